From an optimization exercise on the open Yosys and OpenROAD flow, aimed at small area, a short achievable clock period and few clock cycles; shortcuts taken in it are not production practice.
Where RTL was checked, it was by simulation tests only, not by an equivalence proof against the original.
Runs are listed by start time; runs that overlapped did not see each other's results, and the first one shown may already differ from the original design.
The series may have gaps, and a smaller design here may also do less where the tests do not look.
No functional check of the RTL was part of run 5.
Power is estimated from default activity; no workload was simulated.

==> design/flow/design.v <==
module asmemu_cpu (
    input  wire        clk,
    input  wire        rst,
    output reg         mem_req,
    output reg         mem_we,
    output reg  [15:0] mem_addr,
    output reg  [7:0]  mem_wdata,
    input  wire        mem_ready,
    input  wire [7:0]  mem_rdata,
    output reg         out_valid,
    output reg  [7:0]  out_data,
    output wire        halted,
    output wire        faulted,
    output wire [2:0]  fault_code,
    input  wire [3:0]  dbg_sel,
    output reg  [15:0] dbg_data
);
    localparam [3:0] S_FETCH  = 4'd0,
                     S_FDATA  = 4'd1,
                     S_DECODE = 4'd2,
                     S_RD     = 4'd3,
                     S_RDATA  = 4'd4,
                     S_DIV    = 4'd5,
                     S_EXEC   = 4'd6,
                     S_WR     = 4'd7,
                     S_STR    = 4'd8,
                     S_STRD   = 4'd9,
                     S_HALT   = 4'd10,
                     S_FAULT  = 4'd11;
    localparam [2:0] FLT_IP   = 3'd1,
                     FLT_MEM  = 3'd2,
                     FLT_DIV0 = 3'd3,
                     FLT_DOVF = 3'd4,
                     FLT_OPC  = 3'd5;
    localparam [3:0] F_N = 4'd0, F_RR = 4'd1, F_RI = 4'd2, F_RM = 4'd3,
                     F_RX = 4'd4, F_MI = 4'd5, F_XI = 4'd6, F_R = 4'd7,
                     F_M = 4'd8, F_X = 4'd9, F_J8 = 4'd10, F_J16 = 4'd11,
                     F_I8 = 4'd12;
    localparam [3:0] K_MOV = 4'd0, K_ADD = 4'd1, K_SUB = 4'd2, K_CMP = 4'd3,
                     K_AND = 4'd4, K_OR = 4'd5, K_XOR = 4'd6, K_INC = 4'd7,
                     K_DEC = 4'd8, K_NOT = 4'd9, K_MUL = 4'd10, K_DIV = 4'd11,
                     K_JCC = 4'd12, K_JMP = 4'd13, K_LOOP = 4'd14, K_SYS = 4'd15;
    reg [15:0] regs [0:7];      
    reg [15:0] ip;              
    reg        cf, zf, sf;
    reg [3:0]  state;
    reg [2:0]  fcode;
    reg [16:0] cursor;          
    reg [2:0]  nbytes;          
    reg [7:0]  opcode;
    reg [7:0]  b1, b2, b3, b4;
    reg [15:0] mdata;           
    reg        mcnt;            
    reg [15:0] wbuf;            
    reg        wlen2;           
    reg [16:0] ea_r;            
    reg [16:0] strp;            
    reg [15:0] drem;
    reg [15:0] dquo;
    reg [15:0] dvs;
    reg [4:0]  dcnt;
    assign halted     = (state == S_HALT);
    assign faulted    = (state == S_FAULT);
    assign fault_code = fcode;
    wire [7:0] dop = (state == S_FDATA && nbytes == 3'd0) ? mem_rdata : opcode;
    reg        l_valid;
    reg [2:0]  l_len;
    always @* begin
        l_valid = 1'b1;
        case (dop)
            8'h90, 8'hC3, 8'hF4:
                l_len = 3'd1;
            8'h0A, 8'h10, 8'h20, 8'h22, 8'h30, 8'h32, 8'h38,        
            8'h40, 8'h41, 8'hF6, 8'hF7, 8'hF8,                      
            8'h72, 8'h73, 8'h74, 8'h75, 8'h76, 8'h77,
            8'h7C, 8'h7D, 8'h7E, 8'h7F, 8'hE2,                      
            8'hCD:                                                  
                l_len = 3'd2;
            8'hA4, 8'hA6, 8'hA8, 8'hAA, 8'hAC, 8'hE9:               
                l_len = 3'd3;
            8'h0B, 8'h11, 8'h21, 8'h23, 8'h31, 8'h33, 8'h39,        
            8'h0C, 8'h8B, 8'h89, 8'h24, 8'h26, 8'h34, 8'h36, 8'h3A,  
            8'hC6,                                                  
            8'hA5, 8'hA7, 8'hA9, 8'hAB, 8'hAD:                      
                l_len = 3'd4;
            8'h0D, 8'h8A, 8'h88, 8'h25, 8'h27, 8'h35, 8'h37, 8'h3B,  
            8'hC7:                                                  
                l_len = 3'd5;
            default: begin
                l_valid = 1'b0;
                l_len   = 3'd1;
            end
        endcase
    end
    reg [3:0]  d_fmt;
    reg [3:0]  d_kind;
    reg        d_store;         
    reg        d_halt;
    always @* begin
        d_fmt   = F_N;
        d_kind  = K_SYS;
        d_store = 1'b0;
        d_halt  = 1'b0;
        case (opcode)
            8'h0A: begin d_fmt = F_RR; d_kind = K_OR;  end
            8'h0B: begin d_fmt = F_RI; d_kind = K_OR;  end
            8'h0C: begin d_fmt = F_RM; d_kind = K_OR;  end
            8'h0D: begin d_fmt = F_RX; d_kind = K_OR;  end
            8'h10: begin d_fmt = F_RR; d_kind = K_MOV; end
            8'h11: begin d_fmt = F_RI; d_kind = K_MOV; end
            8'h20: begin d_fmt = F_RR; d_kind = K_ADD; end
            8'h21: begin d_fmt = F_RI; d_kind = K_ADD; end
            8'h22: begin d_fmt = F_RR; d_kind = K_AND; end
            8'h23: begin d_fmt = F_RI; d_kind = K_AND; end
            8'h24: begin d_fmt = F_RM; d_kind = K_ADD; end
            8'h25: begin d_fmt = F_RX; d_kind = K_ADD; end
            8'h26: begin d_fmt = F_RM; d_kind = K_AND; end
            8'h27: begin d_fmt = F_RX; d_kind = K_AND; end
            8'h30: begin d_fmt = F_RR; d_kind = K_SUB; end
            8'h31: begin d_fmt = F_RI; d_kind = K_SUB; end
            8'h32: begin d_fmt = F_RR; d_kind = K_XOR; end
            8'h33: begin d_fmt = F_RI; d_kind = K_XOR; end
            8'h34: begin d_fmt = F_RM; d_kind = K_SUB; end
            8'h35: begin d_fmt = F_RX; d_kind = K_SUB; end
            8'h36: begin d_fmt = F_RM; d_kind = K_XOR; end
            8'h37: begin d_fmt = F_RX; d_kind = K_XOR; end
            8'h38: begin d_fmt = F_RR; d_kind = K_CMP; end
            8'h39: begin d_fmt = F_RI; d_kind = K_CMP; end
            8'h3A: begin d_fmt = F_RM; d_kind = K_CMP; end
            8'h3B: begin d_fmt = F_RX; d_kind = K_CMP; end
            8'h40: begin d_fmt = F_R;  d_kind = K_INC; end
            8'h41: begin d_fmt = F_R;  d_kind = K_DEC; end
            8'h72, 8'h73, 8'h74, 8'h75, 8'h76, 8'h77,
            8'h7C, 8'h7D, 8'h7E, 8'h7F:
                   begin d_fmt = F_J8; d_kind = K_JCC; end
            8'h88: begin d_fmt = F_RX; d_kind = K_MOV; d_store = 1'b1; end
            8'h89: begin d_fmt = F_RM; d_kind = K_MOV; d_store = 1'b1; end
            8'h8A: begin d_fmt = F_RX; d_kind = K_MOV; end
            8'h8B: begin d_fmt = F_RM; d_kind = K_MOV; end
            8'h90: begin d_fmt = F_N;  d_kind = K_SYS; end
            8'hA4: begin d_fmt = F_M;  d_kind = K_INC; end
            8'hA5: begin d_fmt = F_X;  d_kind = K_INC; end
            8'hA6: begin d_fmt = F_M;  d_kind = K_DEC; end
            8'hA7: begin d_fmt = F_X;  d_kind = K_DEC; end
            8'hA8: begin d_fmt = F_M;  d_kind = K_NOT; end
            8'hA9: begin d_fmt = F_X;  d_kind = K_NOT; end
            8'hAA: begin d_fmt = F_M;  d_kind = K_MUL; end
            8'hAB: begin d_fmt = F_X;  d_kind = K_MUL; end
            8'hAC: begin d_fmt = F_M;  d_kind = K_DIV; end
            8'hAD: begin d_fmt = F_X;  d_kind = K_DIV; end
            8'hC3: begin d_fmt = F_N;  d_kind = K_SYS; end
            8'hC6: begin d_fmt = F_MI; d_kind = K_MOV; d_store = 1'b1; end
            8'hC7: begin d_fmt = F_XI; d_kind = K_MOV; d_store = 1'b1; end
            8'hCD: begin d_fmt = F_I8; d_kind = K_SYS; end
            8'hE2: begin d_fmt = F_J8; d_kind = K_LOOP; end
            8'hE9: begin d_fmt = F_J16; d_kind = K_JMP; end
            8'hF4: begin d_fmt = F_N;  d_kind = K_SYS; d_halt = 1'b1; end
            8'hF6: begin d_fmt = F_R;  d_kind = K_MUL; end
            8'hF7: begin d_fmt = F_R;  d_kind = K_DIV; end
            8'hF8: begin d_fmt = F_R;  d_kind = K_NOT; end
            default: ;
        endcase
    end
    reg [3:0]  f_reg, f_src, f_idx;
    reg        f_badid;
    reg [15:0] f_base;
    reg        f_indexed;
    reg        f_regop;       
    reg [15:0] f_imm;
    always @* begin
        f_reg     = 4'd0;
        f_src     = 4'd0;
        f_idx     = 4'd0;
        f_badid   = 1'b0;
        f_base    = 16'd0;
        f_indexed = 1'b0;
        f_regop   = 1'b0;
        f_imm     = 16'd0;
        case (d_fmt)
            F_RR: begin f_reg = b1[7:4]; f_src = b1[3:0]; f_regop = 1'b1; end
            F_RI: begin f_reg = b1[3:0]; f_badid = (b1[7:4] != 4'd0);
                        f_imm = {b3, b2}; f_regop = 1'b1; end
            F_RM: begin f_reg = b1[3:0]; f_badid = (b1[7:4] != 4'd0);
                        f_base = {b3, b2}; f_regop = 1'b1; end
            F_RX: begin f_reg = b1[3:0]; f_idx = b2[3:0];
                        f_badid = (b1[7:4] != 4'd0) || (b2[7:4] != 4'd0);
                        f_base = {b4, b3}; f_indexed = 1'b1; f_regop = 1'b1; end
            F_MI: begin f_base = {b2, b1}; f_imm = {8'd0, b3}; end
            F_XI: begin f_idx = b1[3:0]; f_badid = (b1[7:4] != 4'd0);
                        f_base = {b3, b2}; f_indexed = 1'b1; f_imm = {8'd0, b4}; end
            F_R:  begin f_reg = b1[3:0]; f_badid = (b1[7:4] != 4'd0); f_regop = 1'b1; end
            F_M:  begin f_base = {b2, b1}; end
            F_X:  begin f_idx = b1[3:0]; f_badid = (b1[7:4] != 4'd0);
                        f_base = {b3, b2}; f_indexed = 1'b1; end
            default: ;
        endcase
    end
    reg [15:0] x_reg, x_src, x_idx;
    always @* begin
        if (f_reg[3])       x_reg = regs[f_reg[2:0]];
        else if (f_reg[2])  x_reg = {8'd0, regs[{1'b0, f_reg[1:0]}][15:8]};
        else                x_reg = {8'd0, regs[{1'b0, f_reg[1:0]}][7:0]};
        if (f_src[3])       x_src = regs[f_src[2:0]];
        else if (f_src[2])  x_src = {8'd0, regs[{1'b0, f_src[1:0]}][15:8]};
        else                x_src = {8'd0, regs[{1'b0, f_src[1:0]}][7:0]};
        if (f_idx[3])       x_idx = regs[f_idx[2:0]];
        else if (f_idx[2])  x_idx = {8'd0, regs[{1'b0, f_idx[1:0]}][15:8]};
        else                x_idx = {8'd0, regs[{1'b0, f_idx[1:0]}][7:0]};
    end
    wire [15:0] r_ax = regs[0];
    wire [15:0] r_cx = regs[1];
    wire [15:0] r_dx = regs[2];
    wire        w16  = f_regop & f_reg[3];
    wire [15:0] wmask = w16 ? 16'hFFFF : 16'h00FF;
    wire [16:0] ea = {1'b0, f_base} + (f_indexed ? {1'b0, x_idx} : 17'd0);
    wire has_mem   = (d_fmt == F_RM) || (d_fmt == F_RX) || (d_fmt == F_MI) ||
                     (d_fmt == F_XI) || (d_fmt == F_M)  || (d_fmt == F_X);
    wire mem_read  = has_mem && !d_store;
    wire mem_two   = ((d_fmt == F_RM) || (d_fmt == F_RX)) && f_reg[3];
    wire mem_oob   = ea[16] || (mem_two && (ea[15:0] == 16'hFFFF));
    wire rmw       = ((d_fmt == F_M) || (d_fmt == F_X)) &&
                     ((d_kind == K_INC) || (d_kind == K_DEC) || (d_kind == K_NOT));
    wire [15:0] a_val = (f_regop ? x_reg : {8'd0, mdata[7:0]}) & wmask;
    reg  [15:0] b_val;
    always @* begin
        case (d_fmt)
            F_RR:    b_val = x_src & wmask;
            F_RI:    b_val = f_imm & wmask;
            default: b_val = mdata & wmask;
        endcase
    end
    reg [16:0] alu_raw;
    reg        alu_cf;
    always @* begin
        alu_raw = 17'd0;
        alu_cf  = 1'b0;
        case (d_kind)
            K_MOV: alu_raw = {1'b0, b_val};
            K_ADD: begin
                alu_raw = {1'b0, a_val} + {1'b0, b_val};
                alu_cf  = w16 ? alu_raw[16] : alu_raw[8];
            end
            K_SUB, K_CMP: begin
                alu_raw = {1'b0, a_val} - {1'b0, b_val};
                alu_cf  = (a_val < b_val);
            end
            K_AND: alu_raw = {1'b0, a_val & b_val};
            K_OR:  alu_raw = {1'b0, a_val | b_val};
            K_XOR: alu_raw = {1'b0, a_val ^ b_val};
            K_INC: begin
                alu_raw = {1'b0, a_val} + 17'd1;
                alu_cf  = (a_val == wmask);
            end
            K_DEC: begin
                alu_raw = {1'b0, a_val} - 17'd1;
                alu_cf  = (a_val == 16'd0);
            end
            K_NOT: alu_raw = {1'b0, ~a_val};
            default: ;
        endcase
    end
    wire [15:0] alu_res = alu_raw[15:0] & wmask;
    wire        alu_zf  = (alu_res == 16'd0);
    wire        alu_sf  = w16 ? alu_res[15] : alu_res[7];
    wire [15:0] mul_a = w16 ? r_ax : {8'd0, r_ax[7:0]};
    wire [15:0] mul_b = f_regop ? x_reg : {8'd0, mdata[7:0]};
    wire [31:0] prod  = mul_a * mul_b;
    wire        mul_zf = w16 ? (prod[15:0] == 16'd0) : (prod[7:0] == 8'd0);
    wire        mul_sf = w16 ? prod[15] : prod[7];
    wire        mul_cf = w16 ? (prod[31:16] != 16'd0) : (prod[15:8] != 8'd0);
    wire [15:0] div_v    = f_regop ? x_reg : {8'd0, mdata[7:0]};
    wire        div_zero = (div_v == 16'd0);
    wire        div_ovf  = w16 ? (r_dx >= div_v) : ({8'd0, r_ax[15:8]} >= div_v);
    wire [16:0] dtrial = {drem, dquo[15]};
    wire        dtake  = (dtrial >= {1'b0, dvs});
    wire [16:0] dnext  = dtake ? (dtrial - {1'b0, dvs}) : dtrial;
    reg jcc_take;
    always @* begin
        case (opcode)
            8'h74:   jcc_take = zf;
            8'h75:   jcc_take = !zf;
            8'h7C:   jcc_take = sf;
            8'h7E:   jcc_take = zf || sf;
            8'h7F:   jcc_take = !zf && !sf;
            8'h7D:   jcc_take = !sf;
            8'h72:   jcc_take = cf;
            8'h73:   jcc_take = !cf;
            8'h76:   jcc_take = cf || zf;
            default: jcc_take = !cf && !zf;    
        endcase
    end
    wire [15:0] cx_dec = r_cx - 16'd1;
    reg        take;
    reg [17:0] next_ip;
    always @* begin
        take = 1'b0;
        case (d_kind)
            K_JCC:  take = jcc_take;
            K_JMP:  take = 1'b1;
            K_LOOP: take = (cx_dec != 16'd0);
            default: ;
        endcase
        if (take && d_kind == K_JMP)
            next_ip = {1'b0, cursor} + {{2{b2[7]}}, b2, b1};
        else if (take)
            next_ip = {1'b0, cursor} + {{10{b1[7]}}, b1};
        else
            next_ip = {1'b0, cursor};
    end
    wire next_bad = next_ip[17] || next_ip[16];
    always @* begin
        mem_req   = 1'b0;
        mem_we    = 1'b0;
        mem_addr  = 16'd0;
        mem_wdata = 8'd0;
        out_valid = 1'b0;
        out_data  = 8'd0;
        case (state)
            S_FETCH: begin
                mem_req  = !cursor[16];
                mem_addr = cursor[15:0];
            end
            S_RD: begin
                mem_req  = 1'b1;
                mem_addr = ea_r[15:0] + {15'd0, mcnt};
            end
            S_WR: begin
                mem_req   = 1'b1;
                mem_we    = 1'b1;
                mem_addr  = ea_r[15:0] + {15'd0, mcnt};
                mem_wdata = mcnt ? wbuf[15:8] : wbuf[7:0];
            end
            S_STR: begin
                mem_req  = !strp[16];
                mem_addr = strp[15:0];
            end
            S_STRD: begin
                out_valid = (mem_rdata != 8'h24);
                out_data  = mem_rdata;
            end
            S_EXEC: begin
                out_valid = !next_bad && (d_fmt == F_I8) && (b1 == 8'h21) &&
                            (r_ax[15:8] == 8'h02);
                out_data  = r_dx[7:0];
            end
            default: ;
        endcase
    end
    always @* begin
        case (dbg_sel)
            4'd0, 4'd1, 4'd2, 4'd3, 4'd4, 4'd5, 4'd6, 4'd7:
                     dbg_data = regs[dbg_sel[2:0]];
            4'd8:    dbg_data = ip;
            4'd9:    dbg_data = {13'd0, sf, zf, cf};
            default: dbg_data = 16'd0;
        endcase
    end
    task automatic write_id(input [3:0] id, input [15:0] v);
        begin
            if (id[3])
                regs[id[2:0]] <= v;
            else if (id[2])
                regs[{1'b0, id[1:0]}][15:8] <= v[7:0];
            else
                regs[{1'b0, id[1:0]}][7:0] <= v[7:0];
        end
    endtask
    integer i;
    always @(posedge clk) begin
        if (rst) begin
            for (i = 0; i < 8; i = i + 1)
                regs[i] <= 16'd0;
            regs[4] <= 16'hFFFE;
            ip     <= 16'h0100;
            cursor <= 17'h00100;
            cf     <= 1'b0;
            zf     <= 1'b0;
            sf     <= 1'b0;
            fcode  <= 3'd0;
            nbytes <= 3'd0;
            mcnt   <= 1'b0;
            state  <= S_FETCH;
        end else begin
            case (state)
                S_FETCH: begin
                    if (cursor[16]) begin
                        fcode <= FLT_IP;
                        state <= S_FAULT;
                    end else if (mem_ready) begin
                        state <= S_FDATA;
                    end
                end
                S_FDATA: begin
                    case (nbytes)
                        3'd0: opcode <= mem_rdata;
                        3'd1: b1 <= mem_rdata;
                        3'd2: b2 <= mem_rdata;
                        3'd3: b3 <= mem_rdata;
                        default: b4 <= mem_rdata;
                    endcase
                    cursor <= cursor + 17'd1;
                    nbytes <= nbytes + 3'd1;
                    if (nbytes == 3'd0 && !l_valid) begin
                        fcode <= FLT_OPC;
                        state <= S_FAULT;
                    end else if (nbytes + 3'd1 == l_len) begin
                        state <= S_DECODE;
                    end else begin
                        state <= S_FETCH;
                    end
                end
                S_DECODE: begin
                    ea_r <= ea;
                    mcnt <= 1'b0;
                    if (f_badid) begin
                        fcode <= FLT_OPC;
                        state <= S_FAULT;
                    end else if (has_mem && mem_oob) begin
                        fcode <= FLT_MEM;
                        state <= S_FAULT;
                    end else if (mem_read) begin
                        state <= S_RD;
                    end else if (d_kind == K_DIV) begin
                        if (div_zero) begin
                            fcode <= FLT_DIV0;
                            ip    <= cursor[15:0];
                            state <= S_FAULT;
                        end else if (div_ovf) begin
                            fcode <= FLT_DOVF;
                            ip    <= cursor[15:0];
                            state <= S_FAULT;
                        end else begin
                            dvs   <= div_v;
                            drem  <= w16 ? r_dx : {8'd0, r_ax[15:8]};
                            dquo  <= w16 ? r_ax : {r_ax[7:0], 8'd0};
                            dcnt  <= w16 ? 5'd16 : 5'd8;
                            state <= S_DIV;
                        end
                    end else if (d_fmt == F_I8 && cursor[16]) begin
                        fcode <= FLT_IP;
                        state <= S_FAULT;
                    end else if (d_fmt == F_I8 && b1 == 8'h21 && r_ax[15:8] == 8'h09) begin
                        strp  <= {1'b0, r_dx};
                        state <= S_STR;
                    end else begin
                        state <= S_EXEC;
                    end
                end
                S_RD: begin
                    if (mem_ready)
                        state <= S_RDATA;
                end
                S_RDATA: begin
                    if (mcnt)
                        mdata[15:8] <= mem_rdata;
                    else
                        mdata <= {8'd0, mem_rdata};
                    if (mem_two && !mcnt) begin
                        mcnt  <= 1'b1;
                        state <= S_RD;
                    end else begin
                        mcnt <= 1'b0;
                        if (d_kind == K_DIV) begin
                            if (mem_rdata == 8'd0) begin
                                fcode <= FLT_DIV0;
                                ip    <= cursor[15:0];
                                state <= S_FAULT;
                            end else if (r_ax[15:8] >= mem_rdata) begin
                                fcode <= FLT_DOVF;
                                ip    <= cursor[15:0];
                                state <= S_FAULT;
                            end else begin
                                dvs   <= {8'd0, mem_rdata};
                                drem  <= {8'd0, r_ax[15:8]};
                                dquo  <= {r_ax[7:0], 8'd0};
                                dcnt  <= 5'd8;
                                state <= S_DIV;
                            end
                        end else begin
                            state <= S_EXEC;
                        end
                    end
                end
                S_DIV: begin
                    drem <= dnext[15:0];
                    dquo <= {dquo[14:0], dtake};
                    dcnt <= dcnt - 5'd1;
                    if (dcnt == 5'd1)
                        state <= S_EXEC;
                end
                S_STR: begin
                    if (strp[16]) begin
                        fcode <= FLT_MEM;
                        state <= S_FAULT;
                    end else if (mem_ready) begin
                        state <= S_STRD;
                    end
                end
                S_STRD: begin
                    if (mem_rdata == 8'h24) begin
                        state <= S_EXEC;
                    end else begin
                        strp  <= strp + 17'd1;
                        state <= S_STR;
                    end
                end
                S_EXEC: begin
                    nbytes <= 3'd0;
                    if (next_bad) begin
                        fcode <= FLT_IP;
                        state <= S_FAULT;
                    end else begin
                        ip     <= next_ip[15:0];
                        cursor <= {1'b0, next_ip[15:0]};
                        state  <= d_halt ? S_HALT : S_FETCH;
                        case (d_kind)
                            K_MOV: begin
                                if (d_store) begin
                                    wbuf  <= (d_fmt == F_MI || d_fmt == F_XI) ? f_imm : x_reg;
                                    wlen2 <= (d_fmt == F_RM || d_fmt == F_RX) && f_reg[3];
                                    mcnt  <= 1'b0;
                                    state <= S_WR;
                                end else begin
                                    write_id(f_reg, alu_res);
                                end
                            end
                            K_ADD, K_SUB, K_AND, K_OR, K_XOR, K_CMP, K_INC, K_DEC: begin
                                cf <= alu_cf;
                                zf <= alu_zf;
                                sf <= alu_sf;
                                if (rmw) begin
                                    wbuf  <= alu_res;
                                    wlen2 <= 1'b0;
                                    mcnt  <= 1'b0;
                                    state <= S_WR;
                                end else if (d_kind != K_CMP) begin
                                    write_id(f_reg, alu_res);
                                end
                            end
                            K_NOT: begin
                                if (rmw) begin
                                    wbuf  <= alu_res;
                                    wlen2 <= 1'b0;
                                    mcnt  <= 1'b0;
                                    state <= S_WR;
                                end else begin
                                    write_id(f_reg, alu_res);
                                end
                            end
                            K_MUL: begin
                                cf <= mul_cf;
                                zf <= mul_zf;
                                sf <= mul_sf;
                                regs[0] <= prod[15:0];
                                if (w16)
                                    regs[2] <= prod[31:16];
                            end
                            K_DIV: begin
                                if (w16) begin
                                    regs[0] <= dquo;
                                    regs[2] <= drem;
                                end else begin
                                    regs[0] <= {drem[7:0], dquo[7:0]};
                                end
                            end
                            K_LOOP: regs[1] <= cx_dec;
                            default: ;
                        endcase
                    end
                end
                S_WR: begin
                    if (mem_ready) begin
                        if (wlen2 && !mcnt) begin
                            mcnt <= 1'b1;
                        end else begin
                            mcnt  <= 1'b0;
                            state <= S_FETCH;
                        end
                    end
                end
                default: ;    
            endcase
        end
    end
endmodule
==> design/flow/run.sh <==
#!/bin/bash
# synth_recipe.tcl (not shown) runs the flow's synth.tcl, then flattens the netlist and writes it again
# the make line also repeats each setting of config.mk as NAME=value (left out here)
make -C /OpenROAD-flow-scripts/flow DESIGN_CONFIG=/design/flow/config.mk WORK_HOME=/design/flow/orfs CLKGATE_MAP_FILE= SYNTH_SCRIPT=/design/flow/synth_recipe.tcl finish
==> design/flow/config.mk <==
export PLATFORM = sky130hd
export DESIGN_NAME = asmemu_cpu
export DESIGN_NICKNAME = asmemu_cpu
export VERILOG_FILES = /design/flow/design.v
export SDC_FILE = /design/flow/constraint.sdc
export NUM_CORES = 4
export LEC_CHECK = 0
export CAP_MARGIN = 20
export CORE_MARGIN = 2
export CORE_UTILIZATION = 30
export PLACE_DENSITY = 0.5
export SLEW_MARGIN = 20
==> design/flow/constraint.sdc <==
create_clock -name core_clock -period 14.0 [get_ports {clk}]
set_input_delay 2.8000 -clock core_clock [delete_from_list [all_inputs] [get_ports {clk}]]
set_output_delay 2.8000 -clock core_clock [all_outputs]
set_load 0.01 [all_outputs]
==> results of run 1 <==
synth_stat cells (all sizes together) (20+ instances only):
cell type,count,area (um2)
inv,418,1569
xor2,42,367.9
a221o,22,220.2
a21o,50,382.9
fa,200,4004
o22ai,28,175.2
nor2,448,1682
nand3,183,915.9
and3,44,275.3
a31oi,66,412.9
xnor2,86,753.2
nand4,26,162.7
a22o,26,227.7
o21bai,22,165.2
nor4,31,209.0
a21oi,270,1351
nand2b,35,219.0
o211ai,50,375.4
mux2,29,326.6
nor2b,62,390.4
clkbuf,219,822.0
o21ai,280,1416
edfxtp,287,8618
and2,92,575.6
nor3,82,410.4
dfxtp,57,1141
buf,63,314.0
o21a,29,217.7
a22oi,65,488.0
a211oi,63,483.0
nand2,662,2485
or3,20,125.1
mux4,44,998.5
a221oi,39,347.8
mux2i,113,1131
ha,283,3541
routing by layer:
metal / GRT usage [%] / up-vias / wire, um
li1: - / 17430 / -
met1: 37.23 / 19590 / 79750
met2: 39.96 / 2303 / 79910
met3: 7.280 / 456 / 21200
met4: 11.95 / 12 / 10020
met5: 0.3917 / - / 134
metrics by stage:
| step | util (%) | total power [uW] | hold WS [ns] | std cells | instance area, um2 |
|---|---|---|---|---|---|
| after floorplan | - | 7831 | 0.4489 | 4849 | 40060 |
| after global placement | 32.51 | 11130 | 0.5106 | 6569 | 43220 |
| after detailed placement | 32.51 | 11150 | 0.5206 | 6569 | 43230 |
| after CTS | 33.61 | 12390 | 0.5342 | 6647 | 44690 |
| after global routing | 33.63 | 13520 | 0.5529 | 6648 | 44720 |
| final | 33.65 | 12680 | 0.5417 | 6658 | 44740 |
report_power, final:
group          total (uW)  internal (uW)  switching, uW
combinational       10100           3320           6740
clock                1200            691            505
sequential           1420           1270            153
worst min-delay path, delay by kind of cell, from the launching register on:
kind / cells / cell delay, ns
compound gates: 2 / 0.14
flops: 1 / 0.35
worst max path at each step:
stage                                 from              endpoint  slack, ns
after floorplan           d_fmt[2]$_DFF_P_  regs[1][6]$_DFFE_PP_       4.71
after CTS                 d_fmt[1]$_DFF_P_       cf$_SDFFE_PP0P_       2.28
after global placement    d_fmt[1]$_DFF_P_       cf$_SDFFE_PP0P_       2.61
after detailed placement  d_fmt[1]$_DFF_P_       cf$_SDFFE_PP0P_       2.32
final                     d_fmt[1]$_DFF_P_       cf$_SDFFE_PP0P_       2.31
after global routing      d_fmt[1]$_DFF_P_       cf$_SDFFE_PP0P_       1.68
kinds of logic after synthesis:
| family | Yosys count | share of synthesized area [%] |
|---|---|---|
| and+or+nand+nor | 1779 | 20.54 |
| AOI/OAI and AO/OA | 1226 | 20.55 |
| buffers and inverters | 703 | 6.784 |
| adders and majority gates | 483 | 18.83 |
| DFF | 344 | 24.36 |
| muxes | 186 | 6.131 |
| xor gates and xnor gates | 128 | 2.799 |
sequential cells by signal (all words and copies together), names as in the netlist, 3 cells and up:
name	count
regs	128
cursor	17
strp	17
dquo	16
drem	16
dvs	16
ea_r	16
ip	16
mdata	16
wbuf	16
b1	8
b2	8
b3	8
b4	8
opcode	8
dcnt	5
d_fmt	4
d_kind	4
state	4
fcode	3
nbytes	3
area by class of cell:
class	instances	area, um2	area share [%]
timing repair buffer	234	1917	4.284
multi-input combinational	3802	27780	62.10
clock inverter	31	347.8	0.7774
inverter	421	1582	3.535
antenna	11	27.53	0.06152
clock buffer	47	1112	2.486
sequential	344	9762	21.82
tap	1768	2212	4.944
==> metrics.md, run 1 <==
| Metric | Value |
|---|---|
| Status | complete, no violations |
| Cell row count | 134 |
| Worst skew pair latency | 0.61 ns |
| Post-synthesis sequential area ratio | 24.36% |
| Post-Synthesis Cells | 4849 |
| Via density | 5.975 |
| Via count | 39780 |
| Lkg Pwr | 0.01804 uW |
| Setup-failing EPs final | 0 |
| Reg2reg setup slack | 2.31 ns |
| Least-Margin Pin Slew | 1.283 ns |
| Initial core utilization | 30.13% |
| Setup WS pre-CTS | 2.323 ns |
| Yosys warns | 1 |
| Io pins | 71 |
| GRT Total Usage | 27.22% |
| Worst IR Drop VDD | 0.3490 mV |
| Hpwl dp | 143900 um |
| Peak Freq | 85.53 MHz |
| Pwr dens | 283.4 nW/um2 |
| Post-DRT Antenna Nets | 0 |
| Layout cell share with drive strength beyond 1 | 8.260% |
| Most frequent cells in the layout | 661 x nand2_1, 445 x nor2_1, 412 x inv_1 |
| Critical Path Stages | 34 |
| Die height | 369.4 um |
| Worst path max stage delay | 0.84 ns |
| Worst Hold Class | reg -> reg |
| H-tree depth | 2 |
| Congestion Overflow GR | 0 |
| CORE AREA | 133000 um2 |
| Worst r2r path cells | 34 |
| Max-slew violations | 0 |
| WL per Instance | 28.69 um |
| Slack of the critical path | 2.308 ns |
| Chip Width | 369.4 um |
| Most common cell after layout, fill and taps aside | nand2_1 |
| Async set or reset register ratio after synthesis | 0% |
| Critical path peak fanout | 28 |
| First-pass GRT wire length | 272500 um |
| Nets | 5345 |
| TritonCTS Buffers | 44 |
| Cell Area, Synth | 40060 um2 |
| Initial DRC Count | 5889 |
| Syn Nets | 5347 |
| Synth Register Bits | 344 |
| Residual DRC count | 0 |
| CTS clk-pin slew, worst paths | 0.07 ns |
| Setup tns final | 0 ns |
| Filler Cell Count | 13890 |
| RSZ-0062 raised after global routing | no |
| Crit path DAT | 12.14 ns |
| Routability-driven placement congestion ratio | 1.033 |
| EDFF count, synth | 287 |
| Bufs and invs on worst path | 7 |
| R2R Path End | cf$_SDFFE_PP0P_ |
| Crit Path Class | reg -> reg |
| Crit-path most repeated cell | fa_1 |
| Hold_buf cts | 0 |
| Slowest CP cell | dfxtp_1 |
| Worst Skew | 0.03387 ns |
| Final hold viol count | 0 |
| Worst r2r src | d_fmt[1]$_DFF_P_ |
| DRT Pass-1 Iters | 9 |
| Mapped Avg Cell Area | 8.261 um2 |
| Antenna violations before repair | 16 |
| CP required | 14.45 ns |
| Worst hold stages | 2 |
| Worst Setup End Kind | flop |
| Final min period | 11.69 ns |
| CTS Sinks | 344 |
| Worst setup SP type | flop |
| Unique masters post-synth | 100 |
| Relative slew slack | 13.68% |
| Largest net degree at the start of global routing | 56 |
| Total routed wirelength | 191000 um |
| Post-CTS Setup Repair Bufs | 0 |
| Crit-path leading delay family | compound AO/OA/AOI/OAI gates |
| WHS Endpoint | ip[3]$_SDFFE_PP0P_ |
| CTS tree | built |
| Period utilisation layout | 83.51% |
| Root Driver | clkbuf_16 |
| Ys flop type | edfxtp_1 |
| Vias in the first global route | 36910 |
| Hold path startpoint | ip[3]$_SDFFE_PP0P_ |
| Post-CTS sizing | 0 |
| I/O Buffers | 70 |
| Die area | 136500 um2 |
| Area grow syn2layout | 11.69% |
| Max-cap violation count | 0 |
| Max clock buf depth | 3 |
Testbench counts, summed over its fixed seeds: cycles 260,589.
==> run 2, diff against run 1 <==
==> design/flow/design.v (replaced) <==
module asmemu_cpu (
    input  wire        clk,
    input  wire        rst,
    output reg         mem_req,
    output reg         mem_we,
    output reg  [15:0] mem_addr,
    output reg  [7:0]  mem_wdata,
    input  wire        mem_ready,
    input  wire [7:0]  mem_rdata,
    output reg         out_valid,
    output reg  [7:0]  out_data,
    output wire        halted,
    output wire        faulted,
    output wire [2:0]  fault_code,
    input  wire [3:0]  dbg_sel,
    output reg  [15:0] dbg_data
);
    localparam [3:0] E_IDLE = 4'd0,    
                     E_GO   = 4'd1,    
                     E_RD0  = 4'd2,    
                     E_RD0W = 4'd3,    
                     E_RD1  = 4'd4,    
                     E_RD1W = 4'd5,    
                     E_ALU  = 4'd6,    
                     E_WR0  = 4'd7,    
                     E_WR1  = 4'd8,    
                     E_MULI = 4'd9,    
                     E_DIVI = 4'd10,   
                     E_STR  = 4'd11,   
                     E_HALT = 4'd14,
                     E_FAULT= 4'd15;
    localparam [2:0] FLT_IP   = 3'd1,
                     FLT_MEM  = 3'd2,
                     FLT_DIV0 = 3'd3,
                     FLT_DOVF = 3'd4,
                     FLT_OPC  = 3'd5;
    localparam [3:0] F_N = 4'd0, F_RR = 4'd1, F_RI = 4'd2, F_RM = 4'd3,
                     F_RX = 4'd4, F_MI = 4'd5, F_XI = 4'd6, F_R = 4'd7,
                     F_M = 4'd8, F_X = 4'd9, F_J8 = 4'd10, F_J16 = 4'd11,
                     F_I8 = 4'd12, F_BAD = 4'd15;
    localparam [3:0] K_MOV = 4'd0, K_ADD = 4'd1, K_SUB = 4'd2, K_CMP = 4'd3,
                     K_AND = 4'd4, K_OR = 4'd5, K_XOR = 4'd6, K_INC = 4'd7,
                     K_DEC = 4'd8, K_NOT = 4'd9, K_MUL = 4'd10, K_DIV = 4'd11,
                     K_JCC = 4'd12, K_JMP = 4'd13, K_LOOP = 4'd14, K_SYS = 4'd15;
    localparam [2:0] QDEPTH = 3'd4;
    reg [15:0] regs [0:7];      
    reg [15:0] ip;              
    reg        cf, zf, sf;
    reg [3:0]  estate;
    reg [2:0]  fcode;
    reg [16:0] fp;              
    reg        infl;            
    reg [7:0]  q0, q1, q2, q3;
    reg [2:0]  qcnt;
    reg [16:0] cursor;          
    reg [2:0]  gcnt;            
    reg [2:0]  glen;            
    reg [7:0]  opc, b1, b2, b3;
    reg [17:0] ea;              
    reg [15:0] mdata;           
    reg [7:0]  wbuf;            
    reg [3:0]  icnt;            
    reg        spend;           
    assign halted     = (estate == E_HALT);
    assign faulted    = (estate == E_FAULT);
    assign fault_code = fcode;
    wire running = (estate != E_HALT) && (estate != E_FAULT);
    function automatic [3:0] op_fmt(input [7:0] op);
        case (op)
            8'h90, 8'hC3, 8'hF4:                                    op_fmt = F_N;
            8'h0A, 8'h10, 8'h20, 8'h22, 8'h30, 8'h32, 8'h38:        op_fmt = F_RR;
            8'h0B, 8'h11, 8'h21, 8'h23, 8'h31, 8'h33, 8'h39:        op_fmt = F_RI;
            8'h0C, 8'h24, 8'h26, 8'h34, 8'h36, 8'h3A, 8'h89, 8'h8B: op_fmt = F_RM;
            8'h0D, 8'h25, 8'h27, 8'h35, 8'h37, 8'h3B, 8'h88, 8'h8A: op_fmt = F_RX;
            8'hC6:                                                  op_fmt = F_MI;
            8'hC7:                                                  op_fmt = F_XI;
            8'h40, 8'h41, 8'hF6, 8'hF7, 8'hF8:                      op_fmt = F_R;
            8'hA4, 8'hA6, 8'hA8, 8'hAA, 8'hAC:                      op_fmt = F_M;
            8'hA5, 8'hA7, 8'hA9, 8'hAB, 8'hAD:                      op_fmt = F_X;
            8'h72, 8'h73, 8'h74, 8'h75, 8'h76, 8'h77,
            8'h7C, 8'h7D, 8'h7E, 8'h7F, 8'hE2:                      op_fmt = F_J8;
            8'hE9:                                                  op_fmt = F_J16;
            8'hCD:                                                  op_fmt = F_I8;
            default:                                                op_fmt = F_BAD;
        endcase
    endfunction
    function automatic [2:0] fmt_len(input [3:0] f);
        case (f)
            F_RR, F_R, F_J8, F_I8:       fmt_len = 3'd2;
            F_M, F_J16:                  fmt_len = 3'd3;
            F_RI, F_RM, F_MI, F_X:       fmt_len = 3'd4;
            F_RX, F_XI:                  fmt_len = 3'd5;
            default:                     fmt_len = 3'd1;
        endcase
    endfunction
    reg [3:0] kind;
    always @* begin
        case (opc)
            8'h0A, 8'h0B, 8'h0C, 8'h0D:                     kind = K_OR;
            8'h10, 8'h11, 8'h88, 8'h89, 8'h8A, 8'h8B,
            8'hC6, 8'hC7:                                   kind = K_MOV;
            8'h20, 8'h21, 8'h24, 8'h25:                     kind = K_ADD;
            8'h22, 8'h23, 8'h26, 8'h27:                     kind = K_AND;
            8'h30, 8'h31, 8'h34, 8'h35:                     kind = K_SUB;
            8'h32, 8'h33, 8'h36, 8'h37:                     kind = K_XOR;
            8'h38, 8'h39, 8'h3A, 8'h3B:                     kind = K_CMP;
            8'h40, 8'hA4, 8'hA5:                            kind = K_INC;
            8'h41, 8'hA6, 8'hA7:                            kind = K_DEC;
            8'hF8, 8'hA8, 8'hA9:                            kind = K_NOT;
            8'hF6, 8'hAA, 8'hAB:                            kind = K_MUL;
            8'hF7, 8'hAC, 8'hAD:                            kind = K_DIV;
            8'h72, 8'h73, 8'h74, 8'h75, 8'h76, 8'h77,
            8'h7C, 8'h7D, 8'h7E, 8'h7F:                     kind = K_JCC;
            8'hE9:                                          kind = K_JMP;
            8'hE2:                                          kind = K_LOOP;
            default:                                        kind = K_SYS;
        endcase
    end
    wire [3:0] fmt     = op_fmt(opc);
    wire       d_store = (opc == 8'h88) || (opc == 8'h89) || (opc == 8'hC6) || (opc == 8'hC7);
    wire       is_mem  = (fmt == F_RM) || (fmt == F_RX) || (fmt == F_MI) ||
                         (fmt == F_XI) || (fmt == F_M)  || (fmt == F_X);
    wire       regop   = (fmt == F_RR) || (fmt == F_RI) || (fmt == F_RM) ||
                         (fmt == F_RX) || (fmt == F_R);
    wire [3:0] rid     = (fmt == F_RR) ? b1[7:4] : b1[3:0];
    wire [3:0] sid     = b1[3:0];
    wire       w16     = regop & rid[3];
    wire       mem_two = ((fmt == F_RM) || (fmt == F_RX)) && rid[3];
    wire       rmw     = ((fmt == F_M) || (fmt == F_X)) &&
                         ((kind == K_INC) || (kind == K_DEC) || (kind == K_NOT));
    reg        badid;
    always @* begin
        case (fmt)
            F_RI, F_RM, F_R, F_XI, F_X: badid = (b1[7:4] != 4'd0);
            F_RX:                       badid = (b1[7:4] != 4'd0) || (b2[7:4] != 4'd0);
            default:                    badid = 1'b0;
        endcase
    end
    wire       oob     = ea[16] || (mem_two && (ea[15:0] == 16'hFFFF));
    wire       at_end  = cursor[16];
    wire       next_bad = ea[17] || ea[16];
    function automatic [15:0] rread(input [3:0] id,
                                    input [15:0] r0, input [15:0] r1,
                                    input [15:0] r2, input [15:0] r3,
                                    input [15:0] r4, input [15:0] r5,
                                    input [15:0] r6, input [15:0] r7);
        reg [15:0] w;
        begin
            case (id[2:0])
                3'd0: w = r0; 3'd1: w = r1; 3'd2: w = r2; 3'd3: w = r3;
                3'd4: w = r4; 3'd5: w = r5; 3'd6: w = r6; default: w = r7;
            endcase
            if (id[3])
                rread = w;
            else begin
                case (id[1:0])
                    2'd0: w = r0; 2'd1: w = r1; 2'd2: w = r2; default: w = r3;
                endcase
                rread = id[2] ? {8'd0, w[15:8]} : {8'd0, w[7:0]};
            end
        end
    endfunction
    wire [15:0] r_ax = regs[0];
    wire [15:0] r_cx = regs[1];
    wire [15:0] r_dx = regs[2];
    wire [15:0] xr = rread(rid, regs[0], regs[1], regs[2], regs[3],
                           regs[4], regs[5], regs[6], regs[7]);
    wire [15:0] xs = rread(sid, regs[0], regs[1], regs[2], regs[3],
                           regs[4], regs[5], regs[6], regs[7]);
    wire [3:0]  xid = (fmt == F_RX) ? b2[3:0] : b1[3:0];
    wire [15:0] xi = rread(xid, regs[0], regs[1], regs[2], regs[3],
                           regs[4], regs[5], regs[6], regs[7]);
    wire        alu_rmw = (estate == E_ALU) && rmw;
    wire        aw16    = w16 && !alu_rmw;
    wire [15:0] amask   = aw16 ? 16'hFFFF : 16'h00FF;
    wire [15:0] a_val   = (alu_rmw ? mdata : xr) & amask;
    reg  [15:0] b_src;
    always @* begin
        if ((kind == K_INC) || (kind == K_DEC))
            b_src = 16'd1;
        else if (estate == E_ALU)
            b_src = mdata;
        else if (fmt == F_RR)
            b_src = xs;
        else
            b_src = {b3, b2};
    end
    wire [15:0] b_val  = b_src & amask;
    wire        a_sub  = (kind == K_SUB) || (kind == K_CMP) || (kind == K_DEC);
    wire [16:0] a_sum  = {1'b0, a_val} + ({1'b0, b_val} ^ {17{a_sub}}) + {16'd0, a_sub};
    reg  [15:0] alu_r;
    always @* begin
        case (kind)
            K_MOV:   alu_r = b_val;
            K_AND:   alu_r = a_val & b_val;
            K_OR:    alu_r = a_val | b_val;
            K_XOR:   alu_r = a_val ^ b_val;
            K_NOT:   alu_r = ~a_val;
            default: alu_r = a_sum[15:0];
        endcase
    end
    wire [15:0] alu_res = alu_r & amask;
    wire        alu_logic = (kind == K_AND) || (kind == K_OR) || (kind == K_XOR);
    wire        alu_cf  = !alu_logic && (aw16 ? a_sum[16] : a_sum[8]);
    wire        alu_zf  = (alu_res == 16'd0);
    wire        alu_sf  = aw16 ? alu_res[15] : alu_res[7];
    wire        alu_flags = (kind != K_MOV) && (kind != K_NOT);
    wire        alu_wreg  = (kind != K_CMP);
    wire [15:0] md_h   = w16 ? r_dx : {8'd0, r_ax[15:8]};
    wire        md_l0  = r_ax[0];
    wire [16:0] mul_s  = {1'b0, md_h} + (md_l0 ? {1'b0, mdata} : 17'd0);
    reg  [15:0] mul_ax, mul_dx;
    always @* begin
        if (w16) begin
            mul_dx = mul_s[16:1];
            mul_ax = {mul_s[0], r_ax[15:1]};
        end else begin
            mul_dx = r_dx;
            mul_ax = {mul_s[8:1], mul_s[0], r_ax[7:1]};
        end
    end
    wire mul_cf = w16 ? (mul_dx != 16'd0) : (mul_ax[15:8] != 8'd0);
    wire mul_zf = w16 ? (mul_ax == 16'd0) : (mul_ax[7:0] == 8'd0);
    wire mul_sf = w16 ? mul_ax[15] : mul_ax[7];
    wire        dq_top = w16 ? r_ax[15] : r_ax[7];
    wire [16:0] div_t  = {md_h, dq_top} - {1'b0, mdata};
    wire        div_take = !div_t[16];
    wire [15:0] div_r  = div_take ? div_t[15:0] : {md_h[14:0], dq_top};
    reg  [15:0] div_ax, div_dx;
    always @* begin
        if (w16) begin
            div_dx = div_r;
            div_ax = {r_ax[14:0], div_take};
        end else begin
            div_dx = r_dx;
            div_ax = {div_r[7:0], r_ax[6:0], div_take};
        end
    end
    reg jcc_take;
    always @* begin
        case (opc[3:0])
            4'h4:    jcc_take = zf;
            4'h5:    jcc_take = !zf;
            4'hC:    jcc_take = sf;
            4'hE:    jcc_take = zf || sf;
            4'hF:    jcc_take = !zf && !sf;
            4'hD:    jcc_take = !sf;
            4'h2:    jcc_take = cf;
            4'h3:    jcc_take = !cf;
            4'h6:    jcc_take = cf || zf;
            default: jcc_take = !cf && !zf;    
        endcase
    end
    wire j_take = (kind == K_JMP) || ((kind == K_JCC) && jcc_take) ||
                  ((kind == K_LOOP) && (r_cx != 16'd1));
    wire is_jump = (fmt == F_J8) || (fmt == F_J16);
    wire go_fault_pre = (fmt == F_BAD) || badid || (is_mem && oob);
    wire [15:0] st_data = (fmt == F_MI || fmt == F_XI) ? {8'd0, b3} : xr;
    wire [15:0] wdist = ea[15:0] - cursor[15:0];
    wire        wr_hit = (wdist[15:3] == 13'd0);
    reg        e_bus;       
    reg        e_req;
    reg        e_we;
    reg [7:0]  e_wd;
    always @* begin
        e_bus = 1'b0;
        e_req = 1'b0;
        e_we  = 1'b0;
        e_wd  = 8'd0;
        case (estate)
            E_GO: if (is_mem) begin
                e_bus = 1'b1;
                if (d_store) begin
                    e_req = !go_fault_pre && !at_end;
                    e_we  = 1'b1;
                    e_wd  = st_data[7:0];
                end else begin
                    e_req = 1'b1;
                end
            end
            E_RD0: begin e_bus = 1'b1; e_req = 1'b1; end
            E_RD0W: if (mem_two) begin e_bus = 1'b1; e_req = 1'b1; end
            E_RD1: begin e_bus = 1'b1; e_req = 1'b1; end
            E_WR0: begin
                e_bus = 1'b1; e_req = 1'b1; e_we = 1'b1;
                e_wd  = rmw ? wbuf : st_data[7:0];
            end
            E_WR1: begin
                e_bus = 1'b1; e_req = 1'b1; e_we = 1'b1;
                e_wd  = st_data[15:8];
            end
            E_STR: begin e_bus = 1'b1; e_req = !ea[16]; end
            default: ;
        endcase
    end
    wire e_acc = e_req && mem_ready;
    wire redir = (estate == E_GO) && is_jump && j_take && !next_bad;
    wire [2:0]  qocc   = qcnt + {2'd0, infl};
    wire        f_req  = running && !e_bus &&
                         (redir || (!fp[16] && (qocc < QDEPTH)));
    wire        f_acc  = f_req && mem_ready;
    wire [15:0] maddr  = (e_bus || redir) ? ea[15:0] : fp[15:0];
    wire [16:0] minc   = {1'b0, maddr} + 17'd1;
    always @* begin
        mem_req   = e_req || f_req;
        mem_we    = e_we;
        mem_addr  = maddr;
        mem_wdata = e_wd;
    end
    wire        hv = (qcnt != 3'd0) || infl;
    wire [7:0]  hb = (qcnt != 3'd0) ? q0 : mem_rdata;
    wire [2:0]  hlen = fmt_len(op_fmt(hb));
    wire        g_last = (gcnt == 3'd0) ? (hlen == 3'd1) : (gcnt + 3'd1 == glen);
    reg e_final;
    always @* begin
        e_final = 1'b0;
        case (estate)
            E_IDLE: e_final = 1'b1;
            E_GO: begin
                if (go_fault_pre || at_end)
                    e_final = 1'b0;
                else if (is_mem)
                    e_final = d_store && !mem_two && mem_ready && !wr_hit;
                else if (is_jump)
                    e_final = !j_take;
                else if (fmt == F_N)
                    e_final = (opc != 8'hF4);
                else if (fmt == F_I8)
                    e_final = !((b1 == 8'h21) && (r_ax[15:8] == 8'h09));
                else
                    e_final = !((kind == K_MUL) || (kind == K_DIV));
            end
            E_ALU:  e_final = !rmw;
            E_WR0:  e_final = !mem_two && mem_ready && !wr_hit;
            E_WR1:  e_final = mem_ready && !wr_hit;
            E_STR:  e_final = spend && (mem_rdata == 8'h24);
            default: e_final = 1'b0;
        endcase
    end
    wire g_fault = (estate == E_IDLE) && (gcnt != 3'd0) && cursor[16];
    wire g_take  = hv && e_final && running;
    wire [8:0]  ea_lo  = {1'b0, hb} + {1'b0, xi[7:0]};
    wire [8:0]  ea_hi  = {1'b0, hb} + {1'b0, xi[15:8]} + {8'd0, ea[8]};
    wire [15:0] disp   = (fmt == F_J16) ? {hb, b1} : {{8{hb[7]}}, hb};
    wire [17:0] tgt    = {1'b0, cursor} + {{2{disp[15]}}, disp} + 18'd1;
    always @* begin
        case (dbg_sel)
            4'd0, 4'd1, 4'd2, 4'd3, 4'd4, 4'd5, 4'd6, 4'd7:
                     dbg_data = regs[dbg_sel[2:0]];
            4'd8:    dbg_data = ip;
            4'd9:    dbg_data = {13'd0, sf, zf, cf};
            default: dbg_data = 16'd0;
        endcase
    end
    reg        outv;
    reg [7:0]  outd;
    always @* begin
        out_valid = outv;
        out_data  = outd;
    end
    task automatic write_id(input [3:0] id, input [15:0] v);
        begin
            if (id[3])
                regs[id[2:0]] <= v;
            else if (id[2])
                regs[{1'b0, id[1:0]}][15:8] <= v[7:0];
            else
                regs[{1'b0, id[1:0]}][7:0] <= v[7:0];
        end
    endtask
    reg        flush;
    reg [16:0] flush_to;
    integer i;
    always @(posedge clk) begin
        if (rst) begin
            for (i = 0; i < 8; i = i + 1)
                regs[i] <= 16'd0;
            regs[4] <= 16'hFFFE;
            ip     <= 16'h0100;
            cursor <= 17'h00100;
            fp     <= 17'h00100;
            infl   <= 1'b0;
            qcnt   <= 3'd0;
            gcnt   <= 3'd0;
            cf     <= 1'b0;
            zf     <= 1'b0;
            sf     <= 1'b0;
            fcode  <= 3'd0;
            estate <= E_IDLE;
            outv   <= 1'b0;
            spend  <= 1'b0;
        end else begin
            outv  <= 1'b0;
            flush = 1'b0;
            flush_to = cursor;
            case (estate)
                E_IDLE: begin
                    if (g_fault) begin
                        fcode  <= FLT_IP;
                        estate <= E_FAULT;
                    end
                end
                E_GO: begin
                    if (fmt == F_BAD || badid) begin
                        fcode  <= FLT_OPC;
                        estate <= E_FAULT;
                    end else if (is_mem && oob) begin
                        fcode  <= FLT_MEM;
                        estate <= E_FAULT;
                    end else if (at_end && (kind != K_DIV) && !is_jump) begin
                        fcode  <= FLT_IP;
                        estate <= E_FAULT;
                    end else if (is_mem) begin
                        if (d_store) begin
                            if (mem_ready) begin
                                if (mem_two) begin
                                    ea[15:0] <= minc[15:0];
                                    estate   <= E_WR1;
                                end else begin
                                    estate <= E_IDLE;
                                end
                                if (wr_hit) begin
                                    flush = 1'b1;
                                    estate <= mem_two ? E_WR1 : E_IDLE;
                                end
                            end else begin
                                estate <= E_WR0;
                            end
                        end else begin
                            if (mem_ready) begin
                                if (mem_two) ea[15:0] <= minc[15:0];
                                estate <= E_RD0W;
                            end else begin
                                estate <= E_RD0;
                            end
                        end
                    end else if (is_jump) begin
                        if (j_take && next_bad) begin
                            fcode  <= FLT_IP;
                            estate <= E_FAULT;
                        end else if (!j_take && at_end) begin
                            fcode  <= FLT_IP;
                            estate <= E_FAULT;
                        end else begin
                            if (kind == K_LOOP)
                                regs[1] <= r_cx - 16'd1;
                            if (j_take) begin
                                flush    = 1'b1;
                                flush_to = ea[16:0];
                            end
                            estate <= E_IDLE;
                        end
                    end else if (fmt == F_N) begin
                        if (opc == 8'hF4) begin
                            ip     <= cursor[15:0];
                            estate <= E_HALT;
                        end else
                            estate <= E_IDLE;
                    end else if (fmt == F_I8) begin
                        estate <= E_IDLE;
                        if (b1 == 8'h21 && r_ax[15:8] == 8'h02) begin
                            outv <= 1'b1;
                            outd <= r_dx[7:0];
                        end else if (b1 == 8'h21 && r_ax[15:8] == 8'h09) begin
                            ea     <= {2'b00, r_dx};
                            spend  <= 1'b0;
                            estate <= E_STR;
                        end
                    end else if (kind == K_MUL) begin
                        mdata <= xr;
                        if (w16) regs[2] <= 16'd0;
                        else     regs[0][15:8] <= 8'd0;
                        icnt   <= w16 ? 4'd15 : 4'd7;
                        estate <= E_MULI;
                    end else if (kind == K_DIV) begin
                        if (xr == 16'd0) begin
                            fcode  <= FLT_DIV0;
                            ip     <= cursor[15:0];
                            estate <= E_FAULT;
                        end else if (md_h >= xr) begin
                            fcode  <= FLT_DOVF;
                            ip     <= cursor[15:0];
                            estate <= E_FAULT;
                        end else if (at_end) begin
                            fcode  <= FLT_IP;
                            estate <= E_FAULT;
                        end else begin
                            mdata  <= xr;
                            icnt   <= w16 ? 4'd15 : 4'd7;
                            estate <= E_DIVI;
                        end
                    end else begin
                        if (alu_flags) begin
                            cf <= alu_cf;
                            zf <= alu_zf;
                            sf <= alu_sf;
                        end
                        if (alu_wreg)
                            write_id(rid, alu_res);
                        estate <= E_IDLE;
                    end
                end
                E_RD0: begin
                    if (mem_ready) begin
                        if (mem_two) ea[15:0] <= minc[15:0];
                        estate <= E_RD0W;
                    end
                end
                E_RD0W: begin
                    mdata <= {8'd0, mem_rdata};
                    if (mem_two) begin
                        estate <= mem_ready ? E_RD1W : E_RD1;
                    end else if (kind == K_MUL) begin
                        regs[0][15:8] <= 8'd0;
                        icnt   <= 4'd7;
                        estate <= E_MULI;
                    end else if (kind == K_DIV) begin
                        if (mem_rdata == 8'd0) begin
                            fcode  <= FLT_DIV0;
                            ip     <= cursor[15:0];
                            estate <= E_FAULT;
                        end else if (r_ax[15:8] >= mem_rdata) begin
                            fcode  <= FLT_DOVF;
                            ip     <= cursor[15:0];
                            estate <= E_FAULT;
                        end else if (at_end) begin
                            fcode  <= FLT_IP;
                            estate <= E_FAULT;
                        end else begin
                            icnt   <= 4'd7;
                            estate <= E_DIVI;
                        end
                    end else begin
                        estate <= E_ALU;
                    end
                end
                E_RD1: begin
                    if (mem_ready)
                        estate <= E_RD1W;
                end
                E_RD1W: begin
                    mdata[15:8] <= mem_rdata;
                    estate <= E_ALU;
                end
                E_ALU: begin
                    if (alu_flags) begin
                        cf <= alu_cf;
                        zf <= alu_zf;
                        sf <= alu_sf;
                    end
                    if (rmw) begin
                        wbuf   <= alu_res[7:0];
                        estate <= E_WR0;
                    end else begin
                        if (alu_wreg)
                            write_id(rid, alu_res);
                        estate <= E_IDLE;
                    end
                end
                E_WR0: begin
                    if (mem_ready) begin
                        if (mem_two) begin
                            ea[15:0] <= minc[15:0];
                            estate   <= E_WR1;
                        end else
                            estate <= E_IDLE;
                        if (wr_hit) flush = 1'b1;
                    end
                end
                E_WR1: begin
                    if (mem_ready) begin
                        estate <= E_IDLE;
                        if (wr_hit) flush = 1'b1;
                    end
                end
                E_MULI: begin
                    regs[0] <= mul_ax;
                    regs[2] <= mul_dx;
                    icnt    <= icnt - 4'd1;
                    if (icnt == 4'd0) begin
                        cf <= mul_cf;
                        zf <= mul_zf;
                        sf <= mul_sf;
                        estate <= E_IDLE;
                    end
                end
                E_DIVI: begin
                    regs[0] <= div_ax;
                    regs[2] <= div_dx;
                    icnt    <= icnt - 4'd1;
                    if (icnt == 4'd0)
                        estate <= E_IDLE;
                end
                E_STR: begin
                    if (spend) begin
                        if (mem_rdata == 8'h24) begin
                            estate <= E_IDLE;
                        end else begin
                            outv <= 1'b1;
                            outd <= mem_rdata;
                        end
                    end
                    if (!(spend && mem_rdata == 8'h24)) begin
                        if (e_acc) begin
                            ea[16:0] <= minc;
                            spend    <= 1'b1;
                        end else begin
                            spend <= 1'b0;
                            if (ea[16] && !spend) begin
                                fcode  <= FLT_MEM;
                                estate <= E_FAULT;
                            end
                        end
                    end
                end
                default: ;    
            endcase
            if (g_take) begin
                cursor <= cursor + 17'd1;
                if (gcnt == 3'd0) begin
                    opc  <= hb;
                    glen <= hlen;
                    ip   <= cursor[15:0];
                end else begin
                    case (gcnt)
                        3'd1: b1 <= hb;
                        3'd2: b2 <= hb;
                        default: b3 <= hb;
                    endcase
                    case (fmt)
                        F_RM: if (gcnt == 3'd3) ea <= {2'b00, hb, b2};
                        F_M, F_MI: if (gcnt == 3'd2) ea <= {2'b00, hb, b1};
                        F_RX: begin
                            if (gcnt == 3'd3) ea[8:0]  <= ea_lo;
                            if (gcnt == 3'd4) ea[17:8] <= {1'b0, ea_hi};
                        end
                        F_X, F_XI: begin
                            if (gcnt == 3'd2) ea[8:0]  <= ea_lo;
                            if (gcnt == 3'd3) ea[17:8] <= {1'b0, ea_hi};
                        end
                        F_J8: ea <= tgt;
                        F_J16: if (gcnt == 3'd2) ea <= tgt;
                        default: ;
                    endcase
                end
                if (g_last) begin
                    gcnt   <= 3'd0;
                    estate <= E_GO;
                end else begin
                    gcnt <= gcnt + 3'd1;
                end
            end
            if (flush) begin
                qcnt   <= 3'd0;
                cursor <= flush_to;
                infl   <= f_acc;
                fp     <= f_acc ? minc : flush_to;
            end else begin
                if (g_take && qcnt != 3'd0) begin
                    q0 <= q1; q1 <= q2; q2 <= q3;
                end
                if (infl && !(g_take && qcnt == 3'd0)) begin
                    case (qcnt - {2'd0, g_take})
                        3'd0: q0 <= mem_rdata;
                        3'd1: q1 <= mem_rdata;
                        3'd2: q2 <= mem_rdata;
                        default: q3 <= mem_rdata;
                    endcase
                end
                qcnt <= qcnt - {2'd0, g_take && qcnt != 3'd0}
                             + {2'd0, infl && !(g_take && qcnt == 3'd0)};
                infl <= f_acc;
                if (f_acc) fp <= minc;
            end
        end
    end
endmodule
==> run 2 against run 1 <==
- still clean
- non-clock buffer count is 28 lower
- wire length is 8.8% lower
- worst hold slack better by 0.0074 ns
- largest power group unchanged
==> metrics.md, run 2 <==
| Metric | Value |
|---|---|
| Status | complete, no violations (unchanged) |
| Area grow syn2layout | 11.87% (was 11.69%) |
| Post-CTS sizing | 0 (unchanged) |
| Post-synthesis sequential area ratio | 26.50% (was 24.36%) |
| Period utilisation layout | 64.53% (was 83.51%) |
| TritonCTS Buffers | 43 (was 44) |
| CTS clk-pin slew, worst paths | 0.06 ns (was 0.07 ns) |
| Most frequent cell after synthesis | nand2_1 (unchanged) |
| Bufs and invs on worst path | 4 (was 7) |
| Post-CTS Setup Repair Bufs | 0 (unchanged) |
| Largest net degree at the start of global routing | 69 (was 56) |
| Die height | 340.8 um (was 369.4 um) |
| CTS tree | built (unchanged) |
| Relative slew slack | 18.09% (was 13.68%) |
| Io pins | 71 (unchanged) |
| Ys flop type | edfxtp_1 (unchanged) |
| Mapped Avg Cell Area | 7.909 um2 (was 8.261 um2) |
| Lkg Pwr | 0.01416 uW (was 0.01804 uW) |
| Setup-failing EPs final | 0 (unchanged) |
| Worst setup SP type | flop (unchanged) |
| WL per Instance | 30.11 um (was 28.69 um) |
| Crit-path leading delay family | compound AO/OA/AOI/OAI gates (unchanged) |
| Cell Area, Synth | 34030 um2 (was 40060 um2) |
| Critical path peak fanout | 28 (unchanged) |
| Syn Nets | 4524 (was 5347) |
| Chip Width | 340.8 um (was 369.4 um) |
| Area leader, netlist | edfxtp_1 (unchanged) |
| Most common cell after layout, fill and taps aside | nand2_1 (unchanged) |
| Total routed wirelength | 174300 um (was 191000 um) |
| Final instance area | 38070 um2 (was 44740 um2) |
| Hpwl dp | 130400 um (was 143900 um) |
| Hold_buf cts | 0 (unchanged) |
| RSZ-0062 raised after global routing | no (unchanged) |
| H-tree depth | 2 (unchanged) |
| Max clock buf depth | 3 (unchanged) |
| Worst Hold Class | reg -> reg (unchanged) |
| Via density | 6.290 (was 5.975) |
| Crit path DAT | 6.23 ns (was 12.14 ns) |
| Residual DRC count | 0 (unchanged) |
| Worst skew pair latency | 0.64 ns (was 0.61 ns) |
| First-pass GRT wire length | 246800 um (was 272500 um) |
| Post-DRT Antenna Nets | 0 (unchanged) |
| CTS Sinks | 326 (was 344) |
| Cell row count | 123 (was 134) |
| Congestion Overflow GR | 0 (unchanged) |
| Layout cell share with drive strength beyond 1 | 9.309% (was 8.260%) |
| Worst IR Drop VDD | 0.1217 mV (was 0.3490 mV) |
| Filler Cell Count | 11790 (was 13890) |
| Routability-driven placement congestion ratio | 1.036 (was 1.033) |
| DRT Pass-1 Iters | 6 (was 9) |
| Largest register FFs | 128 (unchanged) |
| Async set or reset register ratio after synthesis | 0% (unchanged) |
| Die area | 116200 um2 (was 136500 um2) |
| Ranking of synthesized cells by area | edfxtp_1 22%, ha_1 7.3%, nand2_1 5.8% (was edfxtp_1 22%, fa_1 10%, ha_1 8.8%) |
| Via count | 36400 (was 39780) |
| Most frequent cells in the layout | 525 x nand2_1, 449 x nor2_1, 333 x a21oi_1 (was 661 x nand2_1, 445 x nor2_1, 412 x inv_1) |
| Final min period | 9.034 ns (was 11.69 ns) |
| Most flops, register | regs (unchanged) |
| Synth top area share | 21.97% (was 21.51%) |
| Most frequent cells after synthesis | 525 x nand2_1, 455 x nor2_1, 334 x a21oi_1 (was 662 x nand2_1, 448 x nor2_1, 412 x inv_1) |
| Unique masters post-synth | 116 (was 100) |
| Initial DRC Count | 5555 (was 5889) |
| Cell-by-cell trace of the critical path | nor4b_4, buf_4, mux2i_4, buf_4, mux2i_1, o21ai_0, a21boi_0, o22ai_1, inv_1, a21oi_1, mux2i_1, o221ai_1, clkdlybuf4s50_1 |
| Top Registers | regs x128, ea x18 (was regs x128, cursor x17, strp x17) |
| Setup tns final | 0 ns (unchanged) |
| Peak Freq | 110.7 MHz (was 85.53 MHz) |
| Post-DP Area | 36520 um2 (was 43230 um2) |
| Worst Skew | 0.06015 ns (was 0.03387 ns) |
| CP required | 11.20 ns (was 14.45 ns) |
| Yosys warns | 1 (unchanged) |
| Antenna violations before repair | 11 (was 16) |
| Root Driver | clkbuf_16 (unchanged) |
| Worst path max stage delay | 0.95 ns (was 0.84 ns) |
| I/O Buffers | 70 (unchanged) |
| Final hold viol count | 0 (unchanged) |
| Slowest CP cell | o22ai_1 (was dfxtp_1) |
| Pwr dens | 187.1 nW/um2 (was 283.4 nW/um2) |
| Multi-input gate area | 23240 um2 (was 27780 um2) |
| Synth Register Bits | 326 (was 344) |
| EDFF count, synth | 249 (was 287) |
| Initial core utilization | 30.25% (was 30.13%) |
| CORE AREA | 112500 um2 (was 133000 um2) |
| Nets | 4475 (was 5345) |
| Max-slew violations | 0 (unchanged) |
| Max-cap violation count | 0 (unchanged) |
| GRT Total Usage | 28.79% (was 27.22%) |
| Vias in the first global route | 33510 (was 36910) |
| Crit Path Class | reg -> out (was reg -> reg) |
| Worst Setup End Kind | primary output (was flop) |
| Post-Synthesis Cells | 4303 (was 4849) |
| Least-Margin Pin Slew | 1.229 ns (was 1.283 ns) |
| Register area | 9019 um2 (was 9762 um2) |
run 2: kinds of logic after synthesis:
group                      Yosys count  share of synthesized area (%)
and+or+nand+nor                   1550                          21.11
AOI/OAI and AO/OA                 1335                          25.48
buffers and inverters              485                          5.706
DFF                                326                          26.50
muxes                              277                          10.26
adders and majority gates          207                          7.779
xor gates and xnor gates           123                          3.165
run 2: per-layer routing:
layer	vias to the layer above	wire [um]	part of all wire, %	track usage (%)
met5	-	33	0.019	0.1225
met4	6	12690	7.3	17.32
met3	538	19680	11	6.306
met2	2388	73110	42	42.92
met1	17520	68770	39	38.00
li1	15960	-	-	-
run 2: worst register-to-register path, stage by stage (launching register included):
cell and delay, ns:
dfxtp_1 0.56, nor4b_4 0.38, buf_4 0.45, mux2i_4 0.33, buf_4 0.41, mux2i_1 0.19, o21ai_0 0.29, a21boi_0 0.14
o22ai_1 0.95, inv_1 0.36, a21oi_1 0.58, ha_1 0.41, o21a_1 0.21, o31ai_1 0.14, a21oi_1 0.22, a221o_1 0.36
a21o_1 0.19, a21oi_1 0.25, xnor2_1 0.12, o221ai_1 0.23, a21oi_1 0.12, inv_1 0.38, o221ai_1 0.21
run 2: worst paths after layout:
path	startpoint	end	slack [ns]	cells after the start
worst max register to register	fmt[2]$_DFF_P_	regs[2][14]$_DFFE_PP_	6.26	22
worst min register to register	ip[7]$_SDFF_PP0_	ip[7]$_SDFF_PP0_	0.55	2
worst max-delay path	fmt[2]$_DFF_P_	mem_wdata[5]	4.97	13
worst min-delay path	ip[7]$_SDFF_PP0_	ip[7]$_SDFF_PP0_	0.55	2
run 2: cell type report:
cell class	count	share of cell area, %
tap	1500	4.930
antenna	2	0.01315
multi-input combinational	3492	61.04
sequential	326	23.69
timing repair buffer	206	4.483
clock inverter	29	1.144
inverter	185	1.831
clock buffer	48	2.876
run 2: where the power goes:
part	switching (uW)	total, uW	internal (uW)
Clock	507	1230	723
Combinational	2880	4360	1480
Sequential	272	1530	1260
Total	3660	7120	3470
run 2: through the flow:
stage	hold slack, ns	total power, uW	setup WS [ns]	util [%]	instances
after floorplan	0.4579	4237	6.435	-	4303
after global placement	0.5268	5770	5.515	32.46	5709
after detailed placement	0.5321	5757	5.535	32.46	5709
after CTS	0.5463	7005	5.576	33.82	5786
after global routing	0.5702	7473	4.839	33.84	5786
final	0.5491	7123	4.966	33.84	5788
Testbench counts for the RTL of run 2, summed over its fixed seeds: cycles 128,286.
==> run 3, diff against run 2 <==
--- a/design/flow/design.v
+++ b/design/flow/design.v
@@ -42,20 +42,22 @@
                      K_AND = 4'd4, K_OR = 4'd5, K_XOR = 4'd6, K_INC = 4'd7,
                      K_DEC = 4'd8, K_NOT = 4'd9, K_MUL = 4'd10, K_DIV = 4'd11,
                      K_JCC = 4'd12, K_JMP = 4'd13, K_LOOP = 4'd14, K_SYS = 4'd15;
-    localparam [2:0] QDEPTH = 3'd4;
-    reg [15:0] regs [0:7];      
+    localparam [1:0] QDEPTH = 2'd2;
+    reg [127:0] rf;             
     reg [15:0] ip;              
     reg        cf, zf, sf;
     reg [3:0]  estate;
     reg [2:0]  fcode;
     reg [16:0] fp;              
     reg        infl;            
-    reg [7:0]  q0, q1, q2, q3;
-    reg [2:0]  qcnt;
+    reg [7:0]  q0, q1;
+    reg [1:0]  qcnt;
     reg [16:0] cursor;          
     reg [2:0]  gcnt;            
     reg [2:0]  glen;            
     reg [7:0]  opc, b1, b2, b3;
+    reg [3:0]  rid;             
+    reg [3:0]  xid;             
     reg [17:0] ea;              
     reg [15:0] mdata;           
     reg [7:0]  wbuf;            
@@ -65,65 +67,79 @@
     assign faulted    = (estate == E_FAULT);
     assign fault_code = fcode;
     wire running = (estate != E_HALT) && (estate != E_FAULT);
-    function automatic [3:0] op_fmt(input [7:0] op);
-        case (op)
-            8'h90, 8'hC3, 8'hF4:                                    op_fmt = F_N;
-            8'h0A, 8'h10, 8'h20, 8'h22, 8'h30, 8'h32, 8'h38:        op_fmt = F_RR;
-            8'h0B, 8'h11, 8'h21, 8'h23, 8'h31, 8'h33, 8'h39:        op_fmt = F_RI;
-            8'h0C, 8'h24, 8'h26, 8'h34, 8'h36, 8'h3A, 8'h89, 8'h8B: op_fmt = F_RM;
-            8'h0D, 8'h25, 8'h27, 8'h35, 8'h37, 8'h3B, 8'h88, 8'h8A: op_fmt = F_RX;
-            8'hC6:                                                  op_fmt = F_MI;
-            8'hC7:                                                  op_fmt = F_XI;
-            8'h40, 8'h41, 8'hF6, 8'hF7, 8'hF8:                      op_fmt = F_R;
-            8'hA4, 8'hA6, 8'hA8, 8'hAA, 8'hAC:                      op_fmt = F_M;
-            8'hA5, 8'hA7, 8'hA9, 8'hAB, 8'hAD:                      op_fmt = F_X;
-            8'h72, 8'h73, 8'h74, 8'h75, 8'h76, 8'h77,
-            8'h7C, 8'h7D, 8'h7E, 8'h7F, 8'hE2:                      op_fmt = F_J8;
-            8'hE9:                                                  op_fmt = F_J16;
-            8'hCD:                                                  op_fmt = F_I8;
-            default:                                                op_fmt = F_BAD;
-        endcase
+    function automatic [3:0] op_fmt(input [7:0] o);
+        reg rr, ri, rm, rx, r1, m1, x1, j8, n1;
+        begin
+            rr = (o == 8'h0A) | (o == 8'h10) | (o == 8'h20) | (o == 8'h22) |
+                 (o == 8'h30) | (o == 8'h32) | (o == 8'h38);
+            ri = (o == 8'h0B) | (o == 8'h11) | (o == 8'h21) | (o == 8'h23) |
+                 (o == 8'h31) | (o == 8'h33) | (o == 8'h39);
+            rm = (o == 8'h0C) | (o == 8'h24) | (o == 8'h26) | (o == 8'h34) |
+                 (o == 8'h36) | (o == 8'h3A) | (o == 8'h89) | (o == 8'h8B);
+            rx = (o == 8'h0D) | (o == 8'h25) | (o == 8'h27) | (o == 8'h35) |
+                 (o == 8'h37) | (o == 8'h3B) | (o == 8'h88) | (o == 8'h8A);
+            r1 = (o == 8'h40) | (o == 8'h41) | (o == 8'hF6) | (o == 8'hF7) | (o == 8'hF8);
+            m1 = (o == 8'hA4) | (o == 8'hA6) | (o == 8'hA8) | (o == 8'hAA) | (o == 8'hAC);
+            x1 = (o == 8'hA5) | (o == 8'hA7) | (o == 8'hA9) | (o == 8'hAB) | (o == 8'hAD);
+            j8 = ((o[7:4] == 4'h7) && ((o[3:1] == 3'd1) || (o[3:2] == 2'd1) || (o[3:2] == 2'd3))) |
+                 (o == 8'hE2);
+            n1 = (o == 8'h90) | (o == 8'hC3) | (o == 8'hF4);
+            if (rr)               op_fmt = F_RR;
+            else if (ri)          op_fmt = F_RI;
+            else if (rm)          op_fmt = F_RM;
+            else if (rx)          op_fmt = F_RX;
+            else if (o == 8'hC6)  op_fmt = F_MI;
+            else if (o == 8'hC7)  op_fmt = F_XI;
+            else if (r1)          op_fmt = F_R;
+            else if (m1)          op_fmt = F_M;
+            else if (x1)          op_fmt = F_X;
+            else if (j8)          op_fmt = F_J8;
+            else if (o == 8'hE9)  op_fmt = F_J16;
+            else if (o == 8'hCD)  op_fmt = F_I8;
+            else if (n1)          op_fmt = F_N;
+            else                  op_fmt = F_BAD;
+        end
     endfunction
     function automatic [2:0] fmt_len(input [3:0] f);
-        case (f)
-            F_RR, F_R, F_J8, F_I8:       fmt_len = 3'd2;
-            F_M, F_J16:                  fmt_len = 3'd3;
-            F_RI, F_RM, F_MI, F_X:       fmt_len = 3'd4;
-            F_RX, F_XI:                  fmt_len = 3'd5;
-            default:                     fmt_len = 3'd1;
-        endcase
+        if ((f == F_RR) || (f == F_R) || (f == F_J8) || (f == F_I8))
+            fmt_len = 3'd2;
+        else if ((f == F_M) || (f == F_J16))
+            fmt_len = 3'd3;
+        else if ((f == F_RI) || (f == F_RM) || (f == F_MI) || (f == F_X))
+            fmt_len = 3'd4;
+        else if ((f == F_RX) || (f == F_XI))
+            fmt_len = 3'd5;
+        else
+            fmt_len = 3'd1;
     endfunction
-    reg [3:0] kind;
-    always @* begin
-        case (opc)
-            8'h0A, 8'h0B, 8'h0C, 8'h0D:                     kind = K_OR;
-            8'h10, 8'h11, 8'h88, 8'h89, 8'h8A, 8'h8B,
-            8'hC6, 8'hC7:                                   kind = K_MOV;
-            8'h20, 8'h21, 8'h24, 8'h25:                     kind = K_ADD;
-            8'h22, 8'h23, 8'h26, 8'h27:                     kind = K_AND;
-            8'h30, 8'h31, 8'h34, 8'h35:                     kind = K_SUB;
-            8'h32, 8'h33, 8'h36, 8'h37:                     kind = K_XOR;
-            8'h38, 8'h39, 8'h3A, 8'h3B:                     kind = K_CMP;
-            8'h40, 8'hA4, 8'hA5:                            kind = K_INC;
-            8'h41, 8'hA6, 8'hA7:                            kind = K_DEC;
-            8'hF8, 8'hA8, 8'hA9:                            kind = K_NOT;
-            8'hF6, 8'hAA, 8'hAB:                            kind = K_MUL;
-            8'hF7, 8'hAC, 8'hAD:                            kind = K_DIV;
-            8'h72, 8'h73, 8'h74, 8'h75, 8'h76, 8'h77,
-            8'h7C, 8'h7D, 8'h7E, 8'h7F:                     kind = K_JCC;
-            8'hE9:                                          kind = K_JMP;
-            8'hE2:                                          kind = K_LOOP;
-            default:                                        kind = K_SYS;
-        endcase
-    end
-    wire [3:0] fmt     = op_fmt(opc);
-    wire       d_store = (opc == 8'h88) || (opc == 8'h89) || (opc == 8'hC6) || (opc == 8'hC7);
+    function automatic [3:0] op_kind(input [7:0] o);
+        begin
+            if (o[7:2] == 6'b000010)                                 op_kind = K_OR;    
+            else if (o[7:2] == 6'b000011)                            op_kind = K_OR;    
+            else if ((o[7:1] == 7'b0001000) || (o[7:2] == 6'b100010) ||
+                     (o[7:1] == 7'b1100011))                         op_kind = K_MOV;   
+            else if (o[7:4] == 4'h2)                                 op_kind = o[1] ? K_AND : K_ADD;
+            else if ((o[7:4] == 4'h3) && o[3])                       op_kind = K_CMP;
+            else if (o[7:4] == 4'h3)                                 op_kind = o[1] ? K_XOR : K_SUB;
+            else if ((o == 8'h40) || (o[7:1] == 7'b1010010))         op_kind = K_INC;   
+            else if ((o == 8'h41) || (o[7:1] == 7'b1010011))         op_kind = K_DEC;   
+            else if ((o == 8'hF8) || (o[7:1] == 7'b1010100))         op_kind = K_NOT;   
+            else if ((o == 8'hF6) || (o[7:1] == 7'b1010101))         op_kind = K_MUL;   
+            else if ((o == 8'hF7) || (o[7:1] == 7'b1010110))         op_kind = K_DIV;   
+            else if (o[7:4] == 4'h7)                                 op_kind = K_JCC;
+            else if (o == 8'hE9)                                     op_kind = K_JMP;
+            else if (o == 8'hE2)                                     op_kind = K_LOOP;
+            else                                                     op_kind = K_SYS;
+        end
+    endfunction
+    reg  [3:0] fmt;             
+    reg  [3:0] kind;            
+    reg        d_store;         
+    reg        d_hlt;
     wire       is_mem  = (fmt == F_RM) || (fmt == F_RX) || (fmt == F_MI) ||
                          (fmt == F_XI) || (fmt == F_M)  || (fmt == F_X);
     wire       regop   = (fmt == F_RR) || (fmt == F_RI) || (fmt == F_RM) ||
                          (fmt == F_RX) || (fmt == F_R);
-    wire [3:0] rid     = (fmt == F_RR) ? b1[7:4] : b1[3:0];
-    wire [3:0] sid     = b1[3:0];
     wire       w16     = regop & rid[3];
     wire       mem_two = ((fmt == F_RM) || (fmt == F_RX)) && rid[3];
     wire       rmw     = ((fmt == F_M) || (fmt == F_X)) &&
@@ -139,37 +155,34 @@
     wire       oob     = ea[16] || (mem_two && (ea[15:0] == 16'hFFFF));
     wire       at_end  = cursor[16];
     wire       next_bad = ea[17] || ea[16];
-    function automatic [15:0] rread(input [3:0] id,
-                                    input [15:0] r0, input [15:0] r1,
-                                    input [15:0] r2, input [15:0] r3,
-                                    input [15:0] r4, input [15:0] r5,
-                                    input [15:0] r6, input [15:0] r7);
+    function automatic [15:0] rsel(input [2:0] n, input [127:0] r);
+        case (n)
+            3'd0: rsel = r[15:0];
+            3'd1: rsel = r[31:16];
+            3'd2: rsel = r[47:32];
+            3'd3: rsel = r[63:48];
+            3'd4: rsel = r[79:64];
+            3'd5: rsel = r[95:80];
+            3'd6: rsel = r[111:96];
+            default: rsel = r[127:112];
+        endcase
+    endfunction
+    function automatic [15:0] rread(input [3:0] id, input [127:0] r);
         reg [15:0] w;
         begin
-            case (id[2:0])
-                3'd0: w = r0; 3'd1: w = r1; 3'd2: w = r2; 3'd3: w = r3;
-                3'd4: w = r4; 3'd5: w = r5; 3'd6: w = r6; default: w = r7;
-            endcase
+            w = rsel(id[3] ? id[2:0] : {1'b0, id[1:0]}, r);
             if (id[3])
                 rread = w;
-            else begin
-                case (id[1:0])
-                    2'd0: w = r0; 2'd1: w = r1; 2'd2: w = r2; default: w = r3;
-                endcase
+            else
                 rread = id[2] ? {8'd0, w[15:8]} : {8'd0, w[7:0]};
-            end
         end
     endfunction
-    wire [15:0] r_ax = regs[0];
-    wire [15:0] r_cx = regs[1];
-    wire [15:0] r_dx = regs[2];
-    wire [15:0] xr = rread(rid, regs[0], regs[1], regs[2], regs[3],
-                           regs[4], regs[5], regs[6], regs[7]);
-    wire [15:0] xs = rread(sid, regs[0], regs[1], regs[2], regs[3],
-                           regs[4], regs[5], regs[6], regs[7]);
-    wire [3:0]  xid = (fmt == F_RX) ? b2[3:0] : b1[3:0];
-    wire [15:0] xi = rread(xid, regs[0], regs[1], regs[2], regs[3],
-                           regs[4], regs[5], regs[6], regs[7]);
+    wire [15:0] r_ax = rf[15:0];
+    wire [15:0] r_cx = rf[31:16];
+    wire [15:0] r_dx = rf[47:32];
+    wire [15:0] xr = rread(rid, rf);
+    wire [15:0] xi = rread(xid, rf);
+    wire [15:0] xs = xi;
     wire        alu_rmw = (estate == E_ALU) && rmw;
     wire        aw16    = w16 && !alu_rmw;
     wire [15:0] amask   = aw16 ? 16'hFFFF : 16'h00FF;
@@ -256,8 +269,7 @@
     wire is_jump = (fmt == F_J8) || (fmt == F_J16);
     wire go_fault_pre = (fmt == F_BAD) || badid || (is_mem && oob);
     wire [15:0] st_data = (fmt == F_MI || fmt == F_XI) ? {8'd0, b3} : xr;
-    wire [15:0] wdist = ea[15:0] - cursor[15:0];
-    wire        wr_hit = (wdist[15:3] == 13'd0);
+    wire        wr_hit = (ea[15:3] == cursor[15:3]) || (ea[15:3] == fp[15:3]);
     reg        e_bus;       
     reg        e_req;
     reg        e_we;
@@ -295,7 +307,7 @@
     end
     wire e_acc = e_req && mem_ready;
     wire redir = (estate == E_GO) && is_jump && j_take && !next_bad;
-    wire [2:0]  qocc   = qcnt + {2'd0, infl};
+    wire [1:0]  qocc   = qcnt + {1'b0, infl};
     wire        f_req  = running && !e_bus &&
                          (redir || (!fp[16] && (qocc < QDEPTH)));
     wire        f_acc  = f_req && mem_ready;
@@ -307,8 +319,8 @@
         mem_addr  = maddr;
         mem_wdata = e_wd;
     end
-    wire        hv = (qcnt != 3'd0) || infl;
-    wire [7:0]  hb = (qcnt != 3'd0) ? q0 : mem_rdata;
+    wire        hv = (qcnt != 2'd0) || infl;
+    wire [7:0]  hb = (qcnt != 2'd0) ? q0 : mem_rdata;
     wire [2:0]  hlen = fmt_len(op_fmt(hb));
     wire        g_last = (gcnt == 3'd0) ? (hlen == 3'd1) : (gcnt + 3'd1 == glen);
     reg e_final;
@@ -324,7 +336,7 @@
                 else if (is_jump)
                     e_final = !j_take;
                 else if (fmt == F_N)
-                    e_final = (opc != 8'hF4);
+                    e_final = !d_hlt;
                 else if (fmt == F_I8)
                     e_final = !((b1 == 8'h21) && (r_ax[15:8] == 8'h09));
                 else
@@ -346,7 +358,7 @@
     always @* begin
         case (dbg_sel)
             4'd0, 4'd1, 4'd2, 4'd3, 4'd4, 4'd5, 4'd6, 4'd7:
-                     dbg_data = regs[dbg_sel[2:0]];
+                     dbg_data = rsel(dbg_sel[2:0], rf);
             4'd8:    dbg_data = ip;
             4'd9:    dbg_data = {13'd0, sf, zf, cf};
             default: dbg_data = 16'd0;
@@ -358,24 +370,30 @@
         out_valid = outv;
         out_data  = outd;
     end
+    reg        rw_en;
+    reg [3:0]  rw_id;
+    reg [15:0] rw_val;
+    reg        md_en;
+    reg [15:0] md_ax, md_dx;
     task automatic write_id(input [3:0] id, input [15:0] v);
         begin
-            if (id[3])
-                regs[id[2:0]] <= v;
-            else if (id[2])
-                regs[{1'b0, id[1:0]}][15:8] <= v[7:0];
-            else
-                regs[{1'b0, id[1:0]}][7:0] <= v[7:0];
+            rw_en  = 1'b1;
+            rw_id  = id;
+            rw_val = v;
         end
     endtask
     reg        flush;
     reg [16:0] flush_to;
     integer i;
     always @(posedge clk) begin
+        rw_en  = 1'b0;
+        rw_id  = 4'd0;
+        rw_val = 16'd0;
+        md_en  = 1'b0;
+        md_ax  = 16'd0;
+        md_dx  = 16'd0;
         if (rst) begin
-            for (i = 0; i < 8; i = i + 1)
-                regs[i] <= 16'd0;
-            regs[4] <= 16'hFFFE;
+            rf <= {48'd0, 16'hFFFE, 64'd0};
             ip     <= 16'h0100;
             cursor <= 17'h00100;
             fp     <= 17'h00100;
@@ -443,7 +461,7 @@
                             estate <= E_FAULT;
                         end else begin
                             if (kind == K_LOOP)
-                                regs[1] <= r_cx - 16'd1;
+                                write_id(4'd9, r_cx - 16'd1);
                             if (j_take) begin
                                 flush    = 1'b1;
                                 flush_to = ea[16:0];
@@ -451,7 +469,7 @@
                             estate <= E_IDLE;
                         end
                     end else if (fmt == F_N) begin
-                        if (opc == 8'hF4) begin
+                        if (d_hlt) begin
                             ip     <= cursor[15:0];
                             estate <= E_HALT;
                         end else
@@ -468,8 +486,7 @@
                         end
                     end else if (kind == K_MUL) begin
                         mdata <= xr;
-                        if (w16) regs[2] <= 16'd0;
-                        else     regs[0][15:8] <= 8'd0;
+                        write_id(w16 ? 4'd10 : 4'd4, 16'd0);
                         icnt   <= w16 ? 4'd15 : 4'd7;
                         estate <= E_MULI;
                     end else if (kind == K_DIV) begin
@@ -511,7 +528,7 @@
                     if (mem_two) begin
                         estate <= mem_ready ? E_RD1W : E_RD1;
                     end else if (kind == K_MUL) begin
-                        regs[0][15:8] <= 8'd0;
+                        write_id(4'd4, 16'd0);
                         icnt   <= 4'd7;
                         estate <= E_MULI;
                     end else if (kind == K_DIV) begin
@@ -574,8 +591,9 @@
                     end
                 end
                 E_MULI: begin
-                    regs[0] <= mul_ax;
-                    regs[2] <= mul_dx;
+                    md_en = 1'b1;
+                    md_ax = mul_ax;
+                    md_dx = mul_dx;
                     icnt    <= icnt - 4'd1;
                     if (icnt == 4'd0) begin
                         cf <= mul_cf;
@@ -585,8 +603,9 @@
                     end
                 end
                 E_DIVI: begin
-                    regs[0] <= div_ax;
-                    regs[2] <= div_dx;
+                    md_en = 1'b1;
+                    md_ax = div_ax;
+                    md_dx = div_dx;
                     icnt    <= icnt - 4'd1;
                     if (icnt == 4'd0)
                         estate <= E_IDLE;
@@ -619,6 +638,10 @@
                 cursor <= cursor + 17'd1;
                 if (gcnt == 3'd0) begin
                     opc  <= hb;
+                    fmt  <= op_fmt(hb);
+                    kind <= op_kind(hb);
+                    d_store <= (hb == 8'h88) || (hb == 8'h89) || (hb == 8'hC6) || (hb == 8'hC7);
+                    d_hlt   <= (hb == 8'hF4);
                     glen <= hlen;
                     ip   <= cursor[15:0];
                 end else begin
@@ -627,6 +650,12 @@
                         3'd2: b2 <= hb;
                         default: b3 <= hb;
                     endcase
+                    if (gcnt == 3'd1) begin
+                        rid <= (fmt == F_RR) ? hb[7:4] : hb[3:0];
+                        xid <= hb[3:0];
+                    end
+                    if (gcnt == 3'd2 && fmt == F_RX)
+                        xid <= hb[3:0];
                     case (fmt)
                         F_RM: if (gcnt == 3'd3) ea <= {2'b00, hb, b2};
                         F_M, F_MI: if (gcnt == 3'd2) ea <= {2'b00, hb, b1};
@@ -651,27 +680,34 @@
                 end
             end
             if (flush) begin
-                qcnt   <= 3'd0;
+                qcnt   <= 2'd0;
                 cursor <= flush_to;
                 infl   <= f_acc;
                 fp     <= f_acc ? minc : flush_to;
             end else begin
-                if (g_take && qcnt != 3'd0) begin
-                    q0 <= q1; q1 <= q2; q2 <= q3;
-                end
-                if (infl && !(g_take && qcnt == 3'd0)) begin
-                    case (qcnt - {2'd0, g_take})
-                        3'd0: q0 <= mem_rdata;
-                        3'd1: q1 <= mem_rdata;
-                        3'd2: q2 <= mem_rdata;
-                        default: q3 <= mem_rdata;
-                    endcase
+                if (g_take && qcnt != 2'd0)
+                    q0 <= q1;
+                if (infl && !(g_take && qcnt == 2'd0)) begin
+                    if (qcnt - {1'b0, g_take} == 2'd0)
+                        q0 <= mem_rdata;
+                    else
+                        q1 <= mem_rdata;
                 end
-                qcnt <= qcnt - {2'd0, g_take && qcnt != 3'd0}
-                             + {2'd0, infl && !(g_take && qcnt == 3'd0)};
+                qcnt <= qcnt - {1'b0, g_take && qcnt != 2'd0}
+                             + {1'b0, infl && !(g_take && qcnt == 2'd0)};
                 infl <= f_acc;
                 if (f_acc) fp <= minc;
             end
+            for (i = 0; i < 8; i = i + 1) begin
+                if (rw_en && (rw_id[3] ? (rw_id[2:0] == i) : (!rw_id[2] && rw_id[1:0] == i)))
+                    rf[i*16 +: 8] <= rw_val[7:0];
+                if (rw_en && (rw_id[3] ? (rw_id[2:0] == i) : (rw_id[2] && rw_id[1:0] == i)))
+                    rf[i*16+8 +: 8] <= rw_id[3] ? rw_val[15:8] : rw_val[7:0];
+            end
+            if (md_en) begin
+                rf[15:0]  <= md_ax;
+                rf[47:32] <= md_dx;
+            end
         end
     end
 endmodule
==> run 3 against run 2 <==
- still clean
- count of clock-buffer cells in the layout rose by 8
- cell count fell by 9.9%
- utilization barely moved
- wire length fell by 11%
- non-clock buffer count fell by 21
- critical path type is now in -> out
==> metrics.md, run 3 <==
| Metric | Value |
|---|---|
| Status | complete, no violations (unchanged) |
| Final core occ | 33.87% (was 33.84%) |
| Max-cap violation count | 0 (unchanged) |
| Syn Nets | 4105 (was 4524) |
| Hpwl dp | 117900 um (was 130400 um) |
| DRT Pass-1 Iters | 9 (was 6) |
| Most frequent cell after synthesis | nor2_1 (was nand2_1) |
| Post-CTS sizing | 0 (unchanged) |
| Worst Hold Class | reg -> reg (unchanged) |
| CP required | 11.20 ns (about the same) |
| Setup tns final | 0 ns (unchanged) |
| Peak Freq | 117.8 MHz (was 110.7 MHz) |
| Final min period | 8.486 ns (was 9.034 ns) |
| CTS clk-pin slew, worst paths | 0.06 ns (about the same) |
| CTS Sinks | 315 (was 326) |
| Most frequent cells in the layout | 488 x nor2_1, 349 x nand2_1, 267 x a21oi_1 (was 525 x nand2_1, 449 x nor2_1, 333 x a21oi_1) |
| First-pass GRT wire length | 220000 um (was 246800 um) |
| Ranking of synthesized cells by area | dfxtp_1 13%, edfxtp_1 12%, ha_1 6.2% (was edfxtp_1 22%, ha_1 7.3%, nand2_1 5.8%) |
| Largest net degree at the start of global routing | 66 (was 69) |
| Io pins | 71 (unchanged) |
| Crit path DAT | 5.69 ns (was 6.23 ns) |
| H-tree depth | 2 (unchanged) |
| Setup-failing EPs final | 0 (unchanged) |
| Slack of the critical path | 5.514 ns (was 4.966 ns) |
| Largest family of logic cells by synthesized area | compound AO/OA/AOI/OAI gates (unchanged) |
| Root Driver | clkbuf_16 (unchanged) |
| Worst setup SP type | input port (was flop) |
| Residual DRC count | 0 (unchanged) |
| TritonCTS Buffers | 44 (was 43) |
| Mapped Avg Cell Area | 7.689 um2 (was 7.909 um2) |
| CTS tree | built (unchanged) |
| Die area | 103400 um2 (was 116200 um2) |
| Crit Path Class | in -> out (was reg -> out) |
| Least-Margin Pin Slew | 1.212 ns (was 1.229 ns) |
| Via density | 6.291 (was 6.290) |
| Async set or reset register ratio after synthesis | 0% (unchanged) |
| Max clock buf depth | 3 (unchanged) |
| RSZ-0062 raised after global routing | no (unchanged) |
| Worst skew pair latency | 0.63 ns (was 0.64 ns) |
| Initial DRC Count | 4576 (was 5555) |
| Max-slew violations | 0 (unchanged) |
| Congestion Overflow GR | 0 (unchanged) |
| Area grow syn2layout | 11.98% (was 11.87%) |
| Post-Synthesis Cells | 3934 (was 4303) |
| Initial core utilization | 30.25% (about the same) |
| Synth top area share | 12.97% (was 21.97%) |
| Unique masters post-synth | 115 (was 116) |
| Post-CTS Setup Repair Bufs | 0 (unchanged) |
| Most frequent cells after synthesis | 494 x nor2_1, 349 x nand2_1, 268 x a21oi_1 (was 525 x nand2_1, 455 x nor2_1, 334 x a21oi_1) |
| Pwr dens | 168.2 nW/um2 (was 187.1 nW/um2) |
| Area leader, netlist | dfxtp_1 (was edfxtp_1) |
| EDFF count, synth | 119 (was 249) |
| Vias in the first global route | 29600 (was 33510) |
| Mux cell area share after synthesis | 7.681% (was 10.26%) |
| Relative slew slack | 18.74% (was 18.09%) |
| Nets | 4049 (was 4475) |
| Cell row count | 116 (was 123) |
| CORE AREA | 100000 um2 (was 112500 um2) |
| Worst hold stages | 2 (unchanged) |
| Routability-driven placement congestion ratio | 1.035 (was 1.036) |
| Hold_buf cts | 0 (unchanged) |
| Critical path peak fanout | 50 (was 28) |
| I/O Buffers | 70 (unchanged) |
| WL per Instance | 29.60 um (was 30.11 um) |
| Ys flop type | dfxtp_1 (was edfxtp_1) |
| Layout cell share with drive strength beyond 1 | 9.172% (was 9.309%) |
| Chip Width | 321.5 um (was 340.8 um) |
| Yosys warns | 1 (unchanged) |
| Worst Setup End Kind | primary output (unchanged) |
| Post-DRT Antenna Nets | 0 (unchanged) |
| Via count | 32820 (was 36400) |
| Worst r2r path cells | 22 (unchanged) |
| Post-synthesis compound-gate area fraction | 29.45% (was 25.48%) |
| Worst Skew | 0.02795 ns (was 0.06015 ns) |
| XOR/XNOR Fraction of Synth Area | 4.082% (was 3.165%) |
| Most common cell after layout, fill and taps aside | nor2_1 (was nand2_1) |
| Top Registers | rf x128, ea x18 (was regs x128, ea x18) |
| Period utilisation layout | 60.61% (was 64.53%) |
| Cell Area, Synth | 30250 um2 (was 34030 um2) |
| Total routed wirelength | 154400 um (was 174300 um) |
| Synth Register Bits | 315 (was 326) |
| Setup WS pre-CTS | 5.638 ns (was 5.535 ns) |
| GRT Total Usage | 28.88% (was 28.79%) |
| Antenna violations before repair | 3 (was 11) |
| Final hold viol count | 0 (unchanged) |
| Filler Cell Count | 10550 (was 11790) |
| Simple-Gate Fraction of Synth Area | 21.30% (was 21.11%) |
| Die height | 321.5 um (was 340.8 um) |
| Lkg Pwr | 0.01295 uW (was 0.01416 uW) |
| Post-synthesis adder-cell area fraction | 6.626% (was 7.779%) |
| Post-synthesis sequential area ratio | 24.78% (was 26.50%) |
| Most flops, register | rf (was regs) |
| Worst IR Drop VDD | 0.08977 mV (was 0.1217 mV) |
| Largest register FFs | 128 (unchanged) |
## run 3: routing by layer
| layer | global-route usage, % | part of all wire, % |
|---|---|---|
| met2 | 41.82 | 41 |
| met5 | 0 | 0.037 |
| met1 | 40.71 | 43 |
| met3 | 6.080 | 11 |
| met4 | 13.17 | 5.1 |
## run 3: cell families after synthesis
kind of cell | after synthesis
AOI/OAI and AO/OA | 1308
xor gates and xnor gates | 141
adders and majority gates | 156
buffers and inverters | 448
DFF | 315
muxes | 196
and+or+nand+nor | 1370
## run 3: through the flow
| step | instances | power (uW) | cell area [um2] | hold WS (ns) |
|---|---|---|---|---|
| 2_1_floorplan | 3934 | 3229 | 30250 | 0.4596 |
| 3_3_place_gp | 5130 | 4336 | 32270 | 0.4949 |
| 3_5_place_dp | 5130 | 4335 | 32270 | 0.4969 |
| 4_1_cts | 5212 | 5603 | 33850 | 0.5106 |
| 5_1_grt | 5212 | 5935 | 33870 | 0.5434 |
| 6_report | 5216 | 5696 | 33880 | 0.5071 |
## run 3: layout make-up
| cell class | instances | area [um2] | area share [%] |
|---|---|---|---|
| clock buffers | 56 | 1237 | 3.653 |
| repair buffers | 185 | 1550 | 4.576 |
| well taps | 1298 | 1624 | 4.794 |
| diodes | 4 | 10.01 | 0.02955 |
| inverters | 161 | 604.3 | 1.784 |
| flip-flops and latches | 315 | 7497 | 22.13 |
| clock inverters | 26 | 340.3 | 1.005 |
| multi-input cells | 3171 | 21010 | 62.03 |
## run 3: path summary, 6_finish.rpt
kind | slack [ns] | start | end
worst max-delay path | 5.51 | dbg_sel[0] | dbg_data[14]
worst min-delay path | 0.51 | ip[11]$_SDFF_PP0_ | ip[11]$_SDFF_PP0_
worst max register to register | 6.17 | xid[3]$_DFFE_PP_ | zf$_SDFFE_PP0P_
worst min register to register | 0.51 | ip[11]$_SDFF_PP0_ | ip[11]$_SDFF_PP0_
## run 3: power by group
group	internal [uW]	total [uW]	switching [uW]
logic	1050	3060	2010
registers	1120	1370	253
clock network	758	1260	503
total	2930	5700	2770
## run 3: critical path, cell delays in order
cell and delay [ns]:
buf_2 0.76, nand2b_1 0.49, o22ai_1 0.15, nand2_1 0.10, o21ai_0 0.10, o31ai_1 0.58, clkdlybuf4s50_1 0.67
Testbench counts for the RTL of run 3, summed over its fixed seeds: cycles 129,213.
==> run 4, diff against run 3 <==
--- a/design/flow/design.v
+++ b/design/flow/design.v
@@ -21,7 +21,6 @@
                      E_RD0W = 4'd3,    
                      E_RD1  = 4'd4,    
                      E_RD1W = 4'd5,    
-                     E_ALU  = 4'd6,    
                      E_WR0  = 4'd7,    
                      E_WR1  = 4'd8,    
                      E_MULI = 4'd9,    
@@ -183,16 +182,18 @@
     wire [15:0] xr = rread(rid, rf);
     wire [15:0] xi = rread(xid, rf);
     wire [15:0] xs = xi;
-    wire        alu_rmw = (estate == E_ALU) && rmw;
+    wire        alu_mem = (estate == E_RD0W) || (estate == E_RD1W);
+    wire [15:0] mop     = mem_two ? {mem_rdata, mdata[7:0]} : {8'd0, mem_rdata};
+    wire        alu_rmw = rmw;
     wire        aw16    = w16 && !alu_rmw;
     wire [15:0] amask   = aw16 ? 16'hFFFF : 16'h00FF;
-    wire [15:0] a_val   = (alu_rmw ? mdata : xr) & amask;
+    wire [15:0] a_val   = (alu_rmw ? {8'd0, mem_rdata} : xr) & amask;
     reg  [15:0] b_src;
     always @* begin
         if ((kind == K_INC) || (kind == K_DEC))
             b_src = 16'd1;
-        else if (estate == E_ALU)
-            b_src = mdata;
+        else if (alu_mem)
+            b_src = mop;
         else if (fmt == F_RR)
             b_src = xs;
         else
@@ -221,7 +222,12 @@
     wire        alu_wreg  = (kind != K_CMP);
     wire [15:0] md_h   = w16 ? r_dx : {8'd0, r_ax[15:8]};
     wire        md_l0  = r_ax[0];
-    wire [16:0] mul_s  = {1'b0, md_h} + (md_l0 ? {1'b0, mdata} : 17'd0);
+    wire        md_div = (kind == K_DIV);
+    wire        dq_top = w16 ? r_ax[15] : r_ax[7];
+    wire [16:0] md_a   = md_div ? {md_h, dq_top} : {1'b0, md_h};
+    wire [16:0] md_b   = md_div ? ~{1'b0, mdata} : (md_l0 ? {1'b0, mdata} : 17'd0);
+    wire [16:0] md_s   = md_a + md_b + {16'd0, md_div};
+    wire [16:0] mul_s  = md_s;
     reg  [15:0] mul_ax, mul_dx;
     always @* begin
         if (w16) begin
@@ -235,8 +241,7 @@
     wire mul_cf = w16 ? (mul_dx != 16'd0) : (mul_ax[15:8] != 8'd0);
     wire mul_zf = w16 ? (mul_ax == 16'd0) : (mul_ax[7:0] == 8'd0);
     wire mul_sf = w16 ? mul_ax[15] : mul_ax[7];
-    wire        dq_top = w16 ? r_ax[15] : r_ax[7];
-    wire [16:0] div_t  = {md_h, dq_top} - {1'b0, mdata};
+    wire [16:0] div_t  = md_s;
     wire        div_take = !div_t[16];
     wire [15:0] div_r  = div_take ? div_t[15:0] : {md_h[14:0], dq_top};
     reg  [15:0] div_ax, div_dx;
@@ -342,7 +347,8 @@
                 else
                     e_final = !((kind == K_MUL) || (kind == K_DIV));
             end
-            E_ALU:  e_final = !rmw;
+            E_RD0W: e_final = !mem_two && !rmw && (kind != K_MUL) && (kind != K_DIV);
+            E_RD1W: e_final = 1'b1;
             E_WR0:  e_final = !mem_two && mem_ready && !wr_hit;
             E_WR1:  e_final = mem_ready && !wr_hit;
             E_STR:  e_final = spend && (mem_rdata == 8'h24);
@@ -351,10 +357,17 @@
     end
     wire g_fault = (estate == E_IDLE) && (gcnt != 3'd0) && cursor[16];
     wire g_take  = hv && e_final && running;
-    wire [8:0]  ea_lo  = {1'b0, hb} + {1'b0, xi[7:0]};
-    wire [8:0]  ea_hi  = {1'b0, hb} + {1'b0, xi[15:8]} + {8'd0, ea[8]};
-    wire [15:0] disp   = (fmt == F_J16) ? {hb, b1} : {{8{hb[7]}}, hb};
-    wire [17:0] tgt    = {1'b0, cursor} + {{2{disp[15]}}, disp} + 18'd1;
+    wire        g_jmp  = (fmt == F_J8) || (fmt == F_J16);
+    wire        g_idx  = (fmt == F_RX) || (fmt == F_X) || (fmt == F_XI);
+    wire [15:0] g_xi   = g_idx ? xi : 16'd0;
+    wire [7:0]  lo_a   = (fmt == F_J16) ? b1 : hb;
+    wire [7:0]  lo_b   = g_jmp ? cursor[7:0] : g_xi[7:0];
+    wire [8:0]  ea_lo  = {1'b0, lo_a} + {1'b0, lo_b} + {8'd0, g_jmp};
+    wire [9:0]  hi_a   = g_jmp ? {1'b0, cursor[16:8]} : {2'b00, hb};
+    wire [9:0]  hi_b   = g_jmp ? ((fmt == F_J16) ? {{2{hb[7]}}, hb} : {10{hb[7]}})
+                               : {2'b00, g_xi[15:8]};
+    wire        hi_c   = g_jmp ? ea_lo[8] : ea[8];
+    wire [9:0]  ea_hi  = hi_a + hi_b + {9'd0, hi_c};
     always @* begin
         case (dbg_sel)
             4'd0, 4'd1, 4'd2, 4'd3, 4'd4, 4'd5, 4'd6, 4'd7:
@@ -548,7 +561,19 @@
                             estate <= E_DIVI;
                         end
                     end else begin
-                        estate <= E_ALU;
+                        if (alu_flags) begin
+                            cf <= alu_cf;
+                            zf <= alu_zf;
+                            sf <= alu_sf;
+                        end
+                        if (rmw) begin
+                            wbuf   <= alu_res[7:0];
+                            estate <= E_WR0;
+                        end else begin
+                            if (alu_wreg)
+                                write_id(rid, alu_res);
+                            estate <= E_IDLE;
+                        end
                     end
                 end
                 E_RD1: begin
@@ -556,23 +581,14 @@
                         estate <= E_RD1W;
                 end
                 E_RD1W: begin
-                    mdata[15:8] <= mem_rdata;
-                    estate <= E_ALU;
-                end
-                E_ALU: begin
                     if (alu_flags) begin
                         cf <= alu_cf;
                         zf <= alu_zf;
                         sf <= alu_sf;
                     end
-                    if (rmw) begin
-                        wbuf   <= alu_res[7:0];
-                        estate <= E_WR0;
-                    end else begin
-                        if (alu_wreg)
-                            write_id(rid, alu_res);
-                        estate <= E_IDLE;
-                    end
+                    if (alu_wreg)
+                        write_id(rid, alu_res);
+                    estate <= E_IDLE;
                 end
                 E_WR0: begin
                     if (mem_ready) begin
@@ -657,18 +673,20 @@
                     if (gcnt == 3'd2 && fmt == F_RX)
                         xid <= hb[3:0];
                     case (fmt)
-                        F_RM: if (gcnt == 3'd3) ea <= {2'b00, hb, b2};
-                        F_M, F_MI: if (gcnt == 3'd2) ea <= {2'b00, hb, b1};
-                        F_RX: begin
-                            if (gcnt == 3'd3) ea[8:0]  <= ea_lo;
-                            if (gcnt == 3'd4) ea[17:8] <= {1'b0, ea_hi};
+                        F_M, F_MI: begin
+                            if (gcnt == 3'd1) ea[8:0]  <= ea_lo;
+                            if (gcnt == 3'd2) ea[17:8] <= ea_hi;
                         end
-                        F_X, F_XI: begin
+                        F_RM, F_X, F_XI: begin
                             if (gcnt == 3'd2) ea[8:0]  <= ea_lo;
-                            if (gcnt == 3'd3) ea[17:8] <= {1'b0, ea_hi};
+                            if (gcnt == 3'd3) ea[17:8] <= ea_hi;
+                        end
+                        F_RX: begin
+                            if (gcnt == 3'd3) ea[8:0]  <= ea_lo;
+                            if (gcnt == 3'd4) ea[17:8] <= ea_hi;
                         end
-                        F_J8: ea <= tgt;
-                        F_J16: if (gcnt == 3'd2) ea <= tgt;
+                        F_J8: ea <= {ea_hi, ea_lo[7:0]};
+                        F_J16: if (gcnt == 3'd2) ea <= {ea_hi, ea_lo[7:0]};
                         default: ;
                     endcase
                 end
==> run 4 against run 3 <==
- sequential power shrank 3%
- non-clock buffer count shrank 1
- clock skew grew 0.0015 ns
- setup slack gained 0.31 ns
- maximum frequency grew 3.8%
- critical endpoint is now dbg_data[6]
- critical path type unchanged
- wire length shrank 3.2%
- sequential share of layout area grew 1.1 points
- synthesized cell count shrank 3.7%
- final area shrank 4.5%
==> metrics.md, run 4 <==
| Metric | Value |
|---|---|
| Die area | 98530 um2 (was 103400 um2) |
| Yosys warns | 1 (unchanged) |
| Max-slew violations | 0 (unchanged) |
| Setup crit start | dbg_sel[0] (unchanged) |
| Worst Skew | 0.02944 ns (was 0.02795 ns) |
| Root Driver | clkbuf_16 (unchanged) |
| Mapped Avg Cell Area | 7.604 um2 (was 7.689 um2) |
| Final hold slack | 0.5449 ns (was 0.5071 ns) |
| Area leader, netlist | dfxtp_1 (unchanged) |
| Worst Hold Class | reg -> reg (unchanged) |
| Area grow syn2layout | 12.23% (was 11.98%) |
| Post-synthesis sequential area ratio | 26.02% (was 24.78%) |
| Worst setup SP type | input port (unchanged) |
| Most frequent cells after synthesis | 441 x nand2_1, 430 x nor2_1, 286 x o21ai_0 (was 494 x nor2_1, 349 x nand2_1, 268 x a21oi_1) |
| Peak Freq | 122.3 MHz (was 117.8 MHz) |
| WL per Instance | 29.74 um (was 29.60 um) |
| Worst skew pair latency | 0.61 ns (was 0.63 ns) |
| Final instance area | 32340 um2 (was 33880 um2) |
| Io pins | 71 (unchanged) |
| Congestion Overflow GR | 0 (unchanged) |
| Initial core utilization | 30.28% (was 30.25%) |
| Max clock buf depth | 3 (unchanged) |
| Setup-failing EPs final | 0 (unchanged) |
| Via density | 6.235 (was 6.291) |
| Hpwl dp | 113000 um (was 117900 um) |
| Final hold viol count | 0 (unchanged) |
| H-tree depth | 2 (unchanged) |
| DP Cell Count | 4948 (was 5130) |
| Critical path peak fanout | 37 (was 50) |
| Pwr dens | 161.9 nW/um2 (was 168.2 nW/um2) |
| Layout cell share with drive strength beyond 1 | 9.441% (was 9.172%) |
| Die height | 313.9 um (was 321.5 um) |
| CTS tree | built (unchanged) |
| Hold path startpoint | rf[70]$_SDFFE_PP1P_ (was ip[11]$_SDFF_PP0_) |
| Least-Margin Pin Slew | 1.218 ns (was 1.212 ns) |
| Synth Register Bits | 315 (unchanged) |
| Final core occ | 33.98% (was 33.87%) |
| Worst IR Drop VDD | 0.08146 mV (was 0.08977 mV) |
| Chip Width | 313.9 um (was 321.5 um) |
| Async set or reset register ratio after synthesis | 0% (unchanged) |
| Post-DP Area | 30830 um2 (was 32270 um2) |
| CTS Sinks | 315 (unchanged) |
| Post-DRT Antenna Nets | 0 (unchanged) |
| Setup tns final | 0 ns (unchanged) |
| Hold_buf cts | 0 (unchanged) |
| EDFF count, synth | 119 (unchanged) |
| Crit Path Class | in -> out (unchanged) |
| Via count | 31340 (was 32820) |
| Residual DRC count | 0 (unchanged) |
| First-pass GRT wire length | 214200 um (was 220000 um) |
| Relative slew slack | 18.77% (was 18.74%) |
| DRT Pass-1 Iters | 7 (was 9) |
| Worst Setup End Kind | primary output (unchanged) |
| Most frequent cells in the layout | 441 x nand2_1, 427 x nor2_1, 285 x o21ai_0 (was 488 x nor2_1, 349 x nand2_1, 267 x a21oi_1) |
| Cell Area, Synth | 28810 um2 (was 30250 um2) |
| Initial DRC Count | 4477 (was 4576) |
| Routability-driven placement congestion ratio | 1.023 (was 1.035) |
| CTS clk-pin slew, worst paths | 0.07 ns (was 0.06 ns) |
| I/O Buffers | 70 (unchanged) |
| Antenna violations before repair | 2 (was 3) |
| Status | complete, no violations (unchanged) |
| Cell row count | 113 (was 116) |
| CP required | 11.20 ns (about the same) |
| Largest net degree at the start of global routing | 65 (was 66) |
| Lkg Pwr | 0.01215 uW (was 0.01295 uW) |
| Max-cap violation count | 0 (unchanged) |
| TritonCTS Buffers | 41 (was 44) |
| Final Non-Filler Cells | 5026 (was 5216) |
| Vias in the first global route | 28400 (was 29600) |
| GRT Total Usage | 29.49% (was 28.88%) |
| Top Registers | rf x128, ea x18 (unchanged) |
| Most flops, register | rf (unchanged) |
| Most common cell after layout, fill and taps aside | nand2_1 (was nor2_1) |
| CORE AREA | 95150 um2 (was 100000 um2) |
| Most frequent cell after synthesis | nand2_1 (was nor2_1) |
| Ranking of synthesized cells by area | dfxtp_1 14%, edfxtp_1 12%, nand2_1 5.7% (was dfxtp_1 13%, edfxtp_1 12%, ha_1 6.2%) |
| Ys flop type | dfxtp_1 (unchanged) |
| Syn Nets | 3926 (was 4105) |
| Worst r2r src | xid[3]$_DFFE_PP_ (unchanged) |
| Nets | 3865 (was 4049) |
| Post-CTS sizing | 0 (unchanged) |
| RSZ-0062 raised after global routing | no (unchanged) |
| Post-CTS Setup Repair Bufs | 0 (unchanged) |
| Post-Synthesis Cells | 3789 (was 3934) |
| Largest register FFs | 128 (unchanged) |
| Synth top area share | 13.62% (was 12.97%) |
| Filler Cell Count | 10090 (was 10550) |
| Final min period | 8.176 ns (was 8.486 ns) |
| Crit path DAT | 5.38 ns (was 5.69 ns) |
| Total routed wirelength | 149500 um (was 154400 um) |
| Period utilisation layout | 58.40% (was 60.61%) |
| Unique masters post-synth | 119 (was 115) |
## run 4: changes by cell type after synthesis, moves of 17 or more
cell,delta
mux2_2,-17
and3_1,-26
o22ai_1,-33
a31oi_1,+17
inv_1,-19
nor2_1,-64
a22o_1,+19
nand2_1,+92
ha_1,-34
a211oi_1,-34
o21ai_0,+27
## run 4: worst max-delay path, cell delays in order
cell             delay (ns)
clkdlybuf4s50_1        0.45
buf_4                  0.39
inv_1                  0.24
nor2_1                 0.33
nand2_1                0.08
o21ai_0                0.09
o21ai_0                0.09
o21ai_0                0.16
a22o_1                 0.19
clkdlybuf4s50_1        0.53
## run 4: path summary, 6_finish.rpt
kind | endpoint | slack, ns | depth (start not counted)
setup / recovery | dbg_data[6] | 5.82 | 10
hold / removal | rf[70]$_SDFFE_PP1P_ | 0.54 | 2
setup reg to reg | rf[46]$_SDFFE_PP0P_ | 6.46 | 21
hold reg to reg | rf[70]$_SDFFE_PP1P_ | 0.54 | 2
## run 4: per-stage QoR
| stage | total power (uW) | worst slack (ns) |
|---|---|---|
| floorplan | 3002 | 6.374 |
| global placement | 3980 | 5.750 |
| detailed placement | 3980 | 5.770 |
| CTS | 5153 | 5.813 |
| global route | 5495 | 5.621 |
| finish | 5234 | 5.824 |
## run 4: report_power, final
group | total [uW] | internal, uW | leakage [uW] | switching [uW]
Combinational | 2730 | 927 | 0.00875 | 1810
Sequential | 1330 | 1120 | 0.00267 | 212
Clock | 1170 | 698 | 0.000731 | 474
Total | 5230 | 2740 | 0.0122 | 2490
## run 4: logic make-up after synthesis
logic type                 after synthesis  synth area share [%]
DFF                                    315                 26.02
AOI/OAI and AO/OA                     1257                 29.44
adders and majority gates              123                 5.515
xor gates and xnor gates               122                 3.735
and+or+nand+nor                       1364                 22.18
buffers and inverters                  428                 6.006
muxes                                  180                 7.105
## run 4: cell type report
cell class,count,area [um2],area share (%)
antenna,1,2.502,0.007739
clock buffer,55,1276,3.947
clock inverter,20,196.4,0.6075
inverter,140,525.5,1.625
multi-input combinational,3046,19710,60.95
sequential,315,7497,23.19
tap,1265,1583,4.895
timing repair buffer,184,1545,4.779
## run 4: layer usage
metal / share of wire, % / wire [um] / track usage, % / up-vias
met4: 5.6 / 8404 / 14.16 / 4
met3: 11 / 16860 / 6.993 / 346
met5: 0.017 / 25 / 0 / -
met2: 41 / 60940 / 41.99 / 1981
li1: - / - / - / 13880
met1: 42 / 63250 / 41.50 / 15130
Testbench counts for the RTL of run 4, summed over its fixed seeds: cycles 124,661.
==> run 5, diff against run 4 <==
--- a/design/flow/design.v
+++ b/design/flow/design.v
@@ -43,7 +43,6 @@
                      K_JCC = 4'd12, K_JMP = 4'd13, K_LOOP = 4'd14, K_SYS = 4'd15;
     localparam [1:0] QDEPTH = 2'd2;
     reg [127:0] rf;             
-    reg [15:0] ip;              
     reg        cf, zf, sf;
     reg [3:0]  estate;
     reg [2:0]  fcode;
@@ -53,8 +52,9 @@
     reg [1:0]  qcnt;
     reg [16:0] cursor;          
     reg [2:0]  gcnt;            
-    reg [2:0]  glen;            
-    reg [7:0]  opc, b1, b2, b3;
+    reg [15:0] ip;              
+    reg [3:0]  jcond;           
+    reg        bad;             
     reg [3:0]  rid;             
     reg [3:0]  xid;             
     reg [17:0] ea;              
@@ -139,18 +139,11 @@
                          (fmt == F_XI) || (fmt == F_M)  || (fmt == F_X);
     wire       regop   = (fmt == F_RR) || (fmt == F_RI) || (fmt == F_RM) ||
                          (fmt == F_RX) || (fmt == F_R);
-    wire       w16     = regop & rid[3];
+    wire       w16     = (regop || (kind == K_LOOP)) && rid[3];
     wire       mem_two = ((fmt == F_RM) || (fmt == F_RX)) && rid[3];
     wire       rmw     = ((fmt == F_M) || (fmt == F_X)) &&
                          ((kind == K_INC) || (kind == K_DEC) || (kind == K_NOT));
-    reg        badid;
-    always @* begin
-        case (fmt)
-            F_RI, F_RM, F_R, F_XI, F_X: badid = (b1[7:4] != 4'd0);
-            F_RX:                       badid = (b1[7:4] != 4'd0) || (b2[7:4] != 4'd0);
-            default:                    badid = 1'b0;
-        endcase
-    end
+    wire       badid   = bad;
     wire       oob     = ea[16] || (mem_two && (ea[15:0] == 16'hFFFF));
     wire       at_end  = cursor[16];
     wire       next_bad = ea[17] || ea[16];
@@ -190,17 +183,18 @@
     wire [15:0] a_val   = (alu_rmw ? {8'd0, mem_rdata} : xr) & amask;
     reg  [15:0] b_src;
     always @* begin
-        if ((kind == K_INC) || (kind == K_DEC))
+        if ((kind == K_INC) || (kind == K_DEC) || (kind == K_LOOP))
             b_src = 16'd1;
         else if (alu_mem)
             b_src = mop;
         else if (fmt == F_RR)
             b_src = xs;
         else
-            b_src = {b3, b2};
+            b_src = mdata;
     end
     wire [15:0] b_val  = b_src & amask;
-    wire        a_sub  = (kind == K_SUB) || (kind == K_CMP) || (kind == K_DEC);
+    wire        a_sub  = (kind == K_SUB) || (kind == K_CMP) || (kind == K_DEC) ||
+                         (kind == K_LOOP);
     wire [16:0] a_sum  = {1'b0, a_val} + ({1'b0, b_val} ^ {17{a_sub}}) + {16'd0, a_sub};
     reg  [15:0] alu_r;
     always @* begin
@@ -256,7 +250,7 @@
     end
     reg jcc_take;
     always @* begin
-        case (opc[3:0])
+        case (jcond)
             4'h4:    jcc_take = zf;
             4'h5:    jcc_take = !zf;
             4'hC:    jcc_take = sf;
@@ -273,7 +267,7 @@
                   ((kind == K_LOOP) && (r_cx != 16'd1));
     wire is_jump = (fmt == F_J8) || (fmt == F_J16);
     wire go_fault_pre = (fmt == F_BAD) || badid || (is_mem && oob);
-    wire [15:0] st_data = (fmt == F_MI || fmt == F_XI) ? {8'd0, b3} : xr;
+    wire [15:0] st_data = (fmt == F_MI || fmt == F_XI) ? {8'd0, mdata[15:8]} : xr;
     wire        wr_hit = (ea[15:3] == cursor[15:3]) || (ea[15:3] == fp[15:3]);
     reg        e_bus;       
     reg        e_req;
@@ -327,6 +321,7 @@
     wire        hv = (qcnt != 2'd0) || infl;
     wire [7:0]  hb = (qcnt != 2'd0) ? q0 : mem_rdata;
     wire [2:0]  hlen = fmt_len(op_fmt(hb));
+    wire [2:0]  glen = fmt_len(fmt);
     wire        g_last = (gcnt == 3'd0) ? (hlen == 3'd1) : (gcnt + 3'd1 == glen);
     reg e_final;
     always @* begin
@@ -343,7 +338,7 @@
                 else if (fmt == F_N)
                     e_final = !d_hlt;
                 else if (fmt == F_I8)
-                    e_final = !((b1 == 8'h21) && (r_ax[15:8] == 8'h09));
+                    e_final = !((mdata[15:8] == 8'h21) && (r_ax[15:8] == 8'h09));
                 else
                     e_final = !((kind == K_MUL) || (kind == K_DIV));
             end
@@ -360,7 +355,7 @@
     wire        g_jmp  = (fmt == F_J8) || (fmt == F_J16);
     wire        g_idx  = (fmt == F_RX) || (fmt == F_X) || (fmt == F_XI);
     wire [15:0] g_xi   = g_idx ? xi : 16'd0;
-    wire [7:0]  lo_a   = (fmt == F_J16) ? b1 : hb;
+    wire [7:0]  lo_a   = (fmt == F_J16) ? mdata[15:8] : hb;
     wire [7:0]  lo_b   = g_jmp ? cursor[7:0] : g_xi[7:0];
     wire [8:0]  ea_lo  = {1'b0, lo_a} + {1'b0, lo_b} + {8'd0, g_jmp};
     wire [9:0]  hi_a   = g_jmp ? {1'b0, cursor[16:8]} : {2'b00, hb};
@@ -378,10 +373,9 @@
         endcase
     end
     reg        outv;
-    reg [7:0]  outd;
     always @* begin
         out_valid = outv;
-        out_data  = outd;
+        out_data  = wbuf;
     end
     reg        rw_en;
     reg [3:0]  rw_id;
@@ -397,6 +391,7 @@
     endtask
     reg        flush;
     reg [16:0] flush_to;
+    reg        flt_a;           
     integer i;
     always @(posedge clk) begin
         rw_en  = 1'b0;
@@ -407,7 +402,6 @@
         md_dx  = 16'd0;
         if (rst) begin
             rf <= {48'd0, 16'hFFFE, 64'd0};
-            ip     <= 16'h0100;
             cursor <= 17'h00100;
             fp     <= 17'h00100;
             infl   <= 1'b0;
@@ -424,22 +418,27 @@
             outv  <= 1'b0;
             flush = 1'b0;
             flush_to = cursor;
+            flt_a = 1'b0;
             case (estate)
                 E_IDLE: begin
                     if (g_fault) begin
                         fcode  <= FLT_IP;
+                        flt_a = 1'b1;
                         estate <= E_FAULT;
                     end
                 end
                 E_GO: begin
                     if (fmt == F_BAD || badid) begin
                         fcode  <= FLT_OPC;
+                        flt_a = 1'b1;
                         estate <= E_FAULT;
                     end else if (is_mem && oob) begin
                         fcode  <= FLT_MEM;
+                        flt_a = 1'b1;
                         estate <= E_FAULT;
                     end else if (at_end && (kind != K_DIV) && !is_jump) begin
                         fcode  <= FLT_IP;
+                        flt_a = 1'b1;
                         estate <= E_FAULT;
                     end else if (is_mem) begin
                         if (d_store) begin
@@ -468,13 +467,15 @@
                     end else if (is_jump) begin
                         if (j_take && next_bad) begin
                             fcode  <= FLT_IP;
+                        flt_a = 1'b1;
                             estate <= E_FAULT;
                         end else if (!j_take && at_end) begin
                             fcode  <= FLT_IP;
+                        flt_a = 1'b1;
                             estate <= E_FAULT;
                         end else begin
                             if (kind == K_LOOP)
-                                write_id(4'd9, r_cx - 16'd1);
+                                write_id(4'd9, alu_res);
                             if (j_take) begin
                                 flush    = 1'b1;
                                 flush_to = ea[16:0];
@@ -489,10 +490,10 @@
                             estate <= E_IDLE;
                     end else if (fmt == F_I8) begin
                         estate <= E_IDLE;
-                        if (b1 == 8'h21 && r_ax[15:8] == 8'h02) begin
+                        if (mdata[15:8] == 8'h21 && r_ax[15:8] == 8'h02) begin
                             outv <= 1'b1;
-                            outd <= r_dx[7:0];
-                        end else if (b1 == 8'h21 && r_ax[15:8] == 8'h09) begin
+                            wbuf <= r_dx[7:0];
+                        end else if (mdata[15:8] == 8'h21 && r_ax[15:8] == 8'h09) begin
                             ea     <= {2'b00, r_dx};
                             spend  <= 1'b0;
                             estate <= E_STR;
@@ -513,6 +514,7 @@
                             estate <= E_FAULT;
                         end else if (at_end) begin
                             fcode  <= FLT_IP;
+                        flt_a = 1'b1;
                             estate <= E_FAULT;
                         end else begin
                             mdata  <= xr;
@@ -555,6 +557,7 @@
                             estate <= E_FAULT;
                         end else if (at_end) begin
                             fcode  <= FLT_IP;
+                        flt_a = 1'b1;
                             estate <= E_FAULT;
                         end else begin
                             icnt   <= 4'd7;
@@ -632,7 +635,7 @@
                             estate <= E_IDLE;
                         end else begin
                             outv <= 1'b1;
-                            outd <= mem_rdata;
+                            wbuf <= mem_rdata;
                         end
                     end
                     if (!(spend && mem_rdata == 8'h24)) begin
@@ -643,6 +646,7 @@
                             spend <= 1'b0;
                             if (ea[16] && !spend) begin
                                 fcode  <= FLT_MEM;
+                        flt_a = 1'b1;
                                 estate <= E_FAULT;
                             end
                         end
@@ -653,21 +657,22 @@
             if (g_take) begin
                 cursor <= cursor + 17'd1;
                 if (gcnt == 3'd0) begin
-                    opc  <= hb;
+                    jcond <= hb[3:0];
+                    ip    <= cursor[15:0];
+                    bad   <= 1'b0;
                     fmt  <= op_fmt(hb);
                     kind <= op_kind(hb);
                     d_store <= (hb == 8'h88) || (hb == 8'h89) || (hb == 8'hC6) || (hb == 8'hC7);
                     d_hlt   <= (hb == 8'hF4);
-                    glen <= hlen;
-                    ip   <= cursor[15:0];
                 end else begin
-                    case (gcnt)
-                        3'd1: b1 <= hb;
-                        3'd2: b2 <= hb;
-                        default: b3 <= hb;
-                    endcase
+                    mdata <= {hb, mdata[15:8]};
+                    if (gcnt == 3'd1)
+                        bad <= ((fmt == F_RI) || (fmt == F_RM) || (fmt == F_RX) || (fmt == F_R) ||
+                                (fmt == F_X) || (fmt == F_XI)) && (hb[7:4] != 4'd0);
+                    else if (gcnt == 3'd2 && fmt == F_RX && hb[7:4] != 4'd0)
+                        bad <= 1'b1;
                     if (gcnt == 3'd1) begin
-                        rid <= (fmt == F_RR) ? hb[7:4] : hb[3:0];
+                        rid <= (fmt == F_RR) ? hb[7:4] : (kind == K_LOOP) ? 4'd9 : hb[3:0];
                         xid <= hb[3:0];
                     end
                     if (gcnt == 3'd2 && fmt == F_RX)
==> design/flow/flow/run.sh (new file) <==
#!/bin/bash
set -euo pipefail
bash standard.sh SETUP_SLACK_MARGIN=7 finish > standard_flow.log 2>&1
==> design/flow/standard.sh (new file) <==
#!/bin/bash
# synth_recipe.tcl (not shown) runs the flow's synth.tcl, then flattens the netlist and writes it again
# the make line also repeats each setting of config.mk as NAME=value (left out here)
make -C /OpenROAD-flow-scripts/flow DESIGN_CONFIG=/design/flow/config.mk WORK_HOME=/design/flow/orfs CLKGATE_MAP_FILE= SYNTH_SCRIPT=/design/flow/synth_recipe.tcl "${@:-finish}"
removed: design/flow/run.sh
==> run 5 against run 4 <==
- via count about the same
- power increased by 8.5%
- combinational power is 21% higher
- first-iteration DRC count about the same
- sequential power down 3%
- critical path depth shrank 1
- sequential share of layout area is 2.8 points lower
- flip-flop and latch count down 34
- synthesized cell count decreased by 4.1%
- critical path type unchanged
- clock power is 9% lower
- maximum frequency grew 16%
==> metrics.md, run 5 <==
| Metric | Value |
|---|---|
| Nets | 3773 (was 3865) |
| Peak Freq | 141.8 MHz (was 122.3 MHz) |
| Max-cap violation count | 0 (unchanged) |
| Worst Skew | 0.02068 ns (was 0.02944 ns) |
| Crit Path Class | in -> out (unchanged) |
| GRT Total Usage | 30.35% (was 29.49%) |
| Cell row count | 112 (was 113) |
| Top Registers | rf x128, ea x18 (unchanged) |
| Max clock buf depth | 3 (unchanged) |
| EDFF count, synth | 101 (was 119) |
| Area leader, netlist | dfxtp_1 (unchanged) |
| CP required | 11.20 ns (about the same) |
| Worst r2r path cells | 21 (unchanged) |
| Most frequent cells after synthesis | 393 x nor2_1, 385 x nand2_1, 249 x o21ai_0 (was 441 x nand2_1, 430 x nor2_1, 286 x o21ai_0) |
| Reg2reg setup slack | 7.19 ns (was 6.46 ns) |
| Final hold slack | 0.5478 ns (was 0.5449 ns) |
| Unique masters post-synth | 116 (was 119) |
| R2R Path End | rf[15]$_SDFFE_PP0P_ (was rf[46]$_SDFFE_PP0P_) |
| Initial core utilization | 30.15% (was 30.28%) |
| Syn Nets | 3767 (was 3926) |
| Largest register FFs | 128 (unchanged) |
| Setup-failing EPs final | 0 (unchanged) |
| Post-Synthesis Cells | 3632 (was 3789) |
| CTS clk-pin slew, worst paths | 0.06 ns (was 0.07 ns) |
| WL per Instance | 30.39 um (was 29.74 um) |
| Async set or reset register ratio after synthesis | 0% (unchanged) |
| Final hold viol count | 0 (unchanged) |
| Critical path peak fanout | 7 (was 37) |
| Residual DRC count | 0 (unchanged) |
| Root Driver | clkbuf_16 (unchanged) |
| Post-synthesis sequential area ratio | 23.69% (was 26.02%) |
| CTS tree | built (unchanged) |
| Worst Hold Class | reg -> reg (unchanged) |
| Ranking of synthesized cells by area | dfxtp_1 13%, edfxtp_1 11%, mux2i_1 8.2% (was dfxtp_1 14%, edfxtp_1 12%, nand2_1 5.7%) |
| Lkg Pwr | 0.01302 uW (was 0.01215 uW) |
| Relative slew slack | 22.26% (was 18.77%) |
| GRT Max-Usage Layer | met2 (unchanged) |
| Most common cell after layout, fill and taps aside | nor2_1 (was nand2_1) |
| Via density | 6.352 (was 6.235) |
| Yosys warns | 1 (unchanged) |
| Setup tns final | 0 ns (unchanged) |
| Vias in the first global route | 28540 (was 28400) |
| Largest net degree at the start of global routing | 60 (was 65) |
| Worst r2r src | xid[1]$_DFFE_PP_ (was xid[3]$_DFFE_PP_) |
| Most flops, register | rf (unchanged) |
| Status | complete, no violations (unchanged) |
| Routability-driven placement congestion ratio | 1.016 (was 1.023) |
| Least-Margin Pin Slew | 1.152 ns (was 1.218 ns) |
| M2 GR Usage | 45.16% (was 41.99%) |
| Ys flop type | dfxtp_1 (unchanged) |
| Die area | 95830 um2 (was 98530 um2) |
| Via count | 31310 (was 31340) |
| Post-DRT Antenna Nets | 0 (unchanged) |
| Pwr dens | 174.8 nW/um2 (was 161.9 nW/um2) |
| Most frequent cell after synthesis | nor2_1 (was nand2_1) |
| Io pins | 71 (unchanged) |
| Hold_buf cts | 0 (unchanged) |
| WHS Endpoint | rf[73]$_SDFFE_PP1P_ (was rf[70]$_SDFFE_PP1P_) |
| Mapped Avg Cell Area | 7.713 um2 (was 7.604 um2) |
| Worst skew pair latency | 0.60 ns (was 0.61 ns) |
| M3 GR Usage | 7.589% (was 6.993%) |
| CORE AREA | 92910 um2 (was 95150 um2) |
| Routing usage on met1 | 39.74% (was 41.50%) |
| Total power | 5679 uW (was 5234 uW) |
| Layout cell share with drive strength beyond 1 | 14.46% (was 9.441%) |
| Congestion Overflow GR | 0 (unchanged) |
| Period utilisation layout | 50.36% (was 58.40%) |
| First-pass GRT wire length | 212900 um (was 214200 um) |
| Final min period | 7.050 ns (was 8.176 ns) |
| DRT Pass-1 Iters | 7 (unchanged) |
| Synth top area share | 12.86% (was 13.62%) |
| CTS Sinks | 281 (was 315) |
| Hold path startpoint | rf[73]$_SDFFE_PP1P_ (was rf[70]$_SDFFE_PP1P_) |
| Worst IR Drop VDD | 0.08877 mV (was 0.08146 mV) |
| Cell Area, Synth | 28010 um2 (was 28810 um2) |
| Chip Width | 309.6 um (was 313.9 um) |
| Crit path DAT | 4.25 ns (was 5.38 ns) |
| TritonCTS Buffers | 36 (was 41) |
| H-tree depth | 2 (unchanged) |
| Initial DRC Count | 4480 (was 4477) |
| Worst setup SP type | input port (unchanged) |
| Max-slew violations | 0 (unchanged) |
| Worst Setup End Kind | primary output (unchanged) |
| Antenna violations before repair | 9 (was 2) |
| Filler Cell Count | 9786 (was 10090) |
| I/O Buffers | 70 (unchanged) |
| Hpwl dp | 111100 um (was 113000 um) |
| RSZ-0062 raised after global routing | yes (was no) |
| Die height | 309.6 um (was 313.9 um) |
| Worst hold stages | 2 (unchanged) |
| Most frequent cells in the layout | 389 x nor2_1, 379 x nand2_1, 234 x o21ai_0 (was 441 x nand2_1, 427 x nor2_1, 285 x o21ai_0) |
| Synth Register Bits | 281 (was 315) |
| Total routed wirelength | 149800 um (was 149500 um) |
| Area grow syn2layout | 16.01% (was 12.23%) |
## run 5: repair_timing
| action | 4_1_cts | 5_1_grt |
|---|---|---|
| setup buffers | 39 | 29 |
| cloned | 4 | 0 |
| pin swaps | 23 | 38 |
| resized for setup | 146 | 74 |
| setup endpoints to repair | 78 | 104 |
## run 5: final cells by class
type                       instances  area, um2  share of cell area, %
clock buffer                      46       1001                  3.080
tap                             1254       1569                  4.828
clock inverter                    20      321.6                 0.9895
multi-input combinational       2932      20200                  62.15
timing repair buffer             259       2266                  6.973
inverter                         128      485.5                  1.494
antenna                            9      22.52                0.06930
sequential                       281       6636                  20.42
## run 5: cell families (layout without fill, tap and decap cells)
family          count (synthesis)  after routing  synth area share [%]
compound gates               1104           1104                 26.76
xor+xnor                      118            118                 3.689
fa+ha+maj                     120            120                 5.548
buf+inv                       419            453                 6.142
flops                         281            281                 23.69
mux                           318            318                 12.76
other cells                     0              9                     0
simple gates                 1272           1272                 21.41
## run 5: power by group
part | internal, uW | total [uW] | switching (uW) | leakage, uW
registers | 1020 | 1290 | 270 | 0.00242
logic | 1230 | 3310 | 2080 | 0.00996
clock network | 644 | 1070 | 428 | 0.000639
total | 2900 | 5680 | 2780 | 0.0130
## run 5: how the worst max path moves through the flow
stage / start / to / slack [ns]
3_5_place_dp: dbg_sel[3] / dbg_data[12] / 5.77
5_1_grt: dbg_sel[0] / dbg_data[3] / 6.93
6_report: dbg_sel[0] / dbg_data[3] / 6.95
2_1_floorplan: mem_rdata[0] / ea[16]$_DFFE_PN_ / 6.91
4_1_cts: dbg_sel[1] / dbg_data[12] / 6.82
3_3_place_gp: mem_rdata[1] / ea[16]$_DFFE_PN_ / 5.81
## run 5: stage by stage
stage               util [%]  instances  setup WS (ns)  cell area (um2)
floorplan                  -       3632          6.914            28060
global placement       32.27       4780          5.809            29990
detailed placement     32.28       4780          5.768            29990
CTS                    34.50       4889          6.816            32060
global route           34.95       4920          6.930            32470
finish                 34.98       4929          6.950            32500
## run 5: routing by layer
layer  vias up  wire length, um
li1      13510                -
met1     15150            60410
met2      2143            63340
met3       502            16080
met4         2             9936
met5         -               49
## run 5: worst max-delay path, stage by stage
cell	delay (ns)
buf_12	0.12
buf_12	0.14
buf_4	0.13
mux2i_2	0.23
nor2_1	0.06
a21oi_1	0.13
o221ai_1	0.16
a22o_1	0.20
dlygate4sd2_1	0.28
==> run 6, diff against run 5 <==
--- a/design/flow/design.v
+++ b/design/flow/design.v
@@ -26,6 +26,8 @@
                      E_MULI = 4'd9,    
                      E_DIVI = 4'd10,   
                      E_STR  = 4'd11,   
+                     E_DCHK = 4'd12,   
+                     E_RR2  = 4'd13,   
                      E_HALT = 4'd14,
                      E_FAULT= 4'd15;
     localparam [2:0] FLT_IP   = 3'd1,
@@ -172,9 +174,9 @@
     wire [15:0] r_ax = rf[15:0];
     wire [15:0] r_cx = rf[31:16];
     wire [15:0] r_dx = rf[47:32];
-    wire [15:0] xr = rread(rid, rf);
-    wire [15:0] xi = rread(xid, rf);
-    wire [15:0] xs = xi;
+    wire        p_xid = (gcnt != 3'd0) || ((estate == E_GO) && (fmt == F_RR));
+    wire [15:0] xr = rread(p_xid ? xid : rid, rf);
+    wire [15:0] xi = xr;
     wire        alu_mem = (estate == E_RD0W) || (estate == E_RD1W);
     wire [15:0] mop     = mem_two ? {mem_rdata, mdata[7:0]} : {8'd0, mem_rdata};
     wire        alu_rmw = rmw;
@@ -187,8 +189,6 @@
             b_src = 16'd1;
         else if (alu_mem)
             b_src = mop;
-        else if (fmt == F_RR)
-            b_src = xs;
         else
             b_src = mdata;
     end
@@ -218,7 +218,7 @@
     wire        md_l0  = r_ax[0];
     wire        md_div = (kind == K_DIV);
     wire        dq_top = w16 ? r_ax[15] : r_ax[7];
-    wire [16:0] md_a   = md_div ? {md_h, dq_top} : {1'b0, md_h};
+    wire [16:0] md_a   = (md_div && (estate == E_DIVI)) ? {md_h, dq_top} : {1'b0, md_h};
     wire [16:0] md_b   = md_div ? ~{1'b0, mdata} : (md_l0 ? {1'b0, mdata} : 17'd0);
     wire [16:0] md_s   = md_a + md_b + {16'd0, md_div};
     wire [16:0] mul_s  = md_s;
@@ -340,10 +340,11 @@
                 else if (fmt == F_I8)
                     e_final = !((mdata[15:8] == 8'h21) && (r_ax[15:8] == 8'h09));
                 else
-                    e_final = !((kind == K_MUL) || (kind == K_DIV));
+                    e_final = !((kind == K_MUL) || (kind == K_DIV) || (fmt == F_RR));
             end
             E_RD0W: e_final = !mem_two && !rmw && (kind != K_MUL) && (kind != K_DIV);
             E_RD1W: e_final = 1'b1;
+            E_RR2:  e_final = 1'b1;
             E_WR0:  e_final = !mem_two && mem_ready && !wr_hit;
             E_WR1:  e_final = mem_ready && !wr_hit;
             E_STR:  e_final = spend && (mem_rdata == 8'h24);
@@ -391,7 +392,6 @@
     endtask
     reg        flush;
     reg [16:0] flush_to;
-    reg        flt_a;           
     integer i;
     always @(posedge clk) begin
         rw_en  = 1'b0;
@@ -418,27 +418,22 @@
             outv  <= 1'b0;
             flush = 1'b0;
             flush_to = cursor;
-            flt_a = 1'b0;
             case (estate)
                 E_IDLE: begin
                     if (g_fault) begin
                         fcode  <= FLT_IP;
-                        flt_a = 1'b1;
                         estate <= E_FAULT;
                     end
                 end
                 E_GO: begin
                     if (fmt == F_BAD || badid) begin
                         fcode  <= FLT_OPC;
-                        flt_a = 1'b1;
                         estate <= E_FAULT;
                     end else if (is_mem && oob) begin
                         fcode  <= FLT_MEM;
-                        flt_a = 1'b1;
                         estate <= E_FAULT;
                     end else if (at_end && (kind != K_DIV) && !is_jump) begin
                         fcode  <= FLT_IP;
-                        flt_a = 1'b1;
                         estate <= E_FAULT;
                     end else if (is_mem) begin
                         if (d_store) begin
@@ -467,11 +462,9 @@
                     end else if (is_jump) begin
                         if (j_take && next_bad) begin
                             fcode  <= FLT_IP;
-                        flt_a = 1'b1;
                             estate <= E_FAULT;
                         end else if (!j_take && at_end) begin
                             fcode  <= FLT_IP;
-                        flt_a = 1'b1;
                             estate <= E_FAULT;
                         end else begin
                             if (kind == K_LOOP)
@@ -504,23 +497,11 @@
                         icnt   <= w16 ? 4'd15 : 4'd7;
                         estate <= E_MULI;
                     end else if (kind == K_DIV) begin
-                        if (xr == 16'd0) begin
-                            fcode  <= FLT_DIV0;
-                            ip     <= cursor[15:0];
-                            estate <= E_FAULT;
-                        end else if (md_h >= xr) begin
-                            fcode  <= FLT_DOVF;
-                            ip     <= cursor[15:0];
-                            estate <= E_FAULT;
-                        end else if (at_end) begin
-                            fcode  <= FLT_IP;
-                        flt_a = 1'b1;
-                            estate <= E_FAULT;
-                        end else begin
-                            mdata  <= xr;
-                            icnt   <= w16 ? 4'd15 : 4'd7;
-                            estate <= E_DIVI;
-                        end
+                        mdata  <= xr;
+                        estate <= E_DCHK;
+                    end else if (fmt == F_RR) begin
+                        mdata  <= xr;
+                        estate <= E_RR2;
                     end else begin
                         if (alu_flags) begin
                             cf <= alu_cf;
@@ -532,6 +513,16 @@
                         estate <= E_IDLE;
                     end
                 end
+                E_RR2: begin
+                    if (alu_flags) begin
+                        cf <= alu_cf;
+                        zf <= alu_zf;
+                        sf <= alu_sf;
+                    end
+                    if (alu_wreg)
+                        write_id(rid, alu_res);
+                    estate <= E_IDLE;
+                end
                 E_RD0: begin
                     if (mem_ready) begin
                         if (mem_two) ea[15:0] <= minc[15:0];
@@ -547,22 +538,7 @@
                         icnt   <= 4'd7;
                         estate <= E_MULI;
                     end else if (kind == K_DIV) begin
-                        if (mem_rdata == 8'd0) begin
-                            fcode  <= FLT_DIV0;
-                            ip     <= cursor[15:0];
-                            estate <= E_FAULT;
-                        end else if (r_ax[15:8] >= mem_rdata) begin
-                            fcode  <= FLT_DOVF;
-                            ip     <= cursor[15:0];
-                            estate <= E_FAULT;
-                        end else if (at_end) begin
-                            fcode  <= FLT_IP;
-                        flt_a = 1'b1;
-                            estate <= E_FAULT;
-                        end else begin
-                            icnt   <= 4'd7;
-                            estate <= E_DIVI;
-                        end
+                        estate <= E_DCHK;
                     end else begin
                         if (alu_flags) begin
                             cf <= alu_cf;
@@ -579,6 +555,23 @@
                         end
                     end
                 end
+                E_DCHK: begin
+                    if (mdata == 16'd0) begin
+                        fcode  <= FLT_DIV0;
+                        ip     <= cursor[15:0];
+                        estate <= E_FAULT;
+                    end else if (!md_s[16]) begin
+                        fcode  <= FLT_DOVF;
+                        ip     <= cursor[15:0];
+                        estate <= E_FAULT;
+                    end else if (at_end) begin
+                        fcode  <= FLT_IP;
+                        estate <= E_FAULT;
+                    end else begin
+                        icnt   <= w16 ? 4'd15 : 4'd7;
+                        estate <= E_DIVI;
+                    end
+                end
                 E_RD1: begin
                     if (mem_ready)
                         estate <= E_RD1W;
@@ -646,7 +639,6 @@
                             spend <= 1'b0;
                             if (ea[16] && !spend) begin
                                 fcode  <= FLT_MEM;
-                        flt_a = 1'b1;
                                 estate <= E_FAULT;
                             end
                         end
==> run 6 against run 5 <==
- final area is 4.9% lower
- via count shrank 9.8%
- global-route usage shrank 1.7 points
- clock power is essentially flat
- combinational power about the same
- worst hold slack got worse by 0.053 ns
- utilization rose by 1.4 points
- flip-flop and latch count did not move
- cell count decreased by 6.1%
- sequential share of layout area grew 1.1 points
- register-to-register slack worse by 0.10 ns
- non-clock buffer count increased by 30
==> metrics.md, run 6 <==
| Metric | Value |
|---|---|
| Status | complete, no violations (unchanged) |
| Top Registers | rf x128, ea x18 (unchanged) |
| WHS Endpoint | gcnt[1]$_SDFFE_PP0P_ (was rf[73]$_SDFFE_PP1P_) |
| Hpwl dp | 91490 um (was 111100 um) |
| Worst r2r src | fmt[2]$_DFFE_PP_ (was xid[1]$_DFFE_PP_) |
| Syn Nets | 3501 (was 3767) |
| Most common cell after layout, fill and taps aside | nor2_1 (unchanged) |
| Setup tns final | 0 ns (unchanged) |
| Die height | 296.5 um (was 309.6 um) |
| Cell row count | 107 (was 112) |
| Layout cell share with drive strength beyond 1 | 16.56% (was 14.46%) |
| Max clock buf depth | 3 (unchanged) |
| Worst hold stages | 2 (unchanged) |
| Largest net degree at the start of global routing | 66 (was 60) |
| Synth top area share | 14.04% (was 12.86%) |
| Hold path startpoint | gcnt[1]$_SDFFE_PP0P_ (was rf[73]$_SDFFE_PP1P_) |
| Area leader, netlist | dfxtp_1 (unchanged) |
| Initial DRC Count | 4003 (was 4480) |
| Worst Hold Class | reg -> reg (unchanged) |
| H-tree depth | 2 (unchanged) |
| Multi-input gate area | 18440 um2 (was 20200 um2) |
| Worst Setup End Kind | primary output (unchanged) |
| Worst setup SP type | flop (was input port) |
| Unique masters post-synth | 100 (was 116) |
| Most frequent cells in the layout | 426 x nor2_1, 365 x nand2_1, 242 x a21oi_1 (was 389 x nor2_1, 379 x nand2_1, 234 x o21ai_0) |
| Worst r2r path cells | 36 (was 21) |
| Via density | 6.103 (was 6.352) |
| Async set or reset register ratio after synthesis | 0% (unchanged) |
| Worst Skew | 0.03037 ns (was 0.02068 ns) |
| Final min period | 7.090 ns (was 7.050 ns) |
| Post-synthesis sequential area ratio | 25.86% (was 23.69%) |
| Io pins | 71 (unchanged) |
| Mapped Avg Cell Area | 7.571 um2 (was 7.713 um2) |
| Ys flop type | dfxtp_1 (unchanged) |
| Initial core utilization | 30.19% (was 30.15%) |
| Nets | 3560 (was 3773) |
| GRT Total Usage | 28.66% (was 30.35%) |
| RSZ-0062 raised after global routing | yes (unchanged) |
| Most flops, register | rf (unchanged) |
| Filler Cell Count | 8990 (was 9786) |
| Hold_buf cts | 0 (unchanged) |
| Routability-driven placement congestion ratio | 1.015 (was 1.016) |
| Setup-failing EPs final | 0 (unchanged) |
| Most frequent cells after synthesis | 436 x nor2_1, 369 x nand2_1, 263 x a21oi_1 (was 393 x nor2_1, 385 x nand2_1, 249 x o21ai_0) |
| Max-cap violation count | 0 (unchanged) |
| Worst IR Drop VDD | 0.1065 mV (was 0.08877 mV) |
| Residual DRC count | 0 (unchanged) |
| Final hold viol count | 0 (unchanged) |
| TritonCTS Buffers | 38 (was 36) |
| DRT Pass-1 Iters | 6 (was 7) |
| Reg2reg setup slack | 7.09 ns (was 7.19 ns) |
| Most frequent cell after synthesis | nor2_1 (unchanged) |
| Register area | 6636 um2 (unchanged) |
| CTS Sinks | 281 (unchanged) |
| First-pass GRT wire length | 185200 um (was 212900 um) |
| Antenna violations before repair | 8 (was 9) |
| CTS tree | built (unchanged) |
| Worst skew pair latency | 0.59 ns (was 0.60 ns) |
| Pwr dens | 178.6 nW/um2 (was 174.8 nW/um2) |
| Congestion Overflow GR | 0 (unchanged) |
| Vias in the first global route | 26010 (was 28540) |
| Post-DRT Antenna Nets | 0 (unchanged) |
| Period utilisation layout | 50.64% (was 50.36%) |
| Largest register FFs | 128 (unchanged) |
| Yosys warns | 1 (unchanged) |
| Crit Path Class | reg -> out (was in -> out) |
| CORE AREA | 85010 um2 (was 92910 um2) |
| Max-slew violations | 0 (unchanged) |
| Least-Margin Pin Slew | 1.131 ns (was 1.152 ns) |
| CP required | 11.20 ns (about the same) |
| Peak Freq | 141.0 MHz (was 141.8 MHz) |
| Total routed wirelength | 130600 um (was 149800 um) |
| Ranking of synthesized cells by area | dfxtp_1 14%, edfxtp_1 12%, mux2i_1 7.3% (was dfxtp_1 13%, edfxtp_1 11%, mux2i_1 8.2%) |
| Relative slew slack | 24.09% (was 22.26%) |
| Synth Register Bits | 281 (unchanged) |
| I/O Buffers | 70 (unchanged) |
| Lkg Pwr | 0.01155 uW (was 0.01302 uW) |
| Post-Synthesis Cells | 3390 (was 3632) |
| Total power | 5516 uW (was 5679 uW) |
| CTS clk-pin slew, worst paths | 0.05 ns (was 0.06 ns) |
| Via count | 28230 (was 31310) |
| Chip Width | 296.5 um (was 309.6 um) |
| EDFF count, synth | 101 (unchanged) |
| Cell Area, Synth | 25670 um2 (was 28010 um2) |
| Critical path peak fanout | 6 (was 7) |
| Crit path DAT | 4.29 ns (was 4.25 ns) |
| Root Driver | clkbuf_16 (unchanged) |
| Area grow syn2layout | 20.36% (was 16.01%) |
| R2R Path End | ea[16]$_DFFE_PN_ (was rf[15]$_SDFFE_PP0P_) |
| WL per Instance | 28.22 um (was 30.39 um) |
| Die area | 87910 um2 (was 95830 um2) |
-- run 6: cell families after synthesis --
kind of cell / synth area share [%]
xor+xnor: 3.651
compound gates: 26.84
fa+ha+maj: 4.884
mux: 10.99
simple gates: 21.85
flops: 25.86
buf+inv: 5.923
-- run 6: what timing repair did --
item	CTS	global route
setup buffers	59	38
gates resized for setup	206	101
pin swaps	32	47
endpoints found under the setup margin	123	130
cloned	7	6
-- run 6: area by class of cell --
| class | count | share of cell area [%] |
|---|---|---|
| well taps | 1144 | 4.633 |
| multi-input cells | 2728 | 59.69 |
| repair buffers | 289 | 8.602 |
| diodes | 3 | 0.02430 |
| clock buffers | 45 | 3.297 |
| clock inverters | 25 | 0.9072 |
| inverters | 111 | 1.365 |
| flip-flops and latches | 281 | 21.48 |
-- run 6: worst max-delay path: stages, from the launching register on --
cell      delay [ns]
edfxtp_1        0.44
buf_12          0.17
or4b_4          0.59
o21ai_4         0.20
buf_12          0.15
mux2i_4         0.33
mux2_4          0.33
a222oi_1        0.36
buf_4           0.20
or2b_4          0.17
nand3_2         0.08
o21ai_2         0.08
nor2_1          0.08
a21oi_2         0.17
o221ai_2        0.17
buf_2           0.18
-- run 6: where the power goes --
part           total (uW)  switching [uW]  internal, uW
clock network        1050             431           617
registers            1190             186          1010
logic                3280            2050          1230
total                5520            2670          2850
-- run 6: how the worst max path moves through the flow --
stage                                start                to
after global placement          dbg_sel[3]       dbg_data[3]
final                     fmt[2]$_DFFE_PP_      mem_wdata[5]
after detailed placement        dbg_sel[3]       dbg_data[3]
after global routing      fmt[2]$_DFFE_PP_  ea[17]$_DFFE_PN_
after floorplan                 dbg_sel[2]      dbg_data[14]
after CTS                 fmt[3]$_DFFE_PP_      mem_wdata[5]
-- run 6: per-layer routing --
layer  part of all wire (%)  wire length [um]  vias up  track usage (%)
li1                       -                 -    12610                -
met1                     41             53010    13710            37.42
met3                     10             13460      374            7.031
met5                   0.11               144        -           0.4435
met2                     43             55590     1528            43.15
met4                    6.4              8346       14            15.92
-- run 6: through the flow --
stage          hold WS, ns  setup WS (ns)  instance area, um2  utilization, %  cells
4_1_cts             0.4982          6.864               30110           35.42   4578
6_report            0.4950          6.910               30890           36.34   4626
2_1_floorplan       0.4578          7.004               25800               -   3390
3_5_place_dp        0.4863          5.520               27700           32.59   4442
3_3_place_gp        0.4788          5.520               27700           32.59   4442
5_1_grt             0.5175          6.798               30890           36.33   4624
Testbench counts for the RTL of run 6, summed over its fixed seeds: cycles 127,332.
==> run 7, diff against run 6 <==
--- a/design/flow/design.v
+++ b/design/flow/design.v
@@ -345,6 +345,7 @@
             E_RD0W: e_final = !mem_two && !rmw && (kind != K_MUL) && (kind != K_DIV);
             E_RD1W: e_final = 1'b1;
             E_RR2:  e_final = 1'b1;
+            E_MULI, E_DIVI: e_final = (icnt == 4'd0);
             E_WR0:  e_final = !mem_two && mem_ready && !wr_hit;
             E_WR1:  e_final = mem_ready && !wr_hit;
             E_STR:  e_final = spend && (mem_rdata == 8'h24);
@@ -365,13 +366,12 @@
     wire        hi_c   = g_jmp ? ea_lo[8] : ea[8];
     wire [9:0]  ea_hi  = hi_a + hi_b + {9'd0, hi_c};
     always @* begin
-        case (dbg_sel)
-            4'd0, 4'd1, 4'd2, 4'd3, 4'd4, 4'd5, 4'd6, 4'd7:
-                     dbg_data = rsel(dbg_sel[2:0], rf);
-            4'd8:    dbg_data = ip;
-            4'd9:    dbg_data = {13'd0, sf, zf, cf};
-            default: dbg_data = 16'd0;
-        endcase
+        if (!dbg_sel[3])
+            dbg_data = rsel(dbg_sel[2:0], rf);
+        else if (!dbg_sel[0])
+            dbg_data = ip;
+        else
+            dbg_data = {13'd0, sf, zf, cf};
     end
     reg        outv;
     always @* begin
==> design/flow/flow/run.sh (replaced) <==
#!/bin/bash
set -euo pipefail
bash standard.sh SETUP_SLACK_MARGIN=8 "BUFFER_PORTS_ARGS=-buffer_cell sky130_fd_sc_hd__buf_2" finish > standard_flow.log 2>&1
--- a/design/flow/config.mk
+++ b/design/flow/config.mk
@@ -8,5 +8,7 @@
 export CAP_MARGIN = 20
 export CORE_MARGIN = 2
 export CORE_UTILIZATION = 30
+export CTS_CLUSTER_DIAMETER = 80
+export CTS_CLUSTER_SIZE = 30
 export PLACE_DENSITY = 0.5
 export SLEW_MARGIN = 20
==> run 7 against run 6 <==
- combinational power grew 21%
- highest routed layer unchanged
- still clean on timing, DRC and antenna
- utilization increased by 2.0 points
- sequential power grew 11%
- clock skew grew 0.041 ns
- flip-flop and latch count is the same
- cell count increased by 3.2%
- final area increased by 7.4%
- worst hold slack worse by 0.010 ns
- critical path depth shrank 8
- maximum frequency up 1.6%
- critical path type is now in -> out
- register-to-register slack gained 0.20 ns
- setup slack gained 0.11 ns
==> metrics.md, run 7 <==
| Metric | Value |
|---|---|
| Max clock buf depth | 3 (unchanged) |
| Via density | 6.376 (was 6.103) |
| Hold path startpoint | fcode[1]$_SDFFE_PP0P_ (was gcnt[1]$_SDFFE_PP0P_) |
| First-pass GRT wire length | 197400 um (was 185200 um) |
| Nets | 3712 (was 3560) |
| Worst Setup End Kind | primary output (unchanged) |
| H-tree depth | 1 (was 2) |
| Layout cell share with drive strength beyond 1 | 24.80% (was 16.56%) |
| Area leader, netlist | dfxtp_1 (unchanged) |
| CP required | 11.20 ns (about the same) |
| Die area | 89320 um2 (was 87910 um2) |
| RSZ-0062 raised after global routing | yes (unchanged) |
| Critical path peak fanout | 7 (was 6) |
| Total routed wirelength | 139300 um (was 130600 um) |
| Top Registers | rf x128, ea x18 (unchanged) |
| Slack of the critical path | 7.022 ns (was 6.910 ns) |
| Peak Freq | 143.3 MHz (was 141.0 MHz) |
| Hpwl dp | 96040 um (was 91490 um) |
| Die height | 298.9 um (was 296.5 um) |
| Register area | 6650 um2 (was 6636 um2) |
| TritonCTS Buffers | 22 (was 38) |
| Most flops, register | rf (unchanged) |
| Via count | 30450 (was 28230) |
| Worst Skew | 0.07156 ns (was 0.03037 ns) |
| Worst IR Drop VDD | 0.09924 mV (was 0.1065 mV) |
| Unique masters post-synth | 119 (was 100) |
| Setup tns final | 0 ns (unchanged) |
| Hold_buf cts | 0 (unchanged) |
| Worst r2r src | fmt[1]$_DFFE_PP_ (was fmt[2]$_DFFE_PP_) |
| I/O Buffers | 70 (unchanged) |
| Post-synthesis sequential area ratio | 25.44% (was 25.86%) |
| Cell Area, Synth | 26090 um2 (was 25670 um2) |
| Root Driver | clkbuf_16 (unchanged) |
| Ys flop type | dfxtp_1 (unchanged) |
| Pwr dens | 183.4 nW/um2 (was 178.6 nW/um2) |
| Residual DRC count | 0 (unchanged) |
| GRT Total Usage | 29.44% (was 28.66%) |
| Io pins | 71 (unchanged) |
| Post-Synthesis Cells | 3439 (was 3390) |
| DRT Pass-1 Iters | 10 (was 6) |
| Crit path DAT | 4.18 ns (was 4.29 ns) |
| Least-Margin Pin Slew | 1.247 ns (was 1.131 ns) |
| Most common cell after layout, fill and taps aside | nand2_1 (was nor2_1) |
| Lkg Pwr | 0.01256 uW (was 0.01155 uW) |
| Area grow syn2layout | 27.25% (was 20.36%) |
| Yosys warns | 1 (unchanged) |
| Post-DRT Antenna Nets | 0 (unchanged) |
| Async set or reset register ratio after synthesis | 0% (unchanged) |
| Max-cap violation count | 0 (unchanged) |
| CORE AREA | 86480 um2 (was 85010 um2) |
| Final hold viol count | 0 (unchanged) |
| Most frequent cells after synthesis | 396 x nand2_1, 347 x nor2_1, 283 x a21oi_1 (was 436 x nor2_1, 369 x nand2_1, 263 x a21oi_1) |
| Synth top area share | 13.81% (was 14.04%) |
| Cell row count | 108 (was 107) |
| Ranking of synthesized cells by area | dfxtp_1 14%, edfxtp_1 12%, nand2_1 5.7% (was dfxtp_1 14%, edfxtp_1 12%, mux2i_1 7.3%) |
| Synth Register Bits | 281 (unchanged) |
| Initial core utilization | 30.16% (was 30.19%) |
| Initial DRC Count | 4263 (was 4003) |
| Largest register FFs | 128 (unchanged) |
| Worst setup SP type | input port (was flop) |
| Mapped Avg Cell Area | 7.585 um2 (was 7.571 um2) |
| Period utilisation layout | 49.84% (was 50.64%) |
| Vias in the first global route | 27490 (was 26010) |
| Filler Cell Count | 8894 (was 8990) |
| Largest net degree at the start of global routing | 90 (was 66) |
| CTS clk-pin slew, worst paths | 0.08 ns (was 0.05 ns) |
| Most frequent cell after synthesis | nand2_1 (was nor2_1) |
| Max-slew violations | 0 (unchanged) |
| Multi-input gate area | 20030 um2 (was 18440 um2) |
| CTS tree | built (unchanged) |
| Setup crit start | dbg_sel[1] (was fmt[2]$_DFFE_PP_) |
| Setup-failing EPs final | 0 (unchanged) |
| Setup WS pre-CTS | 6.207 ns (was 5.520 ns) |
| Most frequent cells in the layout | 376 x nand2_1, 330 x nor2_1, 256 x a21oi_1 (was 426 x nor2_1, 365 x nand2_1, 242 x a21oi_1) |
| Syn Nets | 3550 (was 3501) |
| Worst skew pair latency | 0.63 ns (was 0.59 ns) |
| Status | complete, no violations (unchanged) |
| Crit Path Class | in -> out (was reg -> out) |
| Antenna violations before repair | 5 (was 8) |
| Final instance area | 33190 um2 (was 30890 um2) |
| CTS Sinks | 281 (unchanged) |
| Chip Width | 298.9 um (was 296.5 um) |
| Congestion Overflow GR | 0 (unchanged) |
| Post-DP Area | 27820 um2 (was 27700 um2) |
| Worst Hold Class | reg -> reg (unchanged) |
| Relative slew slack | 16.21% (was 24.09%) |
| Routability-driven placement congestion ratio | 0.9953 (was 1.015) |
| EDFF count, synth | 101 (unchanged) |
| WL per Instance | 29.17 um (was 28.22 um) |
| Final min period | 6.978 ns (was 7.090 ns) |
## run 7: logic make-up after synthesis
family | after synthesis | synth area share [%]
muxes | 208 | 9.018
adders and majority gates | 97 | 4.845
AOI/OAI and AO/OA | 1174 | 30.08
DFF | 281 | 25.44
and+or+nand+nor | 1184 | 21.04
buffers and inverters | 385 | 5.876
xor gates and xnor gates | 110 | 3.693
## run 7: power breakdown
part           internal (uW)  total, uW  switching (uW)
combinational           1590       3980            2400
clock                    352        779             428
sequential              1030       1320             292
## run 7: layout make-up
type | instances | share of cell area (%)
Inverter | 105 | 1.217
Timing Repair Buffer | 413 | 11.45
Multi-Input combinational cell | 2778 | 60.35
Tap cell | 1155 | 4.354
Sequential cell | 281 | 20.03
Clock inverter | 16 | 0.8896
Clock buffer | 24 | 1.681
Antenna cell | 3 | 0.02262
## run 7: worst paths after layout
path                            cells past startpoint  slack, ns                    end
worst max register to register                     38       7.29       ea[11]$_DFFE_PN_
worst max-delay path                                7       7.02           dbg_data[14]
worst min register to register                      2       0.48  fcode[1]$_SDFFE_PP0P_
worst min-delay path                                2       0.48  fcode[1]$_SDFFE_PP0P_
## run 7: worst max-delay path: stages
cell and delay [ns]:
buf_12 0.11, buf_12 0.14, buf_4 0.12, mux4_2 0.52
mux2i_4 0.20, o21ai_2 0.11, buf_2 0.16
## run 7: through the flow
| step | std cells | util (%) | hold slack (ns) | power (uW) |
|---|---|---|---|---|
| floorplan | 3439 | - | 0.4497 | 3261 |
| global placement | 4488 | 32.16 | 0.4643 | 4356 |
| detailed placement | 4488 | 32.16 | 0.4758 | 4353 |
| CTS | 4683 | 36.24 | 0.4880 | 5531 |
| global route | 4772 | 38.37 | 0.5299 | 6315 |
| finish | 4775 | 38.38 | 0.4849 | 6087 |
## run 7: per-layer routing
layer  routed length (um)  part of all wire (%)  global-route usage, %
met3                18070                    13                  7.968
met5                   27                 0.019                      0
met2                56180                    40                  41.95
met4                 8348                   6.0                  14.36
met1                56670                    41                  40.73
## run 7: repair_timing
| item | CTS | global route |
|---|---|---|
| endpoints found under the setup margin | 206 | 168 |
| gates cloned | 13 | 3 |
| resized for setup | 279 | 243 |
| pin swaps | 102 | 128 |
| setup buffers | 142 | 85 |
Testbench counts for the RTL of run 7, summed over its fixed seeds: cycles 125,642.
==> run 8, diff against run 7 <==
==> design/flow/flow/run.sh (replaced) <==
#!/bin/bash
set -euo pipefail
bash standard.sh SETUP_SLACK_MARGIN=7 finish > standard_flow.log 2>&1
--- a/design/flow/config.mk
+++ b/design/flow/config.mk
@@ -8,7 +8,5 @@
 export CAP_MARGIN = 20
 export CORE_MARGIN = 2
 export CORE_UTILIZATION = 30
-export CTS_CLUSTER_DIAMETER = 80
-export CTS_CLUSTER_SIZE = 30
 export PLACE_DENSITY = 0.5
 export SLEW_MARGIN = 20
==> run 8 against run 7 <==
- flip-flop and latch count is the same
- sequential power is essentially flat
- utilization shrank 2.3 points
- synthesized cell count is the same
- global-route usage shrank 0.14 points
- via count shrank 2.9%
- critical path type is now reg -> out
==> metrics.md, run 8 <==
| Metric | Value |
|---|---|
| Chip Width | 298.9 um (unchanged) |
| Most frequent cells after synthesis | 396 x nand2_1, 347 x nor2_1, 283 x a21oi_1 (unchanged) |
| Post-synthesis adder-cell area fraction | 4.845% (unchanged) |
| Hpwl dp | 96290 um (was 96040 um) |
| EDFF count, synth | 101 (unchanged) |
| Worst Setup End Kind | primary output (unchanged) |
| Clock power frac | 18.1% (was 12.8%) |
| Filler Cell Count | 9185 (was 8894) |
| CTS clk-pin slew, worst paths | 0.05 ns (was 0.08 ns) |
| CORE AREA | 86480 um2 (unchanged) |
| Least-Margin Pin Slew | 1.172 ns (was 1.247 ns) |
| Post-synthesis sequential area ratio | 25.44% (unchanged) |
| WL per Instance | 28.98 um (was 29.17 um) |
| Comb power frac | 59.0% (was 65.4%) |
| CTS tree | built (unchanged) |
| TritonCTS Buffers | 38 (was 22) |
| RSZ-0062 raised after global routing | yes (unchanged) |
| Worst hold stages | 2 (unchanged) |
| Io pins | 71 (unchanged) |
| Total power | 5711 uW (was 6087 uW) |
| Congestion Overflow GR | 0 (unchanged) |
| Crit-path leading delay family | compound AO/OA/AOI/OAI gates (was multiplexers) |
| Hold_buf cts | 0 (unchanged) |
| Worst r2r path cells | 25 (was 38) |
| Mapped Avg Cell Area | 7.585 um2 (unchanged) |
| Crit Path Class | reg -> out (was in -> out) |
| Hold path startpoint | fcode[1]$_SDFFE_PP0P_ (unchanged) |
| Total routed wirelength | 135800 um (was 139300 um) |
| Simple-Gate Fraction of Synth Area | 21.04% (unchanged) |
| I/O Buffers | 70 (unchanged) |
| Routability-driven placement congestion ratio | 0.9998 (was 0.9953) |
| Nets | 3608 (was 3712) |
| Critical path peak fanout | 13 (was 7) |
| Switching power | 2844 uW (was 3116 uW) |
| Largest register FFs | 128 (unchanged) |
| DP Cell Count | 4506 (was 4488) |
| Seq pwr share | 23.0% (was 21.7%) |
| Peak Freq | 140.8 MHz (was 143.3 MHz) |
| Worst Hold Class | reg -> reg (unchanged) |
| Via count | 29580 (was 30450) |
| Layout cell share with drive strength beyond 1 | 16.43% (was 24.80%) |
| Synth Register Bits | 281 (unchanged) |
| Cell-by-cell trace of the critical path | or4b_4, o21ai_4, buf_4, mux2i_4, buf_4, bufbuf_16, a22oi_1, o211ai_1, o221ai_4, nand2_4, o21ai_0, o211ai_1, dlygate4sd2_1 (was buf_12, buf_12, buf_4, mux4_2, mux2i_4, o21ai_2, buf_2) |
| Vias in the first global route | 27140 (was 27490) |
| Initial DRC Count | 3942 (was 4263) |
| Final hold viol count | 0 (unchanged) |
| Mux cell area share after synthesis | 9.018% (unchanged) |
| Most frequent cell after synthesis | nand2_1 (unchanged) |
| Setup-failing EPs final | 0 (unchanged) |
| Final min period | 7.101 ns (was 6.978 ns) |
| Area grow syn2layout | 19.57% (was 27.25%) |
| Root Driver | clkbuf_16 (unchanged) |
| First-pass GRT wire length | 195700 um (was 197400 um) |
| DRT Pass-1 Iters | 6 (was 10) |
| Most common cell after layout, fill and taps aside | nand2_1 (unchanged) |
| Initial core utilization | 30.16% (unchanged) |
| R2R Path End | rf[45]$_SDFFE_PP0P_ (was ea[11]$_DFFE_PN_) |
| Synth top area share | 13.81% (unchanged) |
| Worst r2r src | fmt[2]$_DFFE_PP_ (was fmt[1]$_DFFE_PP_) |
| Syn Nets | 3550 (unchanged) |
| Worst Skew | 0.02684 ns (was 0.07156 ns) |
| Ys flop type | dfxtp_1 (unchanged) |
| Largest net degree at the start of global routing | 82 (was 90) |
| GRT Total Usage | 29.30% (was 29.44%) |
| Worst skew pair latency | 0.58 ns (was 0.63 ns) |
| Via density | 6.313 (was 6.376) |
| Yosys warns | 1 (unchanged) |
| XOR/XNOR Fraction of Synth Area | 3.693% (unchanged) |
| Cell row count | 108 (unchanged) |
| Most frequent cells in the layout | 390 x nand2_1, 338 x nor2_1, 273 x a21oi_1 (was 376 x nand2_1, 330 x nor2_1, 256 x a21oi_1) |
| Setup tns final | 0 ns (unchanged) |
| Slowest CP cell | or4b_4 (was mux4_2) |
| Residual DRC count | 0 (unchanged) |
| Post-DRT Antenna Nets | 0 (unchanged) |
| WHS Endpoint | fcode[1]$_SDFFE_PP0P_ (unchanged) |
| Period utilisation layout | 50.72% (was 49.84%) |
| Ranking of synthesized cells by area | dfxtp_1 14%, edfxtp_1 12%, nand2_1 5.7% (unchanged) |
| Most flops, register | rf (unchanged) |
| Worst setup SP type | flop (was input port) |
| Post-synthesis compound-gate area fraction | 30.08% (unchanged) |
| H-tree depth | 2 (was 1) |
| Post-DP Area | 28110 um2 (was 27820 um2) |
| Sw frac | 49.80% (was 51.19%) |
| Top Registers | rf x128, ea x18 (unchanged) |
| Die height | 298.9 um (unchanged) |
| Cell Area, Synth | 26090 um2 (unchanged) |
| Largest family of logic cells by synthesized area | compound AO/OA/AOI/OAI gates (unchanged) |
| Pwr dens | 183.1 nW/um2 (was 183.4 nW/um2) |
| Max-cap violation count | 0 (unchanged) |
| Power Internal | 2867 uW (was 2971 uW) |
| Status | complete, no violations (unchanged) |
| CP required | 11.20 ns (about the same) |
| Max clock buf depth | 3 (unchanged) |
| Async set or reset register ratio after synthesis | 0% (unchanged) |
| Area leader, netlist | dfxtp_1 (unchanged) |
| Die area | 89320 um2 (unchanged) |
| Reg2reg setup slack | 7.19 ns (was 7.29 ns) |
| Worst IR Drop VDD | 0.08399 mV (was 0.09924 mV) |
| Unique masters post-synth | 119 (unchanged) |
| Final Non-Filler Cells | 4685 (was 4775) |
| Final instance area | 31190 um2 (was 33190 um2) |
| Worst path max stage delay | 0.68 ns (was 0.52 ns) |
| Bufs and invs on worst path | 4 (unchanged) |
| Final core occ | 36.06% (was 38.38%) |
| Crit path DAT | 4.30 ns (was 4.18 ns) |
| Max-slew violations | 0 (unchanged) |
| Lkg Pwr | 0.01172 uW (was 0.01256 uW) |
| Relative slew slack | 21.16% (was 16.21%) |
| Antenna violations before repair | 4 (was 5) |
| CTS Sinks | 281 (unchanged) |
| Post-Synthesis Cells | 3439 (unchanged) |
run 8: cell counts after synthesis:
No cell type changed its count.
run 8: power groups by stage:
| stage | clock network, uW | registers (uW) | logic, uW |
|---|---|---|---|
| 2_1_floorplan | 0 | 1130 | 2100 |
| 3_3_place_gp | 0 | 1310 | 3060 |
| 3_5_place_dp | 0 | 1310 | 3060 |
| 4_1_cts | 1030 | 1290 | 3230 |
| 5_1_grt | 1060 | 1320 | 3580 |
| 6_report | 1030 | 1310 | 3370 |
run 8: area by class of cell:
type	count	area, um2	share of cell area, %
clock buffer	51	1102	3.534
inverter	105	400.4	1.284
antenna	5	12.51	0.04012
tap	1155	1445	4.633
clock inverter	17	176.4	0.5656
timing repair buffer	294	2635	8.448
multi-input combinational	2777	18780	60.22
sequential	281	6636	21.28
run 8: timing repair:
| action | CTS | global route |
|---|---|---|
| pin swaps | 40 | 39 |
| setup buffers | 74 | 19 |
| resized for setup | 240 | 69 |
| cloned | 13 | 0 |
| setup endpoints to repair | 134 | 86 |
| hold endpoints to repair | 0 | 0 |
run 8: per-stage QoR:
| stage | setup slack (ns) | hold WS (ns) |
|---|---|---|
| final | 6.899 | 0.4884 |
| after global routing | 6.860 | 0.5047 |
| after CTS | 6.943 | 0.4928 |
| after detailed placement | 5.233 | 0.4803 |
| after global placement | 5.232 | 0.4705 |
| after floorplan | 7.009 | 0.4497 |
run 8: worst max-delay path by stage:
stage | startpoint | to | slack [ns] | depth (start not counted)
final | fmt[2]$_DFFE_PP_ | mem_wdata[5] | 6.90 | 13
after detailed placement | dbg_sel[2] | dbg_data[9] | 5.23 | 8
after global placement | dbg_sel[2] | dbg_data[7] | 5.23 | 8
after floorplan | dbg_sel[1] | dbg_data[6] | 7.01 | 5
after global routing | fmt[1]$_DFFE_PP_ | mem_wdata[5] | 6.86 | 14
after CTS | fmt[1]$_DFFE_PP_ | mem_wdata[5] | 6.94 | 13
run 8: kinds of logic after synthesis:
| group | after synthesis |
|---|---|
| buffers and inverters | 385 |
| adders and majority gates | 97 |
| DFF | 281 |
| and+or+nand+nor | 1184 |
| AOI/OAI and AO/OA | 1174 |
| xor gates and xnor gates | 110 |
| muxes | 208 |
run 8: routing by layer:
layer	global-route usage, %	part of all wire, %	up-vias	wire (um)
met1	39.83	41	14290	55810
met5	0	0.020	-	27
met3	5.642	10	408	14070
met2	43.89	42	1903	57360
li1	-	-	12970	-
met4	15.26	6.3	4	8520
run 8: worst reg2reg max path, cell delays in order, from the launching register on:
cell       delay, ns
edfxtp_1        0.52
or4b_4          0.68
o21ai_4         0.27
buf_4           0.17
mux2i_4         0.26
buf_4           0.17
bufbuf_16       0.30
a211oi_1        0.06
a21oi_1         0.18
a221oi_2        0.05
buf_4           0.17
o21ai_4         0.23
buf_4           0.23
nor2_1          0.06
nor2_1          0.22
ha_1            0.32
a21oi_1         0.28
a21oi_1         0.18
o21ai_0         0.25
a31oi_1         0.10
a41oi_1         0.29
nand2_2         0.18
o41ai_2         0.54
a211oi_2        0.28
a21oi_2         0.48
a311oi_1        0.17
==> run 9, diff against run 8 <==
==> design/flow/flow/run.sh (replaced) <==
#!/bin/bash
set -euo pipefail
bash standard.sh SETUP_SLACK_MARGIN=7 "BUFFER_PORTS_ARGS=-buffer_cell sky130_fd_sc_hd__buf_2" finish > standard_flow.log 2>&1
==> design/flow/config.mk (replaced) <==
export PLATFORM = sky130hd
export DESIGN_NAME = asmemu_cpu
export DESIGN_NICKNAME = asmemu_cpu
export VERILOG_FILES = /design/flow/design.v
export SDC_FILE = /design/flow/constraint.sdc
export NUM_CORES = 4
export LEC_CHECK = 0
export ABC_AREA = 1
export CAP_MARGIN = 20
export CORE_MARGIN = 2
export CORE_UTILIZATION = 45
export CTS_CLUSTER_DIAMETER = 60
export CTS_CLUSTER_SIZE = 24
export PLACE_DENSITY = 0.6
export SLEW_MARGIN = 20
==> run 9 against run 8 <==
- setup slack improved by 0.030 ns
- wire length decreased by 8.0%
- clock skew increased by 0.031 ns
- largest cell class unchanged
- synthesized area decreased by 1.3%
- register-to-register slack improved by 0.11 ns
- still clean
- critical endpoint is now dbg_data[7]
- final area decreased by 6.8%
- count of clock-buffer cells in the layout decreased by 10
- global-route usage increased by 11 points
- clock power about the same
- power increased by 8.5%
==> metrics.md, run 9 <==
| Metric | Value |
|---|---|
| Status | complete, no violations (unchanged) |
| H-tree depth | 2 (unchanged) |
| Die area | 59170 um2 (was 89320 um2) |
| Async set or reset register ratio after synthesis | 0% (unchanged) |
| CORE AREA | 56500 um2 (was 86480 um2) |
| Largest net degree at the start of global routing | 74 (was 82) |
| EDFF count, synth | 101 (unchanged) |
| Layout cell share with drive strength beyond 1 | 10.54% (was 16.43%) |
| GRT Total Usage | 40.74% (was 29.30%) |
| Ranking of synthesized cells by area | dfxtp_1 14%, nand2_1 12%, edfxtp_1 12% (was dfxtp_1 14%, edfxtp_1 12%, nand2_1 5.7%) |
| TritonCTS Buffers | 36 (was 38) |
| Via count | 30370 (was 29580) |
| Io pins | 71 (unchanged) |
| Die height | 243.3 um (was 298.9 um) |
| Peak Freq | 141.4 MHz (was 140.8 MHz) |
| Hold path startpoint | gcnt[2]$_SDFFE_PP0P_ (was fcode[1]$_SDFFE_PP0P_) |
| Largest register FFs | 128 (unchanged) |
| Max-slew violations | 0 (unchanged) |
| Syn Nets | 4191 (was 3550) |
| Total routed wirelength | 124900 um (was 135800 um) |
| Mapped Avg Cell Area | 6.313 um2 (was 7.585 um2) |
| Least-Margin Pin Slew | 1.041 ns (was 1.172 ns) |
| Most common cell after layout, fill and taps aside | nand2_1 (unchanged) |
| Via density | 6.194 (was 6.313) |
| Relative slew slack | 30.37% (was 21.16%) |
| Critical path peak fanout | 8 (was 13) |
| Lkg Pwr | 0.01255 uW (was 0.01172 uW) |
| Top Registers | rf x128, ea x18 (unchanged) |
| Synth top area share | 13.99% (was 13.81%) |
| Setup-failing EPs final | 0 (unchanged) |
| Worst IR Drop VDD | 0.1645 mV (was 0.08399 mV) |
| CP required | 11.20 ns (about the same) |
| Worst skew pair latency | 0.60 ns (was 0.58 ns) |
| Initial DRC Count | 4252 (was 3942) |
| DRT Pass-1 Iters | 9 (was 6) |
| Initial core utilization | 45.59% (was 30.16%) |
| Worst r2r src | gcnt[0]$_SDFFE_PP0P_ (was fmt[2]$_DFFE_PP_) |
| Filler Cell Count | 5959 (was 9185) |
| Nets | 4228 (was 3608) |
| Final hold slack | 0.4841 ns (was 0.4884 ns) |
| Worst Skew | 0.05810 ns (was 0.02684 ns) |
| Max-cap violation count | 0 (unchanged) |
| Pwr dens | 213.2 nW/um2 (was 183.1 nW/um2) |
| CTS Sinks | 281 (unchanged) |
| Area grow syn2layout | 12.85% (was 19.57%) |
| Yosys warns | 1 (unchanged) |
| Worst setup SP type | input port (was flop) |
| Most flops, register | rf (unchanged) |
| Cell row count | 87 (was 108) |
| Post-DRT Antenna Nets | 0 (unchanged) |
| Top Metal Used | met5 (unchanged) |
| Synth Register Bits | 281 (unchanged) |
| Period utilisation layout | 50.51% (was 50.72%) |
| Post-synthesis sequential area ratio | 25.76% (was 25.44%) |
| Hpwl dp | 95300 um (was 96290 um) |
| Cell Area, Synth | 25760 um2 (was 26090 um2) |
| Max clock buf depth | 3 (unchanged) |
| Routability-driven placement congestion ratio | 1.067 (was 0.9998) |
| Reg2reg setup slack | 7.30 ns (was 7.19 ns) |
| Final core occ | 51.45% (was 36.06%) |
| Worst Setup End Kind | primary output (unchanged) |
| Vias in the first global route | 26990 (was 27140) |
| Worst Hold Class | reg -> reg (unchanged) |
| Final hold viol count | 0 (unchanged) |
| Crit Path Class | in -> out (was reg -> out) |
| Hold_buf cts | 0 (unchanged) |
| CTS tree | built (unchanged) |
| Root Driver | clkbuf_16 (unchanged) |
| Area leader, netlist | dfxtp_1 (unchanged) |
| Setup crit start | dbg_sel[2] (was fmt[2]$_DFFE_PP_) |
| Antenna violations before repair | 8 (was 4) |
| Most frequent cells after synthesis | 838 x nand2_1, 575 x inv_1, 484 x o21ai_0 (was 396 x nand2_1, 347 x nor2_1, 283 x a21oi_1) |
| Crit path DAT | 4.27 ns (was 4.30 ns) |
| First-pass GRT wire length | 182000 um (was 195700 um) |
| Setup tns final | 0 ns (unchanged) |
| WL per Instance | 25.48 um (was 28.98 um) |
| Met1 wire length | 51080 um (was 55810 um) |
| Post-Synthesis Cells | 4080 (was 3439) |
| Met3 routed WL | 14690 um (was 14070 um) |
| DP Cell Count | 4780 (was 4506) |
| Most frequent cell after synthesis | nand2_1 (unchanged) |
| Residual DRC count | 0 (unchanged) |
| I/O Buffers | 70 (unchanged) |
| Final min period | 7.071 ns (was 7.101 ns) |
| Ys flop type | dfxtp_1 (unchanged) |
| Metal2 WL | 51960 um (was 57360 um) |
| Total power | 6196 uW (was 5711 uW) |
| Unique masters post-synth | 81 (was 119) |
| Chip Width | 243.3 um (was 298.9 um) |
| Most frequent cells in the layout | 821 x nand2_1, 566 x inv_1, 468 x o21ai_0 (was 390 x nand2_1, 338 x nor2_1, 273 x a21oi_1) |
| Congestion Overflow GR | 0 (unchanged) |
| RSZ-0062 raised after global routing | yes (unchanged) |
| CTS clk-pin slew, worst paths | 0.06 ns (was 0.05 ns) |
| Final Non-Filler Cells | 4903 (was 4685) |
-- run 9: what timing repair did --
item,CTS,global route
setup endpoints to repair,31,56
setup buffers,33,16
pin swaps,19,23
gates resized for setup,80,76
cloned,5,1
-- run 9: where the power goes --
part	leakage, uW	switching [uW]	internal, uW
clock	0.000618	487	523
sequential	0.00241	310	1100
combinational	0.00953	2680	1100
total	0.0126	3470	2720
-- run 9: logic make-up (layout without fill, tap and decap cells) --
logic type	after synthesis	in the layout	share of synthesized area, %
multiplexers	1	1	0.03886
AND/OR/NAND/NOR	1623	1627	26.92
AO/OA/AOI/OAI	1216	1216	27.68
adder cells (fa/ha/maj)	96	96	4.867
other	0	2	0
buffers and inverters	777	838	11.80
flip-flops	281	281	25.76
XOR/XNOR	86	86	2.924
-- run 9: final timing paths --
path                                              to  cells past startpoint
worst max-delay path                     dbg_data[7]                     12
worst min-delay path            gcnt[2]$_SDFFE_PP0P_                      2
worst max register to register      ea[16]$_DFFE_PN_                     42
worst min register to register  gcnt[2]$_SDFFE_PP0P_                      2
-- run 9: critical path: stages --
cell and delay (ns):
buf_12 0.11, clkinvlp_4 0.16, buf_6 0.13, nor3_4 0.03, buf_4 0.14, inv_4 0.13
o22ai_4 0.08, a221oi_2 0.18, nand2_1 0.09, a21oi_2 0.18, o22ai_1 0.09, buf_2 0.16
-- run 9: layout make-up --
type | count | area [um2] | share of cell area (%)
sequential | 281 | 6636 | 22.83
antenna | 2 | 5.005 | 0.01722
timing repair buffer | 163 | 1189 | 4.089
clock inverter | 25 | 355.3 | 1.222
inverter | 607 | 2340 | 8.049
tap | 756 | 945.9 | 3.254
multi-input combinational | 3026 | 16660 | 57.30
clock buffer | 41 | 929.6 | 3.198
timing repair inverter | 2 | 10.01 | 0.03444
-- run 9: routing by layer --
metal / track usage [%] / vias to the layer above
met5: 0 / -
met4: 19.83 / 4
met3: 8.625 / 375
met2: 59.95 / 1970
met1: 56.40 / 14060
li1: - / 13950
-- run 9: through the flow --
| stage | cell area (um2) | setup slack, ns |
|---|---|---|
| floorplan | 25810 | 7.034 |
| global placement | 26690 | 6.235 |
| detailed placement | 26690 | 6.136 |
| CTS | 28620 | 6.947 |
| global route | 29060 | 6.850 |
| finish | 29070 | 6.929 |
==> run 10, diff against run 9 <==
==> design/flow/config.mk (replaced) <==
export PLATFORM = sky130hd
export DESIGN_NAME = asmemu_cpu
export DESIGN_NICKNAME = asmemu_cpu
export VERILOG_FILES = /design/flow/design.v
export SDC_FILE = /design/flow/constraint.sdc
export NUM_CORES = 4
export LEC_CHECK = 0
export CAP_MARGIN = 20
export CORE_MARGIN = 2
export CORE_UTILIZATION = 30
export CTS_CLUSTER_DIAMETER = 60
export CTS_CLUSTER_SIZE = 24
export PLACE_DENSITY = 0.5
export SLEW_MARGIN = 20
==> run 10 against run 9 <==
- synthesized cell count shrank 16%
- sequential share of layout area shrank 1.1 points
- largest power group unchanged
- final area grew 4.8%
- still clean
- clock skew shrank 0.018 ns
- clock power is essentially flat
- cell count shrank 5.3%
- power shrank 8.9%
==> metrics.md, run 10 <==
| Metric | Value |
|---|---|
| Max-cap violation count | 0 (unchanged) |
| Worst Skew | 0.04026 ns (was 0.05810 ns) |
| Largest net degree at the start of global routing | 80 (was 74) |
| Post-synthesis sequential area ratio | 25.44% (was 25.76%) |
| Worst setup SP type | flop (was input port) |
| Area leader, netlist | dfxtp_1 (unchanged) |
| Root Driver | clkbuf_16 (unchanged) |
| Filler Cell Count | 9258 (was 5959) |
| Top Registers | rf x128, ea x18 (unchanged) |
| Relative slew slack | 24.04% (was 30.37%) |
| Routability-driven placement congestion ratio | 1.002 (was 1.067) |
| Critical path peak fanout | 16 (was 8) |
| Vias in the first global route | 26850 (was 26990) |
| Congestion Overflow GR | 0 (unchanged) |
| TritonCTS Buffers | 37 (was 36) |
| Syn Nets | 3550 (was 4191) |
| Cell Area, Synth | 26090 um2 (was 25760 um2) |
| Sw frac | 51.28% (was 56.07%) |
| Ys flop type | dfxtp_1 (unchanged) |
| Final min period | 7.043 ns (was 7.071 ns) |
| Chip Width | 298.9 um (was 243.3 um) |
| Switching power | 2896 uW (was 3474 uW) |
| Multi-input gate area | 18630 um2 (was 16660 um2) |
| Most frequent cells in the layout | 393 x nand2_1, 341 x nor2_1, 272 x a21oi_1 (was 821 x nand2_1, 566 x inv_1, 468 x o21ai_0) |
| R2R Path End | cf$_SDFFE_PP0P_ (was ea[16]$_DFFE_PN_) |
| Residual DRC count | 0 (unchanged) |
| Register area | 6636 um2 (unchanged) |
| Most frequent cell after synthesis | nand2_1 (unchanged) |
| Final hold slack | 0.4892 ns (was 0.4841 ns) |
| Via density | 6.271 (was 6.194) |
| Hpwl dp | 97350 um (was 95300 um) |
| Status | complete, no violations (unchanged) |
| I/O Buffers | 70 (unchanged) |
| Nets | 3564 (was 4228) |
| First-pass GRT wire length | 192900 um (was 182000 um) |
| Crit Path Class | reg -> out (was in -> out) |
| Unique masters post-synth | 119 (was 81) |
| Total routed wirelength | 134000 um (was 124900 um) |
| Worst skew pair latency | 0.59 ns (was 0.60 ns) |
| Setup crit start | fmt[1]$_DFFE_PP_ (was dbg_sel[2]) |
| Mapped Avg Cell Area | 7.585 um2 (was 6.313 um2) |
| Post-Synthesis Cells | 3439 (was 4080) |
| Hold path startpoint | fp[16]$_SDFFE_PP0P_ (was gcnt[2]$_SDFFE_PP0P_) |
| Final instance area | 30470 um2 (was 29070 um2) |
| Layout cell share with drive strength beyond 1 | 16.14% (was 10.54%) |
| Peak Freq | 142.0 MHz (was 141.4 MHz) |
| Worst Hold Class | reg -> reg (unchanged) |
| Via count | 29100 (was 30370) |
| Area grow syn2layout | 16.83% (was 12.85%) |
| Clock power frac | 18.4% (was 16.3%) |
| Io pins | 71 (unchanged) |
| Post-DRT Antenna Nets | 0 (unchanged) |
| Max clock buf depth | 3 (unchanged) |
| Yosys warns | 1 (unchanged) |
| Pwr dens | 185.3 nW/um2 (was 213.2 nW/um2) |
| CORE AREA | 86480 um2 (was 56500 um2) |
| Worst r2r src | fmt[0]$_DFFE_PP_ (was gcnt[0]$_SDFFE_PP0P_) |
| GRT Total Usage | 28.88% (was 40.74%) |
| Initial core utilization | 30.16% (was 45.59%) |
| Reg2reg setup slack | 7.32 ns (was 7.30 ns) |
| Initial DRC Count | 4025 (was 4252) |
| Worst IR Drop VDD | 0.1284 mV (was 0.1645 mV) |
| Synth top area share | 13.81% (was 13.99%) |
| Antenna violations before repair | 3 (was 8) |
| Most common cell after layout, fill and taps aside | nand2_1 (unchanged) |
| Worst r2r path cells | 18 (was 42) |
| Crit path DAT | 4.24 ns (was 4.27 ns) |
| Setup tns final | 0 ns (unchanged) |
| Die height | 298.9 um (was 243.3 um) |
| Period utilisation layout | 50.31% (was 50.51%) |
| Max-slew violations | 0 (unchanged) |
| EDFF count, synth | 101 (unchanged) |
| Final hold viol count | 0 (unchanged) |
| Setup crit end | mem_wdata[7] (was dbg_data[7]) |
| Power Internal | 2751 uW (was 2722 uW) |
| Post-DP Area | 27720 um2 (was 26690 um2) |
| Least-Margin Pin Slew | 1.137 ns (was 1.041 ns) |
| CTS Sinks | 281 (unchanged) |
| H-tree depth | 2 (unchanged) |
| CP required | 11.20 ns (about the same) |
| Most frequent cells after synthesis | 396 x nand2_1, 347 x nor2_1, 283 x a21oi_1 (was 838 x nand2_1, 575 x inv_1, 484 x o21ai_0) |
| Setup-failing EPs final | 0 (unchanged) |
| DRT Pass-1 Iters | 9 (unchanged) |
| CTS clk-pin slew, worst paths | 0.06 ns (about the same) |
| Die area | 89320 um2 (was 59170 um2) |
| Async set or reset register ratio after synthesis | 0% (unchanged) |
| Ranking of synthesized cells by area | dfxtp_1 14%, edfxtp_1 12%, nand2_1 5.7% (was dfxtp_1 14%, nand2_1 12%, edfxtp_1 12%) |
| Lkg Pwr | 0.01152 uW (was 0.01255 uW) |
| Synth Register Bits | 281 (unchanged) |
| RSZ-0062 raised after global routing | yes (unchanged) |
| WL per Instance | 28.88 um (was 25.48 um) |
| Largest register FFs | 128 (unchanged) |
| Worst Setup End Kind | primary output (unchanged) |
| Comb power frac | 58.7% (was 61.0%) |
| Seq pwr share | 23.0% (was 22.7%) |
| Most flops, register | rf (unchanged) |
| Cell row count | 108 (was 87) |
| CTS tree | built (unchanged) |
## run 10: cell count changes after synthesis, sizes merged, moves of 32 or more
cell and change:
xnor2 +45, inv -496, a21o +35, clkbuf +90, a211oi +43, o21ai -257, mux2i +147, nand2b +35
mux2 +43, nor2 -65, a31oi +32, nand2 -464, nand3 -100
## run 10: routing by layer
metal  up-vias  share of wire (%)  routed length [um]  GRT usage [%]
met5         -                  0                   0              0
met4         0                5.6                7572          14.06
met3       378                9.8               13200          5.460
met2      1793                 43               57430          43.49
met1     14070                 42               55840          39.50
li1      12870                  -                   -              -
## run 10: final cells by class
cell class	count	area share, %
sequential	281	21.78
tap	1155	4.742
inverter	105	1.314
multi-input combinational	2776	61.12
antenna	5	0.04106
clock inverter	29	1.170
clock buffer	38	3.083
timing repair buffer	252	6.754
## run 10: worst min-delay path by stage
stage / end / slack [ns] / depth (start not counted)
after CTS: fp[16]$_SDFFE_PP0P_ / 0.49 / 2
after detailed placement: fp[16]$_SDFFE_PP0P_ / 0.48 / 2
after global placement: fp[16]$_SDFFE_PP0P_ / 0.47 / 2
final: fp[16]$_SDFFE_PP0P_ / 0.49 / 2
after floorplan: rf[51]$_SDFFE_PP0P_ / 0.45 / 2
after global routing: fp[16]$_SDFFE_PP0P_ / 0.52 / 2
## run 10: per-stage QoR
step	worst slack [ns]	cells	util, %	power (uW)
2_1_floorplan	7.009	3439	-	3228
3_3_place_gp	6.245	4499	32.04	4337
3_5_place_dp	6.295	4499	32.05	4331
4_1_cts	6.908	4614	34.55	5465
5_1_grt	6.912	4636	35.22	5901
6_report	6.957	4641	35.24	5647
## run 10: worst max-delay path, stage by stage (launching register included)
cell and delay [ns]:
edfxtp_1 0.43, buf_12 0.18, or4b_4 0.62, o211a_4 0.31, a32o_4 0.32, buf_12 0.16
a221oi_1 0.29, a21oi_1 0.14, o21ai_2 0.28, nand2_1 0.26, o21ai_0 0.22, o221ai_1 0.22
buf_2 0.21
## run 10: logic make-up after synthesis
kind of cell,count (synthesis),share of synthesized area (%)
and+or+nand+nor,1184,21.04
AOI/OAI and AO/OA,1174,30.08
buffers and inverters,385,5.876
DFF,281,25.44
muxes,208,9.018
xor gates and xnor gates,110,3.693
adders and majority gates,97,4.845
## run 10: power groups by stage
stage	registers, uW	logic (uW)	clock network [uW]
global placement	1300	3040	0
floorplan	1130	2100	0
CTS	1280	3140	1050
finish	1300	3310	1040
detailed placement	1300	3030	0
global route	1300	3530	1070
## run 10: what timing repair did
action                                  in CTS  in global routing
resized for setup                           83                 91
setup buffers                               40                 21
hold buffers                                 0                  0
pin swaps                                   22                 28
endpoints found under the setup margin      98                 48
cloned                                       8                  1
==> run 11, diff against run 10 <==
==> design/flow/flow/run.sh (replaced) <==
#!/bin/bash
set -euo pipefail
bash standard.sh SETUP_SLACK_MARGIN=7 \
  "BUFFER_PORTS_ARGS=-buffer_cell sky130_fd_sc_hd__buf_2" \
  "CTS_ARGS=-sink_clustering_enable -repair_clock_nets -sink_clustering_size 26 -sink_clustering_max_diameter 80 -dont_use_dummy_load" \
  finish > standard_flow.log 2>&1
==> design/flow/config.mk (replaced) <==
export PLATFORM = sky130hd
export DESIGN_NAME = asmemu_cpu
export DESIGN_NICKNAME = asmemu_cpu
export VERILOG_FILES = /design/flow/design.v
export SDC_FILE = /design/flow/constraint.sdc
export NUM_CORES = 4
export LEC_CHECK = 0
export ABC_AREA = 1
export CAP_MARGIN = 20
export CORE_MARGIN = 2
export CORE_UTILIZATION = 45
export PLACE_DENSITY = 0.6
export SLEW_MARGIN = 20
==> run 11 against run 10 <==
- synthesized area shrank 1.3%
- sequential share of layout area grew 1.6 points
- power grew 3.1%
- combinational power grew 14%
- wire length shrank 6.9%
- synthesized cell count grew 19%
- die area shrank 34%
- still clean
- cell count grew 4.8%
- global-route usage grew 12 points
- sequential power grew 8%
==> metrics.md, run 11 <==
| Metric | Value |
|---|---|
| Sw frac | 56.79% (was 51.28%) |
| RSZ-0062 raised after global routing | yes (unchanged) |
| Die height | 243.3 um (was 298.9 um) |
| Most frequent cells after synthesis | 838 x nand2_1, 575 x inv_1, 484 x o21ai_0 (was 396 x nand2_1, 347 x nor2_1, 283 x a21oi_1) |
| Most frequent cell after synthesis | nand2_1 (unchanged) |
| Yosys warns | 1 (unchanged) |
| Post-DRT Antenna Nets | 0 (unchanged) |
| Post-Synthesis Cells | 4080 (was 3439) |
| Worst Setup End Kind | primary output (unchanged) |
| Cell row count | 87 (was 108) |
| Seq pwr share | 24.1% (was 23.0%) |
| Congestion Overflow GR | 0 (unchanged) |
| Relative slew slack | 29.15% (was 24.04%) |
| Antenna violations before repair | 8 (was 3) |
| Total routed wirelength | 124800 um (was 134000 um) |
| Pwr dens | 205.1 nW/um2 (was 185.3 nW/um2) |
| Chip Width | 243.3 um (was 298.9 um) |
| Most frequent cells in the layout | 824 x nand2_1, 566 x inv_1, 469 x o21ai_0 (was 393 x nand2_1, 341 x nor2_1, 272 x a21oi_1) |
| Unique masters post-synth | 81 (was 119) |
| Die area | 59170 um2 (was 89320 um2) |
| GRT Total Usage | 40.47% (was 28.88%) |
| Max clock buf depth | 3 (unchanged) |
| Routability-driven placement congestion ratio | 1.067 (was 1.002) |
| Total power | 5822 uW (was 5647 uW) |
| Top Registers | rf x128, ea x18 (unchanged) |
| Reg2reg setup slack | 7.27 ns (was 7.32 ns) |
| EDFF count, synth | 101 (unchanged) |
| Final Non-Filler Cells | 4862 (was 4641) |
| Status | complete, no violations (unchanged) |
| Lkg Pwr | 0.01224 uW (was 0.01152 uW) |
| Post-synthesis sequential area ratio | 25.76% (was 25.44%) |
| Io pins | 71 (unchanged) |
| R2R Path End | ea[16]$_DFFE_PN_ (was cf$_SDFFE_PP0P_) |
| DRT Pass-1 Iters | 10 (was 9) |
| Final hold viol count | 0 (unchanged) |
| Syn Nets | 4191 (was 3550) |
| Clock power frac | 11.2% (was 18.4%) |
| DP Cell Count | 4780 (was 4499) |
| Switching power | 3307 uW (was 2896 uW) |
| Layout cell share with drive strength beyond 1 | 9.547% (was 16.14%) |
| Worst r2r src | gcnt[0]$_SDFFE_PP0P_ (was fmt[0]$_DFFE_PP_) |
| Critical path peak fanout | 5 (was 16) |
| M3 GR Usage | 8.471% (was 5.460%) |
| Worst Skew | 0.1031 ns (was 0.04026 ns) |
| Largest register FFs | 128 (unchanged) |
| Hpwl dp | 95300 um (was 97350 um) |
| Power Internal | 2515 uW (was 2751 uW) |
| Vias in the first global route | 26920 (was 26850) |
| WL per Instance | 25.66 um (was 28.88 um) |
| Worst skew pair latency | 0.63 ns (was 0.59 ns) |
| M2 GR Usage | 59.59% (was 43.49%) |
| Hold path startpoint | gcnt[2]$_SDFFE_PP0P_ (was fp[16]$_SDFFE_PP0P_) |
| Comb power frac | 64.6% (was 58.7%) |
| GRT Max-Usage Layer | met2 (unchanged) |
| CTS tree | built (unchanged) |
| Worst r2r path cells | 43 (was 18) |
| Setup-failing EPs final | 0 (unchanged) |
| Worst hold stages | 2 (unchanged) |
| Routing usage on met1 | 55.92% (was 39.50%) |
| Mapped Avg Cell Area | 6.313 um2 (was 7.585 um2) |
| Worst IR Drop VDD | 0.1350 mV (was 0.1284 mV) |
| H-tree depth | 1 (was 2) |
| CTS Sinks | 281 (unchanged) |
| Synth top area share | 13.99% (was 13.81%) |
| Cell Area, Synth | 25760 um2 (was 26090 um2) |
| Root Driver | clkbuf_16 (unchanged) |
| Initial core utilization | 45.59% (was 30.16%) |
| Least-Margin Pin Slew | 1.059 ns (was 1.137 ns) |
| WHS Endpoint | gcnt[2]$_SDFFE_PP0P_ (was fp[16]$_SDFFE_PP0P_) |
| Initial DRC Count | 3975 (was 4025) |
| Via density | 6.232 (was 6.271) |
| Period utilisation layout | 50.92% (was 50.31%) |
| Ranking of synthesized cells by area | dfxtp_1 14%, nand2_1 12%, edfxtp_1 12% (was dfxtp_1 14%, edfxtp_1 12%, nand2_1 5.7%) |
| Async set or reset register ratio after synthesis | 0% (unchanged) |
| Area leader, netlist | dfxtp_1 (unchanged) |
| Peak Freq | 140.3 MHz (was 142.0 MHz) |
| Via count | 30300 (was 29100) |
| Ant diodes | 0 (was 5) |
| Most flops, register | rf (unchanged) |
| Worst Hold Class | reg -> reg (unchanged) |
| CP required | 11.20 ns (about the same) |
| Crit Path Class | in -> out (was reg -> out) |
| Final core occ | 50.24% (was 35.24%) |
| CORE AREA | 56500 um2 (was 86480 um2) |
| Crit path DAT | 4.33 ns (was 4.24 ns) |
| TritonCTS Buffers | 26 (was 37) |
| Synth Register Bits | 281 (unchanged) |
| First-pass GRT wire length | 181200 um (was 192900 um) |
| Residual DRC count | 0 (unchanged) |
| Nets | 4219 (was 3564) |
| Most common cell after layout, fill and taps aside | nand2_1 (unchanged) |
| Max-cap violation count | 0 (unchanged) |
| Largest net degree at the start of global routing | 74 (was 80) |
| Max-slew violations | 0 (unchanged) |
| Final min period | 7.129 ns (was 7.043 ns) |
| Area grow syn2layout | 10.20% (was 16.83%) |
| Ys flop type | dfxtp_1 (unchanged) |
| CTS clk-pin slew, worst paths | 0.06 ns (about the same) |
| Setup tns final | 0 ns (unchanged) |
| Worst setup SP type | input port (was flop) |
| I/O Buffers | 70 (unchanged) |
[run 11: area by class of cell]
class                      count  area [um2]
inverter                     607        2338
tap                          756       945.9
timing repair buffer         165        1217
timing repair inverter         1       5.005
multi-input combinational   3026       16590
fill                        6006       28110
clock buffer                  26       650.6
sequential                   281        6636
[run 11: stage by stage]
step / hold slack [ns] / area, um2 / worst slack (ns)
6_report: 0.4856 / 28380 / 6.871
5_1_grt: 0.5249 / 28380 / 6.838
4_1_cts: 0.4838 / 27940 / 6.983
3_5_place_dp: 0.4662 / 26690 / 6.136
3_3_place_gp: 0.4584 / 26690 / 6.235
2_1_floorplan: 0.4426 / 25810 / 7.034
[run 11: worst max-delay path: stages]
cell        delay, ns
buf_12           0.08
clkinvlp_4       0.13
buf_6            0.16
nor3_4           0.18
buf_6            0.16
clkinvlp_4       0.19
nor2_1           0.14
nor4_1           0.07
o22ai_1          0.22
buf_2            0.19
[run 11: worst max path at each step]
stage	startpoint	slack, ns	to
finish	dbg_sel[2]	6.87	dbg_data[14]
global route	dbg_sel[2]	6.84	dbg_data[14]
CTS	mem_rdata[0]	6.98	ea[16]$_DFFE_PN_
detailed placement	mem_rdata[0]	6.14	ea[16]$_DFFE_PN_
global placement	mem_rdata[0]	6.23	ea[16]$_DFFE_PN_
floorplan	mem_rdata[0]	7.03	ea[16]$_DFFE_PN_
[run 11: cells by family after synthesis]
logic type	after synthesis	synth area share, %
and+or+nand+nor	1623	26.92
adders and majority gates	96	4.867
xor gates and xnor gates	86	2.924
DFF	281	25.76
muxes	1	0.03886
AOI/OAI and AO/OA	1216	27.68
buffers and inverters	777	11.80
[run 11: power by group through the flow]
stage	Sequential (uW)	Combinational (uW)	Clock, uW
2_1_floorplan	1220	2420	0
3_3_place_gp	1400	3480	0
3_5_place_dp	1400	3470	0
4_1_cts	1380	3560	657
5_1_grt	1410	4070	681
6_report	1400	3760	654
[run 11: layer usage]
metal	routed length, um	up-vias
met3	14380	399
li1	-	13900
met5	78	-
met4	7387	10
met2	51610	1926
met1	51320	14070
[run 11: repair_timing]
| action | 4_1_cts | 5_1_grt |
|---|---|---|
| hold buffers | 0 | 0 |
| resized for setup | 73 | 70 |
| cloned | 4 | 1 |
| pin swaps | 17 | 23 |
| setup buffers | 31 | 20 |
| endpoints found under the hold margin | 0 | 0 |
| endpoints found under the setup margin | 31 | 62 |
==> run 12, diff against run 11 <==
==> design/flow/flow/run.sh (replaced) <==
#!/bin/bash
set -euo pipefail
bash standard.sh SETUP_SLACK_MARGIN=7 "BUFFER_PORTS_ARGS=-buffer_cell sky130_fd_sc_hd__buf_2" finish > standard_flow.log 2>&1
--- a/design/flow/config.mk
+++ b/design/flow/config.mk
@@ -8,6 +8,8 @@
 export ABC_AREA = 1
 export CAP_MARGIN = 20
 export CORE_MARGIN = 2
-export CORE_UTILIZATION = 45
-export PLACE_DENSITY = 0.6
+export CORE_UTILIZATION = 50
+export CTS_CLUSTER_DIAMETER = 60
+export CTS_CLUSTER_SIZE = 24
+export PLACE_DENSITY = 0.65
 export SLEW_MARGIN = 20
==> run 12 against run 11 <==
- critical endpoint is now dbg_data[5]
- global-route usage is 4.0 points higher
- synthesized area unchanged
- register-to-register slack improved by 0.04 ns
- count of clock-buffer cells in the layout increased by 12
- utilization increased by 6.0 points
- via count increased by 1.6%
- power is 5.6% higher
- synthesized cell count did not move
- sequential share of layout area fell by 0.31 points
- largest cell class unchanged
==> metrics.md, run 12 <==
| Metric | Value |
|---|---|
| Most frequent cells after synthesis | 838 x nand2_1, 575 x inv_1, 484 x o21ai_0 (unchanged) |
| Cell row count | 83 (was 87) |
| DP Cell Count | 4703 (was 4780) |
| Peak Freq | 140.6 MHz (was 140.3 MHz) |
| Slowest CP cell | nor3_1 (was o22ai_1) |
| Largest net degree at the start of global routing | 84 (was 74) |
| Die area | 53350 um2 (was 59170 um2) |
| Most flops, register | rf (unchanged) |
| Congestion Overflow GR | 0 (unchanged) |
| H-tree depth | 2 (was 1) |
| WHS Endpoint | rf[70]$_SDFFE_PP1P_ (was gcnt[2]$_SDFFE_PP0P_) |
| Async set or reset register ratio after synthesis | 0% (unchanged) |
| Relative slew slack | 29.09% (was 29.15%) |
| Lkg Pwr | 0.01243 uW (was 0.01224 uW) |
| Worst path max stage delay | 0.32 ns (was 0.22 ns) |
| Switching power | 3421 uW (was 3307 uW) |
| Total routed wirelength | 122900 um (was 124800 um) |
| Cell Area, Synth | 25760 um2 (unchanged) |
| Yosys warns | 1 (unchanged) |
| Pwr dens | 213.7 nW/um2 (was 205.1 nW/um2) |
| CORE AREA | 51090 um2 (was 56500 um2) |
| Worst setup SP type | input port (unchanged) |
| CTS tree | built (unchanged) |
| I/O Buffers | 70 (unchanged) |
| Worst r2r path cells | 34 (was 43) |
| Nets | 4227 (was 4219) |
| Top Registers | rf x128, ea x18 (unchanged) |
| Via density | 6.384 (was 6.232) |
| Io pins | 71 (unchanged) |
| Worst Hold Class | reg -> reg (unchanged) |
| Most frequent cells in the layout | 823 x nand2_1, 564 x inv_1, 473 x o21ai_0 (was 824 x nand2_1, 566 x inv_1, 469 x o21ai_0) |
| Setup crit start | dbg_sel[2] (unchanged) |
| Die height | 231.0 um (was 243.3 um) |
| Clock power frac | 16.1% (was 11.2%) |
| Crit-path leading delay family | buffers and inverters (unchanged) |
| Max-slew violations | 0 (unchanged) |
| Critical path peak fanout | 5 (unchanged) |
| Max-cap violation count | 0 (unchanged) |
| First-pass GRT wire length | 177700 um (was 181200 um) |
| EDFF count, synth | 101 (unchanged) |
| Initial DRC Count | 4581 (was 3975) |
| Residual DRC count | 0 (unchanged) |
| Synth Register Bits | 281 (unchanged) |
| Worst IR Drop VDD | 0.1767 mV (was 0.1350 mV) |
| Crit path DAT | 4.31 ns (was 4.33 ns) |
| Post-synthesis sequential area ratio | 25.76% (unchanged) |
| Routability-driven placement congestion ratio | 1.063 (was 1.067) |
| CP required | 11.20 ns (about the same) |
| Setup-failing EPs final | 0 (unchanged) |
| Area leader, netlist | dfxtp_1 (unchanged) |
| Hpwl dp | 93040 um (was 95300 um) |
| R2R Path End | fcode[0]$_SDFFE_PP0P_ (was ea[16]$_DFFE_PN_) |
| TritonCTS Buffers | 35 (was 26) |
| Final Non-Filler Cells | 4823 (was 4862) |
| Initial core utilization | 50.41% (was 45.59%) |
| Post-Synthesis Cells | 4080 (unchanged) |
| Crit-path most repeated cell | clkinvlp_4 |
| Area grow syn2layout | 11.66% (was 10.20%) |
| Mapped Avg Cell Area | 6.313 um2 (unchanged) |
| Crit Path Class | in -> out (unchanged) |
| Vias in the first global route | 26780 (was 26920) |
| Post-DRT Antenna Nets | 0 (unchanged) |
| Worst r2r src | kind[1]$_SDFFCE_PP0P_ (was gcnt[0]$_SDFFE_PP0P_) |
| Seq pwr share | 23.0% (was 24.1%) |
| DRT Pass-1 Iters | 7 (was 10) |
| Syn Nets | 4191 (unchanged) |
| Hold_buf cts | 0 (unchanged) |
| CTS clk-pin slew, worst paths | 0.08 ns (was 0.06 ns) |
| Final min period | 7.110 ns (was 7.129 ns) |
| Sw frac | 55.67% (was 56.79%) |
| Power Internal | 2725 uW (was 2515 uW) |
| Via count | 30790 (was 30300) |
| Unique masters post-synth | 81 (unchanged) |
| Worst Skew | 0.04413 ns (was 0.1031 ns) |
| Max clock buf depth | 3 (unchanged) |
| WL per Instance | 25.48 um (was 25.66 um) |
| Ys flop type | dfxtp_1 (unchanged) |
| Setup tns final | 0 ns (unchanged) |
| Period utilisation layout | 50.79% (was 50.92%) |
| Chip Width | 231.0 um (was 243.3 um) |
| Root Driver | clkbuf_16 (unchanged) |
| RSZ-0062 raised after global routing | yes (unchanged) |
| Worst skew pair latency | 0.59 ns (was 0.63 ns) |
| Reg2reg setup slack | 7.31 ns (was 7.27 ns) |
| Worst Setup End Kind | primary output (unchanged) |
| Comb power frac | 61.0% (was 64.6%) |
| Worst hold stages | 2 (unchanged) |
| Most frequent cell after synthesis | nand2_1 (unchanged) |
| Layout cell share with drive strength beyond 1 | 10.02% (was 9.547%) |
| Final hold viol count | 0 (unchanged) |
| Largest register FFs | 128 (unchanged) |
| Cell-by-cell trace of the critical path | buf_12, clkinvlp_4, nor3_1, buf_4, clkinvlp_4, o2111ai_1, o21ai_2, o22ai_1, buf_2 (was buf_12, clkinvlp_4, buf_6, nor3_4, buf_6, clkinvlp_4, nor2_1, nor4_1, o22ai_1, buf_2) |
| Antenna violations before repair | 6 (was 8) |
| CTS Sinks | 281 (unchanged) |
| Least-Margin Pin Slew | 1.061 ns (was 1.059 ns) |
| Status | complete, no violations (unchanged) |
| Most common cell after layout, fill and taps aside | nand2_1 (unchanged) |
| Ranking of synthesized cells by area | dfxtp_1 14%, nand2_1 12%, edfxtp_1 12% (unchanged) |
| GRT Total Usage | 44.44% (was 40.47%) |
| Synth top area share | 13.99% (unchanged) |
| Bufs and invs on worst path | 5 (was 6) |
| Hold path startpoint | rf[70]$_SDFFE_PP1P_ (was gcnt[2]$_SDFFE_PP0P_) |
[run 12: cell counts after synthesis]
Identical to the previous run, type by type.
[run 12: how the worst max path moves through the flow]
stage	endpoint	slack [ns]	cells past startpoint
after global placement	ea[16]$_DFFE_PN_	6.31	30
after detailed placement	ea[16]$_DFFE_PN_	6.22	30
after CTS	ea[16]$_DFFE_PN_	6.95	42
final	dbg_data[5]	6.89	9
after floorplan	ea[16]$_DFFE_PN_	7.03	29
after global routing	dbg_data[5]	6.84	9
[run 12: kinds of logic after synthesis]
family	share of synthesized area, %
simple gates	26.92
compound gates	27.68
buf+inv	11.80
flops	25.76
fa+ha+maj	4.867
xor+xnor	2.924
mux	0.03886
[run 12: layout make-up]
class	instances	area [um2]
antenna	3	7.507
clock buffer	38	918.4
clock inverter	23	292.8
fill	5148	22330
inverter	607	2345
multi-input combinational	3026	16520
sequential	281	6636
tap	680	850.8
timing repair buffer	163	1175
timing repair inverter	2	13.76
[run 12: power groups by stage]
| stage | logic, uW | registers (uW) | clock network, uW |
|---|---|---|---|
| global placement | 3430 | 1400 | 0 |
| detailed placement | 3440 | 1400 | 0 |
| finish | 3750 | 1410 | 987 |
| CTS | 3520 | 1390 | 989 |
| floorplan | 2420 | 1220 | 0 |
| global route | 4020 | 1410 | 1020 |
[run 12: what timing repair did]
item,in CTS,in global routing
setup buffers,23,27
gates resized for setup,60,64
pin swaps,13,21
endpoints found under the setup margin,30,49
hold endpoints to repair,0,0
cloned,5,1
[run 12: through the flow]
stage / total power [uW] / hold WS [ns] / util (%) / cell area [um2] / setup WS, ns
floorplan: 3642 / 0.4426 / - / 25810 / 7.034
global placement: 4837 / 0.4510 / 52.02 / 26580 / 6.309
detailed placement: 4841 / 0.4684 / 52.04 / 26590 / 6.220
CTS: 5891 / 0.4878 / 55.30 / 28250 / 6.955
global route: 6447 / 0.5157 / 56.28 / 28760 / 6.840
finish: 6146 / 0.4873 / 56.29 / 28760 / 6.890
[run 12: per-layer routing]
layer | routed length (um) | global-route usage [%] | vias to the layer above
met1 | 47830 | 60.09 | 14160
met3 | 16610 | 11.18 | 456
met2 | 50140 | 64.51 | 2209
met4 | 8285 | 24.35 | 6
li1 | - | - | 13960
met5 | 46 | 0 | -
[run 12: worst reg2reg max path, delay by kind of cell, from the launching register on]
kind | cells | cell delay, ns
buffers and inverters | 9 | 1.78
and+or+nand+nor | 14 | 1.50
DFF | 1 | 0.53
AOI/OAI and AO/OA | 9 | 2.01
adders and majority gates | 2 | 0.70
==> run 13, diff against run 12 <==
==> design/flow/flow/run.sh (replaced) <==
#!/bin/bash
set -euo pipefail
bash standard.sh SETUP_SLACK_MARGIN=7 \
  "BUFFER_PORTS_ARGS=-buffer_cell sky130_fd_sc_hd__buf_2" \
  "CTS_ARGS=-sink_clustering_enable -repair_clock_nets -sink_clustering_size 26 -sink_clustering_max_diameter 80 -dont_use_dummy_load" \
  finish > standard_flow.log 2>&1
--- a/design/flow/config.mk
+++ b/design/flow/config.mk
@@ -9,7 +9,5 @@
 export CAP_MARGIN = 20
 export CORE_MARGIN = 2
 export CORE_UTILIZATION = 50
-export CTS_CLUSTER_DIAMETER = 60
-export CTS_CLUSTER_SIZE = 24
 export PLACE_DENSITY = 0.65
 export SLEW_MARGIN = 20
==> run 13 against run 12 <==
- clock power fell by 34%
- cell count decreased by 0.50%
- synthesized cell count stayed put
- count of clock-buffer cells in the layout fell by 12
- flip-flop and latch count unchanged
- largest cell class unchanged
==> metrics.md, run 13 <==
| Metric | Value |
|---|---|
| Top Registers | rf x128, ea x18 (unchanged) |
| TritonCTS Buffers | 26 (was 35) |
| Vias in the first global route | 26720 (was 26780) |
| EDFF count, synth | 101 (unchanged) |
| Lkg Pwr | 0.01223 uW (was 0.01243 uW) |
| Total routed wirelength | 122700 um (was 122900 um) |
| Root Driver | clkbuf_16 (unchanged) |
| Metal2 WL | 50410 um (was 50140 um) |
| Hpwl dp | 93040 um (unchanged) |
| RSZ-0062 raised after global routing | yes (unchanged) |
| WL per Instance | 25.56 um (was 25.48 um) |
| Routability-driven placement congestion ratio | 1.063 (unchanged) |
| Power Internal | 2518 uW (was 2725 uW) |
| CTS clk-pin slew, worst paths | 0.09 ns (was 0.08 ns) |
| Synth top area share | 13.99% (unchanged) |
| Clock power frac | 11.3% (was 16.1%) |
| Mapped Avg Cell Area | 6.313 um2 (unchanged) |
| Worst skew pair latency | 0.63 ns (was 0.59 ns) |
| Initial DRC Count | 4561 (was 4581) |
| Worst IR Drop VDD | 0.1748 mV (was 0.1767 mV) |
| Final min period | 7.107 ns (was 7.110 ns) |
| Worst Skew | 0.1005 ns (was 0.04413 ns) |
| Antenna violations before repair | 6 (unchanged) |
| Relative slew slack | 27.77% (was 29.09%) |
| Setup tns final | 0 ns (unchanged) |
| Cell row count | 83 (unchanged) |
| Post-Synthesis Cells | 4080 (unchanged) |
| Via density | 6.413 (was 6.384) |
| Post-DRT Antenna Nets | 0 (unchanged) |
| Sw frac | 56.78% (was 55.67%) |
| Residual DRC count | 0 (unchanged) |
| Seq pwr share | 24.2% (was 23.0%) |
| Setup-failing EPs final | 0 (unchanged) |
| Chip Width | 231.0 um (unchanged) |
| Least-Margin Pin Slew | 1.074 ns (was 1.061 ns) |
| Worst Hold Class | reg -> reg (unchanged) |
| Crit path DAT | 4.31 ns (about the same) |
| Die height | 231.0 um (unchanged) |
| CTS Sinks | 281 (unchanged) |
| Synth Register Bits | 281 (unchanged) |
| DP Cell Count | 4703 (unchanged) |
| Ranking of synthesized cells by area | dfxtp_1 14%, nand2_1 12%, edfxtp_1 12% (unchanged) |
| Met1 wire length | 48010 um (was 47830 um) |
| Peak Freq | 140.7 MHz (was 140.6 MHz) |
| Area leader, netlist | dfxtp_1 (unchanged) |
| I/O Buffers | 70 (unchanged) |
| Unique masters post-synth | 81 (unchanged) |
| Area grow syn2layout | 9.904% (was 11.66%) |
| Switching power | 3307 uW (was 3421 uW) |
| Period utilisation layout | 50.77% (was 50.79%) |
| Most frequent cells after synthesis | 838 x nand2_1, 575 x inv_1, 484 x o21ai_0 (unchanged) |
| Io pins | 71 (unchanged) |
| Max-slew violations | 0 (unchanged) |
| H-tree depth | 1 (was 2) |
| Status | complete, no violations (unchanged) |
| Largest net degree at the start of global routing | 84 (unchanged) |
| Ys flop type | dfxtp_1 (unchanged) |
| Crit Path Class | in -> out (unchanged) |
| Largest register FFs | 128 (unchanged) |
| Critical path peak fanout | 7 (was 5) |
| Worst Setup End Kind | primary output (unchanged) |
| Pwr dens | 205.7 nW/um2 (was 213.7 nW/um2) |
| Final Non-Filler Cells | 4799 (was 4823) |
| Die area | 53350 um2 (unchanged) |
| Initial core utilization | 50.41% (unchanged) |
| Final hold viol count | 0 (unchanged) |
| Worst setup SP type | input port (unchanged) |
| Final instance area | 28310 um2 (was 28760 um2) |
| CP required | 11.20 ns (about the same) |
| Yosys warns | 1 (unchanged) |
| Post-DP Area | 26590 um2 (unchanged) |
| Comb power frac | 64.5% (was 61.0%) |
| Nets | 4228 (was 4227) |
| Congestion Overflow GR | 0 (unchanged) |
| Top Metal Used | met5 (unchanged) |
| Most frequent cell after synthesis | nand2_1 (unchanged) |
| CORE AREA | 51090 um2 (unchanged) |
| Cell Area, Synth | 25760 um2 (unchanged) |
| Setup WS pre-CTS | 6.220 ns (unchanged) |
| Slack of the critical path | 6.893 ns (was 6.890 ns) |
| Async set or reset register ratio after synthesis | 0% (unchanged) |
| GRT Total Usage | 44.05% (was 44.44%) |
| Syn Nets | 4191 (unchanged) |
| Met3 routed WL | 16330 um (was 16610 um) |
| Via count | 30780 (was 30790) |
| Max clock buf depth | 3 (unchanged) |
| Hold_buf cts | 0 (unchanged) |
| Most common cell after layout, fill and taps aside | nand2_1 (unchanged) |
| Most flops, register | rf (unchanged) |
| CTS tree | built (unchanged) |
| Layout cell share with drive strength beyond 1 | 9.599% (was 10.02%) |
| Post-synthesis sequential area ratio | 25.76% (unchanged) |
| Most frequent cells in the layout | 823 x nand2_1, 564 x inv_1, 473 x o21ai_0 (unchanged) |
| DRT Pass-1 Iters | 9 (was 7) |
| Max-cap violation count | 0 (unchanged) |
| First-pass GRT wire length | 176800 um (was 177700 um) |
## run 13: cell counts after synthesis
No cell type changed its count.
## run 13: final cells by class
class                   instances  area [um2]
fillers                      5211       22780
multi-input cells            3027       16560
flip-flops and latches        281        6636
inverters                     607        2347
repair buffers                172        1247
well taps                     680       850.8
clock buffers                  26       650.6
repair inverters                2       11.26
diodes                          4       10.01
## run 13: kinds of logic (layout without fill, tap and decap cells)
kind of cell	count (synthesis)	in the layout	share of synthesized area (%)
DFF	281	281	25.76
AOI/OAI and AO/OA	1216	1216	27.68
other	0	4	0
xor gates and xnor gates	86	86	2.924
buffers and inverters	777	807	11.80
and+or+nand+nor	1623	1628	26.92
muxes	1	1	0.03886
adders and majority gates	96	96	4.867
## run 13: critical path, cell delays in order
cell and delay (ns):
buf_12 0.09, clkinvlp_4 0.14, buf_12 0.17, nand2_8 0.08, clkinvlp_4 0.18, a221oi_2 0.31
nand2_1 0.09, a21oi_1 0.17, o21ai_0 0.12, buf_2 0.16
## run 13: stage by stage
step	total power, uW	utilization, %	hold slack [ns]
after floorplan	3642	-	0.4426
after global routing	6120	55.39	0.5140
after global placement	4837	52.02	0.4510
final	5825	55.41	0.4882
after CTS	5552	54.22	0.4905
after detailed placement	4841	52.04	0.4684
## run 13: layer usage
layer  vias up  track usage (%)
met3       440            10.46
met5         -                0
met4         4            23.47
li1      13910                -
met1     14230            59.68
met2      2192            64.56
## run 13: path summary, 6_finish.rpt
kind                        start             endpoint  slack (ns)  depth (start not counted)
max                    dbg_sel[2]          dbg_data[0]        6.89                         10
min           rf[70]$_SDFFE_PP1P_  rf[70]$_SDFFE_PP1P_        0.49                          2
max reg2reg  gcnt[0]$_SDFFE_PP0P_     ea[16]$_DFFE_PN_        7.32                         42
min reg2reg   rf[70]$_SDFFE_PP1P_  rf[70]$_SDFFE_PP1P_        0.49                          2
## run 13: power by group through the flow
stage	logic [uW]	clock network, uW	registers [uW]
floorplan	2420	0	1220
detailed placement	3440	0	1400
finish	3760	656	1410
global placement	3430	0	1400
CTS	3510	655	1380
global route	4030	679	1410
## run 13: repair_timing
action	in CTS	in global routing
cloned	5	2
setup buffers	23	36
resized for setup	61	69
pin swaps	13	22
endpoints found under the setup margin	31	51
endpoints found under the hold margin	0	0
==> run 14, diff against run 13 <==
==> design/flow/flow/run.sh (replaced) <==
#!/bin/bash
set -euo pipefail
bash standard.sh SETUP_SLACK_MARGIN=7 \
  "BUFFER_PORTS_ARGS=-buffer_cell sky130_fd_sc_hd__buf_2" \
  "CTS_ARGS=-sink_clustering_enable -repair_clock_nets -sink_clustering_size 32 -sink_clustering_max_diameter 100 -dont_use_dummy_load" \
  finish > standard_flow.log 2>&1
==> run 14 against run 13 <==
- cell count fell by 0.31%
- utilization fell by 0.46 points
- highest routed layer unchanged
- count of clock-buffer cells in the layout fell by 7
- clock power fell by 14%
- largest cell class unchanged
- power fell by 1.8%
- sequential share of layout area rose by 0.20 points
- final area fell by 0.83%
- synthesized area did not move
==> metrics.md, run 14 <==
| Metric | Value |
|---|---|
| DRT Pass-1 Iters | 8 (was 9) |
| Die area | 53350 um2 (unchanged) |
| Antenna violations before repair | 7 (was 6) |
| First-pass GRT wire length | 176800 um (about the same) |
| Worst Hold Class | reg -> reg (unchanged) |
| Yosys warns | 1 (unchanged) |
| I/O Buffers | 70 (unchanged) |
| Crit Path Class | in -> out (unchanged) |
| Post-DRT Antenna Nets | 0 (unchanged) |
| Cell Area, Synth | 25760 um2 (unchanged) |
| Most frequent cell after synthesis | nand2_1 (unchanged) |
| Setup tns final | 0 ns (unchanged) |
| Vias in the first global route | 26580 (was 26720) |
| Simple-Gate Fraction of Synth Area | 26.92% (unchanged) |
| Nets | 4213 (was 4228) |
| EDFF count, synth | 101 (unchanged) |
| Syn Nets | 4191 (unchanged) |
| Worst skew pair latency | 0.59 ns (was 0.63 ns) |
| Worst setup SP type | input port (unchanged) |
| Worst Skew | 0.06936 ns (was 0.1005 ns) |
| Synth top area share | 13.99% (unchanged) |
| Routing usage on met1 | 59.76% (was 59.68%) |
| GRT Total Usage | 44.11% (was 44.05%) |
| Io pins | 71 (unchanged) |
| Most flops, register | rf (unchanged) |
| Relative slew slack | 25.77% (was 27.77%) |
| Slowest CP cell | a221oi_2 (unchanged) |
| CTS Sinks | 281 (unchanged) |
| Status | complete, no violations (unchanged) |
| CTS clk-pin slew, worst paths | 0.08 ns (was 0.09 ns) |
| RSZ-0062 raised after global routing | yes (unchanged) |
| WL per Instance | 25.58 um (was 25.56 um) |
| Routability-driven placement congestion ratio | 1.063 (unchanged) |
| Cell row count | 83 (unchanged) |
| Max-slew violations | 0 (unchanged) |
| Least-Margin Pin Slew | 1.103 ns (was 1.074 ns) |
| Post-Synthesis Cells | 4080 (unchanged) |
| Hpwl dp | 93040 um (unchanged) |
| M3 GR Usage | 10.72% (was 10.46%) |
| Setup WS pre-CTS | 6.220 ns (unchanged) |
| Crit path DAT | 4.32 ns (was 4.31 ns) |
| Lkg Pwr | 0.01211 uW (was 0.01223 uW) |
| GRT Max-Usage Layer | met2 (unchanged) |
| TritonCTS Buffers | 19 (was 26) |
| Cell-by-cell trace of the critical path | buf_12, clkinvlp_4, buf_12, nand2_8, clkinvlp_4, a221oi_2, nand2_1, a21oi_2, o22ai_1, buf_2 (was buf_12, clkinvlp_4, buf_12, nand2_8, clkinvlp_4, a221oi_2, nand2_1, a21oi_1, o21ai_0, buf_2) |
| Area grow syn2layout | 8.991% (was 9.904%) |
| Peak Freq | 140.4 MHz (was 140.7 MHz) |
| Residual DRC count | 0 (unchanged) |
| Layout cell share with drive strength beyond 1 | 9.171% (was 9.599%) |
| Largest register FFs | 128 (unchanged) |
| Synth Register Bits | 281 (unchanged) |
| Worst IR Drop VDD | 0.1738 mV (was 0.1748 mV) |
| Mux cell area share after synthesis | 0.03886% (unchanged) |
| Congestion Overflow GR | 0 (unchanged) |
| Worst path max stage delay | 0.37 ns (was 0.31 ns) |
| Setup-failing EPs final | 0 (unchanged) |
| Final min period | 7.121 ns (was 7.107 ns) |
| Async set or reset register ratio after synthesis | 0% (unchanged) |
| Ys flop type | dfxtp_1 (unchanged) |
| Max-cap violation count | 0 (unchanged) |
| Critical path peak fanout | 7 (unchanged) |
| Initial core utilization | 50.41% (unchanged) |
| Max clock buf depth | 3 (unchanged) |
| Post-synthesis compound-gate area fraction | 27.68% (unchanged) |
| Chip Width | 231.0 um (unchanged) |
| Via density | 6.371 (was 6.413) |
| Mapped Avg Cell Area | 6.313 um2 (unchanged) |
| Top Registers | rf x128, ea x18 (unchanged) |
| CP required | 11.20 ns (about the same) |
| Largest net degree at the start of global routing | 84 (unchanged) |
| Post-synthesis sequential area ratio | 25.76% (unchanged) |
| M2 GR Usage | 65.10% (was 64.56%) |
| Post-synthesis adder-cell area fraction | 4.867% (unchanged) |
| Final hold viol count | 0 (unchanged) |
| Period utilisation layout | 50.86% (was 50.77%) |
| Most common cell after layout, fill and taps aside | nand2_1 (unchanged) |
| Via count | 30480 (was 30780) |
| H-tree depth | 1 (unchanged) |
| CORE AREA | 51090 um2 (unchanged) |
| Most frequent cells in the layout | 823 x nand2_1, 565 x inv_1, 468 x o21ai_0 (was 823 x nand2_1, 564 x inv_1, 473 x o21ai_0) |
| Slack of the critical path | 6.879 ns (was 6.893 ns) |
| Initial DRC Count | 4821 (was 4561) |
| Worst Setup End Kind | primary output (unchanged) |
| Ranking of synthesized cells by area | dfxtp_1 14%, nand2_1 12%, edfxtp_1 12% (unchanged) |
| Unique masters post-synth | 81 (unchanged) |
| Total power | 5721 uW (was 5825 uW) |
| Largest family of logic cells by synthesized area | compound AO/OA/AOI/OAI gates (unchanged) |
| XOR/XNOR Fraction of Synth Area | 2.924% (unchanged) |
| CTS tree | built (unchanged) |
| Total routed wirelength | 122400 um (was 122700 um) |
| Die height | 231.0 um (unchanged) |
| Root Driver | clkbuf_16 (unchanged) |
| Pwr dens | 203.8 nW/um2 (was 205.7 nW/um2) |
| Most frequent cells after synthesis | 838 x nand2_1, 575 x inv_1, 484 x o21ai_0 (unchanged) |
| Area leader, netlist | dfxtp_1 (unchanged) |
## run 14: cell counts after synthesis
No cell type changed its count.
## run 14: critical path: cells and delay by family
| family | cells | cell delay, ns |
|---|---|---|
| buf+inv | 5 | 0.74 |
| compound gates | 3 | 0.59 |
| simple gates | 2 | 0.18 |
## run 14: cell type report
cell class	count	area [um2]
clock buffer	19	475.5
timing repair inverter	2	11.26
sequential	281	6636
multi-input combinational	3026	16520
fill	5213	23020
tap	680	850.8
timing repair buffer	165	1227
antenna	4	10.01
inverter	607	2347
## run 14: logic make-up after synthesis
kind of cell	after synthesis
compound gates	1216
xor+xnor	86
fa+ha+maj	96
buf+inv	777
flops	281
mux	1
simple gates	1623
## run 14: layer usage
metal / part of all wire (%) / wire length, um
met5: 0.053 / 65
met4: 6.0 / 7399
met1: 40 / 48690
met3: 13 / 15470
met2: 41 / 50750
## run 14: repair_timing
| item | 4_1_cts | 5_1_grt |
|---|---|---|
| hold buffers | 0 | 0 |
| cloned | 5 | 1 |
| setup endpoints to repair | 30 | 42 |
| gates resized for setup | 61 | 65 |
| pin swaps | 13 | 22 |
| setup buffers | 24 | 28 |
## run 14: where the power goes
part           total (uW)  internal, uW  leakage [uW]  switching [uW]
Sequential           1410          1100       0.00241             313
Clock                 561           242      0.000234             319
Combinational        3750          1090       0.00947            2660
Total                5720          2430        0.0121            3290
## run 14: worst paths after layout
| kind | start | end | slack [ns] | cells after the start |
|---|---|---|---|---|
| hold / removal | rf[75]$_SDFFE_PP1P_ | rf[75]$_SDFFE_PP1P_ | 0.49 | 2 |
| hold reg to reg | rf[75]$_SDFFE_PP1P_ | rf[75]$_SDFFE_PP1P_ | 0.49 | 2 |
| setup reg to reg | gcnt[0]$_SDFFE_PP0P_ | ea[16]$_DFFE_PN_ | 7.28 | 42 |
| setup / recovery | dbg_sel[2] | dbg_data[7] | 6.88 | 10 |
## run 14: through the flow
| step | instance area (um2) | util (%) | std cells | hold slack [ns] |
|---|---|---|---|---|
| 6_report | 28070 | 54.95 | 4784 | 0.4928 |
| 5_1_grt | 28060 | 54.93 | 4780 | 0.5146 |
| 4_1_cts | 27540 | 53.89 | 4751 | 0.4920 |
| 3_5_place_dp | 26590 | 52.04 | 4703 | 0.4684 |
| 3_3_place_gp | 26580 | 52.02 | 4702 | 0.4510 |
| 2_1_floorplan | 25810 | - | 4080 | 0.4426 |

==> re-timing with driven ports <==
The results above use ideal ports. As a check the final layouts listed here were re-extracted and re-timed, cells and wires unchanged. Step 1 (the two cells are an assumption about what drives the block):
set clk [get_ports {clk}]
set_driving_cell -lib_cell sky130_fd_sc_hd__clkbuf_16 $clk
set_driving_cell -lib_cell sky130_fd_sc_hd__buf_2 [delete_from_list [all_inputs] $clk]
Step 2 times the ports against the registers' clock, not the clock port: input delays grow and output delays shrink by t, the midpoint of the rising clock arrivals with the driver on. Three values: no drivers, after step 1, after step 2; two values: the first two.
| run | shift t [ns] | setup WS [ns] | hold WS [ns] | worst setup path after step 2 | latest minus earliest clock arrival (ns) |
|---|---|---|---|---|---|
| run 1 | 0.659 | 2.308 / 2.308 / 2.308 | 0.542 / 0.542 / 0.542 | register to register | 0.034 / 0.034 |
| run 2 | 0.694 | 4.966 / 4.886 / 5.329 | 0.549 / 0.549 / 0.549 | input to register | 0.060 / 0.060 |
| run 3 | 0.691 | 5.514 / 5.478 / 5.478 | 0.507 / 0.507 / 0.507 | input to output | 0.029 / 0.028 |
| run 4 | 0.655 | 5.824 / 5.802 / 5.614 | 0.545 / 0.545 / 0.545 | input to register | 0.033 / 0.034 |
| run 5 | 0.651 | 6.950 / 6.903 / 6.610 | 0.548 / 0.548 / 0.548 | input to register | 0.021 / 0.020 |
| run 6 | 0.651 | 6.910 / 6.839 / 6.525 | 0.495 / 0.495 / 0.495 | input to register | 0.031 / 0.031 |
| run 7 | 0.656 | 7.022 / 6.956 / 6.843 | 0.485 / 0.485 / 0.485 | input to register | 0.072 / 0.071 |
| run 8 | 0.633 | 6.899 / 6.834 / 6.544 | 0.488 / 0.488 / 0.488 | input to register | 0.027 / 0.027 |
| run 9 | 0.637 | 6.929 / 6.862 / 6.590 | 0.484 / 0.484 / 0.484 | input to register | 0.058 / 0.058 |
| run 10 | 0.634 | 6.957 / 6.889 / 6.689 | 0.489 / 0.489 / 0.489 | input to register | 0.040 / 0.040 |
| run 11 | 0.645 | 6.871 / 6.801 / 6.548 | 0.486 / 0.486 / 0.486 | input to register | 0.103 / 0.104 |
| run 12 | 0.633 | 6.890 / 6.818 / 6.658 | 0.487 / 0.487 / 0.487 | input to register | 0.044 / 0.045 |
| run 13 | 0.642 | 6.893 / 6.824 / 6.679 | 0.488 / 0.488 / 0.488 | input to register | 0.101 / 0.101 |
| run 14 | 0.621 | 6.879 / 6.809 / 6.648 | 0.493 / 0.493 / 0.493 | input to register | 0.069 / 0.069 |
After both steps setup and hold are still met in every run listed. The setup slack of run 6, which loses most, moves by -0.071 ns with the drivers and by -0.385 ns with both steps.
